This design comes from an exercise in tuning for small area, a short achievable clock period and few clock cycles per item on the open sky130 flow, not from production work. RTL that was checked went through simulation tests only; none was proved equivalent to the original. Runs are listed by start time; runs that overlapped did not see each other's results, and the first one shown may already differ from the original design. Some runs may be left out. An edit can pass the tests and still lose a function that they never use. Function not checked in runs 2 to 5: the RTL went through the layout flow alone. The clock cells of runs 7 to 14 come from the design's own scripts or RTL, not from TritonCTS. No driver is modelled on the clock port, so clock power and skew are understated where the tree is cut down; a real chip needs a root buffer or a tree. Power and IR drop assume default switching activity.

## flow/design.v

```verilog
module cnet_req_framer #(
    parameter FRAME_CAP = 128,
    parameter NAME_CAP  = 16,
    parameter DATA_CAP  = FRAME_CAP - NAME_CAP - 11,
    parameter ADDR_MAX  = NAME_CAP - 3
) (
    input  wire                    clk,
    input  wire                    rst,
    input  wire                    req_valid,
    output wire                    req_ready,
    input  wire [1:0]              req_kind,       
    input  wire [7:0]              req_station,
    input  wire [3:0]              req_dev,        
    input  wire [2:0]              req_size,       
    input  wire [7:0]              req_count,
    input  wire [3:0]              req_addr_len,   
    input  wire [8*ADDR_MAX-1:0]   req_addr,       
    input  wire [6:0]              req_data_len,   
    input  wire [8*DATA_CAP-1:0]   req_data,       
    output wire                    tx_valid,
    input  wire                    tx_ready,
    output wire [7:0]              tx_data,
    output wire                    tx_last
);
    localparam [2:0] F_IDLE = 3'd0, F_HDR = 3'd1, F_ADDR = 3'd2, F_CNT = 3'd3,
                     F_DATA = 3'd4, F_EOT = 3'd5;
    reg [1:0]            s_kind;
    reg [7:0]            s_station;
    reg [3:0]            s_dev;
    reg [2:0]            s_size;
    reg [7:0]            s_count;
    reg [3:0]            s_alen;
    reg [8*ADDR_MAX-1:0] s_addr;
    reg [6:0]            s_dlen;
    reg [8*DATA_CAP-1:0] s_data;
    reg       ld_en;     
    reg       free;      
    reg [2:0] f_ph;
    reg [6:0] f_idx;
    reg       p_valid;
    reg [7:0] p_byte;
    reg       p_addr;    
    reg       p_data;    
    reg       o_valid, o_last;
    reg [7:0] o_data;
    reg       k_valid, k_last;    
    reg [7:0] k_data;
    assign req_ready = free;
    assign tx_valid  = o_valid;
    assign tx_data   = o_data;
    assign tx_last   = o_last;
    function [7:0] devletter(input [3:0] d);
        case (d)
            4'd0:  devletter = 8'h50;  
            4'd1:  devletter = 8'h4D;  
            4'd2:  devletter = 8'h4B;  
            4'd3:  devletter = 8'h46;  
            4'd4:  devletter = 8'h54;  
            4'd5:  devletter = 8'h43;  
            4'd6:  devletter = 8'h4C;  
            4'd7:  devletter = 8'h4E;  
            4'd8:  devletter = 8'h44;  
            4'd9:  devletter = 8'h55;  
            4'd10: devletter = 8'h5A;  
            4'd11: devletter = 8'h52;  
            default: devletter = 8'h00;
        endcase
    endfunction
    function [7:0] sizeletter(input [2:0] s);
        case (s)
            3'd0: sizeletter = 8'h58;  
            3'd1: sizeletter = 8'h42;  
            3'd2: sizeletter = 8'h57;  
            3'd3: sizeletter = 8'h44;  
            3'd4: sizeletter = 8'h4C;  
            default: sizeletter = 8'h00;
        endcase
    endfunction
    wire [4:0] nl = 5'd3 + {1'b0, s_alen};
    reg [7:0] hdr_byte;
    always @* begin
        case (f_idx[3:0])
            4'd0:  hdr_byte = 8'h05;
            4'd1:  hdr_byte = {4'h3, s_station[7:4]};
            4'd2:  hdr_byte = {4'h3, s_station[3:0]};
            4'd3:  hdr_byte = s_kind[0] ? 8'h57 : 8'h52;
            4'd4:  hdr_byte = 8'h53;
            4'd5:  hdr_byte = s_kind[1] ? 8'h42 : 8'h53;
            4'd6:  hdr_byte = {4'h3, s_count[7:4]};
            4'd7:  hdr_byte = {4'h3, s_count[3:0]};
            4'd8:  hdr_byte = {7'h18, nl[4]};
            4'd9:  hdr_byte = {4'h3, nl[3:0]};
            4'd10: hdr_byte = 8'h25;
            4'd11: hdr_byte = devletter(s_dev);
            default: hdr_byte = sizeletter(s_size);
        endcase
    end
    wire [7:0] addr_byte = s_addr[8*f_idx[3:0] +: 8];
    wire [7:0] data_byte = s_data[8*f_idx +: 8];
    reg [7:0] f_byte;
    always @* begin
        case (f_ph)
            F_ADDR:  f_byte = addr_byte;
            F_DATA:  f_byte = data_byte;
            F_EOT:   f_byte = 8'h04;
            default: f_byte = hdr_byte;
        endcase
    end
    wire [7:0] c_byte = p_data ? {p_byte[7:4] + 4'h3, p_byte[3:0]} : p_byte;
    wire       c_eot  = (c_byte == 8'h04);
    wire       c_emit = p_valid && !((p_addr || p_data) && c_byte == 8'h00);
    wire       kill   = p_valid && (p_addr || p_data) && c_eot;
    wire adv     = !k_valid;              
    wire consume = o_valid && tx_ready;
    wire acc     = req_valid && free;
    wire w_kind    = s_kind[0];
    wire b_kind    = s_kind[1];
    wire has_data  = w_kind && (s_dlen != 7'd0);
    wire [2:0] after_cnt  = has_data ? F_DATA : F_EOT;
    wire [2:0] after_addr = b_kind ? F_CNT : after_cnt;
    wire [2:0] after_hdr  = (s_alen != 4'd0) ? F_ADDR : after_addr;
    wire [6:0] idx_after_addr = b_kind ? 7'd6 : 7'd0;
    reg [2:0] f_ph_n;
    reg [6:0] f_idx_n;
    always @* begin
        f_ph_n  = f_ph;
        f_idx_n = f_idx;
        if (acc) begin
            f_ph_n  = F_HDR;
            f_idx_n = 7'd0;
        end else if (adv && kill) begin
            f_ph_n  = F_IDLE;
        end else if (adv) begin
            case (f_ph)
                F_HDR: begin
                    f_idx_n = f_idx + 7'd1;
                    if (f_idx[3:0] == 4'd5 && b_kind)
                        f_idx_n = 7'd8;
                    else if (f_idx[3:0] == 4'd12) begin
                        f_ph_n  = after_hdr;
                        f_idx_n = (s_alen != 4'd0) ? 7'd0 : idx_after_addr;
                    end
                end
                F_ADDR: begin
                    f_idx_n = f_idx + 7'd1;
                    if (f_idx[3:0] + 4'd1 == s_alen) begin
                        f_ph_n  = after_addr;
                        f_idx_n = idx_after_addr;
                    end
                end
                F_CNT: begin
                    f_idx_n = f_idx + 7'd1;
                    if (f_idx[0]) begin
                        f_ph_n  = after_cnt;
                        f_idx_n = 7'd0;
                    end
                end
                F_DATA: begin
                    f_idx_n = f_idx + 7'd1;
                    if (f_idx + 7'd1 == s_dlen)
                        f_ph_n = F_EOT;
                end
                F_EOT:   f_ph_n = F_IDLE;
                default: f_ph_n = F_IDLE;
            endcase
        end
    end
    reg       o_valid_n, k_valid_n;
    always @* begin
        o_valid_n = o_valid;
        k_valid_n = k_valid;
        if (k_valid) begin
            if (consume) k_valid_n = 1'b0;
        end else if (c_emit) begin
            if (!o_valid || consume) o_valid_n = 1'b1;
            else                     k_valid_n = 1'b1;
        end else if (consume) begin
            o_valid_n = 1'b0;
        end
    end
    always @(posedge clk) begin
        if (ld_en) begin
            s_kind    <= req_kind;
            s_station <= req_station;
            s_dev     <= req_dev;
            s_size    <= req_size;
            s_count   <= req_count;
            s_alen    <= req_addr_len;
            s_addr    <= req_addr;
            s_dlen    <= req_data_len;
            s_data    <= req_data;
        end
        if (adv) begin
            p_byte <= f_byte;
            p_addr <= (f_ph == F_ADDR);
            p_data <= (f_ph == F_DATA);
        end
        if (k_valid) begin
            if (consume) begin
                o_data <= k_data;
                o_last <= k_last;
            end
        end else if (c_emit) begin
            if (!o_valid || consume) begin
                o_data <= c_byte;
                o_last <= c_eot;
            end else begin
                k_data <= c_byte;
                k_last <= c_eot;
            end
        end
        if (rst) begin
            f_ph    <= F_IDLE;
            f_idx   <= 7'd0;
            p_valid <= 1'b0;
            o_valid <= 1'b0;
            k_valid <= 1'b0;
            ld_en   <= 1'b1;
            free    <= 1'b1;
        end else begin
            f_ph    <= f_ph_n;
            f_idx   <= f_idx_n;
            if (adv)
                p_valid <= (f_ph != F_IDLE) && !kill;
            o_valid <= o_valid_n;
            k_valid <= k_valid_n;
            ld_en   <= (f_ph_n == F_IDLE) || (f_ph_n == F_EOT);
            free    <= (f_ph_n == F_IDLE) || (f_ph_n == F_EOT && !k_valid_n);
        end
    end
endmodule
```

## flow/run.sh

```bash
#!/bin/bash
# synth_recipe.tcl (not shown) runs the flow's synth.tcl, then flattens the netlist and writes it again
# the make line also repeats each setting of config.mk as NAME=value (left out here)
make -C /OpenROAD-flow-scripts/flow DESIGN_CONFIG=/design/flow/config.mk WORK_HOME=/design/flow/orfs CLKGATE_MAP_FILE= SYNTH_SCRIPT=/design/flow/synth_recipe.tcl finish
```

## flow/config.mk

```make
export PLATFORM = sky130hd
export DESIGN_NAME = cnet_req_framer
export DESIGN_NICKNAME = cnet_req_framer
export VERILOG_FILES = /design/flow/design.v
export SDC_FILE = /design/flow/constraint.sdc
export NUM_CORES = 4
export LEC_CHECK = 0
export CAP_MARGIN = 20
export CORE_MARGIN = 2
export CORE_UTILIZATION = 40
export SLEW_MARGIN = 20
```

## flow/constraint.sdc

```tcl
create_clock -name core_clock -period 10.0 [get_ports {clk}]
set_input_delay 2.0000 -clock core_clock [delete_from_list [all_inputs] [get_ports {clk}]]
set_output_delay 2.0000 -clock core_clock [all_outputs]
set_load 0.01 [all_outputs]
```

==> results.ini, run 1 <==
[sta]
drv_slew=0
setup_tns_ps=0
rsz0062_at_grt=no
setup_viol=0
setup_slack_ps=5661
fmax_mhz=230.4
slew_headroom=0.2410
tightest_slew_ps=1138
fin_crit_sh=0.4339
min_period_ps=4339
fin_skew_ps=30.57
hold_violations=0

[cts]
clk_pin_slew_ps=60
cts.repair.resized=0
clkLatencyLatePin_ps=710
cts_tree=done
clock-sinks=997
cts_hold_buf=0
cts_htree_levels=3
cts.path.max_buffers=3
postCtsSetupBuffers=0
clk_root_buffer_cell=clkbuf_16
cts_buffers=106

[finish]
layout_common_cells=edfxtp_1, clkdlybuf4s50_1, mux4_2
design_area_mm2=0.05380
filler_cell_count=7567
final_common_cell=edfxtp_1
finalNonFillerCells=4259
nNetsFinal=3822
syn_to_final_growth_pct=36.67
utilization=0.5491
final_layout_size_suffix_gt1_frac=0.1504

[floorplanning]
core-area_mm2=0.09799
die_area_mm2=0.1009
die_h_um=317.7
start_util=0.4018
die_w_um=317.7
pin_count=963
rows=115

[pwr]
power_leakage_nw=18.41
powerDensity_mw_per_mm2=183.8
ir_drop_uv=132.1

[yosys]
ys_async_sr_fraction=0
ys_types=75
yosys_register_bits=997
synthesis.area_mm2=0.03937
synth_edf_count=976
synth_area_leaders=edfxtp_1, mux4_2, dfxtp_1
synth_top_area_frac=0.7445
synth.avg_cell_area_um2=21.13
synth_nets=2826
synth_flop_cell=edfxtp_1
synth_top_area_cell=edfxtp_1
syn_inst=1863
yosys_warnings=1
ys_seq_area_frac=0.7551

[global_routing]
grt_pass1_vias=24430
grt_pass1_wl_um=185400
grtUsageTotal=0.2621
grt_max_degree=220
antenna_found_initial=50
gr-total-overflow=0

[detailed_routing]
remaining_drc_errors=0
finalWirelength_um=133700
dr.pass1.iters=5
wl_per_cell_um=31.39
via_per_inst=5.430
vias=23130
postRouteAntennaNets=0
drt_iter0_drc=2278

[placement]
placed_cells=4036
pre_cts_slack_ps=5216
place_congestion=0.8699
place_hpwl_um=99970
io_buffers=962
place_area_mm2=0.05028

[min_path]
hold_class=register to register

[critical_path]
crit_top_cell=a21oi_1
path_buf_inv=1
worstPathArrival_ps=4750
ff2ff_setup_slack_ps=5660
cp_cell_sequence=buf_12, ha_1, nor2_1, a21oi_1, o22ai_1, nor4_1, nand2_1, a21oi_1, o211ai_1
critPathCaptureType=register
cp.required_ps=10420
start_kind=register
critical_path_class=register to register
worstPathMaxFanout=106
slowest_delay_ps=800
slowest_stage=ha_1
crit_family=simple AND/OR/NAND/NOR gates

[flow_run]
maxCapViolCount=0

[run_status]
status=no timing/DRC/antenna violations

==> cell usage after synthesis, types with 7 or more instances <==
master and count:
a211oi_1 7, nor3_1 15, mux4_1 14, o211ai_1 12, inv_1 19, buf_1 10
nor2b_1 10, and2_1 7, clkbuf_1 32, mux2i_1 26, mux2_2 16, nand3_1 13
a22oi_1 17, buf_4 11, buf_6 16, ha_1 11, xnor2_1 13, edfxtp_1 976
o22ai_1 7, nand2_1 80, o21ai_0 41, nand2b_1 11, buf_2 32, a221oi_1 10
nor2_1 50, a31oi_1 12, dfxtp_1 21, a21oi_1 35, mux4_2 240, xor2_1 7
==> per-layer routing <==
layer | global-route usage | wire, µm | vias to the layer above | share of wire
met5 | 0 | 149 | - | 0.0011
li1 | - | - | 9856 | -
met4 | 0.07503 | 3260 | 26 | 0.024
met3 | 0.06471 | 9085 | 190 | 0.068
met2 | 0.4649 | 70890 | 990 | 0.53
met1 | 0.3169 | 50300 | 12060 | 0.38
==> per-stage QoR <==
step / hold WS, ps / power [W]
finish: 487.3 / 0.009891
global route: 497.6 / 0.01022
CTS: 492.3 / 0.009988
detailed placement: 483.4 / 0.006101
global placement: 474.3 / 0.006073
floorplan: 436.9 / 0.005549
==> logic make-up (layout without fill, tap and decap cells) <==
group           after synthesis  in the layout  share of synthesized area
fa+ha+maj                    11             11                   0.003496
simple gates                216            216                    0.02651
buf+inv                     125           1208                    0.01786
mux                         296            296                     0.1578
other cells                   0             26                          0
xor+xnor                     21             21                   0.005022
compound gates              197            197                    0.03414
flops                       997            997                     0.7551
==> state kept, by name, summed over array words and instances (netlist names), 2 cells and up, named ones only <==
register	flops
s_dlen	7
s_count	8
o_data	8
s_data	808
p_byte	8
s_addr	104
s_dev	4
s_station	8
k_data	8
s_alen	4
s_size	3
s_kind	2
f_idx	7
f_ph	3
==> path summary, 6_finish.rpt <==
check / startpoint / end / cells past startpoint
max: f_idx[0] / p_byte[2] / 9
min: p_byte[0] / k_data[0] / 0
max reg2reg: f_idx[0] / p_byte[2] / 9
min reg2reg: p_byte[0] / k_data[0] / 0
==> power breakdown <==
group,total (W),internal (W),switching (W)
Combinational,0.000932,0.000564,0.000368
Clock,0.00388,0.00223,0.00165
Sequential,0.00508,0.00496,0.000118
==> worst reg2reg max path, cell delays in order, from the launching register on <==
cell and delay (ps):
dfxtp_4 710, buf_12 560, ha_1 1110, nor2_1 120, a21oi_1 340, o22ai_1 140, nor4_1 700, nand2_1 110
a21oi_1 170, o211ai_1 110
==> final cells by class <==
type	count	area (µm²)	area share
clock inverter	61	621.8	0.01156
multi-input combinational	741	8939	0.1661
antenna	26	65.06	0.001209
timing repair buffer	991	9938	0.1847
sequential	997	29750	0.5530
tap	1287	1610	0.02993
inverter	22	87.58	0.001628
clock buffer	134	2789	0.05184
Testbench counts, summed over its fixed seeds: cycles 73,697, items 1,600.
==> inputs of run 2 (changes only) <==
--- a/flow/design.v
+++ b/flow/design.v
@@ -24,4 +24,3 @@
 );
-    localparam [2:0] F_IDLE = 3'd0, F_HDR = 3'd1, F_ADDR = 3'd2, F_CNT = 3'd3,
-                     F_DATA = 3'd4, F_EOT = 3'd5;
+    localparam NG = (DATA_CAP + 7) / 8;    
     reg [1:0]            s_kind;
@@ -37,4 +36,6 @@
     reg       free;      
-    reg [2:0] f_ph;
-    reg [6:0] f_idx;
+    reg [7:0]    lo;
+    reg [1:0]    gh, ga;
+    reg [NG-1:0] gd;
+    reg          cnt, eot, act;
     reg       p_valid;
@@ -79,30 +80,42 @@
     wire [4:0] nl = 5'd3 + {1'b0, s_alen};
-    reg [7:0] hdr_byte;
+    wire [8*16-1:0] hdr = {
+        24'h000000,
+        sizeletter(s_size),
+        devletter(s_dev),
+        8'h25,
+        4'h3, nl[3:0],
+        7'h18, nl[4],
+        4'h3, s_count[3:0],
+        4'h3, s_count[7:4],
+        s_kind[1] ? 8'h42 : 8'h53,
+        8'h53,
+        s_kind[0] ? 8'h57 : 8'h52,
+        4'h3, s_station[3:0],
+        4'h3, s_station[7:4],
+        8'h05
+    };
+    reg [7:0] f_byte, grp;
+    integer g, j;
     always @* begin
-        case (f_idx[3:0])
-            4'd0:  hdr_byte = 8'h05;
-            4'd1:  hdr_byte = {4'h3, s_station[7:4]};
-            4'd2:  hdr_byte = {4'h3, s_station[3:0]};
-            4'd3:  hdr_byte = s_kind[0] ? 8'h57 : 8'h52;
-            4'd4:  hdr_byte = 8'h53;
-            4'd5:  hdr_byte = s_kind[1] ? 8'h42 : 8'h53;
-            4'd6:  hdr_byte = {4'h3, s_count[7:4]};
-            4'd7:  hdr_byte = {4'h3, s_count[3:0]};
-            4'd8:  hdr_byte = {7'h18, nl[4]};
-            4'd9:  hdr_byte = {4'h3, nl[3:0]};
-            4'd10: hdr_byte = 8'h25;
-            4'd11: hdr_byte = devletter(s_dev);
-            default: hdr_byte = sizeletter(s_size);
-        endcase
-    end
-    wire [7:0] addr_byte = s_addr[8*f_idx[3:0] +: 8];
-    wire [7:0] data_byte = s_data[8*f_idx +: 8];
-    reg [7:0] f_byte;
-    always @* begin
-        case (f_ph)
-            F_ADDR:  f_byte = addr_byte;
-            F_DATA:  f_byte = data_byte;
-            F_EOT:   f_byte = 8'h04;
-            default: f_byte = hdr_byte;
-        endcase
+        f_byte = eot ? 8'h04 : 8'h00;
+        for (g = 0; g < 2; g = g + 1) begin
+            grp = 8'h00;
+            for (j = 0; j < 8; j = j + 1)
+                grp = grp | ({8{lo[j]}} & hdr[8*(8*g+j) +: 8]);
+            f_byte = f_byte | ({8{gh[g]}} & grp);
+        end
+        for (g = 0; g < 2; g = g + 1) begin
+            grp = 8'h00;
+            for (j = 0; j < 8; j = j + 1)
+                if (8*g + j < ADDR_MAX)
+                    grp = grp | ({8{lo[j]}} & s_addr[8*(8*g+j) +: 8]);
+            f_byte = f_byte | ({8{ga[g]}} & grp);
+        end
+        for (g = 0; g < NG; g = g + 1) begin
+            grp = 8'h00;
+            for (j = 0; j < 8; j = j + 1)
+                if (8*g + j < DATA_CAP)
+                    grp = grp | ({8{lo[j]}} & s_data[8*(8*g+j) +: 8]);
+            f_byte = f_byte | ({8{gd[g]}} & grp);
+        end
     end
@@ -115,52 +128,68 @@
     wire acc     = req_valid && free;
-    wire w_kind    = s_kind[0];
-    wire b_kind    = s_kind[1];
-    wire has_data  = w_kind && (s_dlen != 7'd0);
-    wire [2:0] after_cnt  = has_data ? F_DATA : F_EOT;
-    wire [2:0] after_addr = b_kind ? F_CNT : after_cnt;
-    wire [2:0] after_hdr  = (s_alen != 4'd0) ? F_ADDR : after_addr;
-    wire [6:0] idx_after_addr = b_kind ? 7'd6 : 7'd0;
-    reg [2:0] f_ph_n;
-    reg [6:0] f_idx_n;
+    wire b_kind   = s_kind[1];
+    wire has_data = s_kind[0] && (s_dlen != 7'd0);
+    wire has_addr = (s_alen != 4'd0);
+    wire [7:0]    lo_nx = {lo[6:0], lo[7]};
+    wire [1:0]    ga_nx = lo[7] ? {ga[0], 1'b0} : ga;
+    wire [NG-1:0] gd_nx = lo[7] ? {gd[NG-2:0], 1'b0} : gd;
+    wire [7:0]    alen_lo = 8'd1 << s_alen[2:0];
+    wire [1:0]    alen_g  = 2'd1 << s_alen[3];
+    wire [7:0]    dlen_lo = 8'd1 << s_dlen[2:0];
+    wire [15:0]   dlen_g  = 16'd1 << s_dlen[6:3];
+    wire a_last = |(lo_nx & alen_lo) && |(ga_nx & alen_g);
+    wire d_last = |(lo_nx & dlen_lo) && |(gd_nx & dlen_g[NG-1:0]);
+    wire hdr_skip = b_kind && !cnt && gh[0] && lo[5];
+    wire hdr_end  = gh[1] && lo[4];
+    wire cnt_end  = cnt && lo[7];
+    wire addr_end = |ga && a_last;
+    wire data_end = |gd && d_last;
+    wire go_data_c = has_data;               
+    wire go_eot_c  = !has_data;
+    wire go_cnt_a  = b_kind;                 
+    wire go_data_a = !b_kind && has_data;
+    wire go_eot_a  = !b_kind && !has_data;
+    wire go_addr_h = has_addr;               
+    wire go_cnt_h  = !has_addr && go_cnt_a;
+    wire go_data_h = !has_addr && go_data_a;
+    wire go_eot_h  = !has_addr && go_eot_a;
+    reg [7:0]    lo_n;
+    reg [1:0]    gh_n, ga_n;
+    reg [NG-1:0] gd_n;
+    reg          cnt_n, eot_n, act_n;
+    reg          to_addr, to_cnt, to_data, to_eot;
     always @* begin
-        f_ph_n  = f_ph;
-        f_idx_n = f_idx;
+        lo_n  = lo;  gh_n = gh;  ga_n = ga;  gd_n = gd;
+        cnt_n = cnt; eot_n = eot; act_n = act;
+        to_addr = 1'b0; to_cnt = 1'b0; to_data = 1'b0; to_eot = 1'b0;
+        if (hdr_end) begin
+            to_addr = go_addr_h; to_cnt = go_cnt_h; to_data = go_data_h; to_eot = go_eot_h;
+        end else if (addr_end) begin
+            to_cnt = go_cnt_a; to_data = go_data_a; to_eot = go_eot_a;
+        end else if (cnt_end) begin
+            to_data = go_data_c; to_eot = go_eot_c;
+        end else if (data_end) begin
+            to_eot = 1'b1;
+        end
         if (acc) begin
-            f_ph_n  = F_HDR;
-            f_idx_n = 7'd0;
-        end else if (adv && kill) begin
-            f_ph_n  = F_IDLE;
+            lo_n = 8'd1; gh_n = 2'b01; ga_n = 2'b00; gd_n = {NG{1'b0}};
+            cnt_n = 1'b0; eot_n = 1'b0; act_n = 1'b1;
+        end else if (adv && (kill || eot)) begin
+            lo_n = 8'd0; gh_n = 2'b00; ga_n = 2'b00; gd_n = {NG{1'b0}};
+            cnt_n = 1'b0; eot_n = 1'b0; act_n = 1'b0;
         end else if (adv) begin
-            case (f_ph)
-                F_HDR: begin
-                    f_idx_n = f_idx + 7'd1;
-                    if (f_idx[3:0] == 4'd5 && b_kind)
-                        f_idx_n = 7'd8;
-                    else if (f_idx[3:0] == 4'd12) begin
-                        f_ph_n  = after_hdr;
-                        f_idx_n = (s_alen != 4'd0) ? 7'd0 : idx_after_addr;
-                    end
-                end
-                F_ADDR: begin
-                    f_idx_n = f_idx + 7'd1;
-                    if (f_idx[3:0] + 4'd1 == s_alen) begin
-                        f_ph_n  = after_addr;
-                        f_idx_n = idx_after_addr;
-                    end
-                end
-                F_CNT: begin
-                    f_idx_n = f_idx + 7'd1;
-                    if (f_idx[0]) begin
-                        f_ph_n  = after_cnt;
-                        f_idx_n = 7'd0;
-                    end
-                end
-                F_DATA: begin
-                    f_idx_n = f_idx + 7'd1;
-                    if (f_idx + 7'd1 == s_dlen)
-                        f_ph_n = F_EOT;
-                end
-                F_EOT:   f_ph_n = F_IDLE;
-                default: f_ph_n = F_IDLE;
-            endcase
+            if (hdr_skip) begin
+                lo_n = 8'd1; gh_n = 2'b10;
+            end else if (to_addr | to_cnt | to_data | to_eot) begin
+                lo_n  = to_cnt ? 8'h40 : (to_eot ? 8'h00 : 8'h01);
+                gh_n  = {1'b0, to_cnt};
+                ga_n  = {1'b0, to_addr};
+                gd_n  = {{(NG-1){1'b0}}, to_data};
+                cnt_n = to_cnt;
+                eot_n = to_eot;
+            end else begin
+                lo_n = lo_nx;
+                gh_n = lo[7] ? {gh[0], 1'b0} : gh;
+                ga_n = ga_nx;
+                gd_n = gd_nx;
+            end
         end
@@ -194,4 +223,4 @@
             p_byte <= f_byte;
-            p_addr <= (f_ph == F_ADDR);
-            p_data <= (f_ph == F_DATA);
+            p_addr <= |ga;
+            p_data <= |gd;
         end
@@ -212,4 +241,9 @@
         if (rst) begin
-            f_ph    <= F_IDLE;
-            f_idx   <= 7'd0;
+            lo      <= 8'd0;
+            gh      <= 2'b00;
+            ga      <= 2'b00;
+            gd      <= {NG{1'b0}};
+            cnt     <= 1'b0;
+            eot     <= 1'b0;
+            act     <= 1'b0;
             p_valid <= 1'b0;
@@ -220,10 +254,15 @@
         end else begin
-            f_ph    <= f_ph_n;
-            f_idx   <= f_idx_n;
+            lo      <= lo_n;
+            gh      <= gh_n;
+            ga      <= ga_n;
+            gd      <= gd_n;
+            cnt     <= cnt_n;
+            eot     <= eot_n;
+            act     <= act_n;
             if (adv)
-                p_valid <= (f_ph != F_IDLE) && !kill;
+                p_valid <= act && !kill;
             o_valid <= o_valid_n;
             k_valid <= k_valid_n;
-            ld_en   <= (f_ph_n == F_IDLE) || (f_ph_n == F_EOT);
-            free    <= (f_ph_n == F_IDLE) || (f_ph_n == F_EOT && !k_valid_n);
+            ld_en   <= !act_n || eot_n;
+            free    <= !act_n || (eot_n && !k_valid_n);
         end
==> run 2 against run 1 <==
Still clean on timing, DRC and antenna; die area fell by 5.3%; synthesized cell count is 11% higher; sequential cell count rose by 18; worst setup slack improved by 620 ps; total power down 1.6%; register-to-register slack better by 990 ps; critical path type is now register to output pin; highest routed layer unchanged.
==> results.ini, run 2 <==
[cts]
cts_hold_buf=0
cts_tree=done
cts_htree_levels=3
clock-sinks=1015
clk_root_buffer_cell=clkbuf_16
postCtsSetupBuffers=0
cts_buffers=107
cts.path.max_buffers=3
clkLatencyLatePin_ps=680
clk_pin_slew_ps=60
cts.repair.resized=0

[critical_path]
crit_family=buffers and inverters
slowest_delay_ps=640
critical_path_class=register to output pin
slowest_stage=clkdlybuf4s50_1
critPathCaptureType=output pin
path_buf_inv=1
cp.required_ps=8000
worstPathArrival_ps=1720
start_kind=register
cp_cell_sequence=clkdlybuf4s50_1
worstPathMaxFanout=7

[sta]
setup_tns_ps=0
fmax_mhz=268.7
fin_skew_ps=19.51
fin_crit_sh=0.3722
slew_headroom=0.2466
setup_slack_ps=6278
drv_slew=0
rsz0062_at_grt=no
min_period_ps=3722
tightest_slew_ps=1130
hold_violations=0
setup_viol=0

[min_path]
hold_class=register to register

[detailed_routing]
postRouteAntennaNets=0
via_per_inst=5.706
finalWirelength_um=143900
wl_per_cell_um=32.59
dr.pass1.iters=9
remaining_drc_errors=0
vias=25200
drt_iter0_drc=2905

[global_routing]
grt_pass1_wl_um=193100
grtUsageTotal=0.2912
antenna_found_initial=59
grt_max_degree=200
gr-total-overflow=0
grt_pass1_vias=25650

[yosys]
synth_common_cells=edfxtp_1, a22oi_1, nand4_1
yosys_warnings=1
ys_async_sr_fraction=0
synth.avg_cell_area_um2=17.99
ys_types=74
syn_inst=2072
synth_flop_cell=edfxtp_1
synth_top_area_frac=0.7864
yosys_register_bits=1015
synth_nets=3034
synth_top_area_cell=edfxtp_1
synthesis.area_mm2=0.03727
synth_edf_count=976
synth_most_common_cell=edfxtp_1
ys_seq_area_frac=0.8073
synth_area_leaders=edfxtp_1, a22oi_1, dfxtp_1

[finish]
reg_top3=s_data: 808 flops, s_addr: 104 flops, gd: 13 flops
largest_reg_flops=808
layout_common_cells=edfxtp_1, clkdlybuf4s50_1, a22oi_1
regMostFlops=s_data
filler_cell_count=7324
final_common_cell=edfxtp_1
nNetsFinal=4007
final_layout_size_suffix_gt1_frac=0.07309
syn_to_final_growth_pct=38.84

[pwr]
powerDensity_mw_per_mm2=188.0
ir_drop_uv=121.7
power_leakage_nw=17.59

[placement]
place_congestion=0.9338
pre_cts_slack_ps=5911
place_hpwl_um=103800
io_buffers=962

[flow_run]
maxCapViolCount=0

[floorplanning]
start_util=0.4054
die_area_mm2=0.09563
core-area_mm2=0.09194
die_w_um=309.2
pin_count=963
rows=111
die_h_um=309.2

[run_status]
status=no timing/DRC/antenna violations

-- run 2: changes by cell type in the layout (fill, tap and decap cells not counted), moves of 17 or more --
cell      delta
a22oi_1    +442
mux4_2     -238
nand4_1    +104
nand2_1     -33
o21ai_0     -28
a22o_1      +24
a222oi_1    +23
mux2i_1     -21
nor2_1      -17
-- run 2: metrics by stage --
stage / total power, W / util / cell area [µm²] / hold slack (ps) / std cells
2_1_floorplan: 0.005471 / - / 37270 / 441.3 / 2072
4_1_cts: 0.009773 / 0.5617 / 51640 / 469.5 / 4376
6_report: 0.009729 / 0.5628 / 51740 / 466.1 / 4416
3_5_place_dp: 0.005957 / 0.5250 / 48270 / 463.2 / 4179
5_1_grt: 0.01001 / 0.5625 / 51720 / 498.1 / 4406
3_3_place_gp: 0.005933 / 0.5250 / 48270 / 455.8 / 4179
-- run 2: final cells by class --
class	instances	area, µm²	area share
inverters	15	56.30	0.001088
multi-input cells	905	6579	0.1271
clock buffers	133	2860	0.05528
clock inverters	64	511.7	0.009890
flip-flops and latches	1015	30120	0.5821
diodes	40	100.1	0.001934
repair buffers	1001	9960	0.1925
well taps	1243	1555	0.03006
-- run 2: worst min-delay path, delay by kind of cell (launching register included) --
| family | cells | cell delay [ps] |
|---|---|---|
| compound gates | 1 | 50 |
| flops | 1 | 310 |
| simple gates | 1 | 50 |
-- run 2: metal layers --
metal,vias up,track usage,wire length [µm],share of wire
li1,10770,-,-,-
met1,12730,0.3405,51730,0.36
met2,1371,0.5090,74320,0.52
met3,279,0.08006,12780,0.089
met4,52,0.1132,4700,0.033
met5,-,0,368,0.0026
-- run 2: cells by family (layout without fill, tap and decap cells) --
kind of cell / count (synthesis) / count (layout) / share of synthesized area
AOI/OAI and AO/OA: 628 / 628 / 0.1290
xor gates and xnor gates: 9 / 9 / 0.002317
adders and majority gates: 10 / 10 / 0.003357
buffers and inverters: 152 / 1213 / 0.01632
DFF: 1015 / 1015 / 0.8073
muxes: 22 / 22 / 0.007184
other: 0 / 40 / 0
and+or+nand+nor: 236 / 236 / 0.03451
-- run 2: worst paths after layout --
kind                    end  startpoint  cells after the start  slack (ps)
hold / removal      p_valid     p_valid                      2         470
setup / recovery   tx_valid     o_valid                      1        6280
hold reg to reg     p_valid     p_valid                      2         470
setup reg to reg  p_byte[4]       lo[2]                      8        6650
-- run 2: report_power, final --
| part | internal, W | switching [W] | total, W | leakage (nW) |
|---|---|---|---|---|
| Combinational | 0.000388 | 0.000296 | 0.000684 | 5.70 |
| Clock | 0.00222 | 0.00163 | 0.00385 | 1.64 |
| Sequential | 0.00506 | 0.000133 | 0.00519 | 10.2 |
| Total | 0.00767 | 0.00206 | 0.00973 | 17.6 |
==> inputs of run 3 (changes only) <==
==> flow/flow/run.sh (new file) <==
#!/bin/bash
# The standard layout, with plain buf_1 cells as the port buffers (every
# input and output port still gets one) instead of the delay buffer that
# buffer_ports picks by default.
set -euo pipefail
export BUFFER_PORTS_ARGS="-buffer_cell sky130_fd_sc_hd__buf_1"
bash standard.sh > standard.log 2>&1
==> flow/standard.sh (new file) <==
#!/bin/bash
# synth_recipe.tcl (not shown) runs the flow's synth.tcl, then flattens the netlist and writes it again
# the make line also repeats each setting of config.mk as NAME=value (left out here)
make -C /OpenROAD-flow-scripts/flow DESIGN_CONFIG=/design/flow/config.mk WORK_HOME=/design/flow/orfs CLKGATE_MAP_FILE= SYNTH_SCRIPT=/design/flow/synth_recipe.tcl "${@:-finish}"
removed: flow/run.sh
==> run 3 against run 2 <==
Still clean on timing, DRC and antenna; cell count shrank 0.45%; utilization fell by 6.8 points; critical path depth unchanged; worst hold slack is essentially flat; critical endpoint unchanged; largest cell class unchanged.
==> results.ini, run 3 <==
[detailed_routing]
remaining_drc_errors=0
drt_iter0_drc=3225
wl_met1_um=51300
via_per_inst=5.741
postRouteAntennaNets=0
dr.pass1.iters=8
finalWirelength_um=139300
dr_wl_met2_um=69940
top_layer_used=met5
wl_per_cell_um=31.69
vias=25240
wl_met3_um=12810

[finish]
utilization=0.4948
final_layout_size_suffix_gt1_frac=0.06932
regMostFlops=s_data
finalNonFillerCells=4396
reg_top3=s_data: 808 flops, s_addr: 104 flops, gd: 13 flops
largest_reg_flops=808
layout_common_cells=edfxtp_1, buf_1, a22oi_1
nNetsFinal=4003
syn_to_final_growth_pct=22.07
final_common_cell=edfxtp_1
filler_cell_count=8012

[placement]
place_hpwl_um=99770
place_congestion=0.9125
io_buffers=962
placed_cells=4175
pre_cts_slack_ps=6314

[cts]
clkLatencyLatePin_ps=670
cts.repair.resized=0
clock-sinks=1015
postCtsSetupBuffers=0
cts.path.max_buffers=3
clk_pin_slew_ps=60
cts_tree=done
cts_htree_levels=3
clk_root_buffer_cell=clkbuf_16
cts_buffers=105
cts_hold_buf=0

[sta]
fin_skew_ps=16.19
fmax_mhz=298.5
min_period_ps=3350
fin_crit_sh=0.3350
slew_headroom=0.2515
hold_violations=0
setup_viol=0
rsz0062_at_grt=no
tightest_slew_ps=1123
setup_tns_ps=0
whs_ps=466.1
setup_slack_ps=6650
drv_slew=0

[yosys]
synth_common_cells=edfxtp_1, a22oi_1, nand4_1
synth_area_leaders=edfxtp_1, a22oi_1, dfxtp_1
yosys_register_bits=1015
yosys_warnings=1
synth_top_area_frac=0.7864
synth_edf_count=976
ys_seq_area_frac=0.8073
ys_types=74
synth_flop_cell=edfxtp_1
synth_top_area_cell=edfxtp_1
synth_nets=3034
ys_async_sr_fraction=0
synth_most_common_cell=edfxtp_1
synthesis.area_mm2=0.03727
syn_inst=2072
synth.avg_cell_area_um2=17.99

[floorplanning]
die_h_um=309.2
die_w_um=309.2
die_area_mm2=0.09563
rows=111
pin_count=963
core-area_mm2=0.09194
start_util=0.4054

[global_routing]
grt_max_degree=216
grt_pass1_wl_um=187900
grt_pass1_vias=25530
gr-total-overflow=0
antenna_found_initial=49
grtUsageTotal=0.2814

[critical_path]
critical_path_class=register to output pin
crit_family=flip-flops
worstPathMaxFanout=7
ff2ff_setup_slack_ps=6700
path_buf_inv=1
reg2reg_depth=8
critPathCaptureType=output pin
start_kind=register
cp_cell_sequence=buf_1
r2r-end=gd[3]
cp.required_ps=8000
slowest_delay_ps=430
timing.rr.start=lo[7]
worstPathArrival_ps=1350
slowest_stage=dfxtp_1

[min_path]
hold_path_end=p_valid
hold_class=register to register
hold_start=p_valid
whs_path_depth=2

[pwr]
power_leakage_nw=14.85
seq_power_share=0.559
power_switching_w=0.002026
comb_power_share=0.049
powerDensity_mw_per_mm2=204.4
p_int_w=0.007272
ir_drop_uv=144.0
power_frac_clock=0.393
switching_share=0.2179

[flow_run]
maxCapViolCount=0

[run_status]
status=no timing/DRC/antenna violations

run 3: changes by cell type in the layout (fill, tap and decap cells not counted), sizes merged:
cell,before,now
clkdlybuf4s50,962,0
diode,40,37
bufinv,8,6
clkbuf,133,128
inv,17,16
clkinvlp,5,4
buf,39,999
clkinv,49,43
run 3: how the worst max path moves through the flow:
stage,depth (start not counted),start,slack (ps),endpoint
finish,1,o_valid,6650,tx_valid
global route,1,o_valid,6530,tx_valid
CTS,1,o_valid,6570,tx_valid
detailed placement,5,rst,6310,gd[5]
global placement,5,rst,6320,gd[4]
floorplan,7,ld_en,1870,register
run 3: area by class of cell:
type,count,area (µm²),share of cell area
Clock inverter,54,411.6,0.009048
Multi-Input combinational cell,905,6591,0.1449
Sequential cell,1015,30120,0.6621
Clock buffer,128,2714,0.05965
Inverter,15,56.30,0.001238
Timing Repair Buffer,999,3951,0.08685
Antenna cell,37,92.59,0.002035
Tap cell,1243,1555,0.03418
run 3: routing by layer:
metal / vias up / GRT usage
li1: 10760 / -
met1: 12710 / 0.3392
met2: 1479 / 0.4791
met3: 262 / 0.07883
met4: 34 / 0.1098
met5: - / 0
run 3: stage by stage:
stage | area (µm²) | power (W)
3_3_place_gp | 42220 | 0.005705
3_5_place_dp | 42240 | 0.005730
2_1_floorplan | 37270 | 0.005471
5_1_grt | 45470 | 0.009582
6_report | 45490 | 0.009298
4_1_cts | 45360 | 0.009355
run 3: kinds of logic after synthesis:
| family | synth area share |
|---|---|
| flops | 0.8073 |
| compound gates | 0.1290 |
| simple gates | 0.03451 |
| buf+inv | 0.01632 |
| mux | 0.007184 |
| fa+ha+maj | 0.003357 |
| xor+xnor | 0.002317 |
run 3: worst min-delay path: stages, from the launching register on:
cell     delay (ps)
dfxtp_1         310
nand2_1          50
a21oi_1          50
run 3: power groups by stage:
stage / sequential (W) / combinational [W] / clock (W)
after CTS: 0.00519 / 0.000455 / 0.00371
after detailed placement: 0.00528 / 0.000453 / 0
final: 0.00519 / 0.000455 / 0.00365
after floorplan: 0.00537 / 0.000105 / 0
after global placement: 0.00526 / 0.000440 / 0
after global routing: 0.00522 / 0.000490 / 0.00388
==> inputs of run 4 (changes only) <==
--- a/flow/design.v
+++ b/flow/design.v
@@ -39,3 +39,3 @@
     reg [NG-1:0] gd;
-    reg          cnt, eot, act;
+    reg          start, cnt, eot, act, lastf;
     reg       p_valid;
@@ -44,2 +44,4 @@
     reg       p_data;    
+    reg       drop;      
+    reg       killq;     
     reg       o_valid, o_last;
@@ -94,3 +96,3 @@
         4'h3, s_station[7:4],
-        8'h05
+        8'h00
     };
@@ -99,3 +101,3 @@
     always @* begin
-        f_byte = eot ? 8'h04 : 8'h00;
+        f_byte = (eot ? 8'h04 : 8'h00) | (start ? 8'h05 : 8'h00);
         for (g = 0; g < 2; g = g + 1) begin
@@ -123,4 +125,4 @@
     wire       c_eot  = (c_byte == 8'h04);
-    wire       c_emit = p_valid && !((p_addr || p_data) && c_byte == 8'h00);
-    wire       kill   = p_valid && (p_addr || p_data) && c_eot;
+    wire       c_emit = p_valid && !drop && !((p_addr || p_data) && c_byte == 8'h00);
+    wire       early  = p_valid && !drop && (p_addr || p_data) && c_eot;
     wire adv     = !k_valid;              
@@ -131,5 +133,6 @@
     wire has_addr = (s_alen != 4'd0);
-    wire [7:0]    lo_nx = {lo[6:0], lo[7]};
-    wire [1:0]    ga_nx = lo[7] ? {ga[0], 1'b0} : ga;
-    wire [NG-1:0] gd_nx = lo[7] ? {gd[NG-2:0], 1'b0} : gd;
+    wire          lo_w   = lo[6] | lo[7];
+    wire [7:0]    lo_2   = {lo[5:0], lo[7:6]};
+    wire [1:0]    ga_2   = lo_w ? {ga[0], 1'b0} : ga;
+    wire [NG-1:0] gd_2   = lo_w ? {gd[NG-2:0], 1'b0} : gd;
     wire [7:0]    alen_lo = 8'd1 << s_alen[2:0];
@@ -138,4 +141,4 @@
     wire [15:0]   dlen_g  = 16'd1 << s_dlen[6:3];
-    wire a_last = |(lo_nx & alen_lo) && |(ga_nx & alen_g);
-    wire d_last = |(lo_nx & dlen_lo) && |(gd_nx & dlen_g[NG-1:0]);
+    wire a_last2 = |(lo_2 & alen_lo) && |(ga_2 & alen_g);
+    wire d_last2 = |(lo_2 & dlen_lo) && |(gd_2 & dlen_g[NG-1:0]);
     wire hdr_skip = b_kind && !cnt && gh[0] && lo[5];
@@ -143,4 +146,3 @@
     wire cnt_end  = cnt && lo[7];
-    wire addr_end = |ga && a_last;
-    wire data_end = |gd && d_last;
+    wire fld_end  = lastf && (|ga || |gd);
     wire go_data_c = has_data;               
@@ -157,3 +159,3 @@
     reg [NG-1:0] gd_n;
-    reg          cnt_n, eot_n, act_n;
+    reg          start_n, cnt_n, eot_n, act_n, lastf_n;
     reg          to_addr, to_cnt, to_data, to_eot;
@@ -161,3 +163,3 @@
         lo_n  = lo;  gh_n = gh;  ga_n = ga;  gd_n = gd;
-        cnt_n = cnt; eot_n = eot; act_n = act;
+        start_n = start; cnt_n = cnt; eot_n = eot; act_n = act; lastf_n = lastf;
         to_addr = 1'b0; to_cnt = 1'b0; to_data = 1'b0; to_eot = 1'b0;
@@ -165,17 +167,17 @@
             to_addr = go_addr_h; to_cnt = go_cnt_h; to_data = go_data_h; to_eot = go_eot_h;
-        end else if (addr_end) begin
-            to_cnt = go_cnt_a; to_data = go_data_a; to_eot = go_eot_a;
         end else if (cnt_end) begin
             to_data = go_data_c; to_eot = go_eot_c;
-        end else if (data_end) begin
-            to_eot = 1'b1;
-        end
-        if (acc) begin
-            lo_n = 8'd1; gh_n = 2'b01; ga_n = 2'b00; gd_n = {NG{1'b0}};
-            cnt_n = 1'b0; eot_n = 1'b0; act_n = 1'b1;
-        end else if (adv && (kill || eot)) begin
-            lo_n = 8'd0; gh_n = 2'b00; ga_n = 2'b00; gd_n = {NG{1'b0}};
-            cnt_n = 1'b0; eot_n = 1'b0; act_n = 1'b0;
-        end else if (adv) begin
-            if (hdr_skip) begin
+        end else if (fld_end) begin
+            if (|ga) begin
+                to_cnt = go_cnt_a; to_data = go_data_a; to_eot = go_eot_a;
+            end else
+                to_eot = 1'b1;
+        end
+        if (adv) begin
+            if (eot || killq) begin
+                lo_n = 8'd0; gh_n = 2'b00; ga_n = 2'b00; gd_n = {NG{1'b0}};
+                start_n = 1'b0; cnt_n = 1'b0; eot_n = 1'b0; act_n = 1'b0;
+            end else if (start) begin
+                start_n = 1'b0; lo_n = 8'd2; gh_n = 2'b01;
+            end else if (hdr_skip) begin
                 lo_n = 8'd1; gh_n = 2'b10;
@@ -189,7 +191,13 @@
             end else begin
-                lo_n = lo_nx;
+                lo_n = {lo[6:0], lo[7]};
                 gh_n = lo[7] ? {gh[0], 1'b0} : gh;
-                ga_n = ga_nx;
-                gd_n = gd_nx;
-            end
+                ga_n = lo[7] ? {ga[0], 1'b0} : ga;
+                gd_n = lo[7] ? {gd[NG-2:0], 1'b0} : gd;
+            end
+            lastf_n = to_addr ? (s_alen == 4'd1) :
+                      to_data ? (s_dlen == 7'd1) :
+                      (|ga)   ? a_last2 : d_last2;
+        end
+        if (acc) begin
+            start_n = 1'b1; eot_n = 1'b0; act_n = 1'b1;
         end
@@ -245,2 +253,3 @@
             gd      <= {NG{1'b0}};
+            start   <= 1'b0;
             cnt     <= 1'b0;
@@ -248,2 +257,5 @@
             act     <= 1'b0;
+            lastf   <= 1'b0;
+            drop    <= 1'b0;
+            killq   <= 1'b0;
             p_valid <= 1'b0;
@@ -258,2 +270,3 @@
             gd      <= gd_n;
+            start   <= start_n;
             cnt     <= cnt_n;
@@ -261,4 +274,9 @@
             act     <= act_n;
-            if (adv)
-                p_valid <= act && !kill;
+            lastf   <= lastf_n;
+            if (adv) begin
+                p_valid <= act && !killq;
+                drop    <= early;
+            end
+            if (adv || acc)
+                killq <= adv && early && !acc;
             o_valid <= o_valid_n;
==> flow/flow/run.sh (replaced) <==
#!/bin/bash
# The standard ORFS layout (standard.sh, unchanged synthesis) with three
# settings of its own:
#  - port buffers: plain buf_1 cells (every input and output port still gets
#    one) instead of the delay buffer that buffer_ports picks by default;
#  - clock tree: sink clusters of up to 30 flip-flops, no dummy loads;
#  - timing repair aims at 7 ns of setup slack (the SDC is unchanged).
set -euo pipefail
export BUFFER_PORTS_ARGS="-buffer_cell sky130_fd_sc_hd__buf_1"
export CTS_ARGS="-sink_clustering_enable -repair_clock_nets -sink_clustering_size 30 -sink_clustering_max_diameter 150 -dont_use_dummy_load"
export SETUP_SLACK_MARGIN=7
bash standard.sh > standard.log 2>&1
==> run 4 against run 3 <==
Synthesized cell count increased by 1.5%; first-iteration DRC count increased by 16%; via count increased by 0.38%; register-to-register slack improved by 60 ps; clock-buffer cell count decreased by 89; area after synthesis increased by 0.66%; sequential power about the same; largest power group unchanged; highest routed layer unchanged.
==> results.ini, run 4 <==
[min_path]
hold_class=register to register

[critical_path]
path_buf_inv=1
critPathCaptureType=register
worstPathMaxFanout=53
start_kind=register
critical_path_class=register to register
crit_family=simple AND/OR/NAND/NOR gates
slowest_stage=a222oi_1
slowest_delay_ps=770
cp.required_ps=10370
worstPathArrival_ps=3610
cp_cell_sequence=buf_12, or4_1, a211o_1, a222oi_1, nand4_1, nand4b_1
ff2ff_setup_slack_ps=6760

[floorplanning]
die_w_um=310.2
start_util=0.4026
die_h_um=310.2
die_area_mm2=0.09625
core-area_mm2=0.09319
pin_count=963
rows=112

[finish]
largest_reg_flops=808
reg_top3=s_data: 808 flops, s_addr: 104 flops, gd: 13 flops
syn_to_final_growth_pct=16.91
layout_common_cells=edfxtp_1, buf_1, a22oi_1
regMostFlops=s_data
filler_cell_count=8273
final_layout_size_suffix_gt1_frac=0.04555
nNetsFinal=3973
final_common_cell=edfxtp_1
finalNonFillerCells=4316

[yosys]
synth_edf_count=976
synthesis.area_mm2=0.03751
synth_area_leaders=edfxtp_1, a22oi_1, dfxtp_1
synth_top_area_frac=0.7812
ys_seq_area_frac=0.8042
yosys_warnings=1
synth_most_common_cell=edfxtp_1
ys_types=65
synth_common_cells=edfxtp_1, a22oi_1, nand4_1
synth_top_area_cell=edfxtp_1
yosys_register_bits=1019
syn_inst=2104
synth.avg_cell_area_um2=17.83
synth_flop_cell=edfxtp_1
synth_nets=3067
ys_async_sr_fraction=0

[run_status]
status=no timing/DRC/antenna violations

[cts]
cts.path.max_buffers=3
cts_hold_buf=0
cts_tree=done
cts_htree_levels=2
cts_buffers=39
clk_pin_slew_ps=120
clk_root_buffer_cell=clkbuf_16
clock-sinks=1019
clkLatencyLatePin_ps=650

[detailed_routing]
wl_per_cell_um=32.16
remaining_drc_errors=0
dr.pass1.iters=8
drt_iter0_drc=3727
finalWirelength_um=138800
postRouteAntennaNets=0
via_per_inst=5.870
vias=25330

[global_routing]
grt_pass1_vias=24730
grtUsageTotal=0.2749
grt_pass1_wl_um=183000
antenna_found_initial=64
grt_max_degree=196
gr-total-overflow=0

[pwr]
powerDensity_mw_per_mm2=173.0
power_leakage_nw=14.12
power_w=0.007590
ir_drop_uv=124.1

[placement]
io_buffers=962
place_congestion=0.9548
placed_cells=4218
place_hpwl_um=98280

[sta]
fin_skew_ps=23.54
hold_violations=0
rsz0062_at_grt=yes
drv_slew=0
slew_headroom=0.3151
min_period_ps=3239
setup_viol=0
fmax_mhz=308.7
setup_tns_ps=0
fin_crit_sh=0.3239
tightest_slew_ps=1027

[flow_run]
maxCapViolCount=0

## run 4: cell types whose count changed after synthesis, moves of 4 or more
cell,previous run,this run
a221o_1,0,4
a21oi_1,28,20
o21ai_0,13,18
and2_1,4,0
a221oi_1,17,11
buf_1,32,36
inv_1,14,19
a22oi_1,459,475
mux2i_1,5,13
or3_1,0,4
nor3b_1,2,6
dfxtp_1,39,43
## run 4: path summary, 6_finish.rpt
path | startpoint | endpoint | cells after the start
worst max-delay path | lo[1] | p_byte[4] | 6
worst max register to register | lo[1] | p_byte[4] | 6
worst min register to register | drop | drop | 2
worst min-delay path | drop | drop | 2
## run 4: metrics by stage
step / worst slack, ps / utilization / area (µm²) / hold WS, ps
after floorplan: 1919 / - / 37550 / 437.2
after global placement: 6278 / 0.4562 / 42510 / 454.6
after detailed placement: 6284 / 0.4562 / 42510 / 459.4
after CTS: 6724 / 0.4677 / 43590 / 476.8
after global routing: 6733 / 0.4703 / 43830 / 494.5
final: 6761 / 0.4706 / 43860 / 475.2
## run 4: power by group
part	internal [W]	total [W]	switching (W)	leakage, nW
combinational	0.000145	0.000435	0.000290	3.36
sequential	0.00507	0.00521	0.000138	10.3
clock	0.000710	0.00195	0.00124	0.481
## run 4: tightest hold or removal path, stage by stage (launching register included)
cell and delay [ps]:
dfxtp_1 330, nand2_1 60, a21oi_1 60
## run 4: cell families (layout without fill, tap and decap cells)
kind of cell               Yosys count  count (layout)  share of synthesized area
AOI/OAI and AO/OA                  627             627                     0.1268
xor gates and xnor gates             6               6                   0.001401
adders and majority gates           11              11                   0.003669
buffers and inverters              162            1066                    0.01708
DFF                               1019            1019                     0.8042
muxes                               28              28                   0.009072
other                                0              54                          0
and+or+nand+nor                    251             251                    0.03776
## run 4: what timing repair did
action,CTS,global route
gates resized for setup,24,26
pin swaps,2,3
endpoints found under the setup margin,312,500
setup buffers,2,3
## run 4: routing by layer
layer | wire length [µm] | global-route usage
met3 | 12920 | 0.05551
met4 | 4544 | 0.1052
met2 | 68590 | 0.4527
met1 | 52620 | 0.3597
met5 | 139 | 0
## run 4: cell type report
cell class	count	area, µm²	area share
flip-flops and latches	1019	30210	0.6888
multi-input cells	923	6761	0.1542
repair buffers	1007	4134	0.09426
well taps	1254	1569	0.03577
clock buffers	39	975.9	0.02225
diodes	54	135.1	0.003081
inverters	20	75.07	0.001712
==> inputs of run 5 (changes only) <==
==> flow/design.v (replaced) <==
module cnet_req_framer #(
    parameter FRAME_CAP = 128,
    parameter NAME_CAP  = 16,
    parameter DATA_CAP  = FRAME_CAP - NAME_CAP - 11,
    parameter ADDR_MAX  = NAME_CAP - 3
) (
    input  wire                    clk,
    input  wire                    rst,
    input  wire                    req_valid,
    output wire                    req_ready,
    input  wire [1:0]              req_kind,       
    input  wire [7:0]              req_station,
    input  wire [3:0]              req_dev,        
    input  wire [2:0]              req_size,       
    input  wire [7:0]              req_count,
    input  wire [3:0]              req_addr_len,   
    input  wire [8*ADDR_MAX-1:0]   req_addr,       
    input  wire [6:0]              req_data_len,   
    input  wire [8*DATA_CAP-1:0]   req_data,       
    output wire                    tx_valid,
    input  wire                    tx_ready,
    output wire [7:0]              tx_data,
    output wire                    tx_last
);
    reg [1:0]            s_kind;
    reg [7:0]            s_station;
    reg [3:0]            s_dev;
    reg [2:0]            s_size;
    reg [7:0]            s_count;
    reg [3:0]            s_alen;
    reg [6:0]            s_dlen;
    reg [8*ADDR_MAX-1:0] r_addr;
    reg [8*DATA_CAP-1:0] r_data;
    reg       ld_en;     
    reg       rot_en;    
    reg       free;      
    reg       start, cnt, fa, fd, eot, act;
    reg [7:0] lo;
    reg [1:0] gh;
    reg [3:0] a_idx;
    reg [6:0] d_idx;
    reg       a_last, d_last;
    reg [3:0] lag_a;
    reg [6:0] lag_d;
    reg       sync_a, sync_d;
    reg       p_valid;
    reg [7:0] p_byte;
    reg       p_addr;    
    reg       p_data;    
    reg       drop;      
    reg       killq;     
    reg       o_valid, o_last;
    reg [7:0] o_data;
    reg       k_valid, k_last;    
    reg [7:0] k_data;
    assign req_ready = free;
    assign tx_valid  = o_valid;
    assign tx_data   = o_data;
    assign tx_last   = o_last;
    function [7:0] devletter(input [3:0] d);
        case (d)
            4'd0:  devletter = 8'h50;  
            4'd1:  devletter = 8'h4D;  
            4'd2:  devletter = 8'h4B;  
            4'd3:  devletter = 8'h46;  
            4'd4:  devletter = 8'h54;  
            4'd5:  devletter = 8'h43;  
            4'd6:  devletter = 8'h4C;  
            4'd7:  devletter = 8'h4E;  
            4'd8:  devletter = 8'h44;  
            4'd9:  devletter = 8'h55;  
            4'd10: devletter = 8'h5A;  
            4'd11: devletter = 8'h52;  
            default: devletter = 8'h00;
        endcase
    endfunction
    function [7:0] sizeletter(input [2:0] s);
        case (s)
            3'd0: sizeletter = 8'h58;  
            3'd1: sizeletter = 8'h42;  
            3'd2: sizeletter = 8'h57;  
            3'd3: sizeletter = 8'h44;  
            3'd4: sizeletter = 8'h4C;  
            default: sizeletter = 8'h00;
        endcase
    endfunction
    wire [4:0] nl = 5'd3 + {1'b0, s_alen};
    wire       b_kind = s_kind[1];
    wire [8*16-1:0] hdr = {
        24'h000000,
        sizeletter(s_size),
        devletter(s_dev),
        8'h25,
        4'h3, nl[3:0],
        7'h18, nl[4],
        4'h3, s_count[3:0],
        4'h3, s_count[7:4],
        b_kind ? 8'h42 : 8'h53,
        8'h53,
        s_kind[0] ? 8'h57 : 8'h52,
        4'h3, s_station[3:0],
        4'h3, s_station[7:4],
        8'h00
    };
    wire [7:0] tap_a = b_kind ? r_addr[8*2 +: 8] : r_addr[8*0 +: 8];
    wire [7:0] tap_d = r_data[8*(DATA_CAP - 13 - s_alen) +: 8];
    reg [7:0] f_byte;
    integer g, j;
    always @* begin
        f_byte = (eot   ? 8'h04 : 8'h00) | (start ? 8'h05 : 8'h00) |
                 (fa    ? tap_a : 8'h00) | (fd    ? tap_d : 8'h00);
        for (g = 0; g < 2; g = g + 1)
            for (j = 0; j < 8; j = j + 1)
                f_byte = f_byte | ({8{gh[g] & lo[j]}} & hdr[8*(8*g+j) +: 8]);
    end
    wire [7:0] c_byte = p_data ? {p_byte[7:4] + 4'h3, p_byte[3:0]} : p_byte;
    wire       c_eot  = (c_byte == 8'h04);
    wire       c_emit = p_valid && !drop && !((p_addr || p_data) && c_byte == 8'h00);
    wire       early  = p_valid && !drop && (p_addr || p_data) && c_eot;
    wire adv     = !k_valid;              
    wire consume = o_valid && tx_ready;
    wire acc     = req_valid && free;
    wire go      = adv && act && !(fa && !sync_a) && !(fd && !sync_d);
    wire has_data = s_kind[0] && (s_dlen != 7'd0);
    wire has_addr = (s_alen != 4'd0);
    wire hdr_skip = b_kind && !cnt && gh[0] && lo[5];
    wire hdr_end  = gh[1] && lo[4];
    wire cnt_end  = cnt && lo[7];
    reg to_addr, to_cnt, to_data, to_eot;
    always @* begin
        to_addr = 1'b0; to_cnt = 1'b0; to_data = 1'b0; to_eot = 1'b0;
        if ((hdr_end && !has_addr) || (fa && a_last) || cnt_end) begin
            if (b_kind && !cnt_end) to_cnt  = 1'b1;
            else if (has_data)      to_data = 1'b1;
            else                    to_eot  = 1'b1;
        end else if (hdr_end) begin
            to_addr = 1'b1;
        end else if (fd && d_last) begin
            to_eot = 1'b1;
        end
    end
    reg       start_n, cnt_n, fa_n, fd_n, eot_n, act_n;
    reg [7:0] lo_n;
    reg [1:0] gh_n;
    reg [3:0] a_idx_n;
    reg [6:0] d_idx_n;
    reg       a_last_n, d_last_n;
    always @* begin
        start_n = start; cnt_n = cnt; fa_n = fa; fd_n = fd; eot_n = eot; act_n = act;
        lo_n = lo; gh_n = gh; a_idx_n = a_idx; d_idx_n = d_idx;
        a_last_n = a_last; d_last_n = d_last;
        if (adv && killq) begin
            start_n = 1'b0; cnt_n = 1'b0; fa_n = 1'b0; fd_n = 1'b0;
            eot_n = 1'b0; act_n = 1'b0; lo_n = 8'd0; gh_n = 2'b00;
        end else if (go) begin
            a_idx_n  = a_idx + 4'd1;
            d_idx_n  = d_idx + 7'd1;
            a_last_n = (a_idx + 4'd2 == s_alen);
            d_last_n = (d_idx + 7'd2 == s_dlen);
            if (eot) begin
                eot_n = 1'b0; act_n = 1'b0;
            end else if (start) begin
                start_n = 1'b0; lo_n = 8'd2; gh_n = 2'b01;
            end else if (hdr_skip) begin
                lo_n = 8'd1; gh_n = 2'b10;
            end else if (to_addr | to_cnt | to_data | to_eot) begin
                lo_n  = to_cnt ? 8'h40 : 8'h00;
                gh_n  = {1'b0, to_cnt};
                cnt_n = to_cnt;
                fa_n  = to_addr;
                fd_n  = to_data;
                eot_n = to_eot;
                a_idx_n  = 4'd0;
                d_idx_n  = 7'd0;
                a_last_n = (s_alen == 4'd1);
                d_last_n = (s_dlen == 7'd1);
            end else begin
                lo_n = {lo[6:0], lo[7]};
                gh_n = lo[7] ? {gh[0], 1'b0} : gh;
            end
        end
        if (acc) begin
            start_n = 1'b1; eot_n = 1'b0; act_n = 1'b1;
        end
    end
    wire [3:0] lag_a_n = acc ? 4'd0 : go ? lag_a : (lag_a == 4'd12)  ? 4'd0 : lag_a + 4'd1;
    wire [6:0] lag_d_n = acc ? 7'd0 : go ? lag_d : (lag_d == 7'd100) ? 7'd0 : lag_d + 7'd1;
    reg       o_valid_n, k_valid_n;
    always @* begin
        o_valid_n = o_valid;
        k_valid_n = k_valid;
        if (k_valid) begin
            if (consume) k_valid_n = 1'b0;
        end else if (c_emit) begin
            if (!o_valid || consume) o_valid_n = 1'b1;
            else                     k_valid_n = 1'b1;
        end else if (consume) begin
            o_valid_n = 1'b0;
        end
    end
    always @(posedge clk) begin
        if (ld_en) begin
            s_kind    <= req_kind;
            s_station <= req_station;
            s_dev     <= req_dev;
            s_size    <= req_size;
            s_count   <= req_count;
            s_alen    <= req_addr_len;
            s_dlen    <= req_data_len;
        end
        r_addr <= ({8*ADDR_MAX{ld_en}}  & req_addr) |
                  ({8*ADDR_MAX{rot_en}} & {r_addr[7:0], r_addr[8*ADDR_MAX-1:8]});
        r_data <= ({8*DATA_CAP{ld_en}}  & req_data) |
                  ({8*DATA_CAP{rot_en}} & {r_data[7:0], r_data[8*DATA_CAP-1:8]});
        if (adv) begin
            p_byte <= f_byte;
            p_addr <= fa;
            p_data <= fd;
        end
        if (k_valid) begin
            if (consume) begin
                o_data <= k_data;
                o_last <= k_last;
            end
        end else if (c_emit) begin
            if (!o_valid || consume) begin
                o_data <= c_byte;
                o_last <= c_eot;
            end else begin
                k_data <= c_byte;
                k_last <= c_eot;
            end
        end
        lo     <= lo_n;
        gh     <= gh_n;
        a_idx  <= a_idx_n;
        d_idx  <= d_idx_n;
        a_last <= a_last_n;
        d_last <= d_last_n;
        lag_a  <= lag_a_n;
        lag_d  <= lag_d_n;
        sync_a <= (lag_a_n == 4'd0);
        sync_d <= (lag_d_n == 7'd0);
        if (rst) begin
            start   <= 1'b0;
            cnt     <= 1'b0;
            fa      <= 1'b0;
            fd      <= 1'b0;
            eot     <= 1'b0;
            act     <= 1'b0;
            lo      <= 8'd0;
            gh      <= 2'b00;
            p_valid <= 1'b0;
            drop    <= 1'b0;
            killq   <= 1'b0;
            o_valid <= 1'b0;
            k_valid <= 1'b0;
            ld_en   <= 1'b1;
            rot_en  <= 1'b0;
            free    <= 1'b1;
        end else begin
            start   <= start_n;
            cnt     <= cnt_n;
            fa      <= fa_n;
            fd      <= fd_n;
            eot     <= eot_n;
            act     <= act_n;
            if (adv) begin
                p_valid <= go && !killq;
                drop    <= early;
            end
            if (adv || acc)
                killq <= adv && early && !acc;
            o_valid <= o_valid_n;
            k_valid <= k_valid_n;
            ld_en   <= !act_n || eot_n;
            rot_en  <= act_n && !eot_n;
            free    <= !act_n || (eot_n && !k_valid_n);
        end
    end
endmodule
==> flow/flow/run.sh (replaced) <==
#!/bin/bash
# The standard ORFS layout (standard.sh, unchanged synthesis) with three
# settings of its own:
#  - port buffers: plain buf_1 cells (every input and output port still gets
#    one) instead of the delay buffer that buffer_ports picks by default;
#  - clock tree: sink clusters of up to 24 flip-flops, no dummy loads;
#  - timing repair aims at 7 ns of setup slack (the SDC is unchanged).
set -euo pipefail
export BUFFER_PORTS_ARGS="-buffer_cell sky130_fd_sc_hd__buf_1"
export CTS_ARGS="-sink_clustering_enable -repair_clock_nets -sink_clustering_size 24 -sink_clustering_max_diameter 120 -dont_use_dummy_load"
export SETUP_SLACK_MARGIN=7
bash standard.sh > standard.log 2>&1
==> run 5 against run 4 <==
Still clean on timing, DRC and antenna; clock power increased by 11%; final area shrank 7.5%; worst setup slack improved by 57 ps; utilization fell by 0.16 points.
==> results.ini, run 5 <==
[run_status]
status=no timing/DRC/antenna violations

[critical_path]
path_buf_inv=1
critPathCaptureType=output pin
critical_path_class=register to output pin
cp_cell_sequence=buf_2
worstPathArrival_ps=1180
slowest_delay_ps=390
slowest_stage=edfxtp_1
cp.required_ps=8000
worstPathMaxFanout=1
crit_family=flip-flops
start_kind=register

[yosys]
synth_flop_cell=dfxtp_1
ys_async_sr_fraction=0
synth_nets=3702
syn_inst=2735
yosys_register_bits=1032
synth_top_area_cell=dfxtp_1
muxShareOfSynthArea=0.04383
synth_xor_area_frac=0.007054
synth.avg_cell_area_um2=12.71
synth_common_cells=dfxtp_1, a22o_1, clkbuf_1
synth_top_area_frac=0.5499
ys_seq_area_frac=0.6164
synth_area_leaders=dfxtp_1, a22o_1, edfxtp_1
ys_types=77
synthAdderAreaFrac=0.005398
synth_comb_area_leader=compound AO/OA/AOI/OAI gates
synth_edf_count=77
synthesis.area_mm2=0.03477
synth_compound_area_frac=0.2667
synthSimpleGateAreaFrac=0.02944
yosys_warnings=1
synth_most_common_cell=dfxtp_1

[global_routing]
grt_pass1_vias=24780
gr-total-overflow=0
grt_max_degree=242
grtUsageTotal=0.2530
grt_pass1_wl_um=167800
antenna_found_initial=41

[pwr]
power_w=0.008107
power_leakage_nw=15.64
powerDensity_mw_per_mm2=199.8
ir_drop_uv=132.0

[sta]
setup_slack_ps=6818
setup_tns_ps=0
fmax_mhz=314.2
hold_violations=0
drv_slew=0
fin_skew_ps=56.94
fin_crit_sh=0.3182
slew_headroom=0.2374
rsz0062_at_grt=yes
min_period_ps=3182
tightest_slew_ps=1144
setup_viol=0

[finish]
utilization=0.4691
final_layout_size_suffix_gt1_frac=0.04475
filler_cell_count=8184
regMostFlops=r_data
nNetsFinal=4500
syn_to_final_growth_pct=16.68
reg_top3=r_data: 808 flops, r_addr: 104 flops
largest_reg_flops=808
layout_common_cells=dfxtp_1, buf_1, a22o_1

[cts]
clk_root_buffer_cell=clkbuf_16
cts_htree_levels=2
clock-sinks=1032
cts_buffers=49
clk_pin_slew_ps=100
cts.path.max_buffers=3
clkLatencyLatePin_ps=650
cts_tree=done

[floorplanning]
die_h_um=298.8
rows=108
pin_count=963
core-area_mm2=0.08648
die_w_um=298.8
start_util=0.4020
die_area_mm2=0.08929

[detailed_routing]
vias=25910
wl_per_cell_um=25.51
dr.pass1.iters=5
via_per_inst=5.504
remaining_drc_errors=0
finalWirelength_um=120100
drt_iter0_drc=2243
postRouteAntennaNets=0

[flow_run]
maxCapViolCount=0

[placement]
place_hpwl_um=89450
io_buffers=962
place_congestion=0.9163
pre_cts_slack_ps=5898

[min_path]
hold_class=register to register

==> run 5: cell types whose count changed after synthesis, sizes merged, moves of 15 or more <==
cell / previous run / this run
nor2: 33 / 48
a222oi: 25 / 2
mux2i: 13 / 30
nand4: 106 / 4
a21oi: 20 / 37
edfxtp: 976 / 77
mux4: 3 / 41
o21ai: 21 / 36
a22oi: 476 / 9
dfxtp: 43 / 955
a22o: 26 / 922
clkbuf: 98 / 204
==> run 5: through the flow <==
step                      hold WS [ps]  area [µm²]  cells
final                            407.3       40570   4708
after global routing             429.9       40540   4697
after floorplan                  415.9       34780   2735
after global placement           416.6       39060   4626
after CTS                        408.4       40460   4683
after detailed placement         420.9       39070   4626
==> run 5: per-layer routing <==
metal / wire (µm) / vias to the layer above / global-route usage
li1: - / 12140 / -
met5: 248 / - / 0
met2: 57650 / 948 / 0.4232
met1: 48920 / 12610 / 0.3150
met4: 3351 / 36 / 0.07929
met3: 9931 / 175 / 0.07306
==> run 5: cell families (layout without fill, tap and decap cells) <==
family	Yosys count	in the layout
xor+xnor	28	28
other cells	0	22
simple gates	204	204
buf+inv	271	1067
mux	93	93
flops	1032	1032
fa+ha+maj	15	15
compound gates	1092	1092
==> run 5: repair_timing <==
action,4_1_cts,5_1_grt
gates cloned,0,1
setup buffers,8,2
pin swaps,1,0
resized for setup,24,5
setup endpoints to repair,112,262
hold buffers,0,0
==> run 5: cell type report <==
class                      count  area [µm²]  share of cell area
multi-input combinational   1432       12280              0.3026
inverter                      25       95.09            0.002344
sequential                  1032       21440              0.5286
antenna                       22       55.05            0.001357
timing repair buffer         993        4025             0.09922
tap                         1155        1445             0.03562
clock buffer                  49        1226             0.03023
==> run 5: power by group <==
part / leakage (nW) / internal, W / switching (W) / total (W)
clock: 0.604 / 0.000878 / 0.00128 / 0.00216
sequential: 8.82 / 0.00462 / 0.000265 / 0.00488
combinational: 6.21 / 0.000554 / 0.000511 / 0.00107
total: 15.6 / 0.00605 / 0.00206 / 0.00811
==> run 5: final timing paths <==
| path | from | to | slack (ps) | depth (start not counted) |
|---|---|---|---|---|
| setup reg to reg | s_alen[0] | p_byte[3] | 7190 | 8 |
| hold reg to reg | r_data[486] | r_data[478] | 410 | 1 |
| hold / removal | r_data[486] | r_data[478] | 410 | 1 |
| setup / recovery | o_data[2] | tx_data[2] | 6820 | 1 |
==> inputs of run 6 (changes only) <==
--- a/flow/design.v
+++ b/flow/design.v
@@ -59,29 +59,13 @@
     assign tx_last   = o_last;
-    function [7:0] devletter(input [3:0] d);
-        case (d)
-            4'd0:  devletter = 8'h50;  
-            4'd1:  devletter = 8'h4D;  
-            4'd2:  devletter = 8'h4B;  
-            4'd3:  devletter = 8'h46;  
-            4'd4:  devletter = 8'h54;  
-            4'd5:  devletter = 8'h43;  
-            4'd6:  devletter = 8'h4C;  
-            4'd7:  devletter = 8'h4E;  
-            4'd8:  devletter = 8'h44;  
-            4'd9:  devletter = 8'h55;  
-            4'd10: devletter = 8'h5A;  
-            4'd11: devletter = 8'h52;  
-            default: devletter = 8'h00;
-        endcase
-    endfunction
-    function [7:0] sizeletter(input [2:0] s);
-        case (s)
-            3'd0: sizeletter = 8'h58;  
-            3'd1: sizeletter = 8'h42;  
-            3'd2: sizeletter = 8'h57;  
-            3'd3: sizeletter = 8'h44;  
-            3'd4: sizeletter = 8'h4C;  
-            default: sizeletter = 8'h00;
-        endcase
-    endfunction
+    localparam [8*16-1:0] DEVL = {
+        32'h00000000,
+        8'h52, 8'h5A, 8'h55, 8'h44, 8'h4E, 8'h4C, 8'h43, 8'h54,
+        8'h46, 8'h4B, 8'h4D, 8'h50
+    };
+    localparam [8*8-1:0] SIZEL = {
+        24'h000000,
+        8'h4C, 8'h44, 8'h57, 8'h42, 8'h58
+    };
+    wire [7:0] dev_letter  = DEVL[8*s_dev +: 8];
+    wire [7:0] size_letter = SIZEL[8*s_size +: 8];
     wire [4:0] nl = 5'd3 + {1'b0, s_alen};
@@ -90,4 +74,4 @@
         24'h000000,
-        sizeletter(s_size),
-        devletter(s_dev),
+        size_letter,
+        dev_letter,
         8'h25,
==> run 6 against run 5 <==
Cell count fell by 1.2%; critical endpoint is now tx_data[1]; final area is 1.1% lower; critical path depth did not move; critical path type unchanged; maximum frequency is 0.92% higher; sequential cell count is 6 lower; total power rose by 5.1%; highest routed layer unchanged; global-route usage about the same.
==> results.ini, run 6 <==
[run_status]
status=no timing/DRC/antenna violations

[yosys]
muxShareOfSynthArea=0.04477
synth_most_common_cell=dfxtp_1
syn_inst=2706
synthesis.area_mm2=0.03443
synth_common_cells=dfxtp_1, a22o_1, clkbuf_1
ys_seq_area_frac=0.6189
ys_types=69
synth_area_leaders=dfxtp_1, a22o_1, edfxtp_1
synth_nets=3676
yosys_register_bits=1026
ys_async_sr_fraction=0
synth_xor_area_frac=0.007631
synth_top_area_cell=dfxtp_1
synth_edf_count=77
synthAdderAreaFrac=0.006541
synth_compound_area_frac=0.2582
synth_comb_area_leader=compound AO/OA/AOI/OAI gates
synth_flop_cell=dfxtp_1
yosys_warnings=1
synth.avg_cell_area_um2=12.72
synthSimpleGateAreaFrac=0.03289
synth_top_area_frac=0.5517

[min_path]
hold_class=register to register
hold_start=r_data[198]

[critical_path]
slowest_delay_ps=410
worstPathMaxFanout=1
cp_cell_sequence=buf_1
path_buf_inv=1
timing.rr.start=s_alen[2]
crit_family=flip-flops
critPathCaptureType=output pin
start_kind=register
worstPathArrival_ps=1150
critical_path_class=register to output pin
timing.critical_path.from=o_data[1]
cp.required_ps=8000
slowest_stage=edfxtp_1

[detailed_routing]
wl_per_cell_um=25.56
finalWirelength_um=118900
dr.pass1.iters=5
vias=26010
remaining_drc_errors=0
via_per_inst=5.591
postRouteAntennaNets=0
drt_iter0_drc=2498

[finish]
syn_to_final_growth_pct=16.57
layout_common_cells=buf_1, dfxtp_1, a22o_1
regMostFlops=r_data
nNetsFinal=4461
largest_reg_flops=808
utilization=0.4707
finalNonFillerCells=4652
final_layout_size_suffix_gt1_frac=0.04729
reg_top3=r_data: 808 flops, r_addr: 104 flops
final_common_cell=buf_1

[placement]
io_buffers=962
placed_cells=4580
place_congestion=0.9031
place_hpwl_um=88170

[global_routing]
antenna_found_initial=30
grt_pass1_wl_um=167800
gr-total-overflow=0
grt_max_degree=261
grtUsageTotal=0.2534
grt_pass1_vias=24760

[sta]
setup_tns_ps=0
fmax_mhz=317.1
fin_skew_ps=46.36
hold_violations=0
min_period_ps=3153
slew_headroom=0.2753
fin_crit_sh=0.3153
tightest_slew_ps=1087
setup_viol=0
rsz0062_at_grt=yes
drv_slew=0
whs_ps=425.4

[pwr]
powerDensity_mw_per_mm2=212.3
ir_drop_uv=139.3
power_w=0.008520
power_leakage_nw=15.38

[floorplanning]
die_h_um=297.4
die_area_mm2=0.08845
die_w_um=297.4
pin_count=963
core-area_mm2=0.08528
start_util=0.4038
rows=107

[flow_run]
maxCapViolCount=0

[cts]
clkLatencyLatePin_ps=610
cts_htree_levels=2
cts_tree=done
cts.path.max_buffers=3
clock-sinks=1026
cts_buffers=49
clk_pin_slew_ps=100
clk_root_buffer_cell=clkbuf_16
cts_hold_buf=0

==> run 6: cell types whose count changed after synthesis, moves of 9 or more <==
cell,delta
clkbuf_1,+21
nor2_1,+24
mux2i_1,-20
a211oi_1,-9
mux4_1,-14
buf_1,-16
mux4_2,+31
mux2_2,-10
nand2_1,+13
==> run 6: final cells by class <==
| cell class | instances | area, µm² |
|---|---|---|
| Tap cell | 1144 | 1431 |
| Inverter | 26 | 101.3 |
| Clock buffer | 49 | 1226 |
| Fill cell | 8011 | 45140 |
| Timing Repair Buffer | 981 | 3938 |
| Antenna cell | 19 | 47.55 |
| Sequential cell | 1026 | 21320 |
| Multi-Input combinational cell | 1407 | 12070 |
==> run 6: timing repair <==
| item | in CTS | in global routing |
|---|---|---|
| setup buffers | 1 | 1 |
| pin swaps | 0 | 1 |
| resized for setup | 12 | 17 |
| gates cloned | 0 | 1 |
| endpoints found under the setup margin | 19 | 356 |
==> run 6: per-stage QoR <==
| stage | cell area, µm² | setup slack (ps) |
|---|---|---|
| 2_1_floorplan | 34440 | 7005 |
| 3_3_place_gp | 38710 | 6566 |
| 3_5_place_dp | 38710 | 6469 |
| 4_1_cts | 39970 | 6810 |
| 5_1_grt | 40130 | 6796 |
| 6_report | 40140 | 6847 |
==> run 6: power by group <==
group | internal, W | switching, W
clock | 0.000877 | 0.00128
combinational | 0.000672 | 0.000664
sequential | 0.00472 | 0.000312
==> run 6: cell families after synthesis <==
| kind of cell | after synthesis |
|---|---|
| xor gates and xnor gates | 30 |
| buffers and inverters | 273 |
| adders and majority gates | 18 |
| DFF | 1026 |
| and+or+nand+nor | 234 |
| AOI/OAI and AO/OA | 1045 |
| muxes | 80 |
==> run 6: path summary, 6_finish.rpt <==
kind / endpoint / slack (ps) / cells after the start
min reg2reg: r_data[190] / 430 / 1
min: r_data[190] / 430 / 1
max reg2reg: p_byte[7] / 7160 / 5
max: tx_data[1] / 6850 / 1
==> run 6: metal layers <==
metal | track usage | wire length (µm) | part of all wire | vias to the layer above
met5 | 0 | 119 | 0.0010 | -
met4 | 0.07672 | 3337 | 0.028 | 18
met3 | 0.06763 | 9716 | 0.082 | 185
met2 | 0.4247 | 57530 | 0.48 | 1028
met1 | 0.3189 | 48220 | 0.41 | 12860
li1 | - | - | - | 11920
Testbench counts for the RTL of run 6, summed over its fixed seeds: cycles 73,697, items 1,600.
==> inputs of run 7 (changes only) <==
--- a/flow/design.v
+++ b/flow/design.v
@@ -54,2 +54,4 @@
     reg       k_valid, k_last;    
+    reg [7:0] oc_data;
+    reg       oc_last;
     reg [7:0] k_data;
@@ -171,2 +173,5 @@
     wire [6:0] lag_d_n = acc ? 7'd0 : go ? lag_d : (lag_d == 7'd100) ? 7'd0 : lag_d + 7'd1;
+    wire       o_ld       = k_valid ? consume : (c_emit && (!o_valid || consume));
+    wire [7:0] o_src_data = k_valid ? k_data : c_byte;
+    wire       o_src_last = k_valid ? k_last : c_eot;
     reg       o_valid_n, k_valid_n;
@@ -185,11 +190,9 @@
     always @(posedge clk) begin
-        if (ld_en) begin
-            s_kind    <= req_kind;
-            s_station <= req_station;
-            s_dev     <= req_dev;
-            s_size    <= req_size;
-            s_count   <= req_count;
-            s_alen    <= req_addr_len;
-            s_dlen    <= req_data_len;
-        end
+        s_kind    <= ({2{ld_en}} & req_kind)     | ({2{rot_en}} & s_kind);
+        s_station <= ({8{ld_en}} & req_station)  | ({8{rot_en}} & s_station);
+        s_dev     <= ({4{ld_en}} & req_dev)      | ({4{rot_en}} & s_dev);
+        s_size    <= ({3{ld_en}} & req_size)     | ({3{rot_en}} & s_size);
+        s_count   <= ({8{ld_en}} & req_count)    | ({8{rot_en}} & s_count);
+        s_alen    <= ({4{ld_en}} & req_addr_len) | ({4{rot_en}} & s_alen);
+        s_dlen    <= ({7{ld_en}} & req_data_len) | ({7{rot_en}} & s_dlen);
         r_addr <= ({8*ADDR_MAX{ld_en}}  & req_addr) |
@@ -203,15 +206,11 @@
         end
-        if (k_valid) begin
-            if (consume) begin
-                o_data <= k_data;
-                o_last <= k_last;
-            end
-        end else if (c_emit) begin
-            if (!o_valid || consume) begin
-                o_data <= c_byte;
-                o_last <= c_eot;
-            end else begin
-                k_data <= c_byte;
-                k_last <= c_eot;
-            end
+        o_data <= o_ld ? o_src_data : oc_data;
+        o_last <= o_ld ? o_src_last : oc_last;
+        if (o_ld) begin
+            oc_data <= o_src_data;
+            oc_last <= o_src_last;
+        end
+        if (!k_valid && c_emit && o_valid && !consume) begin
+            k_data <= c_byte;
+            k_last <= c_eot;
         end
==> flow/flow/run.sh (replaced) <==
#!/bin/bash
# The standard ORFS layout (standard.sh, unchanged synthesis), with:
#  - port buffers: plain buf_1 cells (every input and output port still gets
#    one) instead of the delay buffer that buffer_ports picks by default;
#  - clock tree: built by flow/clocktree.tcl (a PRE_CTS hook) as a balanced
#    two-level tree, clock port -> 4 root buffers -> leaf buffers -> flops,
#    in place of TritonCTS; the rest of the CTS step (legalization, timing
#    and hold repair) runs as usual;
#  - timing repair aims at 7 ns of setup slack (the SDC is unchanged).
set -euo pipefail
export BUFFER_PORTS_ARGS="-buffer_cell sky130_fd_sc_hd__buf_1"
export PRE_CTS_TCL="$PWD/flow/clocktree.tcl"
export SETUP_SLACK_MARGIN=7
bash standard.sh > standard.log 2>&1
==> flow/flow/clocktree.tcl (new file) <==
# PRE_CTS hook: a two-level clock tree built directly, in place of TritonCTS.
# The clock port drives 4 root buffers (one per quadrant of the flip-flops,
# split by count); each root drives the leaf buffers of its quadrant, and each
# leaf buffer drives a compact cluster of at most CT_LEAF_MAX flip-flops, all
# found by recursive bisection of the flip-flop positions. Every flip-flop's
# clock goes through exactly one root and one leaf buffer.
# CT_LEAF_MAX, CT_ROOT_CELL and CT_LEAF_CELL may override the defaults below.
set ct_leaf_max  [expr {[info exists ::env(CT_LEAF_MAX)] ? $::env(CT_LEAF_MAX) : 22}]
set ct_root_cell [expr {[info exists ::env(CT_ROOT_CELL)] ? $::env(CT_ROOT_CELL) : "sky130_fd_sc_hd__clkbuf_16"}]
set ct_leaf_cell [expr {[info exists ::env(CT_LEAF_CELL)] ? $::env(CT_LEAF_CELL) : "sky130_fd_sc_hd__clkbuf_16"}]

set ct_block [ord::get_db_block]
set ct_db    [ord::get_db]
set ct_clk   [$ct_block findNet clk]

# split items into k groups of near-equal size by recursive bisection,
# alternating the axis, with group counts split in proportion
proc ct_split {items axis k} {
  if {$k <= 1} { return [list $items] }
  set s [lsort -integer -index $axis $items]
  set k1 [expr {$k / 2}]
  set h [expr {int(round([llength $s] * double($k1) / $k))}]
  set nx [expr {1 - $axis}]
  return [concat [ct_split [lrange $s 0 [expr {$h - 1}]] $nx $k1] \
                 [ct_split [lrange $s $h end] $nx [expr {$k - $k1}]]]
}
proc ct_centroid {items} {
  set sx 0; set sy 0
  foreach it $items { incr sx [lindex $it 0]; incr sy [lindex $it 1] }
  set n [llength $items]
  return [list [expr {$sx / $n}] [expr {$sy / $n}]]
}
proc ct_place {inst xy} {
  set m [$inst getMaster]
  set x [expr {[lindex $xy 0] - [$m getWidth] / 2}]
  set y [expr {[lindex $xy 1] - [$m getHeight] / 2}]
  $inst setLocation $x $y
  $inst setPlacementStatus PLACED
}

set ct_sinks {}
foreach it [$ct_clk getITerms] {
  set bb [[$it getInst] getBBox]
  lappend ct_sinks [list [expr {([$bb xMin] + [$bb xMax]) / 2}] [expr {([$bb yMin] + [$bb yMax]) / 2}] $it]
}
set ct_n [llength $ct_sinks]
puts "clocktree: $ct_n sinks on clk"
set ct_quads [ct_split $ct_sinks 0 4]
set ct_mroot [$ct_db findMaster $ct_root_cell]
set ct_mleaf [$ct_db findMaster $ct_leaf_cell]
set qi 0
set li 0
foreach q $ct_quads {
  set leaves [ct_split $q 0 [expr {int(ceil([llength $q] / double($ct_leaf_max)))}]]
  set lxy {}
  foreach l $leaves { lappend lxy [concat [ct_centroid $l] 0] }
  set root [odb::dbInst_create $ct_block $ct_mroot "ctroot_$qi"]
  set rnet [odb::dbNet_create $ct_block "ctroot_net_$qi"]
  $rnet setSigType CLOCK
  [$root findITerm A] connect $ct_clk
  [$root findITerm X] connect $rnet
  ct_place $root [ct_centroid $lxy]
  foreach l $leaves {
    set leaf [odb::dbInst_create $ct_block $ct_mleaf "ctleaf_$li"]
    set lnet [odb::dbNet_create $ct_block "ctleaf_net_$li"]
    $lnet setSigType CLOCK
    [$leaf findITerm A] connect $rnet
    [$leaf findITerm X] connect $lnet
    ct_place $leaf [ct_centroid $l]
    foreach s $l {
      set it [lindex $s 2]
      $it disconnect
      $it connect $lnet
    }
    incr li
  }
  puts "clocktree: root $qi drives [llength $leaves] leaf buffers"
  incr qi
}
puts "clocktree: $qi roots, $li leaves"
set_propagated_clock [all_clocks]

# the tree is built: clock_tree_synthesis has nothing left to do
rename clock_tree_synthesis ct_unused_clock_tree_synthesis
proc clock_tree_synthesis {args} { puts "clock_tree_synthesis: skipped, the clock tree is built by clocktree.tcl" }
==> run 7 against run 6 <==
Total power is 4.0% lower; worst hold slack better by 4.3 ps; cell count grew 0.84%; maximum frequency increased by 4.2%; synthesized cell count grew 1.3%; largest cell class unchanged; die area about the same; clock skew down 8.4 ps; sequential share of layout area shrank 0.93 points; register-to-register slack about the same; worst setup slack better by 130 ps.
==> results.ini, run 7 <==
[sta]
fin_crit_sh=0.3026
fin_skew_ps=37.93
hold_violations=0
setup_tns_ps=0
slew_headroom=0.1398
fmax_mhz=330.4
whs_ps=429.7
tightest_slew_ps=1290
drv_slew=0
setup_viol=0
min_period_ps=3026
rsz0062_at_grt=yes

[placement]
place_congestion=0.9339
place_hpwl_um=95100
io_buffers=962

[finish]
reg_top3=r_data: 808 flops, r_addr: 104 flops
largest_reg_flops=808
final_common_cell=dfxtp_1
filler_cell_count=8118
nNetsFinal=4492
layout_common_cells=dfxtp_1, a22o_1, buf_1
final_layout_size_suffix_gt1_frac=0.04489
utilization=0.4710
regMostFlops=r_data
syn_to_final_growth_pct=16.56

[yosys]
synth_nets=3712
synth_edf_count=41
synth_common_cells=dfxtp_1, a22o_1, clkbuf_1
synth_most_common_cell=dfxtp_1
synth_top_area_frac=0.5722
yosys_register_bits=1026
ys_async_sr_fraction=0
syn_inst=2742
yosys_warnings=1
ys_types=85
synth_flop_cell=dfxtp_1
synth.avg_cell_area_um2=12.57
synth_top_area_cell=dfxtp_1
ys_seq_area_frac=0.6079
synth_area_leaders=dfxtp_1, a22o_1, edfxtp_1
synthesis.area_mm2=0.03446

[detailed_routing]
drt_iter0_drc=2631
remaining_drc_errors=0
finalWirelength_um=125900
postRouteAntennaNets=0
wl_per_cell_um=26.84
via_per_inst=5.546
vias=26010
dr.pass1.iters=6

[critical_path]
slowest_delay_ps=430
worstPathArrival_ps=1030
timing.critical_path.from=o_data[2]
cp_cell_sequence=clkbuf_2
critPathCaptureType=output pin
timing.rr.start=s_alen[0]
critical_path_class=register to output pin
path_buf_inv=1
slowest_stage=edfxtp_1
worstPathMaxFanout=1
start_kind=register
cp.required_ps=8000
crit_family=flip-flops

[floorplanning]
rows=107
start_util=0.4041
pin_count=963
core-area_mm2=0.08528
die_h_um=297.5
die_area_mm2=0.08852
die_w_um=297.5

[run_status]
status=no timing/DRC/antenna violations

[global_routing]
grt_pass1_vias=24900
grt_pass1_wl_um=175300
antenna_found_initial=50
grt_max_degree=250
gr-total-overflow=0
grtUsageTotal=0.2658

[min_path]
hold_start=r_data[490]
hold_class=register to register

[cts]
cts_hold_buf=0
clk_pin_slew_ps=90
clkLatencyLatePin_ps=450

[flow_run]
maxCapViolCount=0

[pwr]
ir_drop_uv=179.6
power_leakage_nw=15.50
powerDensity_mw_per_mm2=203.7

-- run 7: changes by cell type after synthesis, sizes merged, moves of 10 or more --
cell and change:
nor3 -10, a22o +39, nand2 -23, dfxtp +36, nor2 -30, edfxtp -36
mux4 -19, mux2 +11
-- run 7: worst reg2reg max path, cell delays in order, from the launching register on --
cell	delay [ps]
dfxtp_4	580
inv_1	190
ha_4	520
mux4_1	430
or4_1	430
o2111ai_1	120
or4_1	200
o2111ai_1	120
-- run 7: final cells by class --
class                           instances  area (µm²)  area share
Multi-Input combinational cell       1430       12370      0.3080
Antenna cell                           27       67.56    0.001682
Inverter                               28       105.1    0.002617
Tap cell                             1144        1431     0.03563
Buffer                                 52        1301     0.03239
Timing Repair Buffer                  984        3924     0.09768
Sequential cell                      1026       20970      0.5220
-- run 7: worst paths after layout --
kind | endpoint | slack [ps] | cells past startpoint
worst min-delay path | r_data[482] | 430 | 1
worst max-delay path | tx_data[2] | 6970 | 1
worst max register to register | p_byte[0] | 7150 | 7
worst min register to register | r_data[482] | 430 | 1
-- run 7: power by group --
group	switching [W]	leakage, nW	internal, W
Clock	0.00125	0.641	0.000926
Sequential	0.000292	8.71	0.00458
Combinational	0.000548	6.15	0.000585
Total	0.00209	15.5	0.00609
-- run 7: logic make-up (layout without fill, tap and decap cells) --
family,Yosys count,in the layout,share of synthesized area
AO/OA/AOI/OAI,1108,1108,0.2750
XOR/XNOR,31,31,0.007879
adder cells (fa/ha/maj),18,18,0.006536
other,0,27,0
AND/OR/NAND/NOR,192,192,0.02952
buffers and inverters,286,1064,0.03358
multiplexers,81,81,0.03950
flip-flops,1026,1026,0.6079
-- run 7: repair_timing --
action,CTS,global route
setup endpoints to repair,113,182
pin swaps,1,1
setup buffers,2,3
endpoints found under the hold margin,0,0
resized for setup,4,9
-- run 7: stage by stage --
step                      instance area (µm²)  setup slack, ps  total power [W]  instances
after floorplan                         34470             7009         0.005591       2742
after global placement                  38660             6421         0.006053       4606
after detailed placement                38660             6283         0.006060       4606
after CTS                               40010             6906         0.008205       4660
after global routing                    40150             6943         0.008504       4682
final                                   40170             6974         0.008183       4691
-- run 7: metal layers --
layer	global-route usage	share of wire	vias to the layer above
met5	0	0.0012	-
met2	0.4489	0.49	1012
met4	0.07900	0.028	24
met3	0.06171	0.080	188
li1	-	-	12120
met1	0.3375	0.40	12670
Testbench counts for the RTL of run 7, summed over its fixed seeds: cycles 73,697, items 1,600.
==> inputs of run 8 (changes only) <==
--- a/flow/design.v
+++ b/flow/design.v
@@ -54,4 +54,2 @@
     reg       k_valid, k_last;    
-    reg [7:0] oc_data;
-    reg       oc_last;
     reg [7:0] k_data;
@@ -206,7 +204,8 @@
         end
-        o_data <= o_ld ? o_src_data : oc_data;
-        o_last <= o_ld ? o_src_last : oc_last;
-        if (o_ld) begin
-            oc_data <= o_src_data;
-            oc_last <= o_src_last;
+        if (rst) begin
+            o_data <= 8'h00;
+            o_last <= 1'b0;
+        end else if (o_ld) begin
+            o_data <= o_src_data;
+            o_last <= o_src_last;
         end
--- a/flow/flow/run.sh
+++ b/flow/flow/run.sh
@@ -8,3 +8,3 @@
 #    and hold repair) runs as usual;
-#  - timing repair aims at 7 ns of setup slack (the SDC is unchanged).
+#  - timing repair aims at 7.5 ns of setup slack (the SDC is unchanged).
 set -euo pipefail
@@ -12,3 +12,3 @@
 export PRE_CTS_TCL="$PWD/flow/clocktree.tcl"
-export SETUP_SLACK_MARGIN=7
+export SETUP_SLACK_MARGIN=7.5
 bash standard.sh > standard.log 2>&1
--- a/flow/flow/clocktree.tcl
+++ b/flow/flow/clocktree.tcl
@@ -32,2 +32,10 @@
 }
+# the input and output pins of a one-input clock buffer or inverter
+proc ct_pin {inst dir} {
+  foreach it [$inst getITerms] {
+    if {[$it isInputSignal] && $dir eq "in"} { return $it }
+    if {[$it isOutputSignal] && $dir eq "out"} { return $it }
+  }
+  error "no $dir pin on [$inst getName]"
+}
 proc ct_place {inst xy} {
@@ -59,4 +67,4 @@
   $rnet setSigType CLOCK
-  [$root findITerm A] connect $ct_clk
-  [$root findITerm X] connect $rnet
+  [ct_pin $root in] connect $ct_clk
+  [ct_pin $root out] connect $rnet
   ct_place $root [ct_centroid $lxy]
@@ -66,4 +74,4 @@
     $lnet setSigType CLOCK
-    [$leaf findITerm A] connect $rnet
-    [$leaf findITerm X] connect $lnet
+    [ct_pin $leaf in] connect $rnet
+    [ct_pin $leaf out] connect $lnet
     ct_place $leaf [ct_centroid $l]
==> run 8 against run 7 <==
Combinational power increased by 36%; sequential cell count unchanged; via count is 5.0% higher; cell count rose by 2.5%; die area rose by 0.13%; total power increased by 7.3%; critical path type unchanged; largest cell class unchanged.
==> results.ini, run 8 <==
[run_status]
status=no timing/DRC/antenna violations

[global_routing]
antenna_found_initial=65
gr-total-overflow=0
grtUsageTotal=0.2667
grt_pass1_wl_um=176700
grt_max_degree=238
grt_pass1_vias=25600

[critical_path]
worstPathMaxFanout=2
crit_family=flip-flops
start_kind=register
critical_path_class=register to output pin
worstPathArrival_ps=920
critPathCaptureType=output pin
cp_cell_sequence=buf_6
cp.required_ps=8000
slowest_stage=dfxtp_4
path_buf_inv=1
slowest_delay_ps=360

[yosys]
synth_area_leaders=dfxtp_1, a22o_1, edfxtp_1
synth_most_common_cell=dfxtp_1
ys_async_sr_fraction=0
synth_top_area_frac=0.5766
synth.avg_cell_area_um2=12.32
synth_flop_cell=dfxtp_1
syn_inst=2801
ys_seq_area_frac=0.6045
synth_edf_count=32
yosys_warnings=1
synth_top_area_cell=dfxtp_1
synth_nets=3771
synthesis.area_mm2=0.03451
yosys_register_bits=1026
ys_types=71
synth_common_cells=dfxtp_1, a22o_1, clkbuf_1

[finish]
regMostFlops=r_data
design_area_mm2=0.04132
syn_to_final_growth_pct=19.74
register_area_mm2=0.02089
multi_input_area_mm2=0.01285
final_layout_size_suffix_gt1_frac=0.07198
filler_cell_count=7958
final_common_cell=dfxtp_1
largest_reg_flops=808
nNetsFinal=4584
reg_top3=r_data: 808 flops, r_addr: 104 flops
layout_common_cells=dfxtp_1, a22o_1, buf_1

[placement]
place_area_mm2=0.03892
place_hpwl_um=92970
place_congestion=1.041
io_buffers=962

[sta]
slew_headroom=0.2822
min_period_ps=2922
fmax_mhz=342.3
setup_tns_ps=0
tightest_slew_ps=1077
fin_crit_sh=0.2922
drv_slew=0
rsz0062_at_grt=yes
fin_skew_ps=23.81
hold_violations=0
setup_viol=0

[flow_run]
maxCapViolCount=0

[cts]
cts_hold_buf=0
clkLatencyLatePin_ps=450
clk_pin_slew_ps=90

[floorplanning]
die_h_um=297.7
die_w_um=297.7
rows=107
core-area_mm2=0.08528
die_area_mm2=0.08863
start_util=0.4046
pin_count=963

[min_path]
hold_class=register to register

[pwr]
powerDensity_mw_per_mm2=212.5
power_leakage_nw=15.99
ir_drop_uv=211.6

[detailed_routing]
finalWirelength_um=128300
dr.pass1.iters=5
postRouteAntennaNets=0
drt_iter0_drc=3268
wl_per_cell_um=26.68
remaining_drc_errors=0
via_per_inst=5.682
vias=27330

## run 8: cell count changes after synthesis, sizes merged, moves of 6 or more
cell	previous run	this run
a211oi	2	9
a21oi	35	46
buf	31	25
clkbuf	227	237
dfxtp	985	994
edfxtp	41	32
mux2	23	17
mux2i	19	30
nor2	41	51
nor3	6	16
o21ai	23	43
or3	6	14
## run 8: worst paths after layout
| path | slack, ps | end | startpoint | depth (start not counted) |
|---|---|---|---|---|
| max | 7080 | tx_valid | o_valid | 1 |
| min | 430 | r_data[113] | r_data[121] | 1 |
| min reg2reg | 430 | r_data[113] | r_data[121] | 1 |
| max reg2reg | 7500 | p_byte[7] | s_alen[1] | 7 |
## run 8: final cells by class
cell class / instances / share of cell area
diodes: 53 / 0.003210
plain buffers: 52 / 0.03149
inverters: 24 / 0.002483
multi-input cells: 1490 / 0.3111
flip-flops and latches: 1026 / 0.5057
well taps: 1144 / 0.03464
repair buffers: 1020 / 0.1114
## run 8: stage by stage
step	util	instances	setup WS (ps)	hold WS, ps	total power (W)
after detailed placement	0.4564	4664	6328	420.9	0.006511
after CTS	0.4793	4742	7068	433.4	0.008740
final	0.4845	4809	7078	433.7	0.008779
after global placement	0.4564	4664	6375	415.9	0.006502
after global routing	0.4844	4805	7056	445.1	0.009126
after floorplan	-	2801	6889	415.9	0.005973
## run 8: power by group
part | internal (W) | total (W) | switching, W
Clock | 0.000926 | 0.00218 | 0.00125
Combinational | 0.000788 | 0.00154 | 0.000754
Sequential | 0.00469 | 0.00506 | 0.000366
Total | 0.00640 | 0.00878 | 0.00237
## run 8: per-layer routing
layer,routed length [µm],part of all wire,vias up,GRT usage
li1,-,-,12400,-
met1,52430,0.41,13460,0.3505
met2,59910,0.47,1245,0.4186
met3,11480,0.089,201,0.06687
met4,4345,0.034,20,0.1100
met5,133,0.0010,-,0
## run 8: cells by family (layout without fill, tap and decap cells)
kind of cell	after synthesis	in the layout	synth area share
flip-flops	1026	1026	0.6045
buffers and inverters	286	1096	0.03205
adder cells (fa/ha/maj)	18	18	0.006527
XOR/XNOR	27	27	0.006853
other	0	53	0
AND/OR/NAND/NOR	221	221	0.03343
multiplexers	86	86	0.03970
AO/OA/AOI/OAI	1137	1138	0.2769
## run 8: timing repair
action,CTS,global route
gates cloned,5,4
endpoints found under the setup margin,665,341
pin swaps,9,9
gates resized for setup,79,38
setup buffers,21,10
Testbench counts for the RTL of run 8, summed over its fixed seeds: cycles 73,697, items 1,600.
==> inputs of run 9 (changes only) <==
--- a/flow/design.v
+++ b/flow/design.v
@@ -33,2 +33,3 @@
     reg [8*DATA_CAP-1:0] r_data;
+    reg                  r_inv;
     reg       ld_en;     
@@ -88,4 +89,4 @@
     };
-    wire [7:0] tap_a = b_kind ? r_addr[8*2 +: 8] : r_addr[8*0 +: 8];
-    wire [7:0] tap_d = r_data[8*(DATA_CAP - 13 - s_alen) +: 8];
+    wire [7:0] tap_a = (b_kind ? r_addr[8*2 +: 8] : r_addr[8*0 +: 8]) ^ {8{r_inv}};
+    wire [7:0] tap_d = r_data[8*(DATA_CAP - 13 - s_alen) +: 8] ^ {8{r_inv}};
     reg [7:0] f_byte;
@@ -195,6 +196,7 @@
         s_dlen    <= ({7{ld_en}} & req_data_len) | ({7{rot_en}} & s_dlen);
-        r_addr <= ({8*ADDR_MAX{ld_en}}  & req_addr) |
-                  ({8*ADDR_MAX{rot_en}} & {r_addr[7:0], r_addr[8*ADDR_MAX-1:8]});
-        r_data <= ({8*DATA_CAP{ld_en}}  & req_data) |
-                  ({8*DATA_CAP{rot_en}} & {r_data[7:0], r_data[8*DATA_CAP-1:8]});
+        r_addr <= ~(({8*ADDR_MAX{ld_en}}  & req_addr) |
+                    ({8*ADDR_MAX{rot_en}} & {r_addr[7:0], r_addr[8*ADDR_MAX-1:8]}));
+        r_data <= ~(({8*DATA_CAP{ld_en}}  & req_data) |
+                    ({8*DATA_CAP{rot_en}} & {r_data[7:0], r_data[8*DATA_CAP-1:8]}));
+        r_inv  <= ld_en || !r_inv;
         if (adv) begin
==> run 9 against run 8 <==
Sequential cell count up 1; still clean; area after synthesis down 3.1%; combinational power down 19%; cell count down 1.8%; highest routed layer unchanged; total power down 5.4%; critical path type unchanged; synthesized cell count down 0.36%.
==> results.ini, run 9 <==
[min_path]
whs_path_depth=1
hold_class=register to register
hold_start=r_data[574]
hold_path_end=r_data[566]

[detailed_routing]
remaining_drc_errors=0
postRouteAntennaNets=0
drt_iter0_drc=2419
via_per_inst=5.749
wl_per_cell_um=25.80
dr.pass1.iters=5
vias=27150
finalWirelength_um=121900

[yosys]
yosys_warnings=1
synth_top_area_cell=dfxtp_1
ys_async_sr_fraction=0
ys_seq_area_frac=0.6245
yosys_register_bits=1027
synthesis.area_mm2=0.03343
synth_nets=3761
synth_most_common_cell=dfxtp_1
synth_edf_count=32
syn_inst=2791
synth.avg_cell_area_um2=11.98
synth_top_area_frac=0.5958
synth_common_cells=dfxtp_1, a22oi_1, clkbuf_1
synth_flop_cell=dfxtp_1
synth_area_leaders=dfxtp_1, a22oi_1, mux4_2
ys_types=71

[finish]
finalNonFillerCells=4723
nNetsFinal=4595
largest_reg_flops=808
filler_cell_count=7729
reg_top3=r_data: 808 flops, r_addr: 104 flops
syn_to_final_growth_pct=20.48
final_common_cell=dfxtp_1
multi_input_area_mm2=0.01170
regMostFlops=r_data
register_area_mm2=0.02092
final_layout_size_suffix_gt1_frac=0.07287
layout_common_cells=dfxtp_1, buf_1, a22oi_1

[sta]
hold_violations=0
drv_slew=0
slew_headroom=0.3330
setup_viol=0
tightest_slew_ps=999.2
rsz0062_at_grt=yes
min_period_ps=2927
fin_skew_ps=40.17
fmax_mhz=341.7
setup_tns_ps=0
fin_crit_sh=0.2927

[cts]
clkLatencyLatePin_ps=460
clk_pin_slew_ps=90

[critical_path]
critical_path_class=register to output pin
path_buf_inv=1
slowest_delay_ps=360
worst-path-stages=1
timing.rr.start=s_alen[3]
worstPathArrival_ps=930
ff2ff_setup_slack_ps=7280
critPathCaptureType=output pin
cp_cell_sequence=buf_6
r2r-end=p_byte[0]
slowest_stage=dfxtp_2
reg2reg_depth=6
cp.required_ps=8000
start_kind=register
crit_family=flip-flops
worstPathMaxFanout=2

[placement]
place_hpwl_um=86280
placed_cells=4591
io_buffers=962
place_congestion=0.9381

[pwr]
ir_drop_uv=208.4
powerDensity_mw_per_mm2=206.2
power_leakage_nw=15.12

[global_routing]
grt_pass1_wl_um=170100
grt_pass1_vias=25790
grtUsageTotal=0.2625
grt_max_degree=188
gr-total-overflow=0
antenna_found_initial=32

[run_status]
status=no timing/DRC/antenna violations

[floorplanning]
rows=106
core-area_mm2=0.08316
die_w_um=293.1
pin_count=963
die_area_mm2=0.08592
start_util=0.4021
die_h_um=293.1

[flow_run]
maxCapViolCount=0

-- run 9: changes by cell type in the layout (fill, tap and decap cells not counted), moves of 6 or more --
cell     change
a21oi_1     +15
a22o_1     -910
a22oi_1    +907
buf_12       +6
buf_4        +9
diode_2     -33
mux2_2      -17
mux4_2       +9
nand2_1     +16
nand3_1      +6
nor3_1       -6
o21ai_1      -8
xnor2_1     +10
-- run 9: how the worst max path moves through the flow --
stage	from	end	slack [ps]
global route	o_last	tx_last	7060
CTS	o_last	tx_last	7060
global placement	tx_ready	k_data[6]	6470
finish	o_last	tx_last	7070
detailed placement	s_alen[0]	p_byte[5]	6420
floorplan	tx_ready	k_data[0]	7070
-- run 9: power by group --
part / switching, W / internal (W) / total [W]
Sequential: 0.000283 / 0.00459 / 0.00487
Combinational: 0.000644 / 0.000604 / 0.00125
Clock: 0.00126 / 0.000927 / 0.00219
Total: 0.00219 / 0.00612 / 0.00831
-- run 9: kinds of logic after synthesis --
| family | share of synthesized area |
|---|---|
| simple gates | 0.03117 |
| buf+inv | 0.03409 |
| xor+xnor | 0.01074 |
| mux | 0.04356 |
| flops | 0.6245 |
| fa+ha+maj | 0.006736 |
| compound gates | 0.2492 |
-- run 9: timing repair --
item,CTS,global route
setup buffers,45,7
hold endpoints to repair,0,0
endpoints found under the setup margin,730,369
pin swaps,20,19
gates cloned,6,2
hold buffers,0,0
resized for setup,98,43
-- run 9: final cells by class --
class	count	share of cell area
Multi-Input combinational cell	1478	0.2905
Tap cell	1080	0.03355
Inverter	26	0.002702
Antenna cell	20	0.001242
Sequential cell	1027	0.5192
Buffer	52	0.03230
Timing Repair Buffer	1040	0.1205
-- run 9: layer usage --
metal / share of wire / vias up / GRT usage
met5: 0.00062 / - / 0
met4: 0.031 / 12 / 0.07330
met3: 0.083 / 198 / 0.05234
met2: 0.48 / 1120 / 0.4326
met1: 0.41 / 13470 / 0.3503
li1: - / 12350 / -
-- run 9: per-stage QoR --
step                      hold slack [ps]  worst slack [ps]  total power, W  area, µm²    util
final                               379.4              7073        0.008306      40280  0.4844
after global routing                409.0              7058        0.008607      40270  0.4843
after CTS                           386.0              7060        0.008271      39960  0.4806
after detailed placement            396.0              6416        0.006010      37690  0.4533
after global placement              390.7              6470        0.006001      37690  0.4533
after floorplan                     390.3              7068        0.005563      33640       -
Testbench counts for the RTL of run 9, summed over its fixed seeds: cycles 73,697, items 1,600.
==> inputs of run 10 (changes only) <==
--- a/flow/design.v
+++ b/flow/design.v
@@ -36,3 +36,2 @@
     reg       rot_en;    
-    reg       free;      
     reg       start, cnt, fa, fd, eot, act;
@@ -54,5 +53,3 @@
     reg [7:0] o_data;
-    reg       k_valid, k_last;    
-    reg [7:0] k_data;
-    assign req_ready = free;
+    assign req_ready = ld_en;
     assign tx_valid  = o_valid;
@@ -94,3 +91,3 @@
     always @* begin
-        f_byte = (eot   ? 8'h04 : 8'h00) | (start ? 8'h05 : 8'h00) |
+        f_byte = (eot   ? 8'h04 : 8'h00) | (start && !eot ? 8'h05 : 8'h00) |
                  (fa    ? tap_a : 8'h00) | (fd    ? tap_d : 8'h00);
@@ -104,6 +101,6 @@
     wire       early  = p_valid && !drop && (p_addr || p_data) && c_eot;
-    wire adv     = !k_valid;              
-    wire consume = o_valid && tx_ready;
-    wire acc     = req_valid && free;
+    wire adv     = !o_valid || tx_ready;  
+    wire acc     = req_valid && ld_en;
     wire go      = adv && act && !(fa && !sync_a) && !(fd && !sync_d);
+    wire killf   = killq && !(start && !eot);
     wire has_data = s_kind[0] && (s_dlen != 7'd0);
@@ -136,5 +133,5 @@
         a_last_n = a_last; d_last_n = d_last;
-        if (adv && killq) begin
-            start_n = 1'b0; cnt_n = 1'b0; fa_n = 1'b0; fd_n = 1'b0;
-            eot_n = 1'b0; act_n = 1'b0; lo_n = 8'd0; gh_n = 2'b00;
+        if (adv && killf) begin
+            cnt_n = 1'b0; fa_n = 1'b0; fd_n = 1'b0;
+            eot_n = 1'b0; act_n = start; lo_n = 8'd0; gh_n = 2'b00;
         end else if (go) begin
@@ -145,3 +142,3 @@
             if (eot) begin
-                eot_n = 1'b0; act_n = 1'b0;
+                eot_n = 1'b0; act_n = start;
             end else if (start) begin
@@ -167,23 +164,8 @@
         if (acc) begin
-            start_n = 1'b1; eot_n = 1'b0; act_n = 1'b1;
-        end
-    end
-    wire [3:0] lag_a_n = acc ? 4'd0 : go ? lag_a : (lag_a == 4'd12)  ? 4'd0 : lag_a + 4'd1;
-    wire [6:0] lag_d_n = acc ? 7'd0 : go ? lag_d : (lag_d == 7'd100) ? 7'd0 : lag_d + 7'd1;
-    wire       o_ld       = k_valid ? consume : (c_emit && (!o_valid || consume));
-    wire [7:0] o_src_data = k_valid ? k_data : c_byte;
-    wire       o_src_last = k_valid ? k_last : c_eot;
-    reg       o_valid_n, k_valid_n;
-    always @* begin
-        o_valid_n = o_valid;
-        k_valid_n = k_valid;
-        if (k_valid) begin
-            if (consume) k_valid_n = 1'b0;
-        end else if (c_emit) begin
-            if (!o_valid || consume) o_valid_n = 1'b1;
-            else                     k_valid_n = 1'b1;
-        end else if (consume) begin
-            o_valid_n = 1'b0;
-        end
-    end
+            start_n = 1'b1; act_n = 1'b1;
+        end
+    end
+    wire       moved   = go && !eot;
+    wire [3:0] lag_a_n = acc ? 4'd0 : moved ? lag_a : (lag_a == 4'd12)  ? 4'd0 : lag_a + 4'd1;
+    wire [6:0] lag_d_n = acc ? 7'd0 : moved ? lag_d : (lag_d == 7'd100) ? 7'd0 : lag_d + 7'd1;
     always @(posedge clk) begin
@@ -209,9 +191,5 @@
             o_last <= 1'b0;
-        end else if (o_ld) begin
-            o_data <= o_src_data;
-            o_last <= o_src_last;
-        end
-        if (!k_valid && c_emit && o_valid && !consume) begin
-            k_data <= c_byte;
-            k_last <= c_eot;
+        end else if (adv) begin
+            o_data <= c_byte;
+            o_last <= c_eot;
         end
@@ -240,6 +218,4 @@
             o_valid <= 1'b0;
-            k_valid <= 1'b0;
             ld_en   <= 1'b1;
             rot_en  <= 1'b0;
-            free    <= 1'b1;
         end else begin
@@ -252,12 +228,9 @@
             if (adv) begin
-                p_valid <= go && !killq;
+                p_valid <= go && !killf;
                 drop    <= early;
+                killq   <= early;
+                o_valid <= c_emit;
             end
-            if (adv || acc)
-                killq <= adv && early && !acc;
-            o_valid <= o_valid_n;
-            k_valid <= k_valid_n;
-            ld_en   <= !act_n || eot_n;
-            rot_en  <= act_n && !eot_n;
-            free    <= !act_n || (eot_n && !k_valid_n);
+            ld_en   <= !act_n || (eot_n && !start_n);
+            rot_en  <= act_n && !(eot_n && !start_n);
         end
==> run 10 against run 9 <==
Total power down 0.66%; wire length is 0.59% lower; global-route usage increased by 0.33 points; die area decreased by 1.9%; worst hold slack improved by 19 ps; first-iteration DRC count increased by 7.0%; area after synthesis down 1.9%; sequential cell count fell by 12; final area is 0.61% lower; via count down 1.9%; register-to-register slack better by 150 ps; highest routed layer unchanged.
==> results.ini, run 10 <==
[detailed_routing]
dr.pass1.iters=6
vias=26640
drt_iter0_drc=2589
wl_per_cell_um=25.88
postRouteAntennaNets=0
finalWirelength_um=121100
via_per_inst=5.690
remaining_drc_errors=0

[pwr]
power_leakage_nw=14.92
powerDensity_mw_per_mm2=206.1
power_w=0.008251
ir_drop_uv=204.8

[floorplanning]
die_area_mm2=0.08427
die_h_um=290.3
die_w_um=290.3
pin_count=963
rows=104
core-area_mm2=0.08081
start_util=0.4057

[critical_path]
timing.critical_path.from=tx_ready
worstPathMaxFanout=6
start_kind=primary input
reg2reg_depth=11
crit_path_end=gh[0]
slowest_delay_ps=240
cp_cell_sequence=buf_6, nor2b_4, inv_8, o2111ai_4, nand2b_4, buf_4, buf_6, buf_6, a31oi_4, nor2_1, a211oi_1
timing.rr.start=s_alen[0]
crit_top_cell=buf_6
critPathCaptureType=register
path_buf_inv=5
r2r-end=p_byte[2]
cp.required_ps=10350
ff2ff_setup_slack_ps=7430
critical_path_class=primary input to register
slowest_stage=a211oi_1
worst-path-stages=11
crit_family=compound AO/OA/AOI/OAI gates
worstPathArrival_ps=3450

[sta]
setup_viol=0
drv_slew=0
min_period_ps=3100
fmax_mhz=322.6
setup_tns_ps=0
hold_violations=0
slew_headroom=0.4136
fin_skew_ps=27.55
fin_crit_sh=0.3100
tightest_slew_ps=879.6
rsz0062_at_grt=yes

[min_path]
hold_class=register to register

[run_status]
status=no timing/DRC/antenna violations

[global_routing]
antenna_found_initial=54
gr-total-overflow=0
grt_pass1_vias=25360
grt_max_degree=231
grtUsageTotal=0.2658
grt_pass1_wl_um=168600

[finish]
finalNonFillerCells=4681
utilization=0.4954
final_common_cell=dfxtp_1
largest_reg_flops=808
layout_common_cells=dfxtp_1, buf_1, a22oi_1
final_layout_size_suffix_gt1_frac=0.08562
syn_to_final_growth_pct=22.11
regMostFlops=r_data
design_area_mm2=0.04003
reg_top3=r_data: 808 flops, r_addr: 104 flops
nNetsFinal=4546

[yosys]
ys_types=63
synth_nets=3689
synth_common_cells=dfxtp_1, a22oi_1, clkbuf_1
synth.avg_cell_area_um2=12.06
synth_area_leaders=dfxtp_1, a22oi_1, mux4_2
synth_flop_cell=dfxtp_1
synth_top_area_frac=0.6057
ys_async_sr_fraction=0
synth_most_common_cell=dfxtp_1
syn_inst=2719
synthesis.area_mm2=0.03279
synth_top_area_cell=dfxtp_1
synth_edf_count=23
yosys_register_bits=1015
yosys_warnings=1
ys_seq_area_frac=0.6268

[placement]
place_hpwl_um=85480
io_buffers=962
place_area_mm2=0.03698
place_congestion=0.9345
placed_cells=4506

[cts]
clkLatencyLatePin_ps=440
clk_pin_slew_ps=90

[flow_run]
maxCapViolCount=0

run 10: cell families (layout without fill, tap and decap cells):
| logic type | after synthesis | in the layout | synth area share |
|---|---|---|---|
| compound gates | 1098 | 1098 | 0.2482 |
| flops | 1015 | 1015 | 0.6268 |
| buf+inv | 274 | 1128 | 0.03351 |
| simple gates | 182 | 183 | 0.02664 |
| mux | 92 | 92 | 0.04652 |
| xor+xnor | 40 | 40 | 0.01149 |
| fa+ha+maj | 18 | 18 | 0.006869 |
| other cells | 0 | 47 | 0 |
run 10: how the worst min path moves through the flow:
stage	start	to	slack, ps	cells past startpoint
4_1_cts	r_data[50]	r_data[42]	390	1
2_1_floorplan	r_addr[8]	r_addr[0]	390	1
3_5_place_dp	r_addr[58]	r_addr[50]	400	1
5_1_grt	r_data[50]	r_data[42]	390	1
3_3_place_gp	r_data[461]	r_data[453]	390	1
6_report	r_data[50]	r_data[42]	400	1
run 10: cell type report:
cell class / count / area (µm²)
tap: 1060 / 1326
buffer: 52 / 1301
timing repair inverter: 1 / 6.256
sequential: 1015 / 20580
fill: 7561 / 40770
multi-input combinational: 1431 / 11540
inverter: 20 / 85.08
timing repair buffer: 1055 / 5080
antenna: 47 / 117.6
run 10: power by group:
part / total [W] / switching, W / leakage [nW] / internal [W]
registers: 0.00479 / 0.000255 / 8.61 / 0.00453
clock network: 0.00216 / 0.00123 / 0.641 / 0.000926
logic: 0.00130 / 0.000667 / 5.67 / 0.000637
run 10: layer usage:
layer / share of wire / global-route usage / up-vias
li1: - / - / 12150
met1: 0.41 / 0.3420 / 13160
met2: 0.48 / 0.4328 / 1086
met3: 0.082 / 0.06814 / 208
met4: 0.033 / 0.09311 / 24
met5: 0.0012 / 0 / -
run 10: what timing repair did:
| item | in CTS | in global routing |
|---|---|---|
| hold buffers | 0 | 0 |
| resized for setup | 130 | 52 |
| pin swaps | 37 | 24 |
| endpoints found under the setup margin | 633 | 375 |
| cloned | 11 | 3 |
| setup buffers | 50 | 12 |
run 10: metrics by stage:
| stage | hold WS [ps] | setup WS, ps |
|---|---|---|
| 6_report | 398.3 | 6900 |
| 5_1_grt | 393.4 | 6877 |
| 3_5_place_dp | 396.0 | 5942 |
| 3_3_place_gp | 391.3 | 5989 |
| 4_1_cts | 390.5 | 6962 |
| 2_1_floorplan | 390.3 | 6757 |
run 10: worst reg2reg max path, cell delays in order, from the launching register on:
cell and delay, ps:
dfxtp_4 410, inv_4 50, ha_4 270, buf_12 160
buf_4 150, buf_16 150, buf_8 160, a211oi_1 270
a21oi_1 100, a21oi_2 220, mux2i_1 270, nand4_1 100
Testbench counts for the RTL of run 10, summed over its fixed seeds: cycles 73,697, items 1,600.
==> inputs of run 11 (changes only) <==
--- a/flow/design.v
+++ b/flow/design.v
@@ -31,4 +31,4 @@
     reg [6:0]            s_dlen;
-    reg [8*ADDR_MAX-1:0] r_addr;
-    reg [8*DATA_CAP-1:0] r_data;
+    localparam RING = ADDR_MAX + DATA_CAP;
+    reg [8*RING-1:0]     r_ring;
     reg                  r_inv;
@@ -36,2 +36,3 @@
     reg       rot_en;    
+    reg       free;      
     reg       start, cnt, fa, fd, eot, act;
@@ -39,8 +40,6 @@
     reg [1:0] gh;
-    reg [3:0] a_idx;
-    reg [6:0] d_idx;
-    reg       a_last, d_last;
-    reg [3:0] lag_a;
-    reg [6:0] lag_d;
-    reg       sync_a, sync_d;
+    reg [6:0] rem;
+    reg       f_last;
+    reg [6:0] lag;
+    reg       sync;
     reg       p_valid;
@@ -53,3 +52,5 @@
     reg [7:0] o_data;
-    assign req_ready = ld_en;
+    reg       k_valid, k_last;    
+    reg [7:0] k_data;
+    assign req_ready = free;
     assign tx_valid  = o_valid;
@@ -86,4 +87,12 @@
     };
-    wire [7:0] tap_a = (b_kind ? r_addr[8*2 +: 8] : r_addr[8*0 +: 8]) ^ {8{r_inv}};
-    wire [7:0] tap_d = r_data[8*(DATA_CAP - 13 - s_alen) +: 8] ^ {8{r_inv}};
+    reg [7:0] tap_dr;
+    integer t;
+    always @* begin
+        tap_dr = r_ring[8*(RING - ADDR_MAX) +: 8];
+        for (t = 0; t < ADDR_MAX; t = t + 1)
+            if (s_alen == t)
+                tap_dr = r_ring[8*((RING - t) % RING) +: 8];
+    end
+    wire [7:0] tap_a = (b_kind ? r_ring[8*(RING - 11) +: 8] : r_ring[8*(RING - 13) +: 8]) ^ {8{r_inv}};
+    wire [7:0] tap_d = tap_dr ^ {8{r_inv}};
     reg [7:0] f_byte;
@@ -91,3 +100,3 @@
     always @* begin
-        f_byte = (eot   ? 8'h04 : 8'h00) | (start && !eot ? 8'h05 : 8'h00) |
+        f_byte = (eot   ? 8'h04 : 8'h00) | (start ? 8'h05 : 8'h00) |
                  (fa    ? tap_a : 8'h00) | (fd    ? tap_d : 8'h00);
@@ -101,6 +110,6 @@
     wire       early  = p_valid && !drop && (p_addr || p_data) && c_eot;
-    wire adv     = !o_valid || tx_ready;  
-    wire acc     = req_valid && ld_en;
-    wire go      = adv && act && !(fa && !sync_a) && !(fd && !sync_d);
-    wire killf   = killq && !(start && !eot);
+    wire adv     = !k_valid;              
+    wire consume = o_valid && tx_ready;
+    wire acc     = req_valid && free;
+    wire go      = adv && act && !((fa || fd) && !sync);
     wire has_data = s_kind[0] && (s_dlen != 7'd0);
@@ -113,3 +122,3 @@
         to_addr = 1'b0; to_cnt = 1'b0; to_data = 1'b0; to_eot = 1'b0;
-        if ((hdr_end && !has_addr) || (fa && a_last) || cnt_end) begin
+        if ((hdr_end && !has_addr) || (fa && f_last) || cnt_end) begin
             if (b_kind && !cnt_end) to_cnt  = 1'b1;
@@ -119,3 +128,3 @@
             to_addr = 1'b1;
-        end else if (fd && d_last) begin
+        end else if (fd && f_last) begin
             to_eot = 1'b1;
@@ -126,19 +135,15 @@
     reg [1:0] gh_n;
-    reg [3:0] a_idx_n;
-    reg [6:0] d_idx_n;
-    reg       a_last_n, d_last_n;
+    reg [6:0] rem_n;
+    reg       f_last_n;
     always @* begin
         start_n = start; cnt_n = cnt; fa_n = fa; fd_n = fd; eot_n = eot; act_n = act;
-        lo_n = lo; gh_n = gh; a_idx_n = a_idx; d_idx_n = d_idx;
-        a_last_n = a_last; d_last_n = d_last;
-        if (adv && killf) begin
-            cnt_n = 1'b0; fa_n = 1'b0; fd_n = 1'b0;
-            eot_n = 1'b0; act_n = start; lo_n = 8'd0; gh_n = 2'b00;
+        lo_n = lo; gh_n = gh; rem_n = rem; f_last_n = f_last;
+        if (adv && killq) begin
+            start_n = 1'b0; cnt_n = 1'b0; fa_n = 1'b0; fd_n = 1'b0;
+            eot_n = 1'b0; act_n = 1'b0; lo_n = 8'd0; gh_n = 2'b00;
         end else if (go) begin
-            a_idx_n  = a_idx + 4'd1;
-            d_idx_n  = d_idx + 7'd1;
-            a_last_n = (a_idx + 4'd2 == s_alen);
-            d_last_n = (d_idx + 7'd2 == s_dlen);
+            rem_n    = rem - 7'd1;
+            f_last_n = (rem == 7'd2);
             if (eot) begin
-                eot_n = 1'b0; act_n = start;
+                eot_n = 1'b0; act_n = 1'b0;
             end else if (start) begin
@@ -154,6 +159,4 @@
                 eot_n = to_eot;
-                a_idx_n  = 4'd0;
-                d_idx_n  = 7'd0;
-                a_last_n = (s_alen == 4'd1);
-                d_last_n = (s_dlen == 7'd1);
+                rem_n    = to_addr ? {3'd0, s_alen} : s_dlen;
+                f_last_n = to_addr ? (s_alen == 4'd1) : (s_dlen == 7'd1);
             end else begin
@@ -164,8 +167,22 @@
         if (acc) begin
-            start_n = 1'b1; act_n = 1'b1;
-        end
-    end
-    wire       moved   = go && !eot;
-    wire [3:0] lag_a_n = acc ? 4'd0 : moved ? lag_a : (lag_a == 4'd12)  ? 4'd0 : lag_a + 4'd1;
-    wire [6:0] lag_d_n = acc ? 7'd0 : moved ? lag_d : (lag_d == 7'd100) ? 7'd0 : lag_d + 7'd1;
+            start_n = 1'b1; eot_n = 1'b0; act_n = 1'b1;
+        end
+    end
+    wire [6:0] lag_n = acc ? 7'd0 : go ? lag : (lag == RING - 1) ? 7'd0 : lag + 7'd1;
+    wire       o_ld       = k_valid ? consume : (c_emit && (!o_valid || consume));
+    wire [7:0] o_src_data = k_valid ? k_data : c_byte;
+    wire       o_src_last = k_valid ? k_last : c_eot;
+    reg       o_valid_n, k_valid_n;
+    always @* begin
+        o_valid_n = o_valid;
+        k_valid_n = k_valid;
+        if (k_valid) begin
+            if (consume) k_valid_n = 1'b0;
+        end else if (c_emit) begin
+            if (!o_valid || consume) o_valid_n = 1'b1;
+            else                     k_valid_n = 1'b1;
+        end else if (consume) begin
+            o_valid_n = 1'b0;
+        end
+    end
     always @(posedge clk) begin
@@ -178,6 +195,4 @@
         s_dlen    <= ({7{ld_en}} & req_data_len) | ({7{rot_en}} & s_dlen);
-        r_addr <= ~(({8*ADDR_MAX{ld_en}}  & req_addr) |
-                    ({8*ADDR_MAX{rot_en}} & {r_addr[7:0], r_addr[8*ADDR_MAX-1:8]}));
-        r_data <= ~(({8*DATA_CAP{ld_en}}  & req_data) |
-                    ({8*DATA_CAP{rot_en}} & {r_data[7:0], r_data[8*DATA_CAP-1:8]}));
+        r_ring <= ~(({8*RING{ld_en}}  & {req_data, req_addr}) |
+                    ({8*RING{rot_en}} & {r_ring[7:0], r_ring[8*RING-1:8]}));
         r_inv  <= ld_en || !r_inv;
@@ -191,5 +206,9 @@
             o_last <= 1'b0;
-        end else if (adv) begin
-            o_data <= c_byte;
-            o_last <= c_eot;
+        end else if (o_ld) begin
+            o_data <= o_src_data;
+            o_last <= o_src_last;
+        end
+        if (!k_valid && c_emit && o_valid && !consume) begin
+            k_data <= c_byte;
+            k_last <= c_eot;
         end
@@ -197,10 +216,6 @@
         gh     <= gh_n;
-        a_idx  <= a_idx_n;
-        d_idx  <= d_idx_n;
-        a_last <= a_last_n;
-        d_last <= d_last_n;
-        lag_a  <= lag_a_n;
-        lag_d  <= lag_d_n;
-        sync_a <= (lag_a_n == 4'd0);
-        sync_d <= (lag_d_n == 7'd0);
+        rem    <= rem_n;
+        f_last <= f_last_n;
+        lag    <= lag_n;
+        sync   <= (lag_n == 7'd0);
         if (rst) begin
@@ -218,4 +233,6 @@
             o_valid <= 1'b0;
+            k_valid <= 1'b0;
             ld_en   <= 1'b1;
             rot_en  <= 1'b0;
+            free    <= 1'b1;
         end else begin
@@ -228,9 +245,12 @@
             if (adv) begin
-                p_valid <= go && !killf;
+                p_valid <= go && !killq;
                 drop    <= early;
-                killq   <= early;
-                o_valid <= c_emit;
             end
-            ld_en   <= !act_n || (eot_n && !start_n);
-            rot_en  <= act_n && !(eot_n && !start_n);
+            if (adv || acc)
+                killq <= adv && early && !acc;
+            o_valid <= o_valid_n;
+            k_valid <= k_valid_n;
+            ld_en   <= !act_n || eot_n;
+            rot_en  <= act_n && !eot_n;
+            free    <= !act_n || (eot_n && !k_valid_n);
         end
==> run 11 against run 10 <==
Still clean; die area is 0.47% lower; final area is 2.3% lower; maximum frequency is 6.0% higher; utilization is 1.1 points lower; area after synthesis is 0.48% lower; first-iteration DRC count is 8.6% lower; critical path depth is 10 lower; synthesized cell count is 4.5% higher; via count is 0.18% higher; sequential share of layout area is 1.4 points higher; critical endpoint is now req_ready; highest routed layer unchanged.
==> results.ini, run 11 <==
[finish]
finalNonFillerCells=4742
largest_reg_flops=912
syn_to_final_growth_pct=19.87
final_layout_size_suffix_gt1_frac=0.05330
nNetsFinal=4611
final_common_cell=dfxtp_1
filler_cell_count=7710
layout_common_cells=dfxtp_1, buf_1, a22oi_1
regMostFlops=r_ring

[critical_path]
worstPathArrival_ps=920
worstPathMaxFanout=2
critPathCaptureType=output pin
path_buf_inv=1
slowest_delay_ps=360
critical_path_class=register to output pin
worst-path-stages=1
cp.required_ps=8000
slowest_stage=dfxtp_4
start_kind=register
reg2reg_depth=7
cp_cell_sequence=buf_6
crit_family=flip-flops

[yosys]
ys_seq_area_frac=0.6322
synth_most_common_cell=dfxtp_1
yosys_register_bits=1017
synthesis.area_mm2=0.03263
ys_types=79
yosys_warnings=1
synth_area_leaders=dfxtp_1, a22oi_1, clkbuf_1
ys_async_sr_fraction=0
synth_edf_count=27
synth_top_area_cell=dfxtp_1
synth_flop_cell=dfxtp_1
synth.avg_cell_area_um2=11.49
synth_common_cells=dfxtp_1, a22oi_1, clkbuf_1
synth_nets=3810
syn_inst=2841
synth_top_area_frac=0.6074

[min_path]
hold_class=register to register
whs_path_depth=1

[floorplanning]
pin_count=963
rows=104
die_h_um=289.6
die_area_mm2=0.08388
core-area_mm2=0.08068
die_w_um=289.6
start_util=0.4045

[sta]
setup_tns_ps=0
setup_slack_ps=7076
min_period_ps=2924
drv_slew=0
rsz0062_at_grt=yes
slew_headroom=0.2925
hold_violations=0
fin_skew_ps=41.76
fin_crit_sh=0.2924
tightest_slew_ps=1061
setup_viol=0
fmax_mhz=342.0

[detailed_routing]
vias=26680
drt_iter0_drc=2367
via_per_inst=5.627
postRouteAntennaNets=0
remaining_drc_errors=0
dr.pass1.iters=8
finalWirelength_um=120200
wl_per_cell_um=25.34

[run_status]
status=no timing/DRC/antenna violations

[cts]
cts_hold_buf=0
clk_pin_slew_ps=90
clkLatencyLatePin_ps=460

[global_routing]
grt_pass1_vias=25200
gr-total-overflow=0
antenna_found_initial=54
grt_pass1_wl_um=164500
grt_max_degree=217
grtUsageTotal=0.2617

[flow_run]
maxCapViolCount=0

[placement]
place_hpwl_um=86300
pre_cts_slack_ps=6683
io_buffers=962
placed_cells=4613
place_congestion=0.9281

[pwr]
ir_drop_uv=182.6
powerDensity_mw_per_mm2=216.2
power_leakage_nw=14.74

## run 11: routing by layer
layer  wire [µm]  vias up  share of wire  track usage
met5         196        -         0.0016            0
met1       47440    12980           0.39       0.3266
met4        4352       30          0.036      0.09641
met2       58150     1061           0.48       0.4395
met3       10020      221          0.083      0.06295
li1            -    12390              -            -
## run 11: repair_timing
action	in CTS	in global routing
pin swaps	4	6
endpoints found under the setup margin	558	98
resized for setup	91	27
setup buffers	15	13
cloned	6	1
## run 11: path summary, 6_finish.rpt
path,startpoint,endpoint,slack (ps)
setup / recovery,free,req_ready,7080
hold / removal,r_ring[13],r_ring[5],400
setup reg to reg,s_alen[0],p_byte[0],7530
hold reg to reg,r_ring[13],r_ring[5],400
## run 11: report_power, final
group | switching (W) | total, W | leakage [nW] | internal (W)
Clock | 0.00124 | 0.00217 | 0.641 | 0.000926
Sequential | 0.000318 | 0.00500 | 8.63 | 0.00469
Combinational | 0.000719 | 0.00129 | 5.47 | 0.000567
Total | 0.00228 | 0.00846 | 14.7 | 0.00618
## run 11: logic make-up after synthesis
logic type / Yosys count / synth area share
buffers and inverters: 301 / 0.03535
adders and majority gates: 17 / 0.006519
and+or+nand+nor: 274 / 0.04252
AOI/OAI and AO/OA: 1176 / 0.2666
xor gates and xnor gates: 22 / 0.006135
muxes: 34 / 0.01066
DFF: 1017 / 0.6322
## run 11: through the flow
| stage | hold slack (ps) | power, W | utilization | area, µm² |
|---|---|---|---|---|
| 2_1_floorplan | 390.3 | 0.005754 | - | 32750 |
| 3_3_place_gp | 390.4 | 0.006233 | 0.4567 | 36850 |
| 3_5_place_dp | 396.0 | 0.006247 | 0.4567 | 36850 |
| 4_1_cts | 402.9 | 0.008441 | 0.4806 | 38770 |
| 5_1_grt | 415.3 | 0.008800 | 0.4845 | 39090 |
| 6_report | 400.2 | 0.008455 | 0.4848 | 39110 |
## run 11: area by class of cell
| type | count | area, µm² | area share |
|---|---|---|---|
| antenna | 42 | 105.1 | 0.002687 |
| timing repair buffer | 1014 | 4477 | 0.1145 |
| inverter | 34 | 135.1 | 0.003455 |
| sequential | 1017 | 20670 | 0.5284 |
| buffer | 52 | 1301 | 0.03327 |
| multi-input combinational | 1523 | 11100 | 0.2838 |
| tap | 1060 | 1326 | 0.03391 |
Testbench counts for the RTL of run 11, summed over its fixed seeds: cycles 73,697, items 1,600.
==> inputs of run 12 (changes only) <==
--- a/flow/design.v
+++ b/flow/design.v
@@ -195,4 +195,4 @@
         s_dlen    <= ({7{ld_en}} & req_data_len) | ({7{rot_en}} & s_dlen);
-        r_ring <= ~(({8*RING{ld_en}}  & {req_data, req_addr}) |
-                    ({8*RING{rot_en}} & {r_ring[7:0], r_ring[8*RING-1:8]}));
+        r_ring <= ~(({8*RING{rot_en}} | {req_data, req_addr}) &
+                    ({8*RING{ld_en}}  | {r_ring[7:0], r_ring[8*RING-1:8]}));
         r_inv  <= ld_en || !r_inv;
==> run 12 against run 11 <==
Sequential share of layout area increased by 1.2 points; synthesized cell count did not move; area after synthesis decreased by 3.5%; clock power hardly changed; total power grew 0.61%; clock skew shrank 13 ps; global-route usage increased by 0.53 points; critical path type unchanged; largest power group unchanged.
==> results.ini, run 12 <==
[run_status]
status=no timing/DRC/antenna violations

[critical_path]
start_kind=register
worst-path-stages=1
critPathCaptureType=output pin
worstPathArrival_ps=900
crit_family=flip-flops
cp.required_ps=8000
worstPathMaxFanout=2
slowest_delay_ps=350
reg2reg_depth=9
critical_path_class=register to output pin
cp_cell_sequence=buf_6
slowest_stage=dfxtp_4
path_buf_inv=1

[pwr]
powerDensity_mw_per_mm2=222.4
power_leakage_nw=13.79
power_frac_clock=0.253
p_int_w=0.006227
switching_share=0.2680
seq_power_share=0.588
power_switching_w=0.002280
ir_drop_uv=194.8
comb_power_share=0.159

[finish]
register_area_mm2=0.02066
final_layout_size_suffix_gt1_frac=0.06173
finalNonFillerCells=4727
filler_cell_count=7342
nNetsFinal=4632
largest_reg_flops=912
layout_common_cells=dfxtp_1, buf_1, o22ai_1
utilization=0.4921
final_common_cell=dfxtp_1
regMostFlops=r_ring
multi_input_area_mm2=0.01006
syn_to_final_growth_pct=21.47

[detailed_routing]
wl_per_cell_um=24.66
drt_iter0_drc=2328
postRouteAntennaNets=0
remaining_drc_errors=0
via_per_inst=5.579
finalWirelength_um=116600
dr.pass1.iters=6
vias=26370

[yosys]
syn_inst=2841
synth_area_leaders=dfxtp_1, o22ai_1, clkbuf_1
ys_async_sr_fraction=0
ys_types=79
synth_most_common_cell=dfxtp_1
synth_edf_count=27
yosys_warnings=1
yosys_register_bits=1017
synth.avg_cell_area_um2=11.08
synthesis.area_mm2=0.03149
synth_top_area_cell=dfxtp_1
ys_seq_area_frac=0.6551
synth_nets=3810
synth_flop_cell=dfxtp_1
synth_common_cells=dfxtp_1, o22ai_1, clkbuf_1
synth_top_area_frac=0.6294

[global_routing]
grt_pass1_vias=24510
antenna_found_initial=38
grtUsageTotal=0.2670
gr-total-overflow=0
grt_max_degree=223
grt_pass1_wl_um=163600

[placement]
place_hpwl_um=82490
io_buffers=962
place_congestion=0.9440
placed_cells=4597

[sta]
drv_slew=0
setup_tns_ps=0
fin_crit_sh=0.2898
hold_violations=0
fmax_mhz=345.1
fin_skew_ps=28.42
setup_viol=0
slew_headroom=0.2745
min_period_ps=2898
tightest_slew_ps=1088
rsz0062_at_grt=yes

[floorplanning]
die_h_um=284.6
die_area_mm2=0.08098
core-area_mm2=0.07772
pin_count=963
start_util=0.4051
rows=102
die_w_um=284.6

[cts]
cts_hold_buf=0
clkLatencyLatePin_ps=450
clk_pin_slew_ps=80

[flow_run]
maxCapViolCount=0

[min_path]
hold_class=register to register
whs_path_depth=1

## run 12: layout make-up
type / count / share of cell area
sequential: 1017 / 0.5402
tap: 1040 / 0.03402
multi-input combinational: 1523 / 0.2629
antenna: 26 / 0.001701
buffer: 52 / 0.03402
timing repair inverter: 1 / 0.0001963
inverter: 34 / 0.003565
timing repair buffer: 1034 / 0.1234
## run 12: power by group through the flow
stage                     logic [W]  registers, W  clock network, W
after floorplan            0.000842       0.00492                 0
after global routing        0.00146       0.00505           0.00233
after CTS                   0.00130       0.00499           0.00218
after global placement      0.00115       0.00509                 0
final                       0.00135       0.00500           0.00215
after detailed placement    0.00116       0.00508                 0
## run 12: metrics by stage
step / area, µm² / worst slack [ps] / hold WS [ps] / power (W)
finish: 38250 / 7102 / 401.2 / 0.008507
global route: 38230 / 7071 / 410.9 / 0.008843
CTS: 37930 / 7083 / 400.6 / 0.008474
detailed placement: 35690 / 6619 / 403.7 / 0.006242
global placement: 35690 / 6651 / 399.6 / 0.006235
floorplan: 31600 / 7150 / 399.1 / 0.005765
## run 12: cells by family after synthesis
logic type / count (synthesis) / share of synthesized area
DFF: 1017 / 0.6551
xor gates and xnor gates: 22 / 0.006358
and+or+nand+nor: 274 / 0.04407
AOI/OAI and AO/OA: 1176 / 0.2400
adders and majority gates: 17 / 0.006755
buffers and inverters: 301 / 0.03664
muxes: 34 / 0.01105
## run 12: final timing paths
kind | start | end | slack (ps)
max | free | req_ready | 7100
min | r_ring[40] | r_ring[32] | 400
max reg2reg | s_alen[0] | p_byte[0] | 7480
min reg2reg | r_ring[40] | r_ring[32] | 400
## run 12: layer usage
layer | routed length [µm] | up-vias | part of all wire | track usage
li1 | - | 12420 | - | -
met1 | 49540 | 12680 | 0.42 | 0.3623
met2 | 54440 | 1058 | 0.47 | 0.4294
met3 | 9422 | 181 | 0.081 | 0.06453
met4 | 2981 | 28 | 0.026 | 0.06211
met5 | 178 | - | 0.0015 | 0
## run 12: timing repair
item,in CTS,in global routing
pin swaps,16,21
setup endpoints to repair,630,129
resized for setup,115,33
gates cloned,10,2
setup buffers,30,10
Testbench counts for the RTL of run 12, summed over its fixed seeds: cycles 73,697, items 1,600.
==> inputs of run 13 (changes only) <==
--- a/flow/flow/clocktree.tcl
+++ b/flow/flow/clocktree.tcl
@@ -7,3 +7,3 @@
 # CT_LEAF_MAX, CT_ROOT_CELL and CT_LEAF_CELL may override the defaults below.
-set ct_leaf_max  [expr {[info exists ::env(CT_LEAF_MAX)] ? $::env(CT_LEAF_MAX) : 22}]
+set ct_leaf_max  [expr {[info exists ::env(CT_LEAF_MAX)] ? $::env(CT_LEAF_MAX) : 27}]
 set ct_root_cell [expr {[info exists ::env(CT_ROOT_CELL)] ? $::env(CT_ROOT_CELL) : "sky130_fd_sc_hd__clkbuf_16"}]
==> run 13 against run 12 <==
Sequential share of layout area is 0.34 points higher; worst setup slack gained 4.7 ps; critical path depth is the same; combinational power barely moved; die area stayed put; register-to-register slack improved by 20 ps; utilization shrank 0.31 points; sequential cell count unchanged; total power is 2.0% lower; global-route usage decreased by 0.26 points; still clean on timing, DRC and antenna; worst hold slack improved by 4.1 ps; highest routed layer unchanged.
==> results.ini, run 13 <==
[detailed_routing]
remaining_drc_errors=0
postRouteAntennaNets=0
drt_iter0_drc=2024
via_per_inst=5.559
finalWirelength_um=116000
wl_per_cell_um=24.56
vias=26250
dr.pass1.iters=8

[cts]
clk_pin_slew_ps=100
clkLatencyLatePin_ps=440
cts_hold_buf=0

[placement]
io_buffers=962
place_congestion=0.9440
placed_cells=4597
place_hpwl_um=82490

[finish]
final_layout_size_suffix_gt1_frac=0.05839
syn_to_final_growth_pct=20.71
finalNonFillerCells=4722
final_common_cell=dfxtp_1
regMostFlops=r_ring
layout_common_cells=dfxtp_1, buf_1, o22ai_1
nNetsFinal=4619
largest_reg_flops=912
filler_cell_count=7371
utilization=0.4890

[critical_path]
timing.rr.start=s_alen[0]
path_buf_inv=1
slowest_delay_ps=370
start_kind=register
crit_family=flip-flops
reg2reg_depth=9
ff2ff_setup_slack_ps=7500
slowest_stage=dfxtp_2
cp_cell_sequence=buf_6
critical_path_class=register to output pin
cp.required_ps=8000
worstPathArrival_ps=890
r2r-end=p_byte[7]
critPathCaptureType=output pin
worstPathMaxFanout=2

[yosys]
yosys_warnings=1
syn_inst=2841
synth.avg_cell_area_um2=11.08
synth_top_area_frac=0.6294
yosys_register_bits=1017
ys_seq_area_frac=0.6551
synth_top_area_cell=dfxtp_1
ys_types=79
synth_nets=3810
synth_flop_cell=dfxtp_1
synth_edf_count=27
synth_common_cells=dfxtp_1, o22ai_1, clkbuf_1
synth_most_common_cell=dfxtp_1
synthesis.area_mm2=0.03149
ys_async_sr_fraction=0
synth_area_leaders=dfxtp_1, o22ai_1, clkbuf_1

[global_routing]
grt_pass1_wl_um=162100
antenna_found_initial=42
grt_max_degree=223
gr-total-overflow=0
grtUsageTotal=0.2644
grt_pass1_vias=24260

[floorplanning]
die_area_mm2=0.08098
die_h_um=284.6
core-area_mm2=0.07772
die_w_um=284.6
start_util=0.4051
pin_count=963
rows=102

[min_path]
hold_start=r_ring[40]
whs_path_depth=1
hold_class=register to register
hold_path_end=r_ring[32]

[sta]
slew_headroom=0.2860
setup_viol=0
rsz0062_at_grt=yes
drv_slew=0
fmax_mhz=345.6
tightest_slew_ps=1071
fin_skew_ps=26.54
fin_crit_sh=0.2893
whs_ps=405.3
hold_violations=0
min_period_ps=2893
setup_tns_ps=0

[run_status]
status=no timing/DRC/antenna violations

[pwr]
ir_drop_uv=209.7
power_w=0.008333
powerDensity_mw_per_mm2=219.2
power_leakage_nw=13.64

[flow_run]
maxCapViolCount=0

## run 13: per-layer routing
layer,vias up,part of all wire,GRT usage
li1,12420,-,-
met2,1004,0.47,0.4254
met1,12630,0.42,0.3560
met3,181,0.080,0.06517
met5,-,0.0013,0
met4,24,0.025,0.06605
## run 13: worst reg2reg max path: stages, from the launching register on
cell and delay [ps]:
dfxtp_4 380, buf_12 120, ha_4 200, buf_12 150, or4_4 540, nand3_4 110
o31ai_2 80, a211oi_2 280, mux2i_1 220, o211ai_1 130
## run 13: how the worst max path moves through the flow
stage	cells past startpoint	endpoint	startpoint
after floorplan	5	o_data[6]	tx_ready
final	1	tx_data[1]	o_data[1]
after CTS	1	req_ready	free
after detailed placement	5	o_data[6]	tx_ready
after global routing	1	req_ready	free
after global placement	5	o_data[6]	tx_ready
## run 13: per-stage QoR
stage | setup slack (ps) | area (µm²)
floorplan | 7150 | 31600
global placement | 6651 | 35690
detailed placement | 6619 | 35690
CTS | 7088 | 37580
global route | 7072 | 37980
finish | 7107 | 38010
## run 13: cells by family after synthesis
logic type / synth area share
AND/OR/NAND/NOR: 0.04407
AO/OA/AOI/OAI: 0.2400
multiplexers: 0.01105
XOR/XNOR: 0.006358
adder cells (fa/ha/maj): 0.006755
buffers and inverters: 0.03664
flip-flops: 0.6551
## run 13: layout make-up
cell class                      instances  area, µm²  share of cell area
Antenna cell                           34      85.08            0.002238
Inverter                               34      136.4            0.003588
Timing Repair inverter                  1      7.507           0.0001975
Sequential cell                      1017      20660              0.5437
Timing Repair Buffer                 1029       4668              0.1228
Tap cell                             1040       1301             0.03424
Buffer                                 44       1101             0.02897
Multi-Input combinational cell       1523      10050              0.2643
## run 13: repair_timing
item | in CTS | in global routing
resized for setup | 112 | 30
pin swaps | 11 | 25
gates cloned | 8 | 3
endpoints found under the setup margin | 630 | 124
setup buffers | 20 | 16
## run 13: power breakdown
group	internal [W]	total (W)	switching (W)
clock network	0.000793	0.00199	0.00120
logic	0.000609	0.00134	0.000730
registers	0.00469	0.00500	0.000318
total	0.00609	0.00833	0.00225
==> inputs of run 14 (changes only) <==
--- a/flow/flow/run.sh
+++ b/flow/flow/run.sh
@@ -8,3 +8,3 @@
 #    and hold repair) runs as usual;
-#  - timing repair aims at 7.5 ns of setup slack (the SDC is unchanged).
+#  - timing repair aims at 7.5 ns of setup slack (the SDC is unchanged);
 set -euo pipefail
--- a/flow/config.mk
+++ b/flow/config.mk
@@ -9,3 +9,3 @@
 export CORE_MARGIN = 2
-export CORE_UTILIZATION = 40
+export CORE_UTILIZATION = 45
 export SLEW_MARGIN = 20
==> run 14 against run 13 <==
Clock skew is 11 ps higher; area after synthesis is the same; utilization grew 5.7 points; sequential share of layout area rose by 0.55 points; final area shrank 0.99%; clock power about the same; wire length up 8.6%; worst setup slack lost 18 ps; die area shrank 11%; combinational power is essentially flat; via count is 3.0% higher; maximum frequency fell by 0.62%; critical endpoint is now tx_valid; largest cell class unchanged; largest power group unchanged.
==> results.ini, run 14 <==
[finish]
design_area_mm2=0.03763
multi_input_area_mm2=0.01000
regMostFlops=r_ring
register_area_mm2=0.02067
nNetsFinal=4608
syn_to_final_growth_pct=19.51
final_layout_size_suffix_gt1_frac=0.05362
utilization=0.5458
final_common_cell=dfxtp_1
layout_common_cells=dfxtp_1, buf_1, o22ai_1
largest_reg_flops=912
filler_cell_count=6332

[critical_path]
crit_family=flip-flops
worst-path-stages=1
critPathCaptureType=output pin
start_kind=register
cp.required_ps=8000
critical_path_class=register to output pin
cp_cell_sequence=buf_6
worstPathMaxFanout=2
slowest_stage=dfxtp_4
worstPathArrival_ps=910
reg2reg_depth=9
slowest_delay_ps=360
path_buf_inv=1

[pwr]
ir_drop_uv=206.0
powerDensity_mw_per_mm2=220.8
power_leakage_nw=13.55

[floorplanning]
die_h_um=268.5
rows=96
die_area_mm2=0.07211
pin_count=963
core-area_mm2=0.06895
start_util=0.4567
die_w_um=268.5

[sta]
whs_ps=400.9
drv_slew=0
slew_headroom=0.1430
min_period_ps=2911
tightest_slew_ps=1285
rsz0062_at_grt=yes
fin_crit_sh=0.2911
setup_tns_ps=0
setup_viol=0
fmax_mhz=343.5
fin_skew_ps=37.11
hold_violations=0

[placement]
io_buffers=962
place_hpwl_um=93390
place_area_mm2=0.03554
place_congestion=0.9988

[yosys]
ys_seq_area_frac=0.6551
synth_area_leaders=dfxtp_1, o22ai_1, clkbuf_1
ys_async_sr_fraction=0
synthesis.area_mm2=0.03149
yosys_register_bits=1017
ys_types=79
synth_nets=3810
synth_most_common_cell=dfxtp_1
yosys_warnings=1
synth.avg_cell_area_um2=11.08
synth_top_area_frac=0.6294
synth_common_cells=dfxtp_1, o22ai_1, clkbuf_1
synth_top_area_cell=dfxtp_1
synth_edf_count=27
syn_inst=2841
synth_flop_cell=dfxtp_1

[global_routing]
gr-total-overflow=0
grtUsageTotal=0.3221
grt_max_degree=259
grt_pass1_vias=25750
antenna_found_initial=52
grt_pass1_wl_um=172600

[min_path]
whs_path_depth=1
hold_class=register to register

[flow_run]
maxCapViolCount=0

[cts]
cts_hold_buf=0
clk_pin_slew_ps=100
clkLatencyLatePin_ps=430

[detailed_routing]
wl_per_cell_um=27.39
drt_iter0_drc=2521
remaining_drc_errors=0
vias=27030
postRouteAntennaNets=0
finalWirelength_um=125900
dr.pass1.iters=7
via_per_inst=5.881

[run_status]
status=no timing/DRC/antenna violations

run 14: cell counts after synthesis:
Identical to the previous run, type by type.
run 14: final cells by class:
class	instances	share of cell area
well taps	931	0.03095
plain buffers	44	0.02926
inverters	34	0.003690
diodes	29	0.001928
multi-input cells	1523	0.2658
repair buffers	1019	0.1193
flip-flops and latches	1017	0.5491
run 14: timing repair:
item	CTS	global route
cloned	5	3
gates resized for setup	94	41
pin swaps	8	22
hold endpoints to repair	0	0
endpoints found under the setup margin	566	470
setup buffers	20	9
run 14: through the flow:
stage / setup WS, ps / power (W) / cells
after global placement: 6720 / 0.006236 / 4487
after global routing: 7060 / 0.008633 / 4590
after detailed placement: 6663 / 0.006268 / 4487
after CTS: 7081 / 0.008276 / 4556
final: 7089 / 0.008311 / 4597
after floorplan: 7150 / 0.005765 / 2841
run 14: worst reg2reg max path: cells and delay by family (launching register included):
family / cells / cell delay, ps
AND/OR/NAND/NOR: 2 / 680
flip-flops: 1 / 400
multiplexers: 1 / 230
AO/OA/AOI/OAI: 3 / 490
adder cells (fa/ha/maj): 1 / 230
buffers and inverters: 2 / 310
run 14: logic make-up after synthesis:
logic type | Yosys count | synth area share
AO/OA/AOI/OAI | 1176 | 0.2400
XOR/XNOR | 22 | 0.006358
adder cells (fa/ha/maj) | 17 | 0.006755
buffers and inverters | 301 | 0.03664
flip-flops | 1017 | 0.6551
multiplexers | 34 | 0.01105
AND/OR/NAND/NOR | 274 | 0.04407
run 14: power by group:
group	internal (W)	total [W]	leakage [nW]	switching, W
Sequential	0.00469	0.00501	8.62	0.000324
Clock	0.000793	0.00198	0.542	0.00118
Combinational	0.000586	0.00132	4.38	0.000738
Total	0.00607	0.00831	13.5	0.00225
run 14: metal layers:
layer	global-route usage	vias up	share of wire
li1	-	12370	-
met1	0.4107	13200	0.40
met5	0	-	0.0023
met2	0.5231	1169	0.47
met3	0.09726	258	0.097
met4	0.1027	44	0.031
run 14: worst paths after layout:
kind,from,end,slack (ps)
setup / recovery,o_valid,tx_valid,7090
hold / removal,r_ring[26],r_ring[18],400
setup reg to reg,s_alen[0],p_byte[7],7440
hold reg to reg,r_ring[26],r_ring[18],400

==> port drivers added, routing unchanged <==
The flow's constraints put no driver on any port. The routed layouts listed below were extracted and timed again, unchanged, in two steps.
Step 1, drivers: a clkbuf_16 drives clk and a buf_2 each remaining input, both assumed.
Step 2 moves the port delays by t, midway between the first and last clock arrival at a register: inputs arrive t later, outputs are due t later. That takes back most of the time a late clock gives input paths.
Slacks: no drivers / after step 1 / after step 2; pairs: no drivers / after step 1.
run	shift t [ns]	setup WS [ns]	hold WS [ns]	clock arrival spread, ns	cell pins on the clock port's net
run 1	0.764	5.661 / 5.661 / 5.661	0.487 / 0.487 / 0.487	0.034 / 0.035	1
run 2	0.738	6.278 / 6.208 / 5.778	0.466 / 0.466 / 0.466	0.021 / 0.021	1
run 3	0.728	6.650 / 6.583 / 6.192	0.466 / 0.466 / 0.466	0.018 / 0.018	1
run 4	0.702	6.761 / 6.729 / 6.447	0.475 / 0.475 / 0.475	0.039 / 0.038	1
run 5	0.690	6.818 / 6.751 / 6.564	0.407 / 0.407 / 0.407	0.062 / 0.062	1
run 6	0.653	6.847 / 6.782 / 6.539	0.425 / 0.425 / 0.425	0.058 / 0.057	1
run 7	0.590	6.974 / 6.819 / 6.673	0.430 / 0.430 / 0.430	0.040 / 0.040	4
run 8	0.584	7.078 / 6.927 / 6.775	0.434 / 0.434 / 0.434	0.032 / 0.032	4
run 9	0.589	7.073 / 6.922 / 6.994	0.379 / 0.380 / 0.380	0.044 / 0.043	4
run 10	0.579	6.900 / 6.908 / 6.435	0.398 / 0.399 / 0.399	0.031 / 0.031	4
run 11	0.595	7.076 / 6.925 / 6.992	0.400 / 0.400 / 0.400	0.043 / 0.043	4
run 12	0.587	7.102 / 6.947 / 6.974	0.401 / 0.401 / 0.401	0.034 / 0.034	4
run 13	0.566	7.107 / 6.962 / 6.970	0.405 / 0.405 / 0.405	0.032 / 0.032	4
run 14	0.551	7.089 / 6.951 / 6.896	0.401 / 0.401 / 0.401	0.040 / 0.040	4
After both steps every run listed still meets setup and hold. For run 2, which loses most, drivers alone change the setup slack by -0.070 ns; drivers and shift together by -0.500 ns.
